Source: an optimization exercise on an open RTL-to-GDS flow (aim: small area, a short achievable clock period and few clock cycles per item). Production flows keep margins and buffers that such runs may drop.
At most, simulation tests tie the RTL to the original design; equivalence was not proved.
Runs are listed by start time; runs that overlapped did not see each other's results, and the first one shown may already differ from the original design.
Some runs may be left out. An edit can pass the tests and still lose a function that they never use.
Function not checked in runs 8, 18 and 19: the RTL went through the layout flow alone.
No activity file was given, so power comes from the tool's default toggle rates.

`flow/design.v`:
```
module pfd (
  input  wire        clk,
  input  wire        rst,         
  input  wire        cmd_valid,
  output wire        cmd_ready,
  input  wire [63:0] cmd,
  input  wire [4:0]  reg_addr,
  output reg  [63:0] reg_rdata,
  input  wire [7:0]  fb_addr,
  output wire [7:0]  fb_rdata
);
  localparam [3:0] OP_NOP = 4'h0, OP_CLR = 4'h1, OP_PUSH = 4'h2, OP_LDIN = 4'h3,
                   OP_DISPATCH = 4'h4, OP_SLICE = 4'h5, OP_UNPACK = 4'h6,
                   OP_NSPLIT = 4'h7, OP_TDEC = 4'h8, OP_INSERT = 4'h9,
                   OP_PACK = 4'hA, OP_NPACK = 4'hB, OP_TENC = 4'hC,
                   OP_FINAL = 4'hD;
  localparam [3:0] ST_OK = 4'd0, ST_FRAMING = 4'd1, ST_UNKNOWN_TYPE = 4'd2,
                   ST_TRUNCATED = 4'd3, ST_ABSENT = 4'd4, ST_BAD_OPERAND = 4'd5,
                   ST_OVERFLOW = 4'd6, ST_ILLEGAL_OP = 4'd7;
  reg [511:0] fbv;            
  reg [6:0]  flen;            
  reg [3:0]  opstat;
  reg        fvalid, ovf, hdrvld, subknown;
  reg [1:0]  cls;
  reg [7:0]  r_type, r_subtype, r_seq;
  reg [47:0] acc;
  reg        acc_vld;
  reg [3:0]  acc_dsel;
  reg [7:0]  nib;             
  reg        nib_vld;
  reg        tsign;
  reg [14:0] tmag;
  reg        t_vld;
  reg [47:0] din;
  wire [3:0]  opc   = cmd[63:60];
  wire [7:0]  off   = cmd[59:52];
  wire [2:0]  nb    = cmd[51:49];
  wire [5:0]  lsb   = cmd[48:43];
  wire [5:0]  wid   = cmd[42:37];
  wire        absf  = cmd[36];
  wire [3:0]  dsel  = cmd[35:32];
  wire        tbit  = cmd[31];
  wire [30:0] rsv   = cmd[30:0];
  wire [47:0] imm   = cmd[47:0];
  wire nb_1to6    = (nb != 3'd0) && (nb != 3'd7);
  wire wid_ok     = (wid != 6'd0) && (wid <= 6'd48);
  wire field_fits = ({1'b0, lsb} + {1'b0, wid}) <= {1'b0, nb, 3'b000};
  wire no_lw      = (lsb == 6'd0) && (wid == 6'd0);
  reg word_ok;
  always @(*) begin
    case (opc)
      OP_NOP, OP_CLR:        word_ok = (cmd[59:0] == 60'd0);
      OP_PUSH:               word_ok = (cmd[59:8] == 52'd0);
      OP_LDIN:               word_ok = (cmd[59:48] == 12'd0);
      OP_DISPATCH, OP_FINAL: word_ok = (cmd[59:0] == 60'd0);
      OP_SLICE:  word_ok = nb_1to6 && wid_ok && field_fits && (dsel == 4'd0) && !tbit && (rsv == 31'd0);
      OP_UNPACK: word_ok = nb_1to6 && no_lw && (dsel <= 4'd3) && !tbit && (rsv == 31'd0);
      OP_NSPLIT: word_ok = (nb == 3'd1) && no_lw && (dsel == 4'd0) && (!tbit || off == 8'd0) && (rsv == 31'd0);
      OP_TDEC:   word_ok = (nb == 3'd2) && no_lw && (dsel == 4'd0) && !tbit && (rsv == 31'd0);
      OP_INSERT: word_ok = nb_1to6 && wid_ok && field_fits && !absf && (dsel == 4'd0) && !tbit && (rsv == 31'd0);
      OP_PACK:   word_ok = nb_1to6 && no_lw && !absf && (dsel == 4'd0) && !tbit && (rsv == 31'd0);
      OP_NPACK:  word_ok = (nb == 3'd1) && no_lw && !absf && (dsel == 4'd0) && (!tbit || off == 8'd0) && (rsv == 31'd0);
      OP_TENC:   word_ok = (nb == 3'd2) && no_lw && !absf && (dsel == 4'd0) && (rsv == 31'd0);
      default:   word_ok = 1'b0;
    endcase
  end
  wire op_push  = (opc == OP_PUSH);
  wire op_final = (opc == OP_FINAL);
  wire op_field = (opc == OP_SLICE) || (opc == OP_INSERT);    
  wire tail     = tbit && (opc == OP_NSPLIT || opc == OP_NPACK);
  wire is_wr    = op_push || op_final || (opc == OP_INSERT) || (opc == OP_PACK) ||
                  (opc == OP_NPACK) || (opc == OP_TENC);
  wire [6:0] flen_m1  = flen - 7'd1;
  wire [5:0] base     = off[5:0] | ({6{op_push}} & flen[5:0]) | ({6{tail}} & flen_m1[5:0]);
  wire [2:0] nbe      = nb | {2'b00, op_push | op_final};      
  wire [5:0] wide     = op_field ? wid : {nbe, 3'b000};        
  wire       in_frame = tail ? (flen != 7'd0)
                             : (({1'b0, off} + {6'd0, nb}) <= {2'b00, flen});
  wire [2:0] b0    = base[2:0];
  wire [2:0] w     = base[5:3];
  wire [1:0] e_idx = w[2:1] + {1'b0, w[0]};    
  wire [1:0] o_idx = w[2:1];                   
  reg [63:0] e_word, o_word;
  always @(*) begin
    case (e_idx)
      2'd0: e_word = fbv[64*0 +: 64];
      2'd1: e_word = fbv[64*2 +: 64];
      2'd2: e_word = fbv[64*4 +: 64];
      default: e_word = fbv[64*6 +: 64];
    endcase
    case (o_idx)
      2'd0: o_word = fbv[64*1 +: 64];
      2'd1: o_word = fbv[64*3 +: 64];
      2'd2: o_word = fbv[64*5 +: 64];
      default: o_word = fbv[64*7 +: 64];
    endcase
  end
  wire [7:0] sel_e;
  wire [63:0] sel_e_bits;
  wire [63:0] y;
  genvar gp;
  generate
    for (gp = 0; gp < 8; gp = gp + 1) begin : g_byte
      assign sel_e[gp] = (gp >= b0) ^ w[0];
      assign sel_e_bits[8*(7-gp) +: 8] = {8{sel_e[gp]}};
      assign y[8*(7-gp) +: 8] = sel_e[gp] ? e_word[8*(7-gp) +: 8] : o_word[8*(7-gp) +: 8];
    end
  endgenerate
  wire [5:0] t_rd = lsb - {b0 + nbe, 3'b000};
  wire [5:0] t_wr = {b0 + nbe, 3'b000} - lsb;
  wire        din_neg  = din[47];
  wire [14:0] tenc_m   = din_neg ? (15'd0 - din[14:0]) : din[14:0];
  wire        tenc_s   = din_neg || tbit;
  reg  [47:0] wval;
  always @(*) begin
    wval = din;
    if (op_push)  wval[7:0] = imm[7:0];
    if (op_final) wval[7:0] = {1'b0, flen_m1};
    if (opc == OP_TENC) wval[15:0] = {tenc_s, tenc_m};
  end
  wire [63:0] rot_in  = is_wr ? {16'd0, wval} : y;
  wire [5:0]  rot_amt = is_wr ? t_wr : t_rd;
  wire [63:0] rs0 = rot_amt[0] ? {rot_in[0],    rot_in[63:1]}  : rot_in;
  wire [63:0] rs1 = rot_amt[1] ? {rs0[1:0],     rs0[63:2]}     : rs0;
  wire [63:0] rs2 = rot_amt[2] ? {rs1[3:0],     rs1[63:4]}     : rs1;
  wire [63:0] rs3 = rot_amt[3] ? {rs2[7:0],     rs2[63:8]}     : rs2;
  wire [63:0] rs4 = rot_amt[4] ? {rs3[15:0],    rs3[63:16]}    : rs3;
  wire [63:0] rot = rot_amt[5] ? {rs4[31:0],    rs4[63:32]}    : rs4;
  wire [47:0] fmask;
  genvar gm;
  generate
    for (gm = 0; gm < 48; gm = gm + 1) begin : g_fmask
      assign fmask[gm] = (gm < wide);
    end
  endgenerate
  wire [6:0]  mend = {1'b0, t_rd} + {1'b0, wide};
  wire [63:0] wmask;
  generate
    for (gm = 0; gm < 64; gm = gm + 1) begin : g_wmask
      assign wmask[gm] = mend[6] ? ((gm >= t_rd) || (gm < mend[5:0]))
                                 : ((gm >= t_rd) && (gm < mend[5:0]));
    end
  endgenerate
  wire [63:0] e_new = (wmask & sel_e_bits & rot) | (~(wmask & sel_e_bits) & e_word);
  wire [63:0] o_new = (wmask & ~sel_e_bits & rot) | (~(wmask & ~sel_e_bits) & o_word);
  wire [47:0] rd_val   = rot[47:0] & fmask;
  wire [7:0]  rd_b     = rot[7:0];
  wire [15:0] rd_h     = rot[15:0];
  wire        tenc_ok  = ((din[47:15] == 33'd0) ||
                          ((&din[47:15]) && (din[14:0] != 15'd0))) &&
                         (!tbit || din == 48'd0);
  wire        din_fits = ((din & ~fmask) == 48'd0);
  wire        din_ok   = (opc == OP_TENC) ? tenc_ok : din_fits;
  wire [7:0]  fb0 = fbv[63:56], fb1 = fbv[55:48], fb2 = fbv[47:40], fb3 = fbv[39:32];
  wire        disp_framing = ovf || (flen < 7'd2) || (fb0 != {1'b0, flen_m1});
  wire        disp_known   = (fb1 == 8'h10) || (fb1 == 8'h55) || (fb1 == 8'h20) ||
                             (fb1 == 8'h01) || (fb1 == 8'h11) || (fb1 == 8'h56);
  wire        disp_short   = (flen < 7'd4);
  wire [1:0]  disp_cls     = (fb1 == 8'h01) ? 2'd1 :
                             ((fb1 == 8'h55) || (fb1 == 8'h20) || (fb1 == 8'h56)) ? 2'd2 : 2'd3;
  wire go     = cmd_valid && !rst && word_ok;
  wire wr_go  = go && is_wr &&
                (op_push  ? (flen != 7'd64) :
                 op_final ? (flen != 7'd0)  : (din_ok && in_frame));
  always @(posedge clk) begin
    if (rst) begin
      flen      <= 7'd0;
      opstat    <= ST_OK;
      fvalid    <= 1'b0;
      ovf       <= 1'b0;
      hdrvld    <= 1'b0;
      cls       <= 2'd0;
      subknown  <= 1'b0;
      r_type    <= 8'd0;
      r_subtype <= 8'd0;
      r_seq     <= 8'd0;
      acc       <= 48'd0;
      acc_vld   <= 1'b0;
      acc_dsel  <= 4'd0;
      nib       <= 8'd0;
      nib_vld   <= 1'b0;
      tsign     <= 1'b0;
      tmag      <= 15'd0;
      t_vld     <= 1'b0;
      din       <= 48'd0;
    end else if (cmd_valid) begin
      if (opc == 4'hE || opc == 4'hF) begin
        opstat <= ST_ILLEGAL_OP;
      end else if (!word_ok) begin
        opstat <= ST_BAD_OPERAND;
      end else begin
        case (opc)
          OP_NOP: opstat <= ST_OK;
          OP_CLR: begin
            flen      <= 7'd0;
            opstat    <= ST_OK;
            fvalid    <= 1'b0;
            ovf       <= 1'b0;
            hdrvld    <= 1'b0;
            cls       <= 2'd0;
            subknown  <= 1'b0;
            r_type    <= 8'd0;
            r_subtype <= 8'd0;
            r_seq     <= 8'd0;
            acc       <= 48'd0;
            acc_vld   <= 1'b0;
            acc_dsel  <= 4'd0;
            nib       <= 8'd0;
            nib_vld   <= 1'b0;
            tsign     <= 1'b0;
            tmag      <= 15'd0;
            t_vld     <= 1'b0;
            din       <= 48'd0;
          end
          OP_PUSH: begin
            fvalid <= 1'b0;
            if (flen == 7'd64) begin
              ovf    <= 1'b1;
              opstat <= ST_OVERFLOW;
            end else begin
              flen   <= flen + 7'd1;
              opstat <= ST_OK;
            end
          end
          OP_LDIN: begin
            din    <= imm;
            opstat <= ST_OK;
          end
          OP_FINAL: begin
            if (flen == 7'd0) begin
              opstat <= ST_TRUNCATED;
            end else begin
              fvalid <= 1'b0;
              opstat <= ST_OK;
            end
          end
          OP_DISPATCH: begin
            if (disp_framing || !disp_known || disp_short) begin
              r_type    <= 8'd0;
              r_subtype <= 8'd0;
              r_seq     <= 8'd0;
              cls       <= 2'd0;
              subknown  <= 1'b0;
              hdrvld    <= 1'b0;
              fvalid    <= 1'b0;
              opstat    <= disp_framing ? ST_FRAMING :
                           !disp_known  ? ST_UNKNOWN_TYPE : ST_TRUNCATED;
            end else begin
              r_type    <= fb1;
              r_subtype <= fb2;
              r_seq     <= fb3;
              cls       <= disp_cls;
              subknown  <= (fb1 == 8'h55) && (fb2 == 8'h02);
              hdrvld    <= 1'b1;
              fvalid    <= 1'b1;
              opstat    <= ST_OK;
            end
          end
          OP_SLICE, OP_UNPACK: begin
            if (absf || !in_frame) begin
              acc      <= 48'd0;
              acc_dsel <= 4'd0;
              acc_vld  <= 1'b0;
              if (absf) begin
                opstat <= ST_ABSENT;
              end else begin
                fvalid <= 1'b0;
                opstat <= ST_TRUNCATED;
              end
            end else begin
              acc      <= rd_val;
              acc_dsel <= (opc == OP_SLICE) ? 4'd0 : dsel;
              acc_vld  <= 1'b1;
              opstat   <= ST_OK;
            end
          end
          OP_NSPLIT: begin
            if (absf || !in_frame) begin
              nib     <= 8'd0;
              nib_vld <= 1'b0;
              if (absf) begin
                opstat <= ST_ABSENT;
              end else begin
                fvalid <= 1'b0;
                opstat <= ST_TRUNCATED;
              end
            end else begin
              nib     <= rd_b;
              nib_vld <= 1'b1;
              opstat  <= ST_OK;
            end
          end
          OP_TDEC: begin
            if (absf || !in_frame) begin
              tsign <= 1'b0;
              tmag  <= 15'd0;
              t_vld <= 1'b0;
              if (absf) begin
                opstat <= ST_ABSENT;
              end else begin
                fvalid <= 1'b0;
                opstat <= ST_TRUNCATED;
              end
            end else begin
              tsign  <= rd_h[15];
              tmag   <= rd_h[14:0];
              t_vld  <= 1'b1;
              opstat <= ST_OK;
            end
          end
          OP_TENC, OP_PACK, OP_NPACK, OP_INSERT: begin
            if (!din_ok) begin
              opstat <= ST_BAD_OPERAND;
            end else if (!in_frame) begin
              opstat <= ST_TRUNCATED;
            end else begin
              fvalid <= 1'b0;
              opstat <= ST_OK;
            end
          end
          default: opstat <= ST_ILLEGAL_OP;
        endcase
      end
    end
  end
  integer k;
  always @(posedge clk) begin
    for (k = 0; k < 8; k = k + 1)
      if (wr_go && ((k % 2 == 0) ? (e_idx == k / 2) : (o_idx == k / 2)))
        fbv[64*k +: 64] <= (k % 2 == 0) ? e_new : o_new;
  end
  assign cmd_ready = 1'b1;
  assign fb_rdata  = fbv[{fb_addr[5:3], ~fb_addr[2:0], 3'b000} +: 8];
  wire [15:0] temp = tsign ? (16'd0 - {1'b0, tmag}) : {1'b0, tmag};
  always @(*) begin
    case (reg_addr)
      5'h00: reg_rdata = {60'd0, opstat};
      5'h01: reg_rdata = {56'd0, 2'b00, subknown, cls, hdrvld, ovf, fvalid};
      5'h02: reg_rdata = {57'd0, flen};
      5'h03: reg_rdata = {56'd0, r_type};
      5'h04: reg_rdata = {56'd0, r_subtype};
      5'h05: reg_rdata = {56'd0, r_seq};
      5'h06: reg_rdata = {16'd0, acc};
      5'h07: reg_rdata = {59'd0, acc_dsel, acc_vld};
      5'h08: reg_rdata = {55'd0, nib_vld, nib};
      5'h09: reg_rdata = {31'd0, t_vld, temp, tsign, tmag};
      5'h0A: reg_rdata = {16'd0, din};
      default: reg_rdata = 64'd0;
    endcase
  end
endmodule
```
`flow/run.sh`:
```
#!/bin/bash
# synth_recipe.tcl (not shown) runs the flow's synth.tcl, then flattens the netlist and writes it again
# the make line also repeats each setting of config.mk as NAME=value (left out here)
make -C /OpenROAD-flow-scripts/flow DESIGN_CONFIG=/design/flow/config.mk WORK_HOME=/design/flow/orfs CLKGATE_MAP_FILE= SYNTH_SCRIPT=/design/flow/synth_recipe.tcl finish
```
`flow/config.mk`:
```
export PLATFORM = sky130hd
export DESIGN_NAME = pfd
export DESIGN_NICKNAME = pfd
export VERILOG_FILES = /design/flow/design.v
export SDC_FILE = /design/flow/constraint.sdc
export NUM_CORES = 8
export LEC_CHECK = 0
export CAP_MARGIN = 40
export CORE_MARGIN = 2
export CORE_UTILIZATION = 22
export PLACE_DENSITY = 0.3
export SLEW_MARGIN = 40
```
`flow/constraint.sdc`:
```
create_clock -name core_clock -period 20.0 [get_ports {clk}]
set_input_delay 4.0000 -clock core_clock [delete_from_list [all_inputs] [get_ports {clk}]]
set_output_delay 4.0000 -clock core_clock [all_outputs]
set_load 0.01 [all_outputs]
```
==> results_dict.tcl, run 1 <==
set metrics [dict create \
    outcome "finished clean" \
    hold_class "register to register" \
    cts_buffers 91 \
    finalHoldViolations 0 \
    setup_ws_ps 6825 \
    root_buffer "clkbuf_16" \
    cp.arrival_ps 13570 \
    place_ws_ps 6321 \
    synthFlopType "edfxtp_1" \
    htree_levels 3 \
    final_antenna_net_count 0 \
    cts_hold_buf 0 \
    ios 153 \
    synth_edf_count 512 \
    synthArstFlopShare_pct 0 \
    avgViaCountPerCell 5.901 \
    final_layout_size_suffix_gt1_share_pct 17.83 \
    required_ps 20390 \
    die_area_mm2 0.2179 \
    drt-initial-drc-count 5538 \
    grt_max_degree 81 \
    start_kind "primary input" \
    vias 45680 \
    clockBufferDepth 3 \
    antenna_found_initial 41 \
    core_region_area_mm2 0.2125 \
    skew_ps 61.26 \
    synth_area_mm2 0.04713 \
    crit_fanout 30 \
    ys_seq_area_share_pct 39.72 \
    totalWireLength_mm 337.5 \
    cp-end-kind "register" \
    area_growth_pct 19.73 \
    fp.dieW_um 466.8 \
    drc 0 \
    avgSynthCellArea_um2 9.981 \
    placed_cell_area_mm2 0.05330 \
    yosysWarnings 1 \
    dr.pass1.iters 6 \
    place_congestion 0.9860 \
    clkSinkCount 679 \
    die_h_um 466.8 \
    tns_ps 0 \
    relSlewSlack_pct 31.27 \
    final_cell_area_mm2 0.05643 \
    max-cap-violations 0 \
    critPathKind "primary input to register" \
    cts_tree "done" \
    period_minus_slack_ps 13170 \
    grt_setup_unrepaired "no" \
    post-route-period-util_pct 65.87 \
    setup_viol 0 \
    worst_pin_slew_ps 1025 \
    power_density_mw_per_mm2 112.6 \
    hpwlAfterDp_mm 263.3 \
    cts.clk_slew.worst_paths_ps 60 \
    clock_latency_ps 790 \
    max_freq_mhz 75.90 \
    yosys.cell_types.count 109 \
    grt_pass1_wl_mm 440.2 \
    cts-resized-gates 0 \
    p_leak_nw 18.87 \
    drv_slew 0 \
    postCtsSetupRepairBufs 0 \
    layout.nets 4959 \
    ys_seq_elements 679 \
    grt_overflow 0 \
    synth_cells 4722 \
    start_util_pct 22.18 \
    rows 169 \
    wire_per_inst_um 43.59 \
    peakVddDrop_mv 0.08176 \
    track_usage_pct 30.08 \
    first_global_vias 43580 \
    portBuffers 133 \
]
==> cells in the mapped netlist (19+ instances only) <==
| cell type | count | share of area, % |
|---|---|---|
| a2111oi_0 | 21 | 0.39 |
| a211oi_1 | 58 | 0.92 |
| a21o_1 | 29 | 0.46 |
| a21oi_1 | 265 | 2.8 |
| a221o_1 | 47 | 1.0 |
| a221oi_1 | 46 | 0.85 |
| a22o_1 | 38 | 0.71 |
| a22oi_1 | 159 | 2.5 |
| a31oi_1 | 59 | 0.78 |
| and2_1 | 59 | 0.78 |
| and3_1 | 25 | 0.33 |
| buf_1 | 40 | 0.32 |
| buf_2 | 28 | 0.30 |
| buf_4 | 27 | 0.43 |
| clkbuf_1 | 290 | 2.3 |
| dfxtp_1 | 167 | 7.1 |
| edfxtp_1 | 512 | 33 |
| ha_1 | 37 | 0.98 |
| inv_1 | 86 | 0.68 |
| maj3_1 | 27 | 0.57 |
| mux2_2 | 43 | 1.0 |
| mux2i_1 | 259 | 5.5 |
| mux4_2 | 223 | 11 |
| nand2_1 | 432 | 3.4 |
| nand2b_1 | 21 | 0.28 |
| nand3_1 | 106 | 1.1 |
| nand4_1 | 57 | 0.76 |
| nor2_1 | 449 | 3.6 |
| nor2b_1 | 23 | 0.31 |
| nor3_1 | 92 | 0.98 |
| nor4_1 | 41 | 0.54 |
| o2111ai_1 | 23 | 0.43 |
| o211ai_1 | 52 | 0.83 |
| o21ai_0 | 267 | 2.8 |
| o21ai_1 | 34 | 0.36 |
| o221ai_1 | 35 | 0.65 |
| o22ai_1 | 53 | 0.70 |
| o31ai_1 | 67 | 1.1 |
| o32ai_1 | 23 | 0.43 |
| or2_2 | 19 | 0.25 |
| or3_1 | 24 | 0.32 |
| xnor2_1 | 40 | 0.74 |
| xor2_1 | 30 | 0.56 |
==> where the power goes <==
part / internal (mW) / leakage [nW] / switching (mW)
Sequential: 1.66 / 5.94 / 0.000271
Combinational: 0.735 / 11.5 / 2.27
Clock: 0.959 / 1.45 / 0.726
==> cell type report <==
class                           count  area [um2]
Fill cell                       22490      156100
Multi-Input combinational cell   3579       27430
Sequential cell                   679       18720
Tap cell                         2821        3530
Timing Repair Buffer              396        3372
Clock buffer                      108        2412
Clock inverter                     56       585.6
Inverter                           90       342.8
Antenna cell                       13       32.53
==> per-layer routing <==
metal	up-vias	routed length [um]	GRT usage, %
li1	18910	-	-
met1	24070	143500	39.35
met2	2211	153600	47.93
met3	476	22510	5.259
met4	16	17670	14.24
met5	-	147	0
==> final timing paths <==
kind / to / cells past startpoint / slack, ps / from
max: fbv[51] / 24 / 6830 / cmd[61]
min reg2reg: acc[22] / 2 / 450 / acc[22]
min: acc[22] / 2 / 450 / acc[22]
max reg2reg: fbv[51] / 22 / 10280 / flen[1]
==> state kept, by name (all words and copies together) (netlist names), 7 cells and up <==
name	flops
r_subtype	8
r_type	8
tmag	15
flen	7
fbv	512
r_seq	8
acc	48
din	48
nib	8
==> cells in the final DEF, fill, tap and decap left out, types with 27 or more instances in the layout <==
cell,instances
edfxtp_1,512
nor2_1,430
nand2_1,429
a21oi_1,255
o21ai_0,252
buf_4,247
mux2i_1,235
mux4_2,223
dfxtp_1,167
a22oi_1,158
clkdlybuf4s50_1,124
nand3_1,101
clkbuf_16,92
inv_1,84
nor3_1,84
o31ai_1,61
and2_1,59
nand4_1,57
a211oi_1,54
a31oi_1,54
o211ai_1,52
o22ai_1,51
a221o_1,46
mux2_2,43
a221oi_1,42
o21ai_1,42
nor4_1,40
a22o_1,38
ha_1,36
xnor2_1,32
o221ai_1,31
a21o_1,28
maj3_1,27
==> kinds of logic after synthesis <==
group / Yosys count / share of synthesized area (%)
compound gates: 1486 / 21.96
xor+xnor: 70 / 1.301
fa+ha+maj: 69 / 1.768
buf+inv: 479 / 4.168
flops: 679 / 39.72
mux: 525 / 17.18
other cells: 2 / 0.01594
simple gates: 1412 / 13.88
==> stage by stage <==
step | instances | hold WS, ps | util [%] | power, mW
2_1_floorplan | 4737 | 420.7 | - | 2.946
3_3_place_gp | 7546 | 438.0 | 24.83 | 4.541
3_5_place_dp | 7561 | 441.1 | 25.08 | 4.595
4_1_cts | 7725 | 449.7 | 26.49 | 6.305
5_1_grt | 7730 | 466.7 | 26.54 | 6.459
6_report | 7742 | 446.9 | 26.55 | 6.352
==> critical path: stages <==
cell and delay [ps]:
clkdlybuf4s50_1 460, buf_4 310, nor4b_2 640, buf_4 340, a21oi_2 80, buf_4 250, a21boi_4 190, buf_4 270
inv_4 430, ha_4 690, inv_1 190, nand4_1 120, buf_4 490, nand2_2 390, buf_4 390, mux2_2 470
o2111ai_1 430, o21ai_1 820, o21ai_0 190, o22ai_1 680, o22ai_1 200, nor3_1 770, buf_4 280, mux2i_1 250
Testbench counts, summed over its fixed seeds: cycles 8,304, cmds 8,296.
==> run 2: changes to the inputs <==
--- a/flow/config.mk
+++ b/flow/config.mk
@@ -5,8 +5,9 @@
 export SDC_FILE = /design/flow/constraint.sdc
 export NUM_CORES = 8
 export LEC_CHECK = 0
+export ABC_CLOCK_PERIOD_IN_PS = 8000
 export CAP_MARGIN = 40
 export CORE_MARGIN = 2
-export CORE_UTILIZATION = 22
-export PLACE_DENSITY = 0.3
+export CORE_UTILIZATION = 45
+export PLACE_DENSITY = 0.6
 export SLEW_MARGIN = 40
==> run 2 against run 1 <==
Sequential power about the same; clock skew shrank 9.5 ps; via count rose by 3.5%; hold slack got worse by 4.3 ps; global-route usage increased by 20 points; critical path depth is 4 lower; register-to-register slack better by 170 ps; critical endpoint is now fbv[331].
==> results_dict.tcl, run 2 <==
set metrics [dict create \
    outcome "finished clean" \
    ys_seq_area_share_pct 39.72 \
    top_register "fbv" \
    portBuffers 133 \
    drv_slew 0 \
    period_minus_slack_ps 12560 \
    dr.pass1.iters 9 \
    first_global_vias 43530 \
    tns_ps 0 \
    vias 47290 \
    ios 153 \
    crit_fanout 25 \
    hold_class "register to register" \
    drc 0 \
    yosysWarnings 1 \
    peakVddDrop_mv 0.09362 \
    final_cell_area_mm2 0.05358 \
    largest_registers "fbv (512), acc (48), din (48)" \
    synthFlopType "edfxtp_1" \
    synth_edf_count 512 \
    ys_seq_elements 679 \
    postCtsSetupRepairBufs 0 \
    track_usage_pct 49.69 \
    grt_pass1_wl_mm 366.9 \
    netlist_top_cells_count "512 x edfxtp_1, 449 x nor2_1, 432 x nand2_1" \
    max-cap-violations 0 \
    cp-end-kind "register" \
    place_congestion 1.119 \
    final_common_cell "edfxtp_1" \
    required_ps 20340 \
    skew_ps 51.77 \
    placed_cell_area_mm2 0.05087 \
    final_antenna_net_count 0 \
    finalNonFillerCells 6226 \
    multi_input_area_mm2 0.02722 \
    place_ws_ps 7309 \
    clock_latency_ps 700 \
    die_area_mm2 0.1073 \
    yosys.cell_types.count 109 \
    power_density_mw_per_mm2 110.4 \
    cts_buffers 75 \
    rrSetupSlack_ps 10450 \
    finalHoldViolations 0 \
    final_layout_size_suffix_gt1_share_pct 15.52 \
    antenna_found_initial 36 \
    fill_cells 9511 \
    cts-resized-gates 0 \
    synth_area_mm2 0.04713 \
    worst_pin_slew_ps 1086 \
    area_growth_pct 13.69 \
    synth_most_common_cell "edfxtp_1" \
    synthArstFlopShare_pct 0 \
    p_leak_nw 18.32 \
    synth_area_leaders "edfxtp_1 33%, mux4_2 11%, dfxtp_1 7.1%, mux2i_1 5.5%, nor2_1 3.6%" \
    cts.clk_slew.worst_paths_ps 60 \
    setup_viol 0 \
    clockBufferDepth 3 \
    wire_per_inst_um 43.80 \
    cts_tree "done" \
    root_buffer "clkbuf_16" \
    relSlewSlack_pct 27.61 \
    avgViaCountPerCell 7.595 \
    largest_reg_flops 512 \
    start_kind "primary input" \
    die_h_um 327.6 \
    grt_max_degree 71 \
    avgSynthCellArea_um2 9.981 \
    htree_levels 3 \
    start_util_pct 45.47 \
    placed_cells 6064 \
    clkSinkCount 679 \
    p_total_mw 5.916 \
    drt-initial-drc-count 8373 \
    post-route-period-util_pct 62.79 \
    yosys.area.top_type_share_pct 32.62 \
    setup_ws_ps 7442 \
    holdWs_ps 442.7 \
    regArea_mm2 0.01872 \
    grt_setup_unrepaired "no" \
    final_cell_mix "512 x edfxtp_1, 432 x nand2_1, 431 x nor2_1" \
    fp.dieW_um 327.6 \
    synth_cells 4722 \
    cts_hold_buf 0 \
    totalWireLength_mm 272.7 \
    hpwlAfterDp_mm 206.7 \
    fin_util_pct 51.70 \
    rows 118 \
    max_freq_mhz 79.63 \
    yosys.area.top_type "edfxtp_1" \
    layout.nets 4884 \
    grt_overflow 0 \
    cp.arrival_ps 12900 \
    critPathKind "primary input to register" \
    core_region_area_mm2 0.1036 \
]
## run 2: worst paths after layout
check | from | end | cells after the start
max reg2reg | flen[0] | fbv[331] | 21
max | cmd[31] | fbv[331] | 20
min reg2reg | acc[13] | acc[13] | 2
min | acc[13] | acc[13] | 2
## run 2: area by class of cell
| type | count | area share (%) |
|---|---|---|
| multi-input combinational | 3579 | 50.80 |
| sequential | 679 | 34.93 |
| timing repair buffer | 337 | 5.492 |
| clock buffer | 90 | 3.687 |
| tap | 1380 | 3.223 |
| clock inverter | 45 | 1.112 |
| inverter | 90 | 0.6328 |
| antenna | 26 | 0.1214 |
## run 2: logic make-up (layout without fill, tap and decap cells)
logic type | Yosys count | count (layout) | share of synthesized area, %
AOI/OAI and AO/OA | 1486 | 1486 | 21.96
and+or+nand+nor | 1412 | 1412 | 13.88
DFF | 679 | 679 | 39.72
muxes | 525 | 525 | 17.18
buffers and inverters | 479 | 562 | 4.168
xor gates and xnor gates | 70 | 70 | 1.301
adders and majority gates | 69 | 69 | 1.768
other | 2 | 43 | 0.01594
## run 2: power breakdown
| part | internal (mW) | switching [mW] | total (mW) |
|---|---|---|---|
| combinational | 0.687 | 2.08 | 2.76 |
| clock | 0.875 | 0.617 | 1.49 |
| sequential | 1.66 | 0.000211 | 1.66 |
## run 2: critical path, stage by stage
cell and delay [ps]:
clkdlybuf4s50_1 900, nand3_1 320, nor2_1 510, a21boi_4 80, buf_4 230, inv_2 530
ha_4 650, o31ai_4 140, buf_4 330, nand2_2 490, buf_4 430, mux2_2 450
o2111ai_1 460, o21ai_1 830, o21ai_0 160, o22ai_1 590, o22ai_1 410, mux2i_1 720
buf_4 340, a31oi_1 220
## run 2: routing by layer
metal	vias up	GRT usage, %	part of all wire [%]
li1	18770	-	-
met1	23220	60.31	35
met2	4221	70.30	41
met3	1064	19.76	15
met4	18	38.68	9.6
met5	-	0.04437	0.062
==> run 3: changes to the inputs <==
--- a/flow/config.mk
+++ b/flow/config.mk
@@ -5,7 +5,6 @@
 export SDC_FILE = /design/flow/constraint.sdc
 export NUM_CORES = 8
 export LEC_CHECK = 0
-export ABC_CLOCK_PERIOD_IN_PS = 8000
 export CAP_MARGIN = 40
 export CORE_MARGIN = 2
 export CORE_UTILIZATION = 45
==> run 3 against run 2 <==
Largest power group unchanged; worst setup slack is the same; core utilization is the same; critical endpoint unchanged; total power is the same; still clean on timing, DRC and antenna; non-clock buffer count is the same; via count is the same.
==> results_dict.tcl, run 3 <==
set metrics [dict create \
    synth_area_mm2 0.04713 \
    synth_cells 4722 \
    crit_path_max_incr_delay_ps 900 \
    finalNonFillerCells 6226 \
    yosys.area.top_type_share_pct 32.62 \
    crit_start "cmd[31]" \
    finalHoldViolations 0 \
    first_global_vias 43530 \
    drc 0 \
    grt_overflow 0 \
    postCtsSetupRepairBufs 0 \
    synth_area_leaders "edfxtp_1 33%, mux4_2 11%, dfxtp_1 7.1%, mux2i_1 5.5%, nor2_1 3.6%" \
    root_buffer "clkbuf_16" \
    wire_per_inst_um 43.80 \
    yosys.cell_types.count 109 \
    worst_pin_slew_ps 1086 \
    max-cap-violations 0 \
    cts-resized-gates 0 \
    largest_reg_flops 512 \
    portBuffers 133 \
    place_congestion 1.119 \
    avgSynthCellArea_um2 9.981 \
    vias 47290 \
    start_kind "primary input" \
    yosys.area.top_type "edfxtp_1" \
    required_ps 20340 \
    final_cell_mix "512 x edfxtp_1, 432 x nand2_1, 431 x nor2_1" \
    cts_hold_buf 0 \
    grt_setup_unrepaired "no" \
    tns_ps 0 \
    netlist_top_cells_count "512 x edfxtp_1, 449 x nor2_1, 432 x nand2_1" \
    final_layout_size_suffix_gt1_share_pct 15.52 \
    peakVddDrop_mv 0.09362 \
    cp.arrival_ps 12900 \
    placed_cells 6064 \
    clkSinkCount 679 \
    antenna_found_initial 36 \
    totalWireLength_mm 272.7 \
    area_growth_pct 13.69 \
    critPathKind "primary input to register" \
    max_freq_mhz 79.63 \
    clockBufferDepth 3 \
    htree_levels 3 \
    fp.dieW_um 327.6 \
    die_area_mm2 0.1073 \
    clock_latency_ps 700 \
    grt_pass1_wl_mm 366.9 \
    path_buf_inv 6 \
    avgViaCountPerCell 7.595 \
    layout.nets 4884 \
    track_usage_pct 49.69 \
    drt-initial-drc-count 8373 \
    cts_tree "done" \
    hold_class "register to register" \
    crit_fanout 25 \
    relSlewSlack_pct 27.61 \
    dr.pass1.iters 9 \
    ios 153 \
    top_register "fbv" \
    holdWs_ps 442.7 \
    synthArstFlopShare_pct 0 \
    worstHoldStart "acc[13]" \
    rows 118 \
    cts.clk_slew.worst_paths_ps 60 \
    setup_viol 0 \
    slowest_stage "clkdlybuf4s50_1" \
    outcome "finished clean" \
    skew_ps 51.77 \
    crit_family "compound AO/OA/AOI/OAI gates" \
    start_util_pct 45.47 \
    r2r_start "flen[0]" \
    crit_top_cell "buf_4" \
    synth_most_common_cell "edfxtp_1" \
    crit_chain "clkdlybuf4s50_1, nand3_1, nor2_1, a21boi_4, buf_4, inv_2, ha_4, o31ai_4, buf_4, nand2_2, buf_4, mux2_2, o2111ai_1, o21ai_1, o21ai_0, o22ai_1, o22ai_1, mux2i_1, buf_4, a31oi_1" \
    yosysWarnings 1 \
    final_common_cell "edfxtp_1" \
    period_minus_slack_ps 12560 \
    ys_seq_elements 679 \
    final_antenna_net_count 0 \
    hpwlAfterDp_mm 206.7 \
    ys_seq_area_share_pct 39.72 \
    post-route-period-util_pct 62.79 \
    largest_registers "fbv (512), acc (48), din (48)" \
    drv_slew 0 \
    die_h_um 327.6 \
    cp-end-kind "register" \
    cts_buffers 75 \
    power_density_mw_per_mm2 110.4 \
    core_region_area_mm2 0.1036 \
    grt_max_degree 71 \
    p_leak_nw 18.32 \
    synthFlopType "edfxtp_1" \
    synth_edf_count 512 \
]
## run 3: worst paths after layout
check                                end  slack [ps]  cells after the start
worst max register to register  fbv[331]       10450                     21
worst min register to register   acc[13]         440                      2
worst max-delay path            fbv[331]        7440                     20
worst min-delay path             acc[13]         440                      2
## run 3: stage by stage
stage          power (mW)  cell area (um2)  util, %  setup slack, ps
6_report            5.916            53580    51.70             7442
2_1_floorplan       2.946            47190        -             7853
5_1_grt             5.937            53530    51.65             7643
3_3_place_gp        4.178            50450    48.68             7041
4_1_cts             5.706            53440    51.56             7857
3_5_place_dp        4.232            50870    49.08             7309
## run 3: logic make-up (layout without fill, tap and decap cells)
| logic type | count (synthesis) | after routing | share of synthesized area, % |
|---|---|---|---|
| muxes | 525 | 525 | 17.18 |
| DFF | 679 | 679 | 39.72 |
| and+or+nand+nor | 1412 | 1412 | 13.88 |
| AOI/OAI and AO/OA | 1486 | 1486 | 21.96 |
| adders and majority gates | 69 | 69 | 1.768 |
| other | 2 | 43 | 0.01594 |
| buffers and inverters | 479 | 562 | 4.168 |
| xor gates and xnor gates | 70 | 70 | 1.301 |
## run 3: power by group
group | leakage (nW) | switching [mW] | internal [mW] | total (mW)
clock | 1.23 | 0.617 | 0.875 | 1.49
combinational | 11.2 | 2.08 | 0.687 | 2.76
sequential | 5.94 | 0.000211 | 1.66 | 1.66
total | 18.3 | 2.69 | 3.22 | 5.92
## run 3: layout make-up
cell class                      instances  area (um2)
Clock inverter                         45       595.6
Inverter                               90       339.1
Fill cell                            9511       50060
Tap cell                             1380        1727
Multi-Input combinational cell       3579       27220
Timing Repair Buffer                  337        2943
Sequential cell                       679       18720
Antenna cell                           26       65.06
Clock buffer                           90        1976
## run 3: worst register-to-register path: stages (launching register included)
cell and delay (ps):
dfxtp_1 640, inv_1 300, ha_1 340, nor3b_1 220
xnor2_1 550, a21boi_4 100, buf_4 230, inv_2 540
ha_4 660, o31ai_4 150, buf_4 330, nand2_2 500
buf_4 440, mux2_2 470, o2111ai_1 460, o21ai_1 830
o21ai_0 170, o22ai_1 590, o22ai_1 410, mux2i_1 730
buf_4 340, a31oi_1 230
## run 3: routing by layer
metal / vias up / share of wire [%] / GRT usage, %
met4: 18 / 9.6 / 38.68
met3: 1064 / 15 / 19.76
met5: - / 0.062 / 0.04437
met1: 23220 / 35 / 60.31
met2: 4221 / 41 / 70.30
li1: 18770 / - / -
==> run 4: changes to the inputs <==
==> flow/flow/run.sh (new file) <==
#!/bin/bash
set -euo pipefail
export SETUP_SLACK_MARGIN=8
bash standard.sh > standard.log 2>&1
==> flow/standard.sh (new file) <==
#!/bin/bash
# synth_recipe.tcl (not shown) runs the flow's synth.tcl, then flattens the netlist and writes it again
# the make line also repeats each setting of config.mk as NAME=value (left out here)
make -C /OpenROAD-flow-scripts/flow DESIGN_CONFIG=/design/flow/config.mk WORK_HOME=/design/flow/orfs CLKGATE_MAP_FILE= SYNTH_SCRIPT=/design/flow/synth_recipe.tcl "${@:-finish}"
removed: flow/run.sh
==> run 4 against run 3 <==
Still clean on timing, DRC and antenna; sequential share of layout area barely moved; register-to-register slack improved by 580 ps; cell count fell by 0.22%; die area did not move; final area barely moved; sequential power barely moved; highest routed layer unchanged.
==> results_dict.tcl, run 4 <==
set metrics [dict create \
    outcome "finished clean" \
    power_density_mw_per_mm2 109.7 \
    grt_overflow 0 \
    slowest_stage "mux4_2" \
    p_leak_nw 18.30 \
    p_total_mw 5.870 \
    cts.clk_slew.worst_paths_ps 60 \
    final_cell_mix "512 x edfxtp_1, 432 x nand2_1, 429 x nor2_1" \
    finalHoldViolations 0 \
    root_buffer "clkbuf_16" \
    first_global_vias 43210 \
    required_ps 20280 \
    cts_tree "done" \
    top_register "fbv" \
    yosys.area.top_type "edfxtp_1" \
    start_kind "primary input" \
    ios 153 \
    crit_path_max_incr_delay_ps 810 \
    synth_edf_count 512 \
    placed_cell_area_mm2 0.05080 \
    crit_top_cell "buf_4" \
    holdWs_ps 443.5 \
    skew_ps 72.14 \
    clkSinkCount 679 \
    synth_cells 4722 \
    grt_setup_unrepaired "no" \
    max_freq_mhz 83.61 \
    synthFlopType "edfxtp_1" \
    setup_viol 0 \
    hpwlAfterDp_mm 203.6 \
    place_ws_ps 7565 \
    yosysWarnings 1 \
    crit_family "buffers and inverters" \
    place_congestion 1.152 \
    fp.dieW_um 327.6 \
    antenna_found_initial 31 \
    setup_ws_ps 8039 \
    fin_util_pct 51.65 \
    cts_buffers 76 \
    totalWireLength_mm 269.4 \
    avgViaCountPerCell 7.592 \
    track_usage_pct 49.11 \
    die_h_um 327.6 \
    portBuffers 133 \
    dr.pass1.iters 10 \
    die_area_mm2 0.1073 \
    max-cap-violations 0 \
    critPathKind "primary input to register" \
    area_growth_pct 13.58 \
    layout.nets 4877 \
    worst_pin_slew_ps 989.1 \
    clockBufferDepth 3 \
    placed_cells 6053 \
    final_layout_size_suffix_gt1_share_pct 15.61 \
    crit_fanout 95 \
    wire_per_inst_um 43.37 \
    drc 0 \
    largest_registers "fbv (512), acc (48), din (48)" \
    synth_area_leaders "edfxtp_1 33%, mux4_2 11%, dfxtp_1 7.1%, mux2i_1 5.5%, nor2_1 3.6%" \
    yosys.cell_types.count 109 \
    cts_hold_buf 0 \
    avgSynthCellArea_um2 9.981 \
    cp-end-kind "register" \
    crit_chain "clkdlybuf4s50_1, buf_4, nor4b_2, a21oi_1, buf_4, a21boi_4, buf_12, inv_2, ha_4, inv_1, a31oi_4, buf_4, nor2_4, buf_4, mux4_2, mux2_2, o21ai_1, a221oi_1, a22oi_1, o22ai_1, mux2i_1, mux2i_1" \
    yosys.area.top_type_share_pct 32.62 \
    largest_reg_flops 512 \
    ys_seq_elements 679 \
    synthArstFlopShare_pct 0 \
    core_region_area_mm2 0.1036 \
    netlist_top_cells_count "512 x edfxtp_1, 449 x nor2_1, 432 x nand2_1" \
    post-route-period-util_pct 59.80 \
    finalNonFillerCells 6212 \
    drv_slew 0 \
    final_cell_area_mm2 0.05353 \
    tns_ps 0 \
    ys_seq_area_share_pct 39.72 \
    cp.arrival_ps 12240 \
    final_antenna_net_count 0 \
    hold_class "register to register" \
    grt_max_degree 96 \
    vias 47160 \
    drt-initial-drc-count 7912 \
    peakVddDrop_mv 0.07911 \
    final_common_cell "edfxtp_1" \
    rows 118 \
    period_minus_slack_ps 11960 \
    path_buf_inv 8 \
    synth_most_common_cell "edfxtp_1" \
    clock_latency_ps 710 \
    relSlewSlack_pct 32.17 \
    grt_pass1_wl_mm 363.3 \
    start_util_pct 45.47 \
    htree_levels 3 \
    synth_area_mm2 0.04713 \
]
[run 4: report_power, final]
part / internal, mW / switching (mW)
Clock: 0.814 / 0.610
Sequential: 1.66 / 0.000210
Combinational: 0.690 / 2.09
[run 4: worst paths after layout]
check	end	slack [ps]	cells after the start	startpoint
setup / recovery	fbv[315]	8040	22	cmd[63]
hold / removal	acc[22]	440	2	acc[22]
setup reg to reg	fbv[315]	11030	21	flen[0]
hold reg to reg	acc[22]	440	2	acc[22]
[run 4: kinds of logic (layout without fill, tap and decap cells)]
group | after synthesis | in the layout | synth area share [%]
AOI/OAI and AO/OA | 1486 | 1486 | 21.96
xor gates and xnor gates | 70 | 70 | 1.301
adders and majority gates | 69 | 69 | 1.768
other | 2 | 33 | 0.01594
DFF | 679 | 679 | 39.72
and+or+nand+nor | 1412 | 1412 | 13.88
muxes | 525 | 525 | 17.18
buffers and inverters | 479 | 558 | 4.168
[run 4: layout make-up]
cell class	instances	area [um2]
Antenna cell	16	40.04
Clock buffer	93	2007
Clock inverter	46	510.5
Fill cell	9501	50120
Inverter	90	337.8
Multi-Input combinational cell	3579	27310
Sequential cell	679	18720
Tap cell	1380	1727
Timing Repair Buffer	329	2882
[run 4: per-layer routing]
layer  wire [um]  vias up  global-route usage, %
li1            -    18730                      -
met1       92570    23230                  58.29
met2      109400     4083                  69.48
met3       41000     1092                  22.11
met4       26200       32                  37.29
met5         230        -                 0.6211
[run 4: timing repair]
| action | CTS | global route |
|---|---|---|
| resized for setup | 2 | 4 |
| endpoints found under the setup margin | 3 | 3 |
| gates cloned | 0 | 0 |
| setup buffers | 0 | 0 |
[run 4: worst reg2reg max path, delay by kind of cell (launching register included)]
family / cells / cell delay, ps
xor gates and xnor gates: 1 / 310
adders and majority gates: 2 / 650
DFF: 1 / 460
AOI/OAI and AO/OA: 6 / 1960
buffers and inverters: 6 / 1940
muxes: 4 / 2520
and+or+nand+nor: 2 / 730
==> run 5: changes to the inputs <==
==> flow/flow/run.sh (replaced) <==
#!/bin/bash
set -euo pipefail
export SETUP_SLACK_MARGIN=10
bash standard.sh > standard.log 2>&1
==> run 5 against run 4 <==
Core utilization up 3.1 points; highest routed layer unchanged; synthesized cell count unchanged; hold slack gained 6.8 ps; routed wire length increased by 3.1%.
==> results_dict.tcl, run 5 <==
set metrics [dict create \
    hpwlAfterDp_mm 203.2 \
    synth_area_mm2 0.04713 \
    fin_util_pct 54.74 \
    drc 0 \
    synth_most_common_cell "edfxtp_1" \
    outcome "finished clean" \
    track_usage_pct 50.43 \
    die_h_um 327.6 \
    synth_area_leaders "edfxtp_1 33%, mux4_2 11%, dfxtp_1 7.1%, mux2i_1 5.5%, nor2_1 3.6%" \
    dr.pass1.iters 10 \
    layout.nets 5013 \
    start_kind "primary input" \
    die_area_mm2 0.1073 \
    finalHoldViolations 0 \
    slowest_stage "mux4_2" \
    peakVddDrop_mv 0.1067 \
    avgViaCountPerCell 7.604 \
    rows 118 \
    critPathKind "primary input to primary output" \
    cp.arrival_ps 6250 \
    top_register "fbv" \
    worst_pin_slew_ps 1012 \
    crit_chain "clkbuf_16, buf_16, mux4_2, mux4_2, mux4_2, buf_6" \
    totalWireLength_mm 277.8 \
    max-cap-violations 0 \
    relSlewSlack_pct 32.13 \
    final_cell_mix "512 x edfxtp_1, 426 x nand2_1, 415 x nor2_1" \
    yosys.area.top_type "edfxtp_1" \
    max_freq_mhz 97.53 \
    avgSynthCellArea_um2 9.981 \
    r2r_start "flen[0]" \
    clkSinkCount 679 \
    grt_pass1_wl_mm 371.5 \
    post-route-period-util_pct 51.26 \
    synthArstFlopShare_pct 0 \
    setup_viol 0 \
    ios 153 \
    worstHoldStart "acc[29]" \
    synth_cells 4722 \
    yosysWarnings 1 \
    largest_reg_flops 512 \
    yosys.cell_types.count 109 \
    grt_overflow 0 \
    cts.clk_slew.worst_paths_ps 60 \
    largest_registers "fbv (512), acc (48), din (48)" \
    final_common_cell "edfxtp_1" \
    ys_seq_elements 679 \
    power_density_mw_per_mm2 110.1 \
    start_util_pct 45.47 \
    synth_edf_count 512 \
    tns_ps 0 \
    core_region_area_mm2 0.1036 \
    fp.dieW_um 327.6 \
    drt-initial-drc-count 8634 \
    area_growth_pct 20.39 \
    cts_buffers 76 \
    drv_slew 0 \
    ys_seq_area_share_pct 39.72 \
    skew_ps 24.39 \
    crit_fanout 9 \
    clock_latency_ps 690 \
    wire_per_inst_um 43.78 \
    synthFlopType "edfxtp_1" \
    grt_max_degree 65 \
    first_global_vias 44060 \
    p_leak_nw 19.77 \
    crit_start "fb_addr[0]" \
    yosys.area.top_type_share_pct 32.62 \
    vias 48250 \
    clockBufferDepth 3 \
    root_buffer "clkbuf_16" \
    hold_class "register to register" \
    portBuffers 133 \
    period_minus_slack_ps 10250 \
    crit_top_cell "mux4_2" \
    required_ps 16000 \
    cts_tree "done" \
    place_congestion 1.155 \
    final_layout_size_suffix_gt1_share_pct 21.56 \
    grt_setup_unrepaired "yes" \
    antenna_found_initial 28 \
    final_antenna_net_count 0 \
    crit_path_max_incr_delay_ps 650 \
    htree_levels 3 \
    netlist_top_cells_count "512 x edfxtp_1, 449 x nor2_1, 432 x nand2_1" \
    cp-end-kind "primary output" \
]
## run 5: routing by layer
layer / routed length (um) / vias up / global-route usage [%]
li1: - / 19030 / -
met1: 95620 / 23680 / 60.77
met2: 111600 / 4307 / 71.05
met3: 41950 / 1218 / 21.20
met4: 28360 / 18 / 39.25
met5: 327 / - / 0.04437
## run 5: layout make-up
| class | count | area (um2) |
|---|---|---|
| fillers | 9242 | 46910 |
| inverters | 90 | 354.1 |
| flip-flops and latches | 679 | 18720 |
| clock inverters | 44 | 530.5 |
| diodes | 18 | 45.04 |
| repair buffers | 463 | 4813 |
| well taps | 1380 | 1727 |
| clock buffers | 91 | 2018 |
| multi-input cells | 3581 | 28530 |
## run 5: final timing paths
| path | end | slack, ps | depth (start not counted) |
|---|---|---|---|
| min reg2reg | acc[29] | 450 | 2 |
| max reg2reg | fbv[208] | 12750 | 23 |
| min | acc[29] | 450 | 2 |
| max | fb_rdata[6] | 9750 | 6 |
## run 5: worst max-delay path: cells and delay by family
family	cells	cell delay (ps)
multiplexers	3	1700
buffers and inverters	3	540
## run 5: kinds of logic (layout without fill, tap and decap cells)
logic type | Yosys count | count (layout) | synth area share [%]
XOR/XNOR | 70 | 70 | 1.301
AND/OR/NAND/NOR | 1412 | 1414 | 13.88
buffers and inverters | 479 | 688 | 4.168
multiplexers | 525 | 525 | 17.18
flip-flops | 679 | 679 | 39.72
adder cells (fa/ha/maj) | 69 | 69 | 1.768
AO/OA/AOI/OAI | 1486 | 1486 | 21.96
other | 2 | 35 | 0.01594
## run 5: report_power, final
part	leakage, nW	switching (mW)	internal (mW)
clock network	1.26	0.616	0.842
registers	5.94	0.000225	1.66
logic	12.6	2.23	0.898
total	19.8	2.85	3.40
## run 5: per-stage QoR
stage	cells	worst slack [ps]	hold slack [ps]	instance area, um2	power, mW
3_5_place_dp	6044	6815	441.5	50760	4.244
2_1_floorplan	4737	9387	420.7	47270	2.948
5_1_grt	6329	9787	476.5	56690	6.257
6_report	6346	9747	450.3	56740	6.249
3_3_place_gp	6035	6508	434.6	50370	4.183
4_1_cts	6277	9773	449.1	55860	5.944
## run 5: what timing repair did
action                     in CTS  in global routing
setup buffers                  73                 47
hold endpoints to repair        0                  0
setup endpoints to repair     861                777
resized for setup             349                 81
gates cloned                   25                  2
pin swaps                      30                 21
hold buffers                    0                  0
==> run 6: changes to the inputs <==
--- a/flow/design.v
+++ b/flow/design.v
@@ -80,21 +80,12 @@
   wire [2:0] w     = base[5:3];
   wire [1:0] e_idx = w[2:1] + {1'b0, w[0]};    
   wire [1:0] o_idx = w[2:1];                   
-  reg [63:0] e_word, o_word;
-  always @(*) begin
-    case (e_idx)
-      2'd0: e_word = fbv[64*0 +: 64];
-      2'd1: e_word = fbv[64*2 +: 64];
-      2'd2: e_word = fbv[64*4 +: 64];
-      default: e_word = fbv[64*6 +: 64];
-    endcase
-    case (o_idx)
-      2'd0: o_word = fbv[64*1 +: 64];
-      2'd1: o_word = fbv[64*3 +: 64];
-      2'd2: o_word = fbv[64*5 +: 64];
-      default: o_word = fbv[64*7 +: 64];
-    endcase
-  end
+  wire [3:0] e_oh = 4'd1 << e_idx;
+  wire [3:0] o_oh = 4'd1 << o_idx;
+  wire [63:0] e_word = ({64{e_oh[0]}} & fbv[64*0 +: 64]) | ({64{e_oh[1]}} & fbv[64*2 +: 64]) |
+                       ({64{e_oh[2]}} & fbv[64*4 +: 64]) | ({64{e_oh[3]}} & fbv[64*6 +: 64]);
+  wire [63:0] o_word = ({64{o_oh[0]}} & fbv[64*1 +: 64]) | ({64{o_oh[1]}} & fbv[64*3 +: 64]) |
+                       ({64{o_oh[2]}} & fbv[64*5 +: 64]) | ({64{o_oh[3]}} & fbv[64*7 +: 64]);
   wire [7:0] sel_e;
   wire [63:0] sel_e_bits;
   wire [63:0] y;
@@ -330,7 +321,17 @@
         fbv[64*k +: 64] <= (k % 2 == 0) ? e_new : o_new;
   end
   assign cmd_ready = 1'b1;
-  assign fb_rdata  = fbv[{fb_addr[5:3], ~fb_addr[2:0], 3'b000} +: 8];
+  wire [63:0] rsel = 64'd1 << fb_addr[5:0];
+  genvar gr, gb;
+  generate
+    for (gr = 0; gr < 8; gr = gr + 1) begin : g_rd
+      wire [63:0] col;
+      for (gb = 0; gb < 64; gb = gb + 1) begin : g_b
+        assign col[gb] = fbv[64*(gb/8) + 8*(7-(gb%8)) + gr];
+      end
+      assign fb_rdata[gr] = |(rsel & col);
+    end
+  endgenerate
   wire [15:0] temp = tsign ? (16'd0 - {1'b0, tmag}) : {1'b0, tmag};
   always @(*) begin
     case (reg_addr)
==> flow/flow/run.sh (replaced) <==
#!/bin/bash
set -euo pipefail
export SETUP_SLACK_MARGIN=10
export BUFFER_PORTS_ARGS="-buffer_cell sky130_fd_sc_hd__buf_2"
bash standard.sh > standard.log 2>&1
--- a/flow/config.mk
+++ b/flow/config.mk
@@ -8,5 +8,7 @@
 export CAP_MARGIN = 40
 export CORE_MARGIN = 2
 export CORE_UTILIZATION = 45
+export CTS_BUF_LIST = sky130_fd_sc_hd__clkbuf_8
+export CTS_CLUSTER_SIZE = 20
 export PLACE_DENSITY = 0.6
 export SLEW_MARGIN = 40
==> run 6 against run 5 <==
Worst setup slack gained 42 ps; clock power shrank 14%; sequential share of layout area grew 2.0 points; clock skew grew 65 ps; first-iteration DRC count grew 13%; area after synthesis shrank 4.5%; die area shrank 4.4%; final area shrank 5.7%; total power shrank 6.4%; hold slack gained 13 ps; critical endpoint is now acc[0]; largest power group unchanged.
==> results_dict.tcl, run 6 <==
set metrics [dict create \
    cts_buffers 112 \
    avgSynthCellArea_um2 9.844 \
    synth_area_mm2 0.04503 \
    netlist_top_cells_count "512 x edfxtp_1, 484 x nor2_1, 413 x nand2_1" \
    hold_class "register to register" \
    grt_pass1_wl_mm 393.9 \
    finalHoldViolations 0 \
    max-cap-violations 0 \
    tns_ps 0 \
    cts.clk_slew.worst_paths_ps 60 \
    final_common_cell "edfxtp_1" \
    die_area_mm2 0.1026 \
    cp-end-kind "register" \
    synth_area_leaders "edfxtp_1 34%, dfxtp_1 7.4%, mux4_2 5.4%, nor2_1 4.0%, a22o_1 3.9%" \
    grt_max_degree 53 \
    regArea_mm2 0.01872 \
    vias 50840 \
    clock_latency_ps 900 \
    skew_ps 89.88 \
    top_register "fbv" \
    max_freq_mhz 97.94 \
    period_minus_slack_ps 10210 \
    power_density_mw_per_mm2 109.3 \
    drv_slew 0 \
    root_buffer "clkbuf_8" \
    antenna_found_initial 44 \
    cp.arrival_ps 10950 \
    largest_reg_flops 512 \
    start_util_pct 45.22 \
    rrSetupSlack_ps 11830 \
    grt_overflow 0 \
    setup_viol 0 \
    yosys.cell_types.count 115 \
    ys_seq_area_share_pct 41.57 \
    track_usage_pct 56.34 \
    ys_seq_elements 679 \
    post-route-period-util_pct 51.05 \
    avgViaCountPerCell 8.108 \
    path_buf_inv 6 \
    p_leak_nw 18.57 \
    largest_registers "fbv (512), acc (48), din (48)" \
    cts_hold_buf 0 \
    crit_chain "buf_2, buf_6, nor4b_4, a21oi_2, o21a_2, buf_4, clkinv_8, ha_4, xnor2_4, buf_6, buf_12, mux4_2, o221ai_1, nor3_1, a21oi_1, o21ai_0, o311ai_1, nand2_1, a22o_1" \
    critPathKind "primary input to register" \
    final_layout_size_suffix_gt1_share_pct 24.36 \
    drt-initial-drc-count 9772 \
    multi_input_area_mm2 0.02694 \
    slowest_stage "o311ai_1" \
    worstHoldStart "acc[44]" \
    final_cell_mix "512 x edfxtp_1, 399 x nor2_1, 396 x nand2_1" \
    yosysWarnings 1 \
    yosys.area.top_type "edfxtp_1" \
    peakVddDrop_mv 0.1015 \
    rows 116 \
    start_kind "primary input" \
    crit_family "compound AO/OA/AOI/OAI gates" \
    first_global_vias 45420 \
    yosys.area.top_type_share_pct 34.15 \
    totalWireLength_mm 299.8 \
    clkSinkCount 679 \
    r2r_start "flen[0]" \
    fin_util_pct 53.76 \
    die_h_um 320.3 \
    synth_most_common_cell "edfxtp_1" \
    core_region_area_mm2 0.09957 \
    synthFlopType "edfxtp_1" \
    holdWs_ps 463.6 \
    synthArstFlopShare_pct 0 \
    worst_pin_slew_ps 1040 \
    fill_cells 8925 \
    place_congestion 1.148 \
    dr.pass1.iters 14 \
    synth_edf_count 512 \
    required_ps 20740 \
    outcome "finished clean" \
    crit_top_cell "buf_6" \
    area_growth_pct 18.88 \
    portBuffers 133 \
    htree_levels 3 \
    cts_tree "done" \
    hpwlAfterDp_mm 219.6 \
    fp.dieW_um 320.3 \
    crit_path_max_incr_delay_ps 890 \
    ios 153 \
    drc 0 \
    wire_per_inst_um 47.82 \
    layout.nets 4964 \
    synth_cells 4574 \
    crit_start "cmd[62]" \
    grt_setup_unrepaired "yes" \
    relSlewSlack_pct 30.42 \
    final_antenna_net_count 0 \
    clockBufferDepth 3 \
    crit_fanout 40 \
]
==> run 6: routing by layer <==
layer / routed length, um / global-route usage, % / vias to the layer above
met5: 670 / 4.208 / -
met2: 113400 / 74.96 / 5606
met3: 52890 / 31.43 / 1686
met1: 98510 / 64.32 / 24510
li1: - / - / 19000
met4: 34340 / 48.40 / 36
==> run 6: per-stage QoR <==
stage / instances / cell area, um2 / setup slack, ps / power [mW]
floorplan: 4589 / 45110 / 8993 / 2.911
global placement: 5888 / 47890 / 7280 / 4.188
detailed placement: 5898 / 48470 / 7591 / 4.243
CTS: 6160 / 52140 / 9929 / 5.486
global route: 6231 / 53430 / 9851 / 5.805
finish: 6270 / 53530 / 9790 / 5.849
==> run 6: report_power, final <==
group / internal [mW] / switching (mW) / total [mW]
logic: 0.739 / 2.20 / 2.94
registers: 1.66 / 0.000303 / 1.66
clock network: 0.609 / 0.641 / 1.25
==> run 6: cell type report <==
cell class	instances	share of cell area [%]
flip-flops and latches	679	34.97
inverters	72	0.5470
clock buffers	119	3.060
clock inverters	80	0.9934
diodes	46	0.2150
well taps	1298	3.034
repair buffers	449	6.844
multi-input cells	3527	50.34
==> run 6: final timing paths <==
| path | end | cells past startpoint |
|---|---|---|
| setup / recovery | acc[0] | 19 |
| hold / removal | acc[44] | 2 |
| setup reg to reg | acc[0] | 19 |
| hold reg to reg | acc[44] | 2 |
==> run 6: kinds of logic (layout without fill, tap and decap cells) <==
group / count (synthesis) / in the layout / synth area share (%)
XOR/XNOR: 77 / 77 / 1.590
buffers and inverters: 384 / 720 / 3.676
other: 2 / 63 / 0.01668
AO/OA/AOI/OAI: 1567 / 1568 / 25.64
multiplexers: 304 / 304 / 10.03
AND/OR/NAND/NOR: 1476 / 1476 / 15.26
flip-flops: 679 / 679 / 41.57
adder cells (fa/ha/maj): 85 / 85 / 2.212
==> run 6: timing repair <==
action | in CTS | in global routing
cloned | 2 | 1
hold endpoints to repair | 0 | 0
pin swaps | 44 | 46
setup buffers | 61 | 58
gates resized for setup | 180 | 104
endpoints found under the setup margin | 592 | 440
==> run 6: worst register-to-register path: cells and delay by family, from the launching register on <==
kind / cells / cell delay, ps
and+or+nand+nor: 3 / 980
DFF: 1 / 700
buffers and inverters: 5 / 1790
muxes: 1 / 560
adders and majority gates: 2 / 650
AOI/OAI and AO/OA: 6 / 2730
xor gates and xnor gates: 2 / 660
Testbench counts for the RTL of run 6, summed over its fixed seeds: cycles 8,304, cmds 8,296.
==> run 7: changes to the inputs <==
==> flow/flow/run.sh (replaced) <==
#!/bin/bash
set -euo pipefail
export SETUP_SLACK_MARGIN=10

bash standard.sh > standard.log 2>&1
--- a/flow/config.mk
+++ b/flow/config.mk
@@ -8,7 +8,5 @@
 export CAP_MARGIN = 40
 export CORE_MARGIN = 2
 export CORE_UTILIZATION = 45
-export CTS_BUF_LIST = sky130_fd_sc_hd__clkbuf_8
-export CTS_CLUSTER_SIZE = 20
 export PLACE_DENSITY = 0.6
 export SLEW_MARGIN = 40
==> run 7 against run 6 <==
Largest power group unchanged; combinational power increased by 3%; critical endpoint is now fb_rdata[7]; largest cell class unchanged; die area unchanged; synthesized cell count unchanged; sequential power about the same; global-route usage increased by 0.98 points; clock-buffer cell count decreased by 24.
==> results_dict.tcl, run 7 <==
set metrics [dict create \
    start_util_pct 45.22 \
    outcome "finished clean" \
    tns_ps 0 \
    finalNonFillerCells 6309 \
    ff2ff_path_depth 16 \
    final_antenna_net_count 0 \
    post-route-period-util_pct 51.52 \
    synth_edf_count 512 \
    grt_pass1_wl_mm 400.8 \
    placed_cells 5911 \
    hold_class "register to register" \
    setup_viol 0 \
    grt_setup_unrepaired "yes" \
    period_minus_slack_ps 10300 \
    vias 52140 \
    final_common_cell "edfxtp_1" \
    portBuffers 133 \
    place_congestion 1.138 \
    avgSynthCellArea_um2 9.844 \
    netlist_top_cells_count "512 x edfxtp_1, 484 x nor2_1, 413 x nand2_1" \
    drt-initial-drc-count 11220 \
    yosys.area.top_type_share_pct 34.15 \
    core_region_area_mm2 0.09957 \
    synth_area_mm2 0.04503 \
    yosys.area.top_type "edfxtp_1" \
    track_usage_pct 57.32 \
    r2r_start "flen[0]" \
    cts_buffers 74 \
    top_register "fbv" \
    grt_max_degree 52 \
    relSlewSlack_pct 23.13 \
    clock_latency_ps 740 \
    largest_reg_flops 512 \
    crit_fanout 8 \
    peakVddDrop_mv 0.08802 \
    crit_start "fb_addr[1]" \
    p_leak_nw 19.47 \
    die_h_um 320.3 \
    wire_per_inst_um 48.99 \
    required_ps 16000 \
    fp.dieW_um 320.3 \
    endpoint "fb_rdata[7]" \
    cp-end-kind "primary output" \
    die_area_mm2 0.1026 \
    timing.rr.end "fbv[33]" \
    worst_pin_slew_ps 1141 \
    drv_slew 0 \
    htree_levels 3 \
    drc 0 \
    root_buffer "clkbuf_16" \
    cts.clk_slew.worst_paths_ps 60 \
    clockBufferDepth 3 \
    first_global_vias 45640 \
    ys_seq_elements 679 \
    hpwlAfterDp_mm 222.0 \
    yosys.cell_types.count 115 \
    layout.nets 5024 \
    largest_registers "fbv (512), acc (48), din (48)" \
    final_layout_size_suffix_gt1_share_pct 24.53 \
    cts_tree "done" \
    fin_util_pct 56.49 \
    skew_ps 101.4 \
    rrSetupSlack_ps 12690 \
    avgViaCountPerCell 8.265 \
    ios 153 \
    synthArstFlopShare_pct 0 \
    area_growth_pct 24.91 \
    dr.pass1.iters 11 \
    fill_cells 8614 \
    synth_area_leaders "edfxtp_1 34%, dfxtp_1 7.4%, mux4_2 5.4%, nor2_1 4.0%, a22o_1 3.9%" \
    critPathKind "primary input to primary output" \
    rows 116 \
    max_freq_mhz 97.04 \
    totalWireLength_mm 309.1 \
    clkSinkCount 679 \
    start_kind "primary input" \
    ys_seq_area_share_pct 41.57 \
    synthFlopType "edfxtp_1" \
    synth_cells 4574 \
    finalHoldViolations 0 \
    cp.arrival_ps 6300 \
    max-cap-violations 0 \
    final_cell_mix "512 x edfxtp_1, 396 x nor2_1, 388 x nand2_1" \
    cts_hold_buf 0 \
    power_density_mw_per_mm2 110.3 \
    yosysWarnings 1 \
    antenna_found_initial 54 \
    synth_most_common_cell "edfxtp_1" \
    grt_overflow 0 \
]
-- run 7: how the worst min path moves through the flow --
stage          endpoint    start  slack [ps]  depth (start not counted)
4_1_cts          acc[9]   acc[9]         470                          2
6_report         acc[9]   acc[9]         470                          2
2_1_floorplan    acc[9]   acc[9]         420                          2
3_3_place_gp    acc[44]  acc[44]         450                          2
3_5_place_dp     acc[9]   acc[9]         450                          2
5_1_grt          acc[9]   acc[9]         480                          2
-- run 7: kinds of logic after synthesis --
family,count (synthesis),share of synthesized area [%]
AOI/OAI and AO/OA,1567,25.64
xor gates and xnor gates,77,1.590
adders and majority gates,85,2.212
buffers and inverters,384,3.676
DFF,679,41.57
muxes,304,10.03
other,2,0.01668
and+or+nand+nor,1476,15.26
-- run 7: final cells by class --
cell class | instances | area, um2 | area share (%)
multi-input combinational | 3531 | 27480 | 48.86
timing repair buffer | 543 | 5375 | 9.557
clock buffer | 95 | 1982 | 3.524
clock inverter | 37 | 634.4 | 1.128
inverter | 72 | 292.8 | 0.5206
sequential | 679 | 18720 | 33.28
antenna | 54 | 135.1 | 0.2403
tap | 1298 | 1624 | 2.888
-- run 7: power by group --
part / switching [mW] / internal [mW]
clock network: 0.641 / 0.856
registers: 0.000207 / 1.66
logic: 2.26 / 0.787
-- run 7: critical path, stage by stage --
cell           delay, ps
buf_12               110
buf_4                120
nor2_2               340
nand3_4              220
nor2_4               640
a221oi_1             210
nand3_1              210
nor4_2                70
nand2_1              100
dlygate4sd2_1        270
-- run 7: metal layers --
metal / track usage [%] / up-vias / wire length (um)
met3: 30.49 / 1909 / 55170
met4: 49.59 / 44 / 36890
met5: 1.371 / - / 562
met1: 66.69 / 25120 / 100400
li1: - / 19150 / -
met2: 76.08 / 5913 / 116000
-- run 7: per-stage QoR --
step | worst slack (ps) | cell area [um2] | hold slack [ps] | total power [mW]
after global routing | 9801 | 56130 | 480.3 | 6.137
after CTS | 9801 | 54480 | 466.7 | 5.794
after floorplan | 8993 | 45110 | 424.9 | 2.911
after global placement | 6961 | 48610 | 447.2 | 4.211
final | 9695 | 56240 | 468.1 | 6.201
after detailed placement | 7624 | 49250 | 446.5 | 4.266
-- run 7: timing repair --
action | in CTS | in global routing
gates resized for setup | 387 | 172
setup buffers | 128 | 68
cloned | 6 | 4
pin swaps | 74 | 66
endpoints found under the setup margin | 735 | 734
==> run 8: changes to the inputs <==
--- a/flow/design.v
+++ b/flow/design.v
@@ -321,7 +321,8 @@
         fbv[64*k +: 64] <= (k % 2 == 0) ? e_new : o_new;
   end
   assign cmd_ready = 1'b1;
-  wire [63:0] rsel = 64'd1 << fb_addr[5:0];
+  wire [63:0] rsel;
+  pfd_dec64 u_rdec (.a(fb_addr[5:0]), .y(rsel));
   genvar gr, gb;
   generate
     for (gr = 0; gr < 8; gr = gr + 1) begin : g_rd
@@ -329,7 +330,7 @@
       for (gb = 0; gb < 64; gb = gb + 1) begin : g_b
         assign col[gb] = fbv[64*(gb/8) + 8*(7-(gb%8)) + gr];
       end
-      assign fb_rdata[gr] = |(rsel & col);
+      pfd_andor64 u_ao (.s(rsel), .d(col), .y(fb_rdata[gr]));
     end
   endgenerate
   wire [15:0] temp = tsign ? (16'd0 - {1'b0, tmag}) : {1'b0, tmag};
@@ -350,3 +351,23 @@
     endcase
   end
 endmodule
+module pfd_dec64 (
+  input  wire [5:0]  a,
+  output wire [63:0] y
+);
+  wire [7:0] hi = 8'd1 << a[5:3];
+  wire [7:0] lo = 8'd1 << a[2:0];
+  genvar g;
+  generate
+    for (g = 0; g < 64; g = g + 1) begin : g_y
+      assign y[g] = hi[g / 8] & lo[g % 8];
+    end
+  endgenerate
+endmodule
+module pfd_andor64 (
+  input  wire [63:0] s,
+  input  wire [63:0] d,
+  output wire        y
+);
+  assign y = |(s & d);
+endmodule
==> flow/flow/run.sh (replaced) <==
#!/bin/bash
set -euo pipefail
export SETUP_SLACK_MARGIN=10
export BUFFER_PORTS_ARGS="-buffer_cell sky130_fd_sc_hd__buf_2"
bash standard.sh > standard.log 2>&1
--- a/flow/config.mk
+++ b/flow/config.mk
@@ -7,6 +7,9 @@
 export LEC_CHECK = 0
 export CAP_MARGIN = 40
 export CORE_MARGIN = 2
-export CORE_UTILIZATION = 45
-export PLACE_DENSITY = 0.6
+export CORE_UTILIZATION = 35
+export CTS_BUF_LIST = sky130_fd_sc_hd__clkbuf_8
+export CTS_CLUSTER_SIZE = 20
+export PLACE_DENSITY = 0.45
 export SLEW_MARGIN = 40
+export SYNTH_HIERARCHICAL = 1
==> run 8 against run 7 <==
Worst setup slack worse by 5.0 ps; clock skew fell by 27 ps; non-clock buffer count shrank 45; first-iteration DRC count is 17% lower; die area is 36% higher; core utilization fell by 14 points.
==> results_dict.tcl, run 8 <==
set metrics [dict create \
    period_minus_slack_ps 10310 \
    post-route-period-util_pct 51.55 \
    synthFlopType "edfxtp_1" \
    core_region_area_mm2 0.1353 \
    start_util_pct 35.23 \
    final_cell_mix "512 x edfxtp_1, 471 x nand2_1, 430 x nor2_1" \
    track_usage_pct 50.46 \
    largest_registers "fbv (512), acc (48), din (48)" \
    fin_util_pct 42.33 \
    first_global_vias 48510 \
    netlist_top_cells_count "512 x edfxtp_1, 498 x nor2_1, 477 x nand2_1" \
    die_area_mm2 0.1392 \
    p_leak_nw 19.99 \
    setup_ws_ps 9690 \
    cts.clk_slew.worst_paths_ps 50 \
    yosysWarnings 7 \
    grt_pass1_wl_mm 469.9 \
    root_buffer "clkbuf_8" \
    crit_top_cell "buf_4" \
    grt_max_degree 67 \
    grt_overflow 0 \
    clock_latency_ps 930 \
    clockBufferDepth 3 \
    cts_hold_buf 0 \
    ys_seq_area_share_pct 39.27 \
    largest_reg_flops 512 \
    dr.pass1.iters 9 \
    yosys.cell_types.count 121 \
    synth_area_leaders "edfxtp_1 32%, dfxtp_1 7.0%, nor2_1 3.9%, nand2_1 3.8%, a22o_1 3.6%" \
    htree_levels 4 \
    crit_chain "buf_6, nor4b_4, buf_4, nor3_2, buf_4, a21boi_4, buf_4, buf_4, o21ai_4, buf_6, a22oi_1, or3_1, o21ai_1, nor2_1, o22a_1, o221ai_1, a21o_1, a21oi_1, nand2_1, o21ai_0, buf_4" \
    grt_setup_unrepaired "yes" \
    final_common_cell "edfxtp_1" \
    finalHoldViolations 0 \
    vias 54160 \
    rows 135 \
    regArea_mm2 0.01872 \
    power_density_mw_per_mm2 110.0 \
    drv_slew 0 \
    crit_fanout 41 \
    fill_cells 13360 \
    wire_per_inst_um 50.49 \
    peakVddDrop_mv 0.08418 \
    fp.dieW_um 373.0 \
    cts_buffers 135 \
    place_congestion 1.100 \
    skew_ps 74.88 \
    relSlewSlack_pct 33.06 \
    drt-initial-drc-count 9358 \
    hpwlAfterDp_mm 273.6 \
    final_layout_size_suffix_gt1_share_pct 23.00 \
    crit_start "cmd[63]" \
    multi_input_area_mm2 0.02923 \
    ios 153 \
    yosys.area.top_type_share_pct 32.26 \
    required_ps 20750 \
    worst_pin_slew_ps 1000 \
    final_antenna_net_count 0 \
    synth_cells 5098 \
    outcome "finished clean" \
    top_register "fbv" \
    critPathKind "primary input to register" \
    tns_ps 0 \
    worstHoldStart "acc[25]" \
    holdWs_ps 453.6 \
    cts_tree "done" \
    start_kind "primary input" \
    crit_path_max_incr_delay_ps 760 \
    p_total_mw 6.297 \
    cp.arrival_ps 11060 \
    place_ws_ps 7324 \
    synth_area_mm2 0.04766 \
    cp-end-kind "register" \
    avgSynthCellArea_um2 9.350 \
    path_buf_inv 7 \
    max-cap-violations 0 \
    hold_class "register to register" \
    portBuffers 133 \
    synth_most_common_cell "edfxtp_1" \
    slowest_stage "a22oi_1" \
    setup_viol 0 \
    ys_seq_elements 679 \
    yosys.area.top_type "edfxtp_1" \
    totalWireLength_mm 366.4 \
    area_growth_pct 20.14 \
    r2r_start "flen[0]" \
    synthArstFlopShare_pct 0 \
    crit_family "compound AO/OA/AOI/OAI gates" \
    synth_edf_count 512 \
    clkSinkCount 679 \
    layout.nets 5472 \
    antenna_found_initial 43 \
    avgViaCountPerCell 7.462 \
    die_h_um 373.0 \
    max_freq_mhz 97.00 \
    drc 0 \
]
-- run 8: Yosys stat by module (local to each module, per instance) --
| module | flip-flops and latches | area (um2) | cells |
|---|---|---|---|
| pfd | 679 | 44290 | 4707 |
| pfd_andor64 | 0 | 362.8 | 37 |
| pfd_dec64 | 0 | 467.9 | 95 |
-- run 8: layer usage --
layer  wire (um)  part of all wire [%]  vias up  track usage [%]
met5         252                 0.069        -           0.2795
met4       38100                    10       32            42.29
met3       51290                    14     1268            20.42
met2      146000                    40     4827            70.62
met1      130800                    36    27190            60.02
li1            -                     -    20840                -
-- run 8: final cells by class --
cell class | instances | share of cell area [%]
inverter | 70 | 0.4785
clock buffer | 139 | 3.341
multi-input combinational | 3966 | 51.05
timing repair buffer | 498 | 7.282
tap | 1781 | 3.891
clock inverter | 99 | 1.160
antenna | 26 | 0.1136
sequential | 679 | 32.69
-- run 8: where the power goes --
group	internal, mW	switching (mW)	leakage (nW)	total (mW)
clock network	0.731	0.709	1.47	1.44
logic	0.806	2.39	12.6	3.19
registers	1.66	0.000348	5.95	1.66
-- run 8: worst paths after layout --
kind | endpoint | slack (ps) | cells after the start
hold reg to reg | acc[25] | 450 | 2
setup / recovery | fbv[22] | 9690 | 21
hold / removal | acc[25] | 450 | 2
setup reg to reg | fbv[22] | 12020 | 25
-- run 8: cells by family after synthesis --
| group | Yosys count | share of synthesized area, % |
|---|---|---|
| other | 2 | 0.01576 |
| muxes | 270 | 7.148 |
| xor gates and xnor gates | 82 | 1.570 |
| and+or+nand+nor | 1634 | 16.39 |
| DFF | 679 | 39.27 |
| adders and majority gates | 69 | 1.748 |
| AOI/OAI and AO/OA | 1893 | 29.60 |
| buffers and inverters | 469 | 4.255 |
-- run 8: repair_timing --
item / 4_1_cts / 5_1_grt
endpoints found under the setup margin: 614 / 557
pin swaps: 48 / 35
resized for setup: 242 / 84
setup buffers: 48 / 29
gates cloned: 2 / 3
-- run 8: worst min-delay path: stages (launching register included) --
cell	delay, ps
dfxtp_1	310
nand2_1	50
o21ai_1	50
-- run 8: per-stage QoR --
step	instance area, um2	instances
finish	57270	7258
global route	57210	7234
CTS	56220	7193
detailed placement	51910	6905
global placement	51340	6890
floorplan	47750	5113
==> run 9: changes to the inputs <==
--- a/flow/design.v
+++ b/flow/design.v
@@ -321,8 +321,7 @@
         fbv[64*k +: 64] <= (k % 2 == 0) ? e_new : o_new;
   end
   assign cmd_ready = 1'b1;
-  wire [63:0] rsel;
-  pfd_dec64 u_rdec (.a(fb_addr[5:0]), .y(rsel));
+  wire [63:0] rsel = 64'd1 << fb_addr[5:0];
   genvar gr, gb;
   generate
     for (gr = 0; gr < 8; gr = gr + 1) begin : g_rd
@@ -330,7 +329,7 @@
       for (gb = 0; gb < 64; gb = gb + 1) begin : g_b
         assign col[gb] = fbv[64*(gb/8) + 8*(7-(gb%8)) + gr];
       end
-      pfd_andor64 u_ao (.s(rsel), .d(col), .y(fb_rdata[gr]));
+      assign fb_rdata[gr] = |(rsel & col);
     end
   endgenerate
   wire [15:0] temp = tsign ? (16'd0 - {1'b0, tmag}) : {1'b0, tmag};
@@ -351,23 +350,3 @@
     endcase
   end
 endmodule
-module pfd_dec64 (
-  input  wire [5:0]  a,
-  output wire [63:0] y
-);
-  wire [7:0] hi = 8'd1 << a[5:3];
-  wire [7:0] lo = 8'd1 << a[2:0];
-  genvar g;
-  generate
-    for (g = 0; g < 64; g = g + 1) begin : g_y
-      assign y[g] = hi[g / 8] & lo[g % 8];
-    end
-  endgenerate
-endmodule
-module pfd_andor64 (
-  input  wire [63:0] s,
-  input  wire [63:0] d,
-  output wire        y
-);
-  assign y = |(s & d);
-endmodule
--- a/flow/config.mk
+++ b/flow/config.mk
@@ -5,6 +5,7 @@
 export SDC_FILE = /design/flow/constraint.sdc
 export NUM_CORES = 8
 export LEC_CHECK = 0
+export ABC_AREA = 1
 export CAP_MARGIN = 40
 export CORE_MARGIN = 2
 export CORE_UTILIZATION = 35
@@ -12,4 +13,3 @@
 export CTS_CLUSTER_SIZE = 20
 export PLACE_DENSITY = 0.45
 export SLEW_MARGIN = 40
-export SYNTH_HIERARCHICAL = 1
==> run 9 against run 8 <==
Sequential power about the same; cell count increased by 9.8%; first-iteration DRC count down 8.8%; critical path depth fell by 9; routed wire length fell by 22%; flip-flop and latch count did not move; clock skew is 9.4 ps lower; die area shrank 6.9%; final area decreased by 9.0%.
==> results_dict.tcl, run 9 <==
set metrics [dict create \
    clockBufferDepth 3 \
    synth_edf_count 512 \
    cts_hold_buf 0 \
    holdWs_ps 451.8 \
    root_buffer "clkbuf_8" \
    drc 0 \
    final_antenna_net_count 0 \
    wire_per_inst_um 36.06 \
    cp.arrival_ps 6480 \
    slowest_stage "a2111oi_4" \
    max_freq_mhz 95.46 \
    setup_viol 0 \
    worst_pin_slew_ps 1031 \
    outcome "finished clean" \
    synth_most_common_cell "nand3_1" \
    required_ps 16000 \
    grt_max_degree 82 \
    worstHoldEndpoint "r_type[3]" \
    final_layout_size_suffix_gt1_share_pct 13.80 \
    synthFlopType "edfxtp_1" \
    hold_class "register to register" \
    peakVddDrop_mv 0.07852 \
    htree_levels 4 \
    largest_registers "fbv (512), acc (48), din (48)" \
    cts_tree "done" \
    place_ws_ps 7921 \
    critPathKind "primary input to primary output" \
    fp.dieW_um 360.0 \
    ff2ff_path_depth 23 \
    hold_path_depth 2 \
    timing.rr.end "fbv[335]" \
    ys_seq_area_share_pct 42.20 \
    place_congestion 1.069 \
    period_minus_slack_ps 10480 \
    synth_area_leaders "edfxtp_1 35%, nand3_1 14%, nand2_1 10%, dfxtp_1 7.5%, nor2_1 5.7%" \
    largest_reg_flops 512 \
    r2r_start "flen[0]" \
    area_growth_pct 17.52 \
    start_util_pct 35.28 \
    crit_path_max_incr_delay_ps 760 \
    tns_ps 0 \
    portBuffers 133 \
    finalNonFillerCells 7969 \
    antenna_found_initial 19 \
    relSlewSlack_pct 30.66 \
    drv_slew 0 \
    power_density_mw_per_mm2 109.9 \
    clkSinkCount 679 \
    cts_buffers 133 \
    synth_cells 6021 \
    die_h_um 360.0 \
    p_leak_nw 20.30 \
    ios 153 \
    vias 50480 \
    final_cell_mix "1254 x nand3_1, 1204 x nand2_1, 604 x nor2_1" \
    post-route-period-util_pct 52.38 \
    yosys.cell_types.count 68 \
    synthArstFlopShare_pct 0 \
    first_global_vias 44770 \
    yosys.area.top_type_share_pct 34.66 \
    core_region_area_mm2 0.1257 \
    clock_latency_ps 940 \
    hpwlAfterDp_mm 219.6 \
    netlist_top_cells_count "1285 x nand3_1, 1218 x nand2_1, 672 x nor2_1" \
    placed_cells 7637 \
    synth_area_mm2 0.04436 \
    grt_setup_unrepaired "yes" \
    dr.pass1.iters 9 \
    skew_ps 65.43 \
    top_register "fbv" \
    rrSetupSlack_ps 12410 \
    start_kind "primary input" \
    layout.nets 6331 \
    grt_overflow 0 \
    rows 130 \
    setup_ws_ps 9524 \
    drt-initial-drc-count 8531 \
    avgViaCountPerCell 6.335 \
    crit_chain "buf_12, clkinvlp_4, buf_6, buf_6, nor2_4, nand3_2, clkinvlp_4, nand2_1, nand4_1, a2111oi_4, nand4_1, buf_4" \
    final_common_cell "nand3_1" \
    track_usage_pct 42.80 \
    finalHoldViolations 0 \
    totalWireLength_mm 287.4 \
    die_area_mm2 0.1296 \
    avgSynthCellArea_um2 7.367 \
    crit_fanout 4 \
    ys_seq_elements 679 \
    yosys.area.top_type "edfxtp_1" \
    cts.clk_slew.worst_paths_ps 50 \
    max-cap-violations 0 \
    grt_pass1_wl_mm 380.9 \
    cp-end-kind "primary output" \
    worstHoldStart "r_type[3]" \
    yosysWarnings 1 \
]
## run 9: cell types whose count changed after synthesis, moves of 49 or more
cell      before   now
mux2_2        95     0
a211oi_1     103     7
inv_1         61   489
o21ai_1       37   173
mux2i_1      123     0
a22o_1       195    19
nor2_1       498   672
a221oi_2      66     0
nand2_1      477  1218
nand3_1      135  1285
clkbuf_1     254   106
a22oi_1      193     2
nor3_1        98    49
## run 9: repair_timing
item | CTS | global route
setup buffers | 56 | 25
gates resized for setup | 256 | 97
pin swaps | 49 | 26
gates cloned | 4 | 0
endpoints found under the setup margin | 50 | 304
## run 9: per-layer routing
layer | global-route usage (%) | part of all wire [%] | vias to the layer above
met4 | 23.64 | 6.4 | 18
met5 | 0.1110 | 0.042 | -
li1 | - | - | 21510
met3 | 14.95 | 13 | 639
met2 | 58.30 | 39 | 3469
met1 | 58.46 | 41 | 24850
## run 9: where the power goes
part	switching, mW	internal [mW]	leakage (nW)
logic	2.18	0.469	12.9
registers	0.000242	1.66	5.97
clock network	0.690	0.727	1.45
## run 9: worst max path at each step
stage | endpoint | startpoint
finish | fb_rdata[5] | fb_addr[3]
global route | fb_rdata[4] | fb_addr[3]
CTS | fb_rdata[5] | fb_addr[3]
detailed placement | fb_rdata[3] | fb_addr[4]
global placement | fb_rdata[3] | fb_addr[4]
floorplan | fbv[0] | cmd[37]
## run 9: metrics by stage
| step | area, um2 | total power, mW | utilization (%) |
|---|---|---|---|
| final | 52130 | 5.730 | 41.46 |
| after global routing | 52110 | 5.769 | 41.44 |
| after global placement | 46690 | 4.080 | 37.14 |
| after floorplan | 44420 | 2.801 | - |
| after CTS | 51440 | 5.519 | 40.91 |
| after detailed placement | 47000 | 4.091 | 37.38 |
## run 9: critical path, delay by kind of cell
family,cells,cell delay (ps)
compound gates,1,760
buf+inv,6,770
simple gates,5,920
## run 9: cell type report
type / count / area, um2
antenna: 9 / 22.52
clock buffer: 146 / 2009
clock inverter: 91 / 544.3
fill: 13250 / 73600
inverter: 524 / 2056
multi-input combinational: 4532 / 23960
sequential: 679 / 18720
tap: 1650 / 2064
timing repair buffer: 338 / 2760
## run 9: kinds of logic after synthesis
group,count (synthesis),synth area share [%]
AOI/OAI and AO/OA,990,13.23
xor gates and xnor gates,26,0.5641
adders and majority gates,67,1.839
buffers and inverters,825,7.757
DFF,679,42.20
other,2,0.01693
and+or+nand+nor,3432,34.39
Testbench counts for the RTL of run 9, summed over its fixed seeds: cycles 8,304, cmds 8,296.
==> run 10: changes to the inputs <==
==> flow/flow/run.sh (replaced) <==
#!/bin/bash
set -euo pipefail
export SETUP_SLACK_MARGIN=10
export BUFFER_PORTS_ARGS="-buffer_cell sky130_fd_sc_hd__buf_2"
export CTS_ARGS='-sink_clustering_enable -repair_clock_nets -sink_clustering_size 24 -sink_clustering_max_diameter 100 -buf_list {sky130_fd_sc_hd__clkbuf_16 sky130_fd_sc_hd__clkbuf_8} -dont_use_dummy_load'
bash standard.sh > standard.log 2>&1
--- a/flow/config.mk
+++ b/flow/config.mk
@@ -9,7 +9,5 @@
 export CAP_MARGIN = 40
 export CORE_MARGIN = 2
 export CORE_UTILIZATION = 35
-export CTS_BUF_LIST = sky130_fd_sc_hd__clkbuf_8
-export CTS_CLUSTER_SIZE = 20
 export PLACE_DENSITY = 0.45
 export SLEW_MARGIN = 40
==> run 10 against run 9 <==
Maximum frequency rose by 0.39%; area after synthesis did not move; via count fell by 1.8%; global-route usage fell by 0.52 points; worst setup slack improved by 40 ps; critical path type unchanged; largest power group unchanged.
==> results_dict.tcl, run 10 <==
set metrics [dict create \
    outcome "finished clean" \
    clkSinkCount 679 \
    place_congestion 1.069 \
    pwr-share-seq_pct 31.9 \
    ys_seq_elements 679 \
    ios 153 \
    yosys.area.top_type_share_pct 34.66 \
    placed_cell_area_mm2 0.04700 \
    worstHoldStart "r_type[3]" \
    period_minus_slack_ps 10440 \
    peakVddDrop_mv 0.07844 \
    cts.clk_slew.worst_paths_ps 90 \
    synth_area_leaders "edfxtp_1 35%, nand3_1 14%, nand2_1 10%, dfxtp_1 7.5%, nor2_1 5.7%" \
    final_layout_size_suffix_gt1_share_pct 12.71 \
    final_common_cell "nand3_1" \
    r2r_start "flen[0]" \
    avgSynthCellArea_um2 7.367 \
    power_density_mw_per_mm2 102.3 \
    cts_tree "done" \
    avgViaCountPerCell 6.364 \
    fp.dieW_um 360.0 \
    clockBufferDepth 3 \
    max_freq_mhz 95.82 \
    drv_slew 0 \
    portBuffers 133 \
    first_global_vias 43910 \
    grt_setup_unrepaired "yes" \
    yosys.cell_types.count 68 \
    tns_ps 0 \
    top_register "fbv" \
    crit_start "fb_addr[2]" \
    worst_pin_slew_ps 1038 \
    skew_ps 128.3 \
    max-cap-violations 0 \
    rows 130 \
    antenna_found_initial 24 \
    vias 49550 \
    hpwlAfterDp_mm 219.6 \
    p_sw_mw 2.698 \
    grt_max_degree 82 \
    yosys.area.top_type "edfxtp_1" \
    cts_buffers 42 \
    root_buffer "clkbuf_16" \
    layout.nets 6255 \
    synthFlopType "edfxtp_1" \
    wire_per_inst_um 36.61 \
    grt_pass1_wl_mm 377.7 \
    clkPwrFrac_pct 17.0 \
    combPwrFrac_pct 51.2 \
    required_ps 16000 \
    htree_levels 2 \
    swShare_pct 51.76 \
    area_growth_pct 14.87 \
    critPathKind "primary input to primary output" \
    cts_hold_buf 0 \
    final_cell_mix "1246 x nand3_1, 1206 x nand2_1, 599 x nor2_1" \
    largest_reg_flops 512 \
    holdWs_ps 454.3 \
    synth_area_mm2 0.04436 \
    synthArstFlopShare_pct 0 \
    dr.pass1.iters 6 \
    final_cell_area_mm2 0.05095 \
    fill_cells 13270 \
    drt-initial-drc-count 8242 \
    clock_latency_ps 720 \
    start_util_pct 35.28 \
    crit_fanout 8 \
    finalHoldViolations 0 \
    post-route-period-util_pct 52.18 \
    grt_overflow 0 \
    synth_most_common_cell "nand3_1" \
    relSlewSlack_pct 30.31 \
    p_int_mw 2.514 \
    yosysWarnings 1 \
    largest_registers "fbv (512), acc (48), din (48)" \
    core_region_area_mm2 0.1257 \
    cp.arrival_ps 6440 \
    track_usage_pct 42.28 \
    start_kind "primary input" \
    hold_class "register to register" \
    p_leak_nw 19.51 \
    cp-end-kind "primary output" \
    drc 0 \
    die_area_mm2 0.1296 \
    synth_edf_count 512 \
    synth_cells 6021 \
    netlist_top_cells_count "1285 x nand3_1, 1218 x nand2_1, 672 x nor2_1" \
    totalWireLength_mm 285.0 \
    setup_viol 0 \
    ys_seq_area_share_pct 42.20 \
    die_h_um 360.0 \
    final_antenna_net_count 0 \
]
-- run 10: critical path, cell delays in order --
cell and delay, ps:
buf_12 120, buf_4 140, nand3_1 210, nor2_4 160, buf_4 180, nand3_4 60, buf_12 150, o22ai_4 100
a221oi_2 350, nand2_1 230, a2111oi_4 310, nand4_1 200, buf_2 210
-- run 10: area by class of cell --
class	instances	area [um2]	share of cell area (%)
Sequential cell	679	18720	36.74
Multi-Input combinational cell	4532	24110	47.31
Tap cell	1650	2064	4.052
Inverter	524	2069	4.061
Clock buffer	42	1051	2.063
Antenna cell	6	15.01	0.02947
Timing Repair Buffer	353	2929	5.748
-- run 10: path summary, 6_finish.rpt --
check	cells past startpoint	to	slack, ps
min reg2reg	2	r_type[3]	450
max	13	fb_rdata[3]	9560
max reg2reg	23	fbv[269]	12600
min	2	r_type[3]	450
-- run 10: routing by layer --
| layer | track usage [%] | share of wire [%] |
|---|---|---|
| met1 | 58.47 | 41 |
| met2 | 58.50 | 40 |
| met3 | 13.20 | 13 |
| met4 | 22.14 | 6.5 |
| met5 | 0 | 0.054 |
-- run 10: cell families after synthesis --
| group | after synthesis | synth area share, % |
|---|---|---|
| AND/OR/NAND/NOR | 3432 | 34.39 |
| AO/OA/AOI/OAI | 990 | 13.23 |
| buffers and inverters | 825 | 7.757 |
| flip-flops | 679 | 42.20 |
| adder cells (fa/ha/maj) | 67 | 1.839 |
| XOR/XNOR | 26 | 0.5641 |
| other | 2 | 0.01693 |
-- run 10: stage by stage --
stage / worst slack (ps) / power, mW / instances / utilization, %
2_1_floorplan: 10130 / 2.801 / 6036 / -
3_3_place_gp: 7788 / 4.080 / 7623 / 37.14
3_5_place_dp: 7921 / 4.091 / 7637 / 37.38
4_1_cts: 9711 / 4.985 / 7742 / 39.84
5_1_grt: 9572 / 5.230 / 7780 / 40.51
6_report: 9564 / 5.212 / 7786 / 40.53
-- run 10: repair_timing --
item                       4_1_cts  5_1_grt
gates cloned                     4        0
resized for setup              283      113
pin swaps                       51       39
setup endpoints to repair      170      355
setup buffers                   59       37
-- run 10: power groups by stage --
stage | registers [mW] | clock network, mW | logic (mW)
after floorplan | 1.69 | 0 | 1.11
after global placement | 1.69 | 0 | 2.39
after detailed placement | 1.69 | 0 | 2.40
after CTS | 1.66 | 0.891 | 2.43
after global routing | 1.66 | 0.928 | 2.64
final | 1.66 | 0.885 | 2.67
==> run 11: changes to the inputs <==
==> flow/flow/run.sh (replaced) <==
#!/bin/bash
set -euo pipefail
export SETUP_SLACK_MARGIN=11
export BUFFER_PORTS_ARGS="-buffer_cell sky130_fd_sc_hd__buf_2"
bash standard.sh > standard.log 2>&1
--- a/flow/config.mk
+++ b/flow/config.mk
@@ -9,5 +9,7 @@
 export CAP_MARGIN = 40
 export CORE_MARGIN = 2
 export CORE_UTILIZATION = 35
+export CTS_BUF_LIST = sky130_fd_sc_hd__clkbuf_8
+export CTS_CLUSTER_SIZE = 20
 export PLACE_DENSITY = 0.45
 export SLEW_MARGIN = 40
==> run 11 against run 10 <==
Worst setup slack got worse by 53 ps; critical path type unchanged; clock skew fell by 61 ps; still clean; total power rose by 11%; hold slack got worse by 1.3 ps; cell count rose by 3.6%; non-clock buffer count rose by 78; routed wire length rose by 3.9%; global-route usage rose by 1.8 points.
==> results_dict.tcl, run 11 <==
set metrics [dict create \
    hold_class "register to register" \
    start_kind "primary input" \
    crit_top_cell "buf_12" \
    yosys.area_share.simple_pct 34.39 \
    period_minus_slack_ps 10490 \
    totalWireLength_mm 296.0 \
    cts_buffers 131 \
    ys_seq_area_share_pct 42.20 \
    yosys.cell_types.count 68 \
    htree_levels 4 \
    outcome "finished clean" \
    synthFlopType "edfxtp_1" \
    fp.dieW_um 360.0 \
    layout.nets 6429 \
    synth_area_mm2 0.04436 \
    drv_slew 0 \
    synth_comb_area_leader "simple AND/OR/NAND/NOR gates" \
    rows 130 \
    track_usage_pct 44.08 \
    grt_setup_unrepaired "yes" \
    largest_registers "fbv (512), acc (48), din (48)" \
    rrSetupSlack_ps 13370 \
    p_leak_nw 21.85 \
    grt_pass1_wl_mm 390.3 \
    placed_cells 7630 \
    drc 0 \
    yosysWarnings 1 \
    final_cell_mix "1218 x nand3_1, 1172 x nand2_1, 561 x nor2_1" \
    setup_viol 0 \
    cp.arrival_ps 6490 \
    die_h_um 360.0 \
    hpwlAfterDp_mm 221.7 \
    yosys.area.top_type_share_pct 34.66 \
    vias 50870 \
    max_freq_mhz 95.34 \
    max-cap-violations 0 \
    yosys.area.top_type "edfxtp_1" \
    netlist_top_cells_count "1285 x nand3_1, 1218 x nand2_1, 672 x nor2_1" \
    post_synth_xor_area_fraction_pct 0.5641 \
    power_density_mw_per_mm2 104.2 \
    die_area_mm2 0.1296 \
    synth_cells 6021 \
    critPathKind "primary input to primary output" \
    holdWs_ps 453.0 \
    fin_util_pct 44.15 \
    clock_latency_ps 950 \
    place_congestion 1.064 \
    first_global_vias 45460 \
    area_growth_pct 25.15 \
    cp-end-kind "primary output" \
    grt_overflow 0 \
    clockBufferDepth 3 \
    cts.clk_slew.worst_paths_ps 50 \
    wire_per_inst_um 36.69 \
    final_common_cell "nand3_1" \
    synth_adder_area_share_pct 1.839 \
    avgViaCountPerCell 6.304 \
    final_antenna_net_count 0 \
    drt-initial-drc-count 7815 \
    required_ps 16000 \
    core_region_area_mm2 0.1257 \
    cts_tree "done" \
    synthMuxAreaShare_pct 0 \
    finalNonFillerCells 8069 \
    tns_ps 0 \
    synth_compound_area_share_pct 13.23 \
    avgSynthCellArea_um2 7.367 \
    ios 153 \
    top_register "fbv" \
    skew_ps 67.26 \
    start_util_pct 35.28 \
    peakVddDrop_mv 0.08296 \
    cts_hold_buf 0 \
    antenna_found_initial 14 \
    synth_area_leaders "edfxtp_1 35%, nand3_1 14%, nand2_1 10%, dfxtp_1 7.5%, nor2_1 5.7%" \
    synth_edf_count 512 \
    post-route-period-util_pct 52.44 \
    slowest_stage "a2111oi_4" \
    worst_pin_slew_ps 983.1 \
    relSlewSlack_pct 34.02 \
    crit_chain "buf_12, buf_16, buf_8, nor2_1, inv_2, nor2_4, buf_12, a221oi_4, nand2_2, a2111oi_4, nand4_1, buf_2" \
    portBuffers 133 \
    synth_most_common_cell "nand3_1" \
    largest_reg_flops 512 \
    synthArstFlopShare_pct 0 \
    final_layout_size_suffix_gt1_share_pct 18.39 \
    ys_seq_elements 679 \
    crit_path_max_incr_delay_ps 630 \
    clkSinkCount 679 \
    grt_max_degree 91 \
    finalHoldViolations 0 \
    crit_fanout 7 \
    root_buffer "clkbuf_8" \
    dr.pass1.iters 9 \
]
run 11: worst max-delay path, delay by kind of cell:
| family | cells | cell delay [ps] |
|---|---|---|
| buffers and inverters | 6 | 930 |
| AOI/OAI and AO/OA | 2 | 990 |
| and+or+nand+nor | 4 | 540 |
run 11: layer usage:
layer	vias to the layer above	GRT usage, %	part of all wire [%]
met3	711	14.92	13
met1	24880	58.11	40
met4	12	28.11	7.7
li1	21750	-	-
met5	-	0	0.082
met2	3515	61.25	40
run 11: layout make-up:
type                            instances  area [um2]
Fill cell                           12890       70220
Multi-Input combinational cell       4533       25610
Sequential cell                       679       18720
Timing Repair Buffer                  431        4333
Inverter                              524        2112
Tap cell                             1650        2064
Clock buffer                          139        1913
Clock inverter                         94       635.6
Timing Repair inverter                  6       101.3
Antenna cell                           13       32.53
run 11: what timing repair did:
action                     CTS  global route
pin swaps                   71            79
setup buffers               92            78
gates resized for setup    464           240
setup endpoints to repair  750           883
gates cloned                19             2
run 11: where the power goes:
group | switching, mW | internal, mW
registers | 0.000208 | 1.66
logic | 2.16 | 0.527
clock network | 0.701 | 0.730
run 11: metrics by stage:
| step | setup WS [ps] | area, um2 | power [mW] |
|---|---|---|---|
| 4_1_cts | 9624 | 53590 | 5.542 |
| 3_3_place_gp | 8410 | 47250 | 4.029 |
| 5_1_grt | 9523 | 55490 | 5.820 |
| 6_report | 9511 | 55520 | 5.784 |
| 3_5_place_dp | 8598 | 47570 | 4.036 |
| 2_1_floorplan | 10130 | 45230 | 2.810 |
run 11: cell families (layout without fill, tap and decap cells):
| family | after synthesis | count (layout) |
|---|---|---|
| xor gates and xnor gates | 26 | 26 |
| other | 2 | 30 |
| adders and majority gates | 67 | 67 |
| DFF | 679 | 679 |
| and+or+nand+nor | 3432 | 3433 |
| buffers and inverters | 825 | 1194 |
| AOI/OAI and AO/OA | 990 | 990 |
run 11: path summary, 6_finish.rpt:
path | start | cells past startpoint | to
worst max register to register | flen[0] | 25 | fbv[157]
worst min register to register | r_type[7] | 2 | r_type[7]
worst max-delay path | fb_addr[4] | 12 | fb_rdata[0]
worst min-delay path | r_type[7] | 2 | r_type[7]
==> run 12: changes to the inputs <==
==> flow/flow/run.sh (replaced) <==
#!/bin/bash
set -euo pipefail
export SETUP_SLACK_MARGIN=9
export BUFFER_PORTS_ARGS="-buffer_cell sky130_fd_sc_hd__buf_2"
export CTS_ARGS='-sink_clustering_enable -repair_clock_nets -sink_clustering_size 24 -sink_clustering_max_diameter 100 -buf_list {sky130_fd_sc_hd__clkbuf_16 sky130_fd_sc_hd__clkbuf_8} -dont_use_dummy_load'
bash standard.sh > standard.log 2>&1
--- a/flow/config.mk
+++ b/flow/config.mk
@@ -9,7 +9,5 @@
 export CAP_MARGIN = 40
 export CORE_MARGIN = 2
 export CORE_UTILIZATION = 35
-export CTS_BUF_LIST = sky130_fd_sc_hd__clkbuf_8
-export CTS_CLUSTER_SIZE = 20
 export PLACE_DENSITY = 0.45
 export SLEW_MARGIN = 40
==> run 12 against run 11 <==
Worst setup slack got worse by 560 ps; global-route usage fell by 2.3 points; flip-flop and latch count is the same; non-clock buffer count decreased by 178; first-iteration DRC count is 9.1% higher; highest routed layer unchanged.
==> results_dict.tcl, run 12 <==
set metrics [dict create \
    cts.clk_slew.worst_paths_ps 60 \
    largest_registers "fbv (512), acc (48), din (48)" \
    combPwrFrac_pct 50.5 \
    outcome "finished clean" \
    largest_reg_flops 512 \
    core_region_area_mm2 0.1257 \
    dr.pass1.iters 8 \
    hold_path_depth 2 \
    worst_pin_slew_ps 1060 \
    start_util_pct 35.28 \
    drt-initial-drc-count 8528 \
    power_density_mw_per_mm2 106.5 \
    p_total_mw 5.139 \
    avgViaCountPerCell 6.358 \
    die_area_mm2 0.1296 \
    worstHoldEndpoint "acc_dsel[3]" \
    ys_seq_elements 679 \
    layout.nets 6155 \
    place_congestion 1.069 \
    fp.dieW_um 360.0 \
    postCtsSetupRepairBufs 0 \
    rrSetupSlack_ps 12110 \
    clock_latency_ps 710 \
    yosys.cell_types.count 68 \
    place_ws_ps 7921 \
    ys_seq_area_share_pct 42.20 \
    pwr-share-seq_pct 32.3 \
    worstHoldStart "acc_dsel[3]" \
    p_sw_mw 2.659 \
    required_ps 16000 \
    crit_fanout 37 \
    drc 0 \
    grt_overflow 0 \
    finalHoldViolations 0 \
    antenna_found_initial 21 \
    first_global_vias 43180 \
    post-route-period-util_pct 55.25 \
    fin_util_pct 38.38 \
    period_minus_slack_ps 11050 \
    synthFlopType "edfxtp_1" \
    die_h_um 360.0 \
    final_common_cell "nand3_1" \
    rows 130 \
    area_growth_pct 8.792 \
    htree_levels 2 \
    clkPwrFrac_pct 17.2 \
    cp-end-kind "primary output" \
    yosysWarnings 1 \
    synth_area_leaders "edfxtp_1 35%, nand3_1 14%, nand2_1 10%, dfxtp_1 7.5%, nor2_1 5.7%" \
    netlist_top_cells_count "1285 x nand3_1, 1218 x nand2_1, 672 x nor2_1" \
    setup_viol 0 \
    hold_class "register to register" \
    vias 48870 \
    ios 153 \
    r2r_start "flen[0]" \
    grt_max_degree 82 \
    relSlewSlack_pct 28.86 \
    hpwlAfterDp_mm 219.6 \
    final_cell_mix "1278 x nand3_1, 1216 x nand2_1, 637 x nor2_1" \
    avgSynthCellArea_um2 7.367 \
    max_freq_mhz 90.49 \
    track_usage_pct 41.79 \
    skew_ps 120.4 \
    setup_ws_ps 8950 \
    grt_pass1_wl_mm 373.1 \
    synth_area_mm2 0.04436 \
    cp.arrival_ps 7050 \
    cts_tree "done" \
    p_leak_nw 18.62 \
    synth_cells 6021 \
    grt_setup_unrepaired "yes" \
    wire_per_inst_um 36.55 \
    final_layout_size_suffix_gt1_share_pct 8.176 \
    synth_most_common_cell "nand3_1" \
    final_antenna_net_count 0 \
    totalWireLength_mm 281.0 \
    timing.rr.end "fbv[414]" \
    p_int_mw 2.479 \
    swShare_pct 51.76 \
    tns_ps 0 \
    clockBufferDepth 3 \
    synth_edf_count 512 \
    top_register "fbv" \
    critPathKind "primary input to primary output" \
    clkSinkCount 679 \
    peakVddDrop_mv 0.07699 \
    yosys.area.top_type_share_pct 34.66 \
    cts_buffers 42 \
    start_kind "primary input" \
    portBuffers 133 \
    ff2ff_path_depth 24 \
    synthArstFlopShare_pct 0 \
    root_buffer "clkbuf_16" \
    max-cap-violations 0 \
    drv_slew 0 \
    yosys.area.top_type "edfxtp_1" \
]
-- run 12: cell counts after synthesis --
Identical to the previous run, type by type.
-- run 12: worst max-delay path by stage --
stage,start,end,slack [ps],cells past startpoint
finish,fb_addr[5],fb_rdata[3],8950,10
global route,fb_addr[5],fb_rdata[6],8840,10
CTS,fb_addr[4],fb_rdata[4],8920,10
detailed placement,fb_addr[4],fb_rdata[3],7920,9
global placement,fb_addr[4],fb_rdata[3],7790,9
floorplan,cmd[37],fbv[0],10130,22
-- run 12: kinds of logic after synthesis --
kind of cell    synth area share (%)
xor+xnor                      0.5641
compound gates                 13.23
flops                          42.20
other cells                  0.01693
simple gates                   34.39
buf+inv                        7.757
fa+ha+maj                      1.839
-- run 12: layout make-up --
| type | instances | area (um2) |
|---|---|---|
| fill | 13500 | 77470 |
| multi-input combinational | 4532 | 22770 |
| sequential | 679 | 18720 |
| tap | 1650 | 2064 |
| inverter | 524 | 1977 |
| timing repair buffer | 253 | 1657 |
| clock buffer | 42 | 1051 |
| antenna | 7 | 17.52 |
-- run 12: what timing repair did --
action	CTS	global route
hold buffers	0	0
setup endpoints to repair	8	10
resized for setup	20	7
pin swaps	1	0
-- run 12: worst max-delay path, stage by stage --
cell and delay, ps:
buf_4 290, inv_2 110, buf_6 360, nor2_2 270
a22o_1 270, a221oi_1 600, nand4_1 430, nor3_1 280
nand4_1 180, buf_2 200
-- run 12: power groups by stage --
stage               Clock (mW)  Combinational (mW)  Sequential, mW
global placement             0                2.39            1.69
finish                   0.885                2.59            1.66
floorplan                    0                1.11            1.69
CTS                      0.891                2.40            1.66
global route             0.930                2.58            1.66
detailed placement           0                2.40            1.69
-- run 12: per-layer routing --
layer	GRT usage, %	share of wire [%]
met1	58.01	41
met2	57.75	40
met5	0.4070	0.073
met3	13.16	13
met4	21.13	6.0
-- run 12: per-stage QoR --
stage | cell area, um2 | hold WS [ps] | instances
after floorplan | 44420 | 419.0 | 6036
after global placement | 46690 | 427.0 | 7623
after detailed placement | 47000 | 432.0 | 7637
after CTS | 48150 | 442.6 | 7679
after global routing | 48240 | 469.3 | 7680
final | 48260 | 443.0 | 7687
==> run 13: changes to the inputs <==
==> flow/flow/run.sh (replaced) <==
#!/bin/bash
set -euo pipefail
export SETUP_SLACK_MARGIN=10
export BUFFER_PORTS_ARGS="-buffer_cell sky130_fd_sc_hd__buf_2"
export CTS_ARGS='-sink_clustering_enable -repair_clock_nets -sink_clustering_size 24 -sink_clustering_max_diameter 100 -buf_list {sky130_fd_sc_hd__clkbuf_16 sky130_fd_sc_hd__clkbuf_8} -dont_use_dummy_load'
bash standard.sh > standard.log 2>&1
--- a/flow/config.mk
+++ b/flow/config.mk
@@ -6,8 +6,9 @@
 export NUM_CORES = 8
 export LEC_CHECK = 0
 export ABC_AREA = 1
-export CAP_MARGIN = 40
+export CAP_MARGIN = 15
 export CORE_MARGIN = 2
 export CORE_UTILIZATION = 35
+export GPL_TIMING_DRIVEN = 1
 export PLACE_DENSITY = 0.45
-export SLEW_MARGIN = 40
+export SLEW_MARGIN = 15
==> run 13 against run 12 <==
Sequential power about the same; synthesized cell count unchanged; clock power down 2.3%; worst setup slack better by 630 ps; combinational power up 2%; non-clock buffer count up 60; clock-buffer cell count down 2; die area unchanged; flip-flop and latch count unchanged; hold slack better by 13 ps; core utilization up 1.6 points; global-route usage up 0.49 points; critical path type unchanged; critical endpoint is now fb_rdata[4]; largest power group unchanged; highest routed layer unchanged.
==> results_dict.tcl, run 13 <==
set metrics [dict create \
    htree_levels 2 \
    start_kind "primary input" \
    dr.pass1.iters 7 \
    final_layout_size_suffix_gt1_share_pct 11.68 \
    track_usage_pct 42.28 \
    yosys.cell_types.count 68 \
    cts.clk_slew.worst_paths_ps 70 \
    hpwlAfterDp_mm 219.2 \
    yosys.area.top_type "edfxtp_1" \
    die_h_um 360.0 \
    cts_tree "done" \
    setup_ws_ps 9580 \
    cp.arrival_ps 6420 \
    finalHoldViolations 0 \
    first_global_vias 43680 \
    grt_pass1_wl_mm 377.3 \
    crit_start "fb_addr[3]" \
    setup_viol 0 \
    area_growth_pct 13.20 \
    avgSynthCellArea_um2 7.367 \
    start_util_pct 35.28 \
    yosysWarnings 1 \
    layout.nets 6214 \
    period_minus_slack_ps 10420 \
    finalNonFillerCells 7754 \
    crit_fanout 8 \
    grt_setup_unrepaired "yes" \
    worst_pin_slew_ps 1271 \
    synthArstFlopShare_pct 0 \
    synthFlopType "edfxtp_1" \
    synth_most_common_cell "nand3_1" \
    hold_class "register to register" \
    ios 153 \
    regArea_mm2 0.01872 \
    worstHoldStart "acc_dsel[2]" \
    clkSinkCount 679 \
    synth_edf_count 512 \
    fill_cells 13320 \
    wire_per_inst_um 36.71 \
    ys_seq_elements 679 \
    relSlewSlack_pct 14.36 \
    core_region_area_mm2 0.1257 \
    tns_ps 0 \
    critPathKind "primary input to primary output" \
    clockBufferDepth 3 \
    totalWireLength_mm 284.7 \
    place_congestion 1.069 \
    clock_latency_ps 720 \
    peakVddDrop_mv 0.07884 \
    r2r_start "flen[0]" \
    final_cell_mix "1252 x nand3_1, 1209 x nand2_1, 606 x nor2_1" \
    portBuffers 133 \
    synth_cells 6021 \
    synth_area_mm2 0.04436 \
    synth_area_leaders "edfxtp_1 35%, nand3_1 14%, nand2_1 10%, dfxtp_1 7.5%, nor2_1 5.7%" \
    rows 130 \
    placed_cells 7623 \
    max_freq_mhz 95.96 \
    power_density_mw_per_mm2 103.2 \
    p_total_mw 5.180 \
    grt_overflow 0 \
    holdWs_ps 456.3 \
    drt-initial-drc-count 8688 \
    yosys.area.top_type_share_pct 34.66 \
    cp-end-kind "primary output" \
    ys_seq_area_share_pct 42.20 \
    outcome "finished clean" \
    skew_ps 157.7 \
    fp.dieW_um 360.0 \
    drc 0 \
    p_leak_nw 19.21 \
    final_common_cell "nand3_1" \
    top_register "fbv" \
    final_antenna_net_count 0 \
    drv_slew 0 \
    multi_input_area_mm2 0.02394 \
    required_ps 16000 \
    antenna_found_initial 19 \
    post-route-period-util_pct 52.10 \
    netlist_top_cells_count "1285 x nand3_1, 1218 x nand2_1, 672 x nor2_1" \
    max-cap-violations 0 \
    cts_buffers 40 \
    root_buffer "clkbuf_16" \
    die_area_mm2 0.1296 \
    place_ws_ps 7752 \
    largest_reg_flops 512 \
    vias 49480 \
    avgViaCountPerCell 6.381 \
    largest_registers "fbv (512), acc (48), din (48)" \
    grt_max_degree 82 \
]
-- run 13: where the power goes --
group | internal [mW] | switching (mW) | leakage (nW)
Clock | 0.357 | 0.508 | 0.493
Sequential | 1.66 | 0.000205 | 5.97
Combinational | 0.472 | 2.18 | 12.7
Total | 2.49 | 2.69 | 19.2
-- run 13: cell families after synthesis --
kind of cell	share of synthesized area [%]
adder cells (fa/ha/maj)	1.839
AO/OA/AOI/OAI	13.23
AND/OR/NAND/NOR	34.39
other	0.01693
buffers and inverters	7.757
flip-flops	42.20
XOR/XNOR	0.5641
-- run 13: worst max-delay path, stage by stage --
cell        delay, ps
buf_12             80
clkinvlp_4        140
buf_4             190
nor2_4            350
nand3_2           340
o22ai_2           390
a21oi_2           140
o2111ai_1         260
nor4_1            130
nand4_1           200
buf_2             180
-- run 13: path summary, 6_finish.rpt --
check / slack [ps] / end / cells past startpoint
max: 9580 / fb_rdata[4] / 11
min: 460 / acc_dsel[2] / 2
max reg2reg: 12710 / fbv[268] / 23
min reg2reg: 460 / acc_dsel[2] / 2
-- run 13: cell type report --
type / instances / share of cell area (%)
Sequential cell: 679 / 37.28
Antenna cell: 15 / 0.07475
Clock buffer: 40 / 1.993
Multi-Input combinational cell: 4533 / 47.68
Inverter: 524 / 4.074
Tap cell: 1650 / 4.111
Timing Repair Buffer: 313 / 4.792
-- run 13: routing by layer --
metal | share of wire (%) | GRT usage (%) | wire, um
met1 | 41 | 58.10 | 116000
met4 | 6.0 | 21.70 | 17120
met5 | 0.053 | 0 | 152
met3 | 13 | 14.05 | 37920
met2 | 40 | 58.50 | 113400
-- run 13: repair_timing --
action	4_1_cts	5_1_grt
endpoints found under the setup margin	240	412
gates cloned	4	0
endpoints found under the hold margin	0	0
hold buffers	0	0
setup buffers	52	20
pin swaps	38	19
gates resized for setup	273	103
-- run 13: per-stage QoR --
stage                     util [%]  area [um2]
after global placement       37.14       46690
after floorplan                  -       44420
final                        39.94       50210
after global routing         39.91       50180
after detailed placement     37.14       46690
after CTS                    39.43       49570
==> run 14: changes to the inputs <==
--- a/flow/config.mk
+++ b/flow/config.mk
@@ -9,6 +9,5 @@
 export CAP_MARGIN = 15
 export CORE_MARGIN = 2
 export CORE_UTILIZATION = 35
-export GPL_TIMING_DRIVEN = 1
 export PLACE_DENSITY = 0.45
 export SLEW_MARGIN = 15
==> run 14 against run 13 <==
Core utilization unchanged; clock power about the same; sequential share of layout area unchanged; area after synthesis unchanged; worst setup slack unchanged; combinational power about the same; flip-flop and latch count unchanged; first-iteration DRC count unchanged; critical path depth unchanged; critical path type unchanged; critical endpoint unchanged; largest cell class unchanged; highest routed layer unchanged.
==> results_dict.tcl, run 14 <==
set metrics [dict create \
    outcome "finished clean" \
    hold_class "register to register" \
    crit_fanout 8 \
    hpwlAfterDp_mm 219.2 \
    ios 153 \
    path_buf_inv 4 \
    area_growth_pct 13.20 \
    yosys.cell_types.count 68 \
    power_density_mw_per_mm2 103.2 \
    fill_cells 13320 \
    final_antenna_net_count 0 \
    rrSetupSlack_ps 12710 \
    largest_registers "fbv (512), acc (48), din (48)" \
    yosys.area.top_type "edfxtp_1" \
    portBuffers 133 \
    swShare_pct 51.95 \
    track_usage_pct 42.28 \
    synthFlopType "edfxtp_1" \
    finalHoldViolations 0 \
    combPwrFrac_pct 51.2 \
    final_common_cell "nand3_1" \
    htree_levels 2 \
    cts_buffers 40 \
    yosys.area_share.simple_pct 34.39 \
    root_buffer "clkbuf_16" \
    synthArstFlopShare_pct 0 \
    final_cell_mix "1252 x nand3_1, 1209 x nand2_1, 606 x nor2_1" \
    synth_area_mm2 0.04436 \
    crit_path_max_incr_delay_ps 390 \
    period_minus_slack_ps 10420 \
    relSlewSlack_pct 14.36 \
    fin_util_pct 39.94 \
    synth_comb_area_leader "simple AND/OR/NAND/NOR gates" \
    rows 130 \
    totalWireLength_mm 284.7 \
    synth_compound_area_share_pct 13.23 \
    layout.nets 6214 \
    synth_most_common_cell "nand3_1" \
    synth_area_leaders "edfxtp_1 35%, nand3_1 14%, nand2_1 10%, dfxtp_1 7.5%, nor2_1 5.7%" \
    start_kind "primary input" \
    ys_seq_area_share_pct 42.20 \
    crit_chain "buf_12, clkinvlp_4, buf_4, nor2_4, nand3_2, o22ai_2, a21oi_2, o2111ai_1, nor4_1, nand4_1, buf_2" \
    top_register "fbv" \
    slowest_stage "o22ai_2" \
    p_leak_nw 19.21 \
    die_h_um 360.0 \
    wire_per_inst_um 36.71 \
    start_util_pct 35.28 \
    antenna_found_initial 19 \
    clockBufferDepth 3 \
    drv_slew 0 \
    place_congestion 1.069 \
    critPathKind "primary input to primary output" \
    drc 0 \
    first_global_vias 43680 \
    fp.dieW_um 360.0 \
    setup_ws_ps 9580 \
    post_synth_xor_area_fraction_pct 0.5641 \
    yosysWarnings 1 \
    yosys.area.top_type_share_pct 34.66 \
    grt_overflow 0 \
    post-route-period-util_pct 52.10 \
    place_ws_ps 7752 \
    synth_edf_count 512 \
    p_sw_mw 2.691 \
    ys_seq_elements 679 \
    required_ps 16000 \
    p_total_mw 5.180 \
    vias 49480 \
    grt_max_degree 82 \
    setup_viol 0 \
    max_freq_mhz 95.96 \
    final_layout_size_suffix_gt1_share_pct 11.68 \
    cp.arrival_ps 6420 \
    cts_tree "done" \
    p_int_mw 2.489 \
    cts.clk_slew.worst_paths_ps 70 \
    tns_ps 0 \
    synth_adder_area_share_pct 1.839 \
    grt_setup_unrepaired "yes" \
    avgSynthCellArea_um2 7.367 \
    synthMuxAreaShare_pct 0 \
    grt_pass1_wl_mm 377.3 \
    skew_ps 157.7 \
    drt-initial-drc-count 8688 \
    clkSinkCount 679 \
    clock_latency_ps 720 \
    crit_family "simple AND/OR/NAND/NOR gates" \
    clkPwrFrac_pct 16.7 \
    dr.pass1.iters 7 \
    worst_pin_slew_ps 1271 \
    largest_reg_flops 512 \
    peakVddDrop_mv 0.07884 \
    core_region_area_mm2 0.1257 \
    pwr-share-seq_pct 32.1 \
    die_area_mm2 0.1296 \
    synth_cells 6021 \
    max-cap-violations 0 \
    cp-end-kind "primary output" \
    avgViaCountPerCell 6.381 \
    netlist_top_cells_count "1285 x nand3_1, 1218 x nand2_1, 672 x nor2_1" \
]
run 14: cell counts in the layout (fill, tap and decap cells not counted):
No cell type changed its count.
run 14: power by group through the flow:
stage	Sequential, mW	Clock, mW	Combinational, mW
after floorplan	1.69	0	1.11
after global placement	1.69	0	2.39
after detailed placement	1.69	0	2.38
after CTS	1.66	0.866	2.43
after global routing	1.66	0.908	2.63
final	1.66	0.865	2.65
run 14: worst reg2reg max path, cell delays in order, from the launching register on:
cell     delay, ps
dfxtp_1        620
inv_2          220
nand2_1        110
nand2_1         60
nand2_1        270
nor2_1          90
nor2_2          90
buf_4          500
inv_2          470
ha_4           600
inv_4          310
nor2_2        1000
nand2_1        110
nand2_1        150
o21ai_1         70
nand2_1        250
nand3_1        150
nand3_1        150
nand3_1        130
nand3_1        170
nand3_1        200
nand3_1        550
nand3_1        440
o21ai_1        410
run 14: logic make-up (layout without fill, tap and decap cells):
| family | after synthesis | after routing |
|---|---|---|
| and+or+nand+nor | 3432 | 3433 |
| AOI/OAI and AO/OA | 990 | 990 |
| buffers and inverters | 825 | 877 |
| DFF | 679 | 679 |
| adders and majority gates | 67 | 67 |
| xor gates and xnor gates | 26 | 26 |
| other | 2 | 32 |
run 14: timing repair:
action | in CTS | in global routing
setup buffers | 52 | 20
resized for setup | 273 | 103
endpoints found under the setup margin | 240 | 412
hold buffers | 0 | 0
cloned | 4 | 0
pin swaps | 38 | 19
hold endpoints to repair | 0 | 0
run 14: per-stage QoR:
stage	cell area [um2]	std cells	hold slack (ps)
floorplan	44420	6036	419.0
global placement	46690	7623	427.0
detailed placement	46690	7623	432.0
CTS	49570	7719	455.0
global route	50180	7739	482.2
finish	50210	7754	456.3
run 14: final cells by class:
class                   instances  area, um2  share of cell area, %
diodes                         15      37.54                0.07475
clock buffers                  40       1001                  1.993
inverters                     524       2046                  4.074
multi-input cells            4533      23940                  47.68
flip-flops and latches        679      18720                  37.28
well taps                    1650       2064                  4.111
repair buffers                313       2406                  4.792
run 14: worst paths after layout:
| path | from | end | depth (start not counted) |
|---|---|---|---|
| max | fb_addr[3] | fb_rdata[4] | 11 |
| min | acc_dsel[2] | acc_dsel[2] | 2 |
| min reg2reg | acc_dsel[2] | acc_dsel[2] | 2 |
| max reg2reg | flen[0] | fbv[268] | 23 |
run 14: per-layer routing:
layer | GRT usage, % | up-vias | routed length [um]
met1 | 58.10 | 24290 | 116000
met3 | 14.05 | 575 | 37920
li1 | - | 21160 | -
met4 | 21.70 | 22 | 17120
met5 | 0 | - | 152
met2 | 58.50 | 3438 | 113400
==> run 15: changes to the inputs <==
--- a/flow/config.mk
+++ b/flow/config.mk
@@ -5,7 +5,6 @@
 export SDC_FILE = /design/flow/constraint.sdc
 export NUM_CORES = 8
 export LEC_CHECK = 0
-export ABC_AREA = 1
 export CAP_MARGIN = 15
 export CORE_MARGIN = 2
 export CORE_UTILIZATION = 35
==> run 15 against run 14 <==
Via count is 1.6% lower; critical endpoint is now fbv[468]; first-iteration DRC count is 1.4% higher; still clean on timing, DRC and antenna; critical path depth is 6 higher; critical path type is now primary input to register; clock-buffer cell count is 3 lower; flip-flop and latch count stayed put; global-route usage is 4.9 points higher.
==> results_dict.tcl, run 15 <==
set metrics [dict create \
    worstHoldStart "acc[44]" \
    crit_path_max_incr_delay_ps 950 \
    drt-initial-drc-count 8809 \
    vias 48700 \
    ys_seq_area_share_pct 41.57 \
    peakVddDrop_mv 0.07605 \
    p_sw_mw 2.732 \
    drc 0 \
    ys_seq_elements 679 \
    grt_setup_unrepaired "yes" \
    hold_path_depth 2 \
    cts.clk_slew.worst_paths_ps 100 \
    area_growth_pct 18.72 \
    crit_fanout 39 \
    crit_chain "buf_2, buf_6, nor4b_4, buf_4, or3_4, o22a_4, buf_6, buf_6, nand2_1, a22oi_2, mux2i_1, a211oi_1, nor2_1, a222oi_1, o211ai_1, a21oi_2, mux2_2" \
    clkPwrFrac_pct 14.7 \
    synth_cells 4574 \
    core_region_area_mm2 0.1277 \
    required_ps 20530 \
    synth_most_common_cell "edfxtp_1" \
    r2r_start "flen[0]" \
    clockBufferDepth 3 \
    clock_latency_ps 690 \
    synthArstFlopShare_pct 0 \
    portBuffers 133 \
    p_leak_nw 18.12 \
    top_register "fbv" \
    cts_tree "done" \
    die_h_um 362.7 \
    relSlewSlack_pct 12.33 \
    cts_hold_buf 0 \
    final_common_cell "edfxtp_1" \
    totalWireLength_mm 321.4 \
    fill_cells 12570 \
    synth_area_leaders "edfxtp_1 34%, dfxtp_1 7.4%, mux4_2 5.4%, nor2_1 4.0%, a22o_1 3.9%" \
    drv_slew 0 \
    largest_reg_flops 512 \
    crit_family "compound AO/OA/AOI/OAI gates" \
    yosys.area.top_type "edfxtp_1" \
    rows 131 \
    combPwrFrac_pct 55.1 \
    final_cell_mix "512 x edfxtp_1, 407 x nor2_1, 397 x nand2_1" \
    outcome "finished clean" \
    pwr-share-seq_pct 30.2 \
    crit_top_cell "buf_6" \
    critPathKind "primary input to register" \
    placed_cell_area_mm2 0.04873 \
    power_density_mw_per_mm2 102.7 \
    synth_area_mm2 0.04503 \
    worstHoldEndpoint "acc[44]" \
    root_buffer "clkbuf_16" \
    max-cap-violations 0 \
    grt_max_degree 60 \
    htree_levels 2 \
    setup_viol 0 \
    swShare_pct 49.75 \
    ios 153 \
    ff2ff_path_depth 19 \
    synth_edf_count 512 \
    rrSetupSlack_ps 11720 \
    finalHoldViolations 0 \
    start_util_pct 35.26 \
    avgSynthCellArea_um2 9.844 \
    period_minus_slack_ps 10240 \
    worst_pin_slew_ps 1312 \
    place_congestion 1.092 \
    wire_per_inst_um 49.52 \
    layout.nets 4922 \
    avgViaCountPerCell 7.504 \
    synthFlopType "edfxtp_1" \
    crit_start "cmd[62]" \
    final_layout_size_suffix_gt1_share_pct 23.70 \
    hold_class "register to register" \
    skew_ps 125.3 \
    largest_registers "fbv (512), acc (48), din (48)" \
    yosys.cell_types.count 115 \
    fp.dieW_um 362.7 \
    clkSinkCount 679 \
    timing.rr.end "fbv[16]" \
    grt_overflow 0 \
    path_buf_inv 5 \
    start_kind "primary input" \
    first_global_vias 43490 \
    cts_buffers 37 \
    die_area_mm2 0.1315 \
    antenna_found_initial 47 \
    post-route-period-util_pct 51.20 \
    final_antenna_net_count 0 \
    dr.pass1.iters 8 \
    slowest_stage "a21oi_2" \
    netlist_top_cells_count "512 x edfxtp_1, 484 x nor2_1, 413 x nand2_1" \
    cp-end-kind "register" \
    final_cell_area_mm2 0.05345 \
    cp.arrival_ps 10770 \
    grt_pass1_wl_mm 417.2 \
    max_freq_mhz 97.65 \
    hpwlAfterDp_mm 244.3 \
    p_int_mw 2.759 \
    yosys.area.top_type_share_pct 34.15 \
    track_usage_pct 47.17 \
    tns_ps 0 \
    yosysWarnings 1 \
]
[run 15: changes by cell type in the layout (fill, tap and decap cells not counted), moves of 100 or more]
cell / before / now
a22o_1: 18 / 200
a22oi_1: 2 / 191
buf_4: 151 / 253
inv_1: 471 / 62
mux2_2: 0 / 100
mux4_2: 0 / 107
nand2_1: 1209 / 397
nand3_1: 1252 / 142
nor2_1: 606 / 407
o21ai_1: 165 / 12
[run 15: area by class of cell]
type,instances,area [um2],area share (%)
Multi-Input combinational cell,3527,27090,50.69
Sequential cell,679,18720,35.02
Timing Repair Buffer,482,4270,7.989
Tap cell,1662,2079,3.890
Clock buffer,37,925.9,1.732
Inverter,72,289.0,0.5407
Antenna cell,31,77.57,0.1451
[run 15: per-stage QoR]
stage | worst slack, ps | hold slack, ps | utilization (%) | std cells | power (mW)
after floorplan | 8993 | 424.9 | - | 4589 | 2.911
after global placement | 7047 | 435.1 | 38.16 | 6288 | 4.334
after detailed placement | 7016 | 443.0 | 38.16 | 6288 | 4.322
after CTS | 9907 | 459.4 | 40.85 | 6389 | 5.241
after global routing | 9878 | 475.3 | 41.81 | 6462 | 5.504
final | 9759 | 459.9 | 41.86 | 6490 | 5.491
[run 15: worst register-to-register path: stages, from the launching register on]
cell	delay [ps]
dfxtp_1	760
inv_1	290
ha_1	350
nor3b_2	190
xnor2_2	810
o21a_2	260
buf_12	300
inv_8	210
ha_4	270
xnor2_4	390
buf_6	330
buf_12	360
mux4_2	590
o221ai_1	610
nor3_1	140
a21oi_1	290
o21ai_0	230
o311ai_1	780
nand2_2	460
mux2_2	480
[run 15: worst max-delay path by stage]
stage                       end  slack [ps]  cells past startpoint
finish                 fbv[468]        9760                     17
global route        fb_rdata[2]        9880                     10
CTS                 fb_rdata[2]        9910                     10
detailed placement      fbv[97]        7020                     17
global placement       fbv[289]        7050                     18
floorplan              fbv[100]        8990                     18
[run 15: timing repair]
item | CTS | global route
pin swaps | 65 | 60
resized for setup | 360 | 111
cloned | 2 | 0
setup endpoints to repair | 688 | 441
setup buffers | 62 | 69
[run 15: kinds of logic (layout without fill, tap and decap cells)]
kind of cell	after synthesis	in the layout	share of synthesized area (%)
mux	304	304	10.03
simple gates	1476	1476	15.26
flops	679	679	41.57
other cells	2	48	0.01668
fa+ha+maj	85	85	2.212
xor+xnor	77	77	1.590
compound gates	1567	1568	25.64
buf+inv	384	591	3.676
[run 15: power groups by stage]
stage	clock [mW]	sequential (mW)	combinational, mW
after floorplan	0	1.69	1.22
after global placement	0	1.69	2.64
after detailed placement	0	1.69	2.63
after CTS	0.809	1.66	2.78
after global routing	0.854	1.66	2.99
final	0.807	1.66	3.03
[run 15: layer usage]
metal	global-route usage [%]	routed length, um	vias to the layer above
li1	-	-	18830
met1	59.61	120500	24610
met2	65.47	127800	4159
met3	17.46	43300	1076
met4	34.33	29370	30
met5	1.517	429	-
==> run 16: changes to the inputs <==
--- a/flow/config.mk
+++ b/flow/config.mk
@@ -5,8 +5,9 @@
 export SDC_FILE = /design/flow/constraint.sdc
 export NUM_CORES = 8
 export LEC_CHECK = 0
-export CAP_MARGIN = 15
+export ABC_AREA = 1
+export CAP_MARGIN = 5
 export CORE_MARGIN = 2
 export CORE_UTILIZATION = 35
 export PLACE_DENSITY = 0.45
-export SLEW_MARGIN = 15
+export SLEW_MARGIN = 5
==> run 16 against run 15 <==
Via count increased by 1.4%; die area decreased by 1.5%; core utilization decreased by 1.4 points; critical endpoint is now fb_rdata[5]; highest routed layer unchanged.
==> results_dict.tcl, run 16 <==
set metrics [dict create \
    relSlewSlack_pct 14.20 \
    synth_most_common_cell "nand3_1" \
    final_common_cell "nand3_1" \
    clkSinkCount 679 \
    dr.pass1.iters 7 \
    grt_max_degree 82 \
    final_antenna_net_count 0 \
    grt_setup_unrepaired "yes" \
    drc 0 \
    p_leak_nw 19.48 \
    start_util_pct 35.28 \
    drt-initial-drc-count 8381 \
    track_usage_pct 42.39 \
    vias 49400 \
    top_register "fbv" \
    portBuffers 133 \
    power_density_mw_per_mm2 101.8 \
    synth_area_mm2 0.04436 \
    critPathKind "primary input to primary output" \
    place_ws_ps 7734 \
    finalHoldViolations 0 \
    grt_overflow 0 \
    crit_fanout 5 \
    place_congestion 1.069 \
    totalWireLength_mm 284.9 \
    cp.arrival_ps 6410 \
    synth_cells 6021 \
    setup_ws_ps 9590 \
    hpwlAfterDp_mm 219.2 \
    core_region_area_mm2 0.1257 \
    clkPwrFrac_pct 16.6 \
    ys_seq_area_share_pct 42.20 \
    setup_viol 0 \
    yosysWarnings 1 \
    ios 153 \
    final_layout_size_suffix_gt1_share_pct 12.59 \
    layout.nets 6250 \
    cp-end-kind "primary output" \
    die_area_mm2 0.1296 \
    clockBufferDepth 3 \
    drv_slew 0 \
    cts.clk_slew.worst_paths_ps 100 \
    fp.dieW_um 360.0 \
    netlist_top_cells_count "1285 x nand3_1, 1218 x nand2_1, 672 x nor2_1" \
    first_global_vias 43710 \
    p_sw_mw 2.688 \
    largest_registers "fbv (512), acc (48), din (48)" \
    synth_area_leaders "edfxtp_1 35%, nand3_1 14%, nand2_1 10%, dfxtp_1 7.5%, nor2_1 5.7%" \
    area_growth_pct 14.72 \
    yosys.area.top_type_share_pct 34.66 \
    rows 130 \
    grt_pass1_wl_mm 378.3 \
    clock_latency_ps 720 \
    hold_class "register to register" \
    avgSynthCellArea_um2 7.367 \
    max_freq_mhz 96.06 \
    outcome "finished clean" \
    cts_hold_buf 0 \
    fill_cells 13330 \
    tns_ps 0 \
    peakVddDrop_mv 0.07562 \
    post-route-period-util_pct 52.05 \
    wire_per_inst_um 36.61 \
    avgViaCountPerCell 6.349 \
    pwr-share-seq_pct 32.1 \
    root_buffer "clkbuf_16" \
    p_int_mw 2.493 \
    final_cell_mix "1247 x nand3_1, 1203 x nand2_1, 603 x nor2_1" \
    worst_pin_slew_ps 1274 \
    required_ps 16000 \
    skew_ps 148.9 \
    cts_tree "done" \
    swShare_pct 51.88 \
    yosys.area.top_type "edfxtp_1" \
    die_h_um 360.0 \
    ff2ff_path_depth 23 \
    antenna_found_initial 22 \
    synthFlopType "edfxtp_1" \
    cts_buffers 40 \
    combPwrFrac_pct 51.3 \
    htree_levels 2 \
    yosys.cell_types.count 68 \
    max-cap-violations 0 \
    period_minus_slack_ps 10410 \
    synth_edf_count 512 \
    hold_path_depth 2 \
    largest_reg_flops 512 \
    start_kind "primary input" \
    ys_seq_elements 679 \
    synthArstFlopShare_pct 0 \
]
==> run 16: cell count changes after synthesis, moves of 107 or more <==
cell,change
nand2_1,+805
nor2_1,+188
a22oi_1,-198
inv_1,+427
mux4_2,-107
a22o_1,-184
o21ai_1,+163
nand3_1,+1134
clkbuf_1,-129
==> run 16: power by group through the flow <==
stage,clock [mW],combinational (mW),sequential (mW)
detailed placement,0,2.38,1.69
finish,0.861,2.66,1.66
floorplan,0,1.11,1.69
CTS,0.869,2.43,1.66
global placement,0,2.39,1.69
global route,0.907,2.63,1.66
==> run 16: cells by family (layout without fill, tap and decap cells) <==
kind of cell | after synthesis | count (layout) | synth area share (%)
compound gates | 990 | 990 | 13.23
xor+xnor | 26 | 26 | 0.5641
buf+inv | 825 | 913 | 7.757
other cells | 2 | 23 | 0.01693
fa+ha+maj | 67 | 67 | 1.839
simple gates | 3432 | 3433 | 34.39
flops | 679 | 679 | 42.20
==> run 16: worst paths after layout <==
| path | start | end | slack (ps) |
|---|---|---|---|
| max | fb_addr[3] | fb_rdata[5] | 9590 |
| min | r_type[3] | r_type[3] | 460 |
| max reg2reg | flen[0] | fbv[339] | 12670 |
| min reg2reg | r_type[3] | r_type[3] | 460 |
==> run 16: what timing repair did <==
item	4_1_cts	5_1_grt
setup buffers	84	23
pin swaps	67	32
cloned	5	0
endpoints found under the setup margin	250	389
gates resized for setup	361	95
==> run 16: routing by layer <==
metal | up-vias | share of wire [%] | global-route usage, %
met3 | 560 | 13 | 12.40
li1 | 21230 | - | -
met2 | 3278 | 39 | 58.26
met5 | - | 0.051 | 0
met4 | 22 | 6.6 | 22.80
met1 | 24310 | 41 | 59.24
==> run 16: stage by stage <==
stage | hold WS (ps) | cells | area (um2) | util (%) | total power [mW]
6_report | 458.6 | 7781 | 50890 | 40.47 | 5.181
5_1_grt | 483.1 | 7775 | 50870 | 40.46 | 5.199
4_1_cts | 453.1 | 7752 | 50280 | 39.99 | 4.964
3_5_place_dp | 432.0 | 7623 | 46690 | 37.14 | 4.077
3_3_place_gp | 427.0 | 7623 | 46690 | 37.14 | 4.080
2_1_floorplan | 419.0 | 6036 | 44420 | - | 2.801
==> run 16: area by class of cell <==
type                    instances  area [um2]  area share (%)
multi-input cells            4533       24260           47.68
flip-flops and latches        679       18720           36.78
repair buffers                349        2771           5.446
well taps                    1650        2064           4.057
inverters                     524        2057           4.042
clock buffers                  40        1001           1.967
diodes                          6       15.01         0.02950
==> run 16: worst max-delay path, cell delays in order <==
cell and delay (ps):
buf_12 110, clkinvlp_4 110, buf_6 110, buf_6 100, nor2_4 40, nand3_2 90, clkinvlp_4 110, buf_4 150
nand2_1 50, nand4_1 440, a2111oi_4 690, nand4_1 200, buf_2 190
==> run 17: changes to the inputs <==
==> flow/config.mk (replaced) <==
export PLATFORM = sky130hd
export DESIGN_NAME = pfd
export DESIGN_NICKNAME = pfd
export VERILOG_FILES = /design/flow/design.v
export SDC_FILE = /design/flow/constraint.sdc
export NUM_CORES = 8
export LEC_CHECK = 0
export ABC_AREA = 1
export CAP_MARGIN = 15
export CORE_MARGIN = 2
export CORE_UTILIZATION = 42
export PLACE_DENSITY = 0.55
export SLEW_MARGIN = 15
==> run 17 against run 16 <==
Synthesized cell count did not move; hold slack got worse by 9.0 ps; largest power group unchanged; via count is 1.5% higher; core utilization up 7.4 points; global-route usage is 5.6 points higher; clock skew decreased by 11 ps; area after synthesis stayed put.
==> results_dict.tcl, run 17 <==
set metrics [dict create \
    outcome "finished clean" \
    drt-initial-drc-count 9502 \
    placed_cell_area_mm2 0.04629 \
    grt_overflow 0 \
    avgViaCountPerCell 6.678 \
    crit_path_max_incr_delay_ps 710 \
    synth_edf_count 512 \
    synth_area_mm2 0.04436 \
    final_layout_size_suffix_gt1_share_pct 12.37 \
    cts_tree "done" \
    period_minus_slack_ps 10410 \
    hpwlAfterDp_mm 207.1 \
    required_ps 16000 \
    regArea_mm2 0.01872 \
    portBuffers 133 \
    peakVddDrop_mv 0.07592 \
    final_common_cell "nand3_1" \
    clockBufferDepth 3 \
    max_freq_mhz 96.08 \
    final_antenna_net_count 0 \
    ff2ff_path_depth 25 \
    critPathKind "primary input to primary output" \
    synth_area_leaders "edfxtp_1 35%, nand3_1 14%, nand2_1 10%, dfxtp_1 7.5%, nor2_1 5.7%" \
    drv_slew 0 \
    place_congestion 1.163 \
    yosys.area.top_type_share_pct 34.66 \
    area_growth_pct 13.28 \
    synthFlopType "edfxtp_1" \
    relSlewSlack_pct 9.825 \
    fp.dieW_um 329.0 \
    crit_top_cell "nand4_1" \
    vias 50140 \
    skew_ps 137.4 \
    cp-end-kind "primary output" \
    clkSinkCount 679 \
    netlist_top_cells_count "1285 x nand3_1, 1218 x nand2_1, 672 x nor2_1" \
    synthArstFlopShare_pct 0 \
    root_buffer "clkbuf_16" \
    drc 0 \
    hold_class "register to register" \
    grt_max_degree 76 \
    slowest_stage "a2111oi_1" \
    setup_ws_ps 9592 \
    ios 153 \
    final_cell_area_mm2 0.05025 \
    fill_cells 10660 \
    totalWireLength_mm 270.6 \
    post-route-period-util_pct 52.04 \
    cts_buffers 37 \
    hold_path_depth 2 \
    htree_levels 2 \
    place_ws_ps 7976 \
    track_usage_pct 48.01 \
    max-cap-violations 0 \
    ys_seq_elements 679 \
    largest_reg_flops 512 \
    wire_per_inst_um 36.05 \
    yosys.cell_types.count 68 \
    synth_cells 6021 \
    start_util_pct 42.26 \
    cts.clk_slew.worst_paths_ps 90 \
    synth_most_common_cell "nand3_1" \
    finalHoldViolations 0 \
    yosysWarnings 1 \
    cts_hold_buf 0 \
    avgSynthCellArea_um2 7.367 \
    core_region_area_mm2 0.1050 \
    first_global_vias 43050 \
    largest_registers "fbv (512), acc (48), din (48)" \
    crit_chain "buf_8, inv_4, nor2_4, nand2_2, nor2_1, buf_4, nand2_1, nand4_1, a2111oi_1, nand4_1, buf_2" \
    rows 119 \
    multi_input_area_mm2 0.02430 \
    yosys.area.top_type "edfxtp_1" \
    die_area_mm2 0.1082 \
    final_cell_mix "1247 x nand3_1, 1196 x nand2_1, 601 x nor2_1" \
    dr.pass1.iters 6 \
    die_h_um 329.0 \
    cp.arrival_ps 6410 \
    top_register "fbv" \
    antenna_found_initial 17 \
    clock_latency_ps 700 \
    layout.nets 6219 \
    setup_viol 0 \
    power_density_mw_per_mm2 100.6 \
    ys_seq_area_share_pct 42.20 \
    holdWs_ps 449.6 \
    grt_setup_unrepaired "yes" \
    start_kind "primary input" \
    p_leak_nw 19.32 \
    crit_fanout 9 \
    grt_pass1_wl_mm 356.4 \
    tns_ps 0 \
    worst_pin_slew_ps 1344 \
]
-- run 17: worst max-delay path, delay by kind of cell --
kind | cells | cell delay, ps
buffers and inverters | 4 | 730
and+or+nand+nor | 6 | 950
AOI/OAI and AO/OA | 1 | 710
-- run 17: timing repair --
item / 4_1_cts / 5_1_grt
setup buffers: 35 / 42
pin swaps: 41 / 55
endpoints found under the setup margin: 758 / 868
gates cloned: 5 / 5
resized for setup: 305 / 141
-- run 17: metal layers --
metal | part of all wire, % | track usage [%]
met5 | 0.024 | 0.3043
met4 | 7.7 | 28.75
met3 | 16 | 21.14
met2 | 38 | 63.26
met1 | 38 | 64.02
-- run 17: through the flow --
step	std cells	power [mW]	utilization, %
6_report	7508	5.056	47.87
5_1_grt	7485	5.056	47.82
4_1_cts	7436	4.790	46.77
3_5_place_dp	7359	3.978	44.10
3_3_place_gp	7359	3.972	44.10
2_1_floorplan	6036	2.801	-
-- run 17: path summary, 6_finish.rpt --
check,startpoint,to,slack [ps]
setup / recovery,fb_addr[3],fb_rdata[4],9590
hold / removal,r_type[3],r_type[3],450
setup reg to reg,flen[0],fbv[70],12950
hold reg to reg,r_type[3],r_type[3],450
-- run 17: layout make-up --
class | count | share of cell area [%]
Antenna cell | 23 | 0.1145
Timing Repair Buffer | 317 | 4.942
Clock buffer | 37 | 1.843
Multi-Input combinational cell | 4537 | 48.36
Sequential cell | 679 | 37.25
Tap cell | 1391 | 3.463
Inverter | 524 | 4.029
-- run 17: cell families (layout without fill, tap and decap cells) --
logic type / after synthesis / in the layout / synth area share, %
xor gates and xnor gates: 26 / 26 / 0.5641
buffers and inverters: 825 / 878 / 7.757
AOI/OAI and AO/OA: 990 / 990 / 13.23
adders and majority gates: 67 / 67 / 1.839
other: 2 / 40 / 0.01693
and+or+nand+nor: 3432 / 3437 / 34.39
DFF: 679 / 679 / 42.20
-- run 17: report_power, final --
part           leakage [nW]  internal, mW  switching (mW)  total [mW]
logic                  12.9         0.468            2.11        2.57
registers              5.97          1.66        0.000241        1.66
clock network         0.456         0.332           0.490       0.821
total                  19.3          2.46            2.60        5.06
==> run 18: changes to the inputs <==
--- a/flow/design.v
+++ b/flow/design.v
@@ -66,39 +66,67 @@
   end
   wire op_push  = (opc == OP_PUSH);
   wire op_final = (opc == OP_FINAL);
-  wire op_field = (opc == OP_SLICE) || (opc == OP_INSERT);    
   wire tail     = tbit && (opc == OP_NSPLIT || opc == OP_NPACK);
   wire is_wr    = op_push || op_final || (opc == OP_INSERT) || (opc == OP_PACK) ||
                   (opc == OP_NPACK) || (opc == OP_TENC);
   wire [6:0] flen_m1  = flen - 7'd1;
-  wire [5:0] base     = off[5:0] | ({6{op_push}} & flen[5:0]) | ({6{tail}} & flen_m1[5:0]);
-  wire [2:0] nbe      = nb | {2'b00, op_push | op_final};      
-  wire [5:0] wide     = op_field ? wid : {nbe, 3'b000};        
   wire       in_frame = tail ? (flen != 7'd0)
                              : (({1'b0, off} + {6'd0, nb}) <= {2'b00, flen});
-  wire [2:0] b0    = base[2:0];
-  wire [2:0] w     = base[5:3];
-  wire [1:0] e_idx = w[2:1] + {1'b0, w[0]};    
-  wire [1:0] o_idx = w[2:1];                   
-  wire [3:0] e_oh = 4'd1 << e_idx;
-  wire [3:0] o_oh = 4'd1 << o_idx;
+  function automatic [27:0] geom(input [5:0] base, input [2:0] nbe, input [5:0] lsb_);
+    reg [2:0]  b0_, w_;
+    reg [1:0]  ei, oi;
+    reg [7:0]  se;
+    reg [5:0]  tr, tw;
+    integer i;
+    begin
+      b0_ = base[2:0];
+      w_  = base[5:3];
+      ei  = w_[2:1] + {1'b0, w_[0]};
+      oi  = w_[2:1];
+      for (i = 0; i < 8; i = i + 1)
+        se[i] = (i >= b0_) ^ w_[0];
+      tr   = lsb_ - {b0_ + nbe, 3'b000};
+      tw   = {b0_ + nbe, 3'b000} - lsb_;
+      geom = {4'd1 << ei, 4'd1 << oi, se, tr, tw};
+    end
+  endfunction
+  wire [5:0]  wide_x  = (wid != 6'd0) ? wid : {nb, 3'b000};
+  wire [27:0] g_x     = geom(off[5:0], nb, lsb);
+  wire [27:0] g_push  = geom(flen[5:0], 3'd1, 6'd0);
+  wire [27:0] g_tail  = geom(flen_m1[5:0], 3'd1, 6'd0);
+  wire [27:0] g_final = geom(6'd0, 3'd1, 6'd0);
+  wire        byte1   = op_push || tail || op_final;
+  wire [27:0] g = op_push  ? g_push :
+                  tail     ? g_tail :
+                  op_final ? g_final : g_x;
+  wire [3:0]  e_oh  = g[27:24];
+  wire [3:0]  o_oh  = g[23:20];
+  wire [7:0]  sel_e = g[19:12];
+  wire [5:0]  t_rd  = g[11:6];
+  wire [5:0]  t_wr  = g[5:0];
+  wire [5:0]  wide  = byte1 ? 6'd8 : wide_x;
+  wire [6:0]  mend  = {1'b0, t_rd} + {1'b0, wide};
+  wire [63:0] wmask;
+  genvar gq;
+  generate
+    for (gq = 0; gq < 64; gq = gq + 1) begin : g_wmask
+      assign wmask[gq] = mend[6] ? ((gq >= t_rd) || (gq < mend[5:0]))
+                                 : ((gq >= t_rd) && (gq < mend[5:0]));
+    end
+  endgenerate
   wire [63:0] e_word = ({64{e_oh[0]}} & fbv[64*0 +: 64]) | ({64{e_oh[1]}} & fbv[64*2 +: 64]) |
                        ({64{e_oh[2]}} & fbv[64*4 +: 64]) | ({64{e_oh[3]}} & fbv[64*6 +: 64]);
   wire [63:0] o_word = ({64{o_oh[0]}} & fbv[64*1 +: 64]) | ({64{o_oh[1]}} & fbv[64*3 +: 64]) |
                        ({64{o_oh[2]}} & fbv[64*5 +: 64]) | ({64{o_oh[3]}} & fbv[64*7 +: 64]);
-  wire [7:0] sel_e;
   wire [63:0] sel_e_bits;
   wire [63:0] y;
   genvar gp;
   generate
     for (gp = 0; gp < 8; gp = gp + 1) begin : g_byte
-      assign sel_e[gp] = (gp >= b0) ^ w[0];
       assign sel_e_bits[8*(7-gp) +: 8] = {8{sel_e[gp]}};
       assign y[8*(7-gp) +: 8] = sel_e[gp] ? e_word[8*(7-gp) +: 8] : o_word[8*(7-gp) +: 8];
     end
   endgenerate
-  wire [5:0] t_rd = lsb - {b0 + nbe, 3'b000};
-  wire [5:0] t_wr = {b0 + nbe, 3'b000} - lsb;
   wire        din_neg  = din[47];
   wire [14:0] tenc_m   = din_neg ? (15'd0 - din[14:0]) : din[14:0];
   wire        tenc_s   = din_neg || tbit;
@@ -121,15 +149,7 @@
   genvar gm;
   generate
     for (gm = 0; gm < 48; gm = gm + 1) begin : g_fmask
-      assign fmask[gm] = (gm < wide);
-    end
-  endgenerate
-  wire [6:0]  mend = {1'b0, t_rd} + {1'b0, wide};
-  wire [63:0] wmask;
-  generate
-    for (gm = 0; gm < 64; gm = gm + 1) begin : g_wmask
-      assign wmask[gm] = mend[6] ? ((gm >= t_rd) || (gm < mend[5:0]))
-                                 : ((gm >= t_rd) && (gm < mend[5:0]));
+      assign fmask[gm] = (gm < wide_x);
     end
   endgenerate
   wire [63:0] e_new = (wmask & sel_e_bits & rot) | (~(wmask & sel_e_bits) & e_word);
@@ -317,11 +337,12 @@
   integer k;
   always @(posedge clk) begin
     for (k = 0; k < 8; k = k + 1)
-      if (wr_go && ((k % 2 == 0) ? (e_idx == k / 2) : (o_idx == k / 2)))
+      if (wr_go && ((k % 2 == 0) ? e_oh[k / 2] : o_oh[k / 2]))
         fbv[64*k +: 64] <= (k % 2 == 0) ? e_new : o_new;
   end
   assign cmd_ready = 1'b1;
-  wire [63:0] rsel = 64'd1 << fb_addr[5:0];
+  wire [63:0] rsel;
+  pfd_dec64 u_rdec (.a(fb_addr[5:0]), .y(rsel));
   genvar gr, gb;
   generate
     for (gr = 0; gr < 8; gr = gr + 1) begin : g_rd
@@ -329,7 +350,7 @@
       for (gb = 0; gb < 64; gb = gb + 1) begin : g_b
         assign col[gb] = fbv[64*(gb/8) + 8*(7-(gb%8)) + gr];
       end
-      assign fb_rdata[gr] = |(rsel & col);
+      pfd_andor64 u_ao (.s(rsel), .d(col), .y(fb_rdata[gr]));
     end
   endgenerate
   wire [15:0] temp = tsign ? (16'd0 - {1'b0, tmag}) : {1'b0, tmag};
@@ -350,3 +371,23 @@
     endcase
   end
 endmodule
+module pfd_dec64 (
+  input  wire [5:0]  a,
+  output wire [63:0] y
+);
+  wire [7:0] hi = 8'd1 << a[5:3];
+  wire [7:0] lo = 8'd1 << a[2:0];
+  genvar g;
+  generate
+    for (g = 0; g < 64; g = g + 1) begin : g_y
+      assign y[g] = hi[g / 8] & lo[g % 8];
+    end
+  endgenerate
+endmodule
+module pfd_andor64 (
+  input  wire [63:0] s,
+  input  wire [63:0] d,
+  output wire        y
+);
+  assign y = |(s & d);
+endmodule
--- a/flow/config.mk
+++ b/flow/config.mk
@@ -8,6 +8,6 @@
 export ABC_AREA = 1
 export CAP_MARGIN = 15
 export CORE_MARGIN = 2
-export CORE_UTILIZATION = 42
-export PLACE_DENSITY = 0.55
+export CORE_UTILIZATION = 35
+export PLACE_DENSITY = 0.45
 export SLEW_MARGIN = 15
==> run 18 against run 17 <==
Still clean on timing, DRC and antenna; sequential share of layout area fell by 0.49 points; area after synthesis grew 1.5%; maximum frequency fell by 2.1%; critical endpoint is now fb_rdata[6].
==> results_dict.tcl, run 18 <==
set metrics [dict create \
    synth_area_mm2 0.04502 \
    final_cell_area_mm2 0.05092 \
    place_congestion 1.092 \
    crit_top_cell "buf_4" \
    ys_seq_area_share_pct 41.58 \
    track_usage_pct 45.16 \
    cp-end-kind "primary output" \
    p_sw_mw 2.588 \
    peakVddDrop_mv 0.05413 \
    swShare_pct 51.45 \
    required_ps 16000 \
    synth_edf_count 512 \
    crit_fanout 19 \
    clockBufferDepth 3 \
    cts_tree "done" \
    avgSynthCellArea_um2 7.361 \
    synth_area_leaders "edfxtp_1 34%, nand3_1 18%, nand2_1 9.8%, dfxtp_1 7.4%, nor2_1 5.0%" \
    grt.met2_usage_pct 66.35 \
    antenna_found_initial 21 \
    synthArstFlopShare_pct 0 \
    rows 131 \
    drc 0 \
    tns_ps 0 \
    synthFlopType "edfxtp_1" \
    combPwrFrac_pct 49.8 \
    crit_chain "buf_12, buf_4, nor3_2, buf_4, clkinvlp_4, nor2_4, a221oi_1, nand4_1, nor2_1, nand3_2, buf_6" \
    clkSinkCount 679 \
    top_register "fbv" \
    critPathKind "primary input to primary output" \
    pwr-share-seq_pct 32.9 \
    grt_pass1_wl_mm 403.4 \
    root_buffer "clkbuf_16" \
    placed_cells 7705 \
    start_util_pct 35.26 \
    setup_viol 0 \
    period_minus_slack_ps 10630 \
    grt_setup_unrepaired "yes" \
    wire_per_inst_um 38.98 \
    avgViaCountPerCell 6.471 \
    placed_cell_area_mm2 0.04742 \
    rrSetupSlack_ps 11380 \
    holdWs_ps 464.6 \
    skew_ps 105.0 \
    htree_levels 2 \
    layout.nets 6329 \
    p_int_mw 2.442 \
    fin_util_pct 39.88 \
    setup_ws_ps 9372 \
    crit_path_max_incr_delay_ps 1040 \
    p_total_mw 5.030 \
    max-cap-violations 0 \
    yosys.area.top_type_share_pct 34.15 \
    drv_slew 0 \
    max_freq_mhz 94.09 \
    ff2ff_path_depth 25 \
    cp.arrival_ps 6630 \
    worstHoldEndpoint "acc_dsel[3]" \
    grt_overflow 0 \
    grt.busiest_layer "met2" \
    final_antenna_net_count 0 \
    slowest_stage "a221oi_1" \
    yosys.cell_types.count 69 \
    fp.dieW_um 362.6 \
    largest_registers "fbv (512), acc (48), din (48)" \
    first_global_vias 46350 \
    netlist_top_cells_count "1588 x nand3_1, 1178 x nand2_1, 595 x nor2_1" \
    cts.clk_slew.worst_paths_ps 90 \
    core_region_area_mm2 0.1277 \
    synth_most_common_cell "nand3_1" \
    hold_path_depth 2 \
    final_common_cell "nand3_1" \
    p_leak_nw 19.42 \
    worstHoldStart "acc_dsel[3]" \
    crit_start "fb_addr[3]" \
    die_area_mm2 0.1315 \
    vias 50990 \
    final_layout_size_suffix_gt1_share_pct 11.24 \
    cts_buffers 39 \
    dr.pass1.iters 7 \
    use_met1_pct 53.30 \
    yosysWarnings 1 \
    clock_latency_ps 710 \
    portBuffers 133 \
    hold_class "register to register" \
    die_h_um 362.6 \
    hpwlAfterDp_mm 229.1 \
    use_met3_pct 13.06 \
    ys_seq_elements 679 \
    finalNonFillerCells 7880 \
    area_growth_pct 13.10 \
    post-route-period-util_pct 53.14 \
    finalHoldViolations 0 \
    final_cell_mix "1570 x nand3_1, 1161 x nand2_1, 546 x nor2_1" \
    drt-initial-drc-count 7878 \
    place_ws_ps 8387 \
    start_kind "primary input" \
    largest_reg_flops 512 \
    outcome "finished clean" \
    ios 153 \
    r2r_start "flen[0]" \
    grt_max_degree 83 \
    clkPwrFrac_pct 17.3 \
    power_density_mw_per_mm2 98.78 \
    timing.rr.end "fbv[182]" \
    synth_cells 6116 \
    yosys.area.top_type "edfxtp_1" \
    totalWireLength_mm 307.2 \
    worst_pin_slew_ps 1287 \
    relSlewSlack_pct 13.86 \
]
-- run 18: cell count changes in the layout (fill, tap and decap cells not counted), sizes merged, moves of 15 or more --
| cell | before | now |
|---|---|---|
| nand3 | 1317 | 1607 |
| inv | 514 | 390 |
| nor2 | 688 | 608 |
| o22ai | 94 | 40 |
| buf | 316 | 367 |
| nand2 | 1238 | 1196 |
| o21bai | 3 | 20 |
| nor3 | 51 | 66 |
-- run 18: worst max-delay path: cells and delay by family --
kind / cells / cell delay (ps)
buf+inv: 5 / 870
compound gates: 1 / 1040
simple gates: 5 / 680
-- run 18: timing repair --
action	4_1_cts	5_1_grt
gates resized for setup	225	91
setup buffers	57	51
gates cloned	8	1
endpoints found under the setup margin	193	598
endpoints found under the hold margin	0	0
hold buffers	0	0
pin swaps	41	49
-- run 18: cell type report --
| cell class | instances | area [um2] |
|---|---|---|
| Fill cell | 13520 | 76770 |
| Timing Repair Buffer | 370 | 2929 |
| Tap cell | 1662 | 2079 |
| Sequential cell | 679 | 18720 |
| Clock buffer | 39 | 975.9 |
| Antenna cell | 18 | 45.04 |
| Inverter | 408 | 1620 |
| Multi-Input combinational cell | 4704 | 24550 |
-- run 18: how the worst max path moves through the flow --
stage / cells after the start / end / slack [ps]
after floorplan: 22 / fbv[0] / 10040
after global placement: 14 / fb_rdata[1] / 8130
after detailed placement: 11 / fb_rdata[5] / 8390
after CTS: 13 / fb_rdata[7] / 9340
after global routing: 13 / fb_rdata[7] / 9450
final: 11 / fb_rdata[6] / 9370
-- run 18: cell families (layout without fill, tap and decap cells) --
kind of cell               after synthesis  after routing  synth area share (%)
DFF                                    679            679                 41.58
AOI/OAI and AO/OA                      965            965                 12.70
xor gates and xnor gates                25             25                0.5031
adders and majority gates               73             73                 1.951
other                                    2             35               0.01668
and+or+nand+nor                       3620           3624                 36.18
buffers and inverters                  752            817                 7.065
-- run 18: power groups by stage --
stage	sequential [mW]	clock, mW	combinational [mW]
finish	1.65	0.869	2.51
CTS	1.65	0.866	2.31
global placement	1.69	0	2.28
detailed placement	1.69	0	2.27
floorplan	1.68	0	1.07
global route	1.65	0.903	2.48
-- run 18: layer usage --
| layer | part of all wire (%) | vias to the layer above | wire length, um |
|---|---|---|---|
| li1 | - | 21800 | - |
| met1 | 36 | 24800 | 111700 |
| met2 | 42 | 3517 | 128600 |
| met3 | 11 | 864 | 33300 |
| met4 | 11 | 14 | 33370 |
| met5 | 0.074 | - | 227 |
==> run 19: changes to the inputs <==
==> flow/flow/run.sh (replaced) <==
#!/bin/bash
set -euo pipefail
export SETUP_SLACK_MARGIN=10.5
export BUFFER_PORTS_ARGS="-buffer_cell sky130_fd_sc_hd__buf_2"
export CTS_ARGS='-sink_clustering_enable -repair_clock_nets -sink_clustering_size 24 -sink_clustering_max_diameter 100 -buf_list {sky130_fd_sc_hd__clkbuf_16 sky130_fd_sc_hd__clkbuf_8} -dont_use_dummy_load'
bash standard.sh > standard.log 2>&1
==> run 19 against run 18 <==
Combinational power rose by 4%; global-route usage rose by 1.3 points; synthesized cell count did not move; register-to-register slack improved by 940 ps; sequential share of layout area fell by 0.93 points; area after synthesis did not move; hold slack got worse by 9.5 ps; die area did not move; routed wire length rose by 3.3%; final area rose by 2.6%; critical path depth rose by 4; non-clock buffer count rose by 16; largest cell class unchanged; highest routed layer unchanged.
==> results_dict.tcl, run 19 <==
set metrics [dict create \
    crit_path_max_incr_delay_ps 670 \
    timing.rr.end "fbv[445]" \
    slowest_stage "nand4_1" \
    ys_seq_area_share_pct 41.58 \
    area_growth_pct 16.03 \
    crit_fanout 4 \
    p_leak_nw 19.80 \
    place_ws_ps 8466 \
    post-route-period-util_pct 53.81 \
    yosysWarnings 1 \
    cp-end-kind "primary output" \
    finalHoldViolations 0 \
    ios 153 \
    final_cell_area_mm2 0.05224 \
    clock_latency_ps 710 \
    grt_setup_unrepaired "yes" \
    ys_seq_elements 679 \
    placed_cell_area_mm2 0.04757 \
    worstHoldStart "r_type[3]" \
    wire_per_inst_um 40.17 \
    core_region_area_mm2 0.1277 \
    ff2ff_path_depth 28 \
    peakVddDrop_mv 0.05657 \
    p_int_mw 2.461 \
    combPwrFrac_pct 50.8 \
    skew_ps 129.7 \
    setup_ws_ps 9238 \
    hold_path_depth 2 \
    rows 131 \
    synth_edf_count 512 \
    worstHoldEndpoint "r_type[3]" \
    synthArstFlopShare_pct 0 \
    path_buf_inv 8 \
    r2r_start "flen[0]" \
    first_global_vias 46880 \
    power_density_mw_per_mm2 98.04 \
    grt_overflow 0 \
    swShare_pct 51.94 \
    start_util_pct 35.26 \
    top_register "fbv" \
    synth_most_common_cell "nand3_1" \
    setup_viol 0 \
    crit_chain "buf_8, buf_6, nor3_2, buf_4, clkinvlp_4, buf_12, nor2_4, buf_6, inv_4, o2bb2ai_4, a221oi_4, nand4_1, nor4_2, nand3_1, buf_2" \
    antenna_found_initial 26 \
    synthFlopType "edfxtp_1" \
    final_common_cell "nand3_1" \
    cp.arrival_ps 6760 \
    p_sw_mw 2.660 \
    final_antenna_net_count 0 \
    synth_cells 6116 \
    root_buffer "clkbuf_16" \
    yosys.area.top_type "edfxtp_1" \
    pwr-share-seq_pct 32.3 \
    outcome "finished clean" \
    totalWireLength_mm 317.3 \
    start_kind "primary input" \
    die_h_um 362.6 \
    cts_tree "done" \
    cts_buffers 39 \
    synth_area_leaders "edfxtp_1 34%, nand3_1 18%, nand2_1 9.8%, dfxtp_1 7.4%, nor2_1 5.0%" \
    cts.clk_slew.worst_paths_ps 90 \
    grt_pass1_wl_mm 413.9 \
    fp.dieW_um 362.6 \
    crit_top_cell "buf_6" \
    hpwlAfterDp_mm 236.9 \
    place_congestion 1.073 \
    layout.nets 6346 \
    rrSetupSlack_ps 12320 \
    netlist_top_cells_count "1588 x nand3_1, 1178 x nand2_1, 595 x nor2_1" \
    htree_levels 2 \
    cts_hold_buf 0 \
    max-cap-violations 0 \
    required_ps 16000 \
    clockBufferDepth 3 \
    track_usage_pct 46.47 \
    tns_ps 0 \
    crit_family "simple AND/OR/NAND/NOR gates" \
    relSlewSlack_pct 14.34 \
    drv_slew 0 \
    yosys.area.top_type_share_pct 34.15 \
    largest_reg_flops 512 \
    synth_area_mm2 0.04502 \
    drc 0 \
    period_minus_slack_ps 10760 \
    avgSynthCellArea_um2 7.361 \
    portBuffers 133 \
    clkPwrFrac_pct 16.9 \
    avgViaCountPerCell 6.583 \
    drt-initial-drc-count 8196 \
    yosys.cell_types.count 69 \
    hold_class "register to register" \
    max_freq_mhz 92.92 \
    final_layout_size_suffix_gt1_share_pct 13.11 \
    clkSinkCount 679 \
    grt_max_degree 67 \
    dr.pass1.iters 7 \
    worst_pin_slew_ps 1276 \
    final_cell_mix "1560 x nand3_1, 1161 x nand2_1, 529 x nor2_1" \
    die_area_mm2 0.1315 \
    vias 51980 \
    largest_registers "fbv (512), acc (48), din (48)" \
    critPathKind "primary input to primary output" \
]
run 19: area by class of cell:
cell class	count	area (um2)
sequential	679	18720
tap	1662	2079
antenna	18	45.04
timing repair inverter	1	5.005
clock buffer	39	975.9
multi-input combinational	4704	25290
timing repair buffer	386	3460
fill	13390	75450
inverter	408	1660
run 19: repair_timing:
item	CTS	global route
pin swaps	37	54
resized for setup	247	221
setup buffers	52	66
cloned	16	5
endpoints found under the setup margin	691	850
run 19: worst register-to-register path: cells and delay by family (launching register included):
family	cells	cell delay, ps
buffers and inverters	5	1590
and+or+nand+nor	20	3810
AOI/OAI and AO/OA	1	620
adders and majority gates	2	690
DFF	1	660
run 19: worst max path at each step:
stage / start / to / slack [ps] / depth (start not counted)
after floorplan: cmd[37] / fbv[0] / 10040 / 22
after global placement: fb_addr[0] / fb_rdata[1] / 8510 / 11
after detailed placement: fb_addr[2] / fb_rdata[1] / 8470 / 11
after CTS: fb_addr[1] / fb_rdata[7] / 9310 / 13
after global routing: fb_addr[1] / fb_rdata[6] / 9350 / 15
final: fb_addr[1] / fb_rdata[6] / 9240 / 15
run 19: logic make-up after synthesis:
kind of cell	after synthesis	synth area share [%]
AND/OR/NAND/NOR	3620	36.18
flip-flops	679	41.58
XOR/XNOR	25	0.5031
other	2	0.01668
adder cells (fa/ha/maj)	73	1.951
buffers and inverters	752	7.065
AO/OA/AOI/OAI	965	12.70
run 19: per-stage QoR:
step                      total power, mW  instances  hold WS [ps]  util [%]
after floorplan                     2.760       6131         418.5         -
after global placement              4.028       7699         448.2     37.26
after detailed placement            4.019       7699         447.7     37.26
after CTS                           4.893       7806         461.2     39.49
after global routing                5.111       7881         484.6     40.88
final                               5.121       7897         455.1     40.91
run 19: layer usage:
metal,GRT usage (%),routed length (um),vias to the layer above
met5,0,154,-
met4,42.00,35100,22
met3,13.74,36580,945
met2,67.97,132100,3725
met1,54.94,113300,25420
li1,-,-,21870
run 19: power groups by stage:
| stage | Sequential [mW] | Clock [mW] | Combinational (mW) |
|---|---|---|---|
| detailed placement | 1.69 | 0 | 2.33 |
| CTS | 1.65 | 0.860 | 2.38 |
| global route | 1.65 | 0.897 | 2.56 |
| finish | 1.65 | 0.864 | 2.60 |
| global placement | 1.69 | 0 | 2.34 |
| floorplan | 1.68 | 0 | 1.08 |
==> run 20: changes to the inputs <==
==> flow/design.v: back to that of run 6 <==
==> flow/flow/run.sh (replaced) <==
#!/bin/bash
set -euo pipefail
export SETUP_SLACK_MARGIN=10
export BUFFER_PORTS_ARGS="-buffer_cell sky130_fd_sc_hd__buf_2"
export CTS_ARGS='-sink_clustering_enable -repair_clock_nets -sink_clustering_size 30 -sink_clustering_max_diameter 90 -buf_list {sky130_fd_sc_hd__clkbuf_16 sky130_fd_sc_hd__clkbuf_8} -dont_use_dummy_load'
bash standard.sh > standard.log 2>&1
==> run 20 against run 19 <==
Hold slack worse by 3.6 ps; final area is 3.5% lower; global-route usage is 4.2 points lower; core utilization is 0.80 points lower; critical path depth is 4 lower; largest cell class unchanged; area after synthesis is 1.5% lower; die area is 1.4% lower; sequential share of layout area is 1.3 points higher; flip-flop and latch count stayed put; sequential power hardly changed; largest power group unchanged; maximum frequency is 2.7% higher.
==> results_dict.tcl, run 20 <==
set metrics [dict create \
    rows 130 \
    final_common_cell "nand3_1" \
    post-route-period-util_pct 52.41 \
    ys_seq_elements 679 \
    p_total_mw 5.221 \
    ys_seq_area_share_pct 42.20 \
    final_layout_size_suffix_gt1_share_pct 11.99 \
    start_util_pct 35.28 \
    place_congestion 1.069 \
    max_freq_mhz 95.40 \
    crit_path_max_incr_delay_ps 470 \
    grt_setup_unrepaired "yes" \
    power_density_mw_per_mm2 103.5 \
    yosys.area.top_type_share_pct 34.66 \
    dr.pass1.iters 8 \
    skew_ps 135.8 \
    p_leak_nw 19.31 \
    crit_fanout 8 \
    tns_ps 0 \
    largest_registers "fbv (512), acc (48), din (48)" \
    portBuffers 133 \
    period_minus_slack_ps 10480 \
    core_region_area_mm2 0.1257 \
    yosysWarnings 1 \
    die_h_um 360.0 \
    max-cap-violations 0 \
    htree_levels 2 \
    drc 0 \
    pwr-share-seq_pct 31.8 \
    worst_pin_slew_ps 1274 \
    final_cell_mix "1250 x nand3_1, 1205 x nand2_1, 606 x nor2_1" \
    layout.nets 6223 \
    track_usage_pct 42.30 \
    swShare_pct 51.69 \
    grt_pass1_wl_mm 377.6 \
    area_growth_pct 13.69 \
    synthFlopType "edfxtp_1" \
    yosys.cell_types.count 68 \
    cp.arrival_ps 6480 \
    totalWireLength_mm 284.5 \
    vias 49420 \
    peakVddDrop_mv 0.08006 \
    p_int_mw 2.522 \
    regArea_mm2 0.01872 \
    combPwrFrac_pct 50.8 \
    netlist_top_cells_count "1285 x nand3_1, 1218 x nand2_1, 672 x nor2_1" \
    hold_class "register to register" \
    holdWs_ps 451.4 \
    drt-initial-drc-count 8323 \
    synth_area_mm2 0.04436 \
    finalNonFillerCells 7760 \
    hpwlAfterDp_mm 219.2 \
    grt_overflow 0 \
    largest_reg_flops 512 \
    placed_cells 7623 \
    drv_slew 0 \
    synth_most_common_cell "nand3_1" \
    required_ps 16000 \
    die_area_mm2 0.1296 \
    crit_chain "buf_8, inv_2, nand3_1, nor2_4, nand3_2, o22ai_2, a21oi_2, o2111ai_1, nor4_1, nand4_1, buf_4" \
    root_buffer "clkbuf_16" \
    slowest_stage "nor2_4" \
    p_sw_mw 2.699 \
    grt_max_degree 82 \
    yosys.area.top_type "edfxtp_1" \
    fp.dieW_um 360.0 \
    fin_util_pct 40.11 \
    multi_input_area_mm2 0.02403 \
    setup_viol 0 \
    cts_tree "done" \
    synth_edf_count 512 \
    avgSynthCellArea_um2 7.367 \
    clock_latency_ps 740 \
    clkPwrFrac_pct 17.4 \
    synth_cells 6021 \
    synthArstFlopShare_pct 0 \
    ios 153 \
    antenna_found_initial 16 \
    clkSinkCount 679 \
    finalHoldViolations 0 \
    synth_area_leaders "edfxtp_1 35%, nand3_1 14%, nand2_1 10%, dfxtp_1 7.5%, nor2_1 5.7%" \
    clockBufferDepth 3 \
    first_global_vias 43770 \
    final_antenna_net_count 0 \
    wire_per_inst_um 36.66 \
    cts_hold_buf 0 \
    outcome "finished clean" \
    fill_cells 13320 \
    relSlewSlack_pct 14.18 \
    avgViaCountPerCell 6.369 \
    critPathKind "primary input to primary output" \
    cts.clk_slew.worst_paths_ps 60 \
    top_register "fbv" \
    cp-end-kind "primary output" \
    cts_buffers 44 \
    start_kind "primary input" \
]
[run 20: changes by cell type after synthesis, moves of 13 or more]
cell,change
nor2_1,+77
clkbuf_1,-39
nor3_1,-13
nand2_1,+40
inv_1,+108
o21ai_0,+14
o21ai_1,-26
o21bai_1,-17
o22ai_1,+54
nand3_1,-303
[run 20: kinds of logic after synthesis]
| group | synth area share [%] |
|---|---|
| AND/OR/NAND/NOR | 34.39 |
| AO/OA/AOI/OAI | 13.23 |
| buffers and inverters | 7.757 |
| flip-flops | 42.20 |
| adder cells (fa/ha/maj) | 1.839 |
| XOR/XNOR | 0.5641 |
| other | 0.01693 |
[run 20: power groups by stage]
stage	clock network, mW	logic (mW)	registers (mW)
2_1_floorplan	0	1.11	1.69
3_3_place_gp	0	2.39	1.69
3_5_place_dp	0	2.38	1.69
4_1_cts	0.911	2.43	1.66
5_1_grt	0.949	2.63	1.66
6_report	0.907	2.65	1.66
[run 20: final cells by class]
type	count	area share [%]
Sequential cell	679	37.12
Timing Repair Buffer	318	4.850
Tap cell	1650	4.094
Antenna cell	12	0.05954
Multi-Input combinational cell	4533	47.64
Inverter	524	4.056
Clock buffer	44	2.183
[run 20: metrics by stage]
stage / cell area, um2 / setup slack, ps
final: 50430 / 9518
after detailed placement: 46690 / 7752
after global placement: 46690 / 7788
after global routing: 50400 / 9625
after CTS: 49670 / 9695
after floorplan: 44420 / 10130
[run 20: worst paths after layout]
| check | startpoint | end | slack (ps) | depth (start not counted) |
|---|---|---|---|---|
| min | acc_dsel[2] | acc_dsel[2] | 450 | 2 |
| max reg2reg | flen[0] | fbv[268] | 12760 | 23 |
| min reg2reg | acc_dsel[2] | acc_dsel[2] | 450 | 2 |
| max | fb_addr[0] | fb_rdata[4] | 9520 | 11 |
[run 20: repair_timing]
action,in CTS,in global routing
setup endpoints to repair,247,418
gates cloned,4,0
pin swaps,38,25
gates resized for setup,272,128
setup buffers,52,25
[run 20: worst max-delay path, delay by kind of cell]
kind                   cells  cell delay (ps)
AOI/OAI and AO/OA          3              760
buffers and inverters      3              360
and+or+nand+nor            5             1350
[run 20: per-layer routing]
layer	global-route usage, %	wire length [um]	share of wire [%]	vias to the layer above
met2	58.30	112600	40	3279
met3	13.88	37000	13	542
met1	58.22	116600	41	24400
li1	-	-	-	21180
met5	0	149	0.052	-
met4	22.26	18060	6.3	22
Testbench counts for the RTL of run 20, summed over its fixed seeds: cycles 8,304, cmds 8,296.
==> run 21: changes to the inputs <==
==> flow/flow/run.sh (replaced) <==
#!/bin/bash
set -euo pipefail
export SETUP_SLACK_MARGIN=9.5
export BUFFER_PORTS_ARGS="-buffer_cell sky130_fd_sc_hd__buf_2"
export CTS_ARGS='-sink_clustering_enable -repair_clock_nets -sink_clustering_size 24 -sink_clustering_max_diameter 100 -buf_list {sky130_fd_sc_hd__clkbuf_16 sky130_fd_sc_hd__clkbuf_8} -dont_use_dummy_load'
bash standard.sh > standard.log 2>&1
==> run 21 against run 20 <==
Largest power group unchanged; cell count decreased by 0.80%; highest routed layer unchanged; largest cell class unchanged; worst setup slack lost 150 ps; core utilization decreased by 1.2 points; synthesized cell count is the same.
==> results_dict.tcl, run 21 <==
set metrics [dict create \
    die_h_um 360.0 \
    synth_most_common_cell "nand3_1" \
    first_global_vias 43230 \
    skew_ps 158.5 \
    fill_cells 13420 \
    place_congestion 1.069 \
    avgSynthCellArea_um2 7.367 \
    drv_slew 0 \
    hold_class "register to register" \
    place_ws_ps 7752 \
    synthFlopType "edfxtp_1" \
    clockBufferDepth 3 \
    fin_util_pct 38.89 \
    grt_max_degree 82 \
    start_kind "primary input" \
    yosys.area.top_type_share_pct 34.66 \
    synth_area_mm2 0.04436 \
    largest_reg_flops 512 \
    cp.arrival_ps 6630 \
    route.met2.wl_mm 111.9 \
    start_util_pct 35.28 \
    ys_seq_elements 679 \
    antenna_found_initial 19 \
    top_register "fbv" \
    clock_latency_ps 720 \
    max-cap-violations 0 \
    r2r_start "flen[0]" \
    root_buffer "clkbuf_16" \
    final_antenna_net_count 0 \
    cp-end-kind "primary output" \
    worst_pin_slew_ps 1336 \
    wl_met3_mm 36.11 \
    fp.dieW_um 360.0 \
    tns_ps 0 \
    cts_hold_buf 0 \
    core_region_area_mm2 0.1257 \
    final_cell_mix "1262 x nand3_1, 1215 x nand2_1, 620 x nor2_1" \
    synth_edf_count 512 \
    grt_overflow 0 \
    yosys.area.top_type "edfxtp_1" \
    grt_setup_unrepaired "yes" \
    layout.nets 6162 \
    ys_seq_area_share_pct 42.20 \
    totalWireLength_mm 282.3 \
    regArea_mm2 0.01872 \
    setup_ws_ps 9367 \
    placed_cells 7623 \
    clkSinkCount 679 \
    period_minus_slack_ps 10630 \
    vias 48990 \
    holdWs_ps 444.5 \
    max_freq_mhz 94.04 \
    swShare_pct 51.97 \
    timing.rr.end "fbv[14]" \
    p_int_mw 2.460 \
    avgViaCountPerCell 6.364 \
    multi_input_area_mm2 0.02330 \
    netlist_top_cells_count "1285 x nand3_1, 1218 x nand2_1, 672 x nor2_1" \
    critPathKind "primary input to primary output" \
    peakVddDrop_mv 0.07607 \
    clkPwrFrac_pct 16.8 \
    htree_levels 2 \
    pwr-share-seq_pct 32.4 \
    portBuffers 133 \
    crit_start "fb_addr[5]" \
    wire_per_inst_um 36.67 \
    combPwrFrac_pct 50.8 \
    grt_pass1_wl_mm 375.0 \
    ios 153 \
    hpwlAfterDp_mm 219.2 \
    yosysWarnings 1 \
    top_layer "met5" \
    rows 130 \
    synth_area_leaders "edfxtp_1 35%, nand3_1 14%, nand2_1 10%, dfxtp_1 7.5%, nor2_1 5.7%" \
    drt-initial-drc-count 8327 \
    finalHoldViolations 0 \
    synthArstFlopShare_pct 0 \
    largest_registers "fbv (512), acc (48), din (48)" \
    cts_buffers 40 \
    required_ps 16000 \
    crit_fanout 18 \
    yosys.cell_types.count 68 \
    p_leak_nw 18.75 \
    setup_viol 0 \
    wl_met1_mm 116.7 \
    relSlewSlack_pct 10.55 \
    rrSetupSlack_ps 12070 \
    ff2ff_path_depth 23 \
    endpoint "fb_rdata[5]" \
    cts_tree "done" \
    power_density_mw_per_mm2 104.7 \
    synth_cells 6021 \
    area_growth_pct 10.24 \
    cts.clk_slew.worst_paths_ps 70 \
    die_area_mm2 0.1296 \
    finalNonFillerCells 7698 \
    p_sw_mw 2.662 \
    post-route-period-util_pct 53.17 \
    outcome "finished clean" \
    final_common_cell "nand3_1" \
    drc 0 \
    track_usage_pct 42.01 \
    final_layout_size_suffix_gt1_share_pct 9.442 \
    dr.pass1.iters 6 \
]
==> run 21: cell counts after synthesis <==
No cell type changed its count.
==> run 21: cell type report <==
cell class | instances | share of cell area, %
Antenna cell | 11 | 0.05629
Clock buffer | 40 | 2.047
Inverter | 524 | 4.104
Multi-Input combinational cell | 4533 | 47.65
Sequential cell | 679 | 38.28
Tap cell | 1650 | 4.222
Timing Repair Buffer | 261 | 3.644
==> run 21: how the worst min path moves through the flow <==
stage                      from           to  slack, ps  cells after the start
floorplan           acc_dsel[2]  acc_dsel[2]        420                      2
global placement    acc_dsel[2]  acc_dsel[2]        430                      2
detailed placement  acc_dsel[3]  acc_dsel[3]        430                      2
CTS                 acc_dsel[3]  acc_dsel[3]        440                      2
global route        acc_dsel[2]  acc_dsel[2]        480                      2
finish              acc_dsel[3]  acc_dsel[3]        440                      2
==> run 21: critical path, cell delays in order <==
cell and delay, ps:
buf_16 170, inv_2 150, buf_12 160, buf_4 250, nor2_2 200, nand2_1 100
nand4_1 450, a2111oi_4 700, nand4_1 210, buf_2 210
==> run 21: metal layers <==
metal	vias to the layer above	GRT usage [%]
met3	569	13.22
met1	24110	58.35
met4	30	20.62
li1	21060	-
met5	-	0.6289
met2	3226	58.33
==> run 21: repair_timing <==
| item | in CTS | in global routing |
|---|---|---|
| cloned | 2 | 1 |
| setup buffers | 20 | 1 |
| gates resized for setup | 139 | 58 |
| endpoints found under the setup margin | 22 | 192 |
| pin swaps | 16 | 10 |
==> run 21: cell families (layout without fill, tap and decap cells) <==
kind of cell / after synthesis / after routing / share of synthesized area [%]
AOI/OAI and AO/OA: 990 / 990 / 13.23
DFF: 679 / 679 / 42.20
xor gates and xnor gates: 26 / 26 / 0.5641
and+or+nand+nor: 3432 / 3433 / 34.39
adders and majority gates: 67 / 67 / 1.839
other: 2 / 28 / 0.01693
buffers and inverters: 825 / 825 / 7.757
==> run 21: power groups by stage <==
stage          sequential (mW)  combinational [mW]  clock [mW]
2_1_floorplan             1.69                1.11           0
3_3_place_gp              1.69                2.39           0
3_5_place_dp              1.69                2.38           0
4_1_cts                   1.66                2.40       0.866
5_1_grt                   1.66                2.58       0.908
6_report                  1.66                2.60       0.860
==> run 21: metrics by stage <==
stage	instance area, um2	total power [mW]
finish	48900	5.122
global route	48870	5.145
CTS	48630	4.927
detailed placement	46690	4.075
global placement	46690	4.080
floorplan	44420	2.801

-- what the ideal ports hide --
No port has a modelled driver above. Below, the same layouts with a new extraction and two added sets of constraints.
Step 1 assumes that a clkbuf_16 drives the clock port and a buf_2 every other input.
Step 2 times the ports against the registers' clock, not the clock port: input delays grow and output delays shrink by t, the midpoint of the rising clock arrivals with the driver on.
Three values: no drivers, after step 1, after step 2; two values: the first two.
run	t, ns	setup WS [ns]	hold slack, ns	worst setup path at the end	worst data-port slew with drivers (ns)
run 1	0.849	6.825 / 6.888 / 6.039	0.447 / 0.447 / 0.447	input to register	0.08
run 2	0.744	7.442 / 7.480 / 6.736	0.443 / 0.443 / 0.443	input to register	0.04
run 3	0.744	7.442 / 7.480 / 6.736	0.443 / 0.443 / 0.443	input to register	0.04
run 4	0.742	8.039 / 8.083 / 7.341	0.443 / 0.443 / 0.443	input to register	0.05
run 5	0.754	9.747 / 9.206 / 9.121	0.450 / 0.450 / 0.450	input to register	0.57
run 6	0.933	9.790 / 9.696 / 8.889	0.464 / 0.464 / 0.464	input to register	0.15
run 7	0.770	9.695 / 9.637 / 8.972	0.468 / 0.468 / 0.468	input to register	0.16
run 8	0.972	9.690 / 9.591 / 8.756	0.454 / 0.454 / 0.454	input to register	0.14
run 9	0.986	9.524 / 9.361 / 9.039	0.452 / 0.452 / 0.452	input to register	0.28
run 10	0.743	9.564 / 9.425 / 9.235	0.454 / 0.454 / 0.454	input to register	0.28
run 11	0.995	9.511 / 9.445 / 9.445	0.453 / 0.453 / 0.453	input to output	0.07
run 12	0.737	8.950 / 8.903 / 8.539	0.443 / 0.443 / 0.443	input to register	0.07
run 13	0.729	9.579 / 9.382 / 9.331	0.456 / 0.456 / 0.456	input to register	0.28
run 14	0.729	9.579 / 9.382 / 9.331	0.456 / 0.456 / 0.456	input to register	0.28
run 15	0.706	9.759 / 9.789 / 9.110	0.460 / 0.460 / 0.460	input to register	0.08
run 16	0.729	9.590 / 9.438 / 9.281	0.459 / 0.459 / 0.459	input to register	0.28
run 17	0.717	9.592 / 9.552 / 9.300	0.450 / 0.450 / 0.450	input to register	0.09
run 18	0.742	9.372 / 9.306 / 9.257	0.465 / 0.465 / 0.465	input to register	0.08
run 19	0.730	9.238 / 9.187 / 9.187	0.455 / 0.455 / 0.455	input to output	0.10
run 20	0.752	9.518 / 9.348 / 9.235	0.451 / 0.451 / 0.451	input to register	0.26
run 21	0.725	9.367 / 9.161 / 8.702	0.445 / 0.445 / 0.445	input to register	0.22
After both steps setup and hold are still met in every run listed. For run 8, which loses most, drivers alone change the setup slack by -0.099 ns; drivers and shift together by -0.934 ns.
